Context: an optimization exercise on an open-source flow, tuned for small area, a short achievable clock period and few clock cycles per item. The choices shown serve that exercise and are no tape-out recipe.
Where RTL was checked, it was by simulation tests only, not by an equivalence proof against the original.
The runs stand in the order in which they began. Some may have run side by side, so a run need not build on the results above it, and the first need not be the original design.
Not every run is shown, and edits may drop behaviour that the tests do not exercise.
No functional check of the RTL was part of runs 2 to 7, 9, 11 to 15 and 19.
Power is estimated from default activity; no workload was simulated.

### flow/design.v
module calc_alu64 (
  input  wire        clk,
  input  wire        rst,
  input  wire        in_valid,
  output wire        in_ready,
  input  wire [1:0]  op,         
  input  wire [63:0] a,
  input  wire [63:0] b,
  output reg         out_valid,
  output reg  [63:0] result
);
  localparam OP_ADD = 2'd0, OP_SUB = 2'd1, OP_MUL = 2'd2, OP_DIV = 2'd3;
  reg        busy;
  reg [1:0]  op_r;
  reg [5:0]  cnt;
  reg [63:0] x;      
  reg [63:0] y;      
  reg [63:0] acc;    
  assign in_ready = ~busy;
  wire accept = in_valid & ~busy;
  wire [63:0] mul_acc_n = y[0] ? acc + x : acc;
  wire [64:0] rem_sh   = {acc, x[63]};
  wire [64:0] rem_diff = rem_sh - {1'b0, y};
  wire        q_bit    = ~rem_diff[64];
  wire [63:0] rem_n    = q_bit ? rem_diff[63:0] : rem_sh[63:0];
  wire [63:0] quo_n    = {x[62:0], q_bit};
  always @(posedge clk) begin
    if (rst) begin
      busy      <= 1'b0;
      out_valid <= 1'b0;
    end else if (accept) begin
      out_valid <= 1'b0;
      op_r      <= op;
      cnt       <= 6'd0;
      case (op)
        OP_ADD: begin
          result    <= a + b;
          out_valid <= 1'b1;
        end
        OP_SUB: begin
          result    <= a - b;
          out_valid <= 1'b1;
        end
        OP_MUL: begin
          x    <= a;
          y    <= b;
          acc  <= 64'd0;
          busy <= 1'b1;
        end
        default: begin
          if (b == 64'd0) begin
            result    <= 64'd0;
            out_valid <= 1'b1;
          end else begin
            x    <= a;
            y    <= b;
            acc  <= 64'd0;
            busy <= 1'b1;
          end
        end
      endcase
    end else if (busy) begin
      out_valid <= 1'b0;
      cnt       <= cnt + 6'd1;
      if (op_r == OP_MUL) begin
        acc <= mul_acc_n;
        x   <= {x[62:0], 1'b0};
        y   <= {1'b0, y[63:1]};
        if (cnt == 6'd63) begin
          result    <= mul_acc_n;
          out_valid <= 1'b1;
          busy      <= 1'b0;
        end
      end else begin
        acc <= rem_n;
        x   <= quo_n;
        if (cnt == 6'd63) begin
          result    <= quo_n;
          out_valid <= 1'b1;
          busy      <= 1'b0;
        end
      end
    end else begin
      out_valid <= 1'b0;
    end
  end
endmodule
### flow/run.sh
#!/bin/bash
# synth_recipe.tcl (not shown) runs the flow's synth.tcl, then flattens the netlist and writes it again
# the make line also repeats each setting of config.mk as NAME=value (left out here)
make -C /OpenROAD-flow-scripts/flow DESIGN_CONFIG=/design/flow/config.mk WORK_HOME=/design/flow/orfs CLKGATE_MAP_FILE= SYNTH_SCRIPT=/design/flow/synth_recipe.tcl finish
### flow/config.mk
export PLATFORM = sky130hd
export DESIGN_NAME = calc_alu64
export DESIGN_NICKNAME = calc_alu64
export VERILOG_FILES = /design/flow/design.v
export SDC_FILE = /design/flow/constraint.sdc
export NUM_CORES = 4
export LEC_CHECK = 0
export CAP_MARGIN = 20
export CORE_MARGIN = 2
export CORE_UTILIZATION = 40
export PLACE_DENSITY = 0.6
export SLEW_MARGIN = 20
### flow/constraint.sdc
create_clock -name core_clock -period 10.0 [get_ports {clk}]
set_input_delay 2.0000 -clock core_clock [delete_from_list [all_inputs] [get_ports {clk}]]
set_output_delay 2.0000 -clock core_clock [all_outputs]
set_load 0.01 [all_outputs]
==> flow_metrics.tcl, run 1 <==
set metrics [dict create \
    status "no timing/DRC/antenna violations" \
    tns_ns 0 \
    die_w_um 254 \
    yosysUniqueCellTypes 104 \
    wirelength_um 95700 \
    synth-seq-area-share_pct 31.8 \
    synth-warning-count 1 \
    synth_cells 3000 \
    reg2reg_depth 16 \
    syn2layout_area_growth_pct 15.2 \
    die_h_um 254 \
    finalNonFillerCells 3963 \
    grt_pass1_vias 23100 \
    dpl_worst_slack_ns 1.49 \
    arrival_ns 8.50 \
    cp-end-kind "register" \
    cp-endpoint "result[63]$_DFFE_PP_" \
    syn_area_um2 25000 \
    ant_nets 0 \
    slew_headroom_pct 27.9 \
    max_freq_mhz 122 \
    port_buffers 198 \
    drt_iter0_drc 2642 \
    path_max_fanout 7 \
    clk_latency_ns 0.58 \
    place_hpwl_um 72200 \
    dp_cells 3896 \
    power_mw 4.27 \
    layout_commonest_cell "nand2_1" \
    worstHoldPathType "reg2reg" \
    initial_core_util_pct 40.5 \
    drt-wirelength-per-cell_um 24.2 \
    numCtsBuffers 36 \
    fin_util_pct 46.6 \
    finalCriticalPeriod_ns 8.20 \
    vias 24400 \
    grt_overflow 0 \
    worst_slew_pin_slew_ns 1.08 \
    die_area_um2 64600 \
    leakagePower_nw 11.6 \
    clock_skew_ns 0.0311 \
    clock_sink_count 266 \
    clkPwrFrac_pct 31.9 \
    drc 0 \
    r2r_start "y[0]$_DFFE_PP_" \
    irDropWorstVdd_v 0.0000970 \
    rsz0062_at_grt "false" \
    vias_per_cell 6.16 \
    setup_viol 0 \
    async_reset_ff_share_pct 0 \
    place.gp.congestion 0.973 \
    synth_edf_count 264 \
    hold_viol_final 0 \
    p_sw_mw 1.55 \
    drive_gt1_share_pct 4.77 \
    crit_start "b[0]" \
    period_share_pct 82.0 \
    grt_pass1_wl_um 143000 \
    avgSynthCellArea_um2 8.34 \
    critPathRequiredTime_ns 10.30 \
    r2r-end "acc[44]$_SDFFCE_PP0P_" \
    nets 3425 \
    slew_violations 0 \
    cellPowerDensity_nw_per_um2 148 \
    drv_cap 0 \
    clk_path_buf_depth 3 \
    netSwitchingFraction_pct 36.4 \
    most-common-layout-cells "nand2_1 (467), a21oi_1 (285), edfxtp_1 (264), o21ai_0 (208), clkdlybuf4s50_1 (198)" \
    dpl_cell_area_um2 27600 \
    seq_power_share_pct 32.3 \
    cts_tree "done" \
    cts-htree-levels 2 \
    fillers 5985 \
    drt_pass1_iterations 6 \
    setup_slack_ns 1.80 \
    ys_ff_latch 266 \
    worstSetupPathType "in2reg" \
    startpoint_type "primary input" \
    internal_power_mw 2.71 \
    synth_top_flop_cell "edfxtp_1" \
    antenna_found_initial 2 \
    grt_max_degree 122 \
    track_usage_pct 29.1 \
    rrSetupSlack_ns 4.17 \
    combPwrFrac_pct 35.8 \
    ctsResizeCount 0 \
    clk_pin_slew_ns 0.06 \
    synth_nets 3328 \
    fp.coreArea_um2 61800 \
    whs_ns 0.608 \
    fin_area_um2 28800 \
    post-cts-setup-buffers 0 \
    cts_hold_buffers 0 \
    num_rows 91 \
    cts_root_buf "clkbuf_16" \
    top_level_ports 199 \
]
[state kept, by name (all words and copies together), names as in the netlist]
signal	cells
x	64
result	64
acc	64
cnt	6
op_r	2
y	64
out_valid	1
busy	1
[layer usage]
layer	vias up	GRT usage (%)	wire length (µm)
met5	-	0	0
met4	0	9.45	3180
met3	179	4.97	8600
met2	1199	45.1	41700
met1	11800	41.1	42200
li1	11200	-	-
[area by class of cell]
cell class                 count  area [µm²]  area share [%]
antenna                        3        7.51          0.0260
clock buffer                  47         963            3.34
clock inverter                17         221           0.768
inverter                     122         458            1.59
multi-input combinational   2453       16000            55.6
sequential                   266        7970            27.6
tap                          837        1050            3.63
timing repair buffer         218        2140            7.44
[cells in the mapped netlist (all sizes together), types with 7 or more instances]
cell type	n	area (µm²)
nor2b	21	131
o21a	29	233
nor2	200	751
a21o	130	976
mux2i	39	390
edfxtp	264	7930
ha	192	2400
and3	20	125
o211ai	23	178
o21bai	45	338
clkbuf	124	465
a221o	10	100
mux2	13	146
or3	23	149
o22ai	37	231
and4	7	61.3
nor3	54	297
nor4	11	98.8
a211oi	22	185
a31oi	39	259
o221ai	11	103
buf	35	184
o31ai	23	196
inv	121	454
o31a	9	78.8
nand2b	20	125
a21boi	8	60.1
nand3	41	215
and2	11	68.8
nand2	471	1770
a21oi	290	1470
nor3b	7	57.6
o21ai	232	1160
xor2	106	943
a22oi	33	248
o41ai	7	95.1
xnor2	132	1160
nand4	48	300
[critical path: stages]
cell,delay (ns)
clkdlybuf4s50_1,0.51
inv_1,0.10
ha_1,0.17
nand2b_1,0.14
nor4_4,0.26
buf_4,0.26
nor4b_2,0.75
a21oi_1,0.19
xnor2_1,0.17
ha_1,0.44
nand2_1,0.17
or4_1,0.74
o22ai_1,0.49
a31oi_1,0.35
o31ai_1,0.57
a31o_1,0.22
a21o_1,0.22
a41oi_1,0.36
xnor2_1,0.28
o211ai_1,0.10
[worst min-delay path by stage]
stage,from,endpoint,slack [ns],depth (start not counted)
global route,cnt[0]$_SDFFCE_PP0P_,cnt[0]$_SDFFCE_PP0P_,0.64,1
finish,cnt[0]$_SDFFCE_PP0P_,cnt[0]$_SDFFCE_PP0P_,0.61,1
detailed placement,x[3]$_DFFE_PP_,x[4]$_DFFE_PP_,0.60,2
floorplan,x[49]$_DFFE_PP_,x[50]$_DFFE_PP_,0.54,2
global placement,cnt[0]$_SDFFCE_PP0P_,cnt[0]$_SDFFCE_PP0P_,0.58,1
CTS,cnt[0]$_SDFFCE_PP0P_,cnt[0]$_SDFFCE_PP0P_,0.61,1
[power by group through the flow]
stage	combinational (mW)	sequential, mW	clock, mW
global route	1.66	1.38	1.42
CTS	1.49	1.38	1.38
global placement	1.47	1.40	0
detailed placement	1.48	1.40	0
finish	1.53	1.38	1.36
floorplan	1.04	1.38	0
[cells by family after synthesis]
logic type | synth area share [%]
flip-flops | 31.8
multiplexers | 2.15
XOR/XNOR | 8.39
AO/OA/AOI/OAI | 25.8
AND/OR/NAND/NOR | 17.6
adder cells (fa/ha/maj) | 9.84
buffers and inverters | 4.43
Testbench counts, summed over its fixed seeds: cycles 152,397, items 4,800.
==> run 2, diff against run 1 <==
==> flow/design.v (replaced) <==
module calc_alu64 (
  input  wire        clk,
  input  wire        rst,
  input  wire        in_valid,
  output wire        in_ready,
  input  wire [1:0]  op,         
  input  wire [63:0] a,
  input  wire [63:0] b,
  output reg         out_valid,
  output wire [63:0] result
);
  localparam OP_ADD = 2'd0, OP_SUB = 2'd1, OP_MUL = 2'd2, OP_DIV = 2'd3;
  localparam K = 2;                   
  reg        rdy;      
  reg        v;        
  reg        busy;     
  reg [1:0]  opr;
  reg [6:0]  cnt;      
  reg [63:0] X;        
  reg [66:0] Y;        
  reg [63:0] R;        
  assign in_ready = rdy;
  assign result   = R;
  function automatic [6:0] lod64(input [63:0] x);    
    reg [63:0] vv;
    reg [383:0] pp;      
    integer lvl, i;
    begin
      vv = x;
      pp = 384'd0;
      for (lvl = 0; lvl < 6; lvl = lvl + 1) begin
        for (i = 0; i < (32 >> lvl); i = i + 1) begin
          if (vv[2*i+1]) begin
            pp[6*i +: 6] = pp[6*(2*i+1) +: 6] | (6'd1 << lvl);
          end else begin
            pp[6*i +: 6] = pp[6*(2*i) +: 6];
          end
          vv[i] = vv[2*i+1] | vv[2*i];
        end
      end
      lod64 = {vv[0], pp[5:0]};
    end
  endfunction
  wire [6:0] la = lod64(X);
  wire [6:0] lb = lod64(Y[63:0]);
  wire       za = ~la[6];
  wire       zb = ~lb[6];
  wire [6:0] dpos = {1'b0, la[5:0]} - {1'b0, lb[5:0]};    
  wire       b_longer = dpos[6];                          
  wire        inv  = opr[0];
  wire [67:0] asum = {4'd0, X} + {1'b0, Y ^ {67{inv}}} + {67'd0, inv};
  wire        q    = asum[67] | ~inv;    
  wire [63:0] pp0 = Y[0] ? X : 64'd0;
  wire [63:0] pp1 = Y[1] ? {X[62:0], 1'b0} : 64'd0;
  wire [63:0] cs_s = R ^ pp0 ^ pp1;
  wire [63:0] cs_c = (R & pp0) | (R & pp1) | (pp0 & pp1);
  wire [63:0] msum = cs_s + {cs_c[62:0], 1'b0};
  wire [3:0]  sh4     = dpos[5:2];
  wire [66:0] ybase   = {Y[63:0], 3'b000};
  wire [66:0] yshift  = ybase << {sh4, 2'b00};
  wire        div_q0  = zb | za | b_longer;        
  wire [6:0]  div_n   = {1'b0, sh4, 2'b00} + 7'd4;  
  wire mul_mode = ~opr[0];    
  always @(posedge clk) begin
    out_valid <= 1'b0;
    if (rst) begin
      rdy  <= 1'b1;
      v    <= 1'b0;
      busy <= 1'b0;
    end else begin
      v <= rdy & in_valid;
      if (v) begin
        case (opr)
          OP_ADD, OP_SUB: begin
            R         <= asum[63:0];
            out_valid <= 1'b1;
          end
          OP_MUL: begin
            R    <= 64'd0;
            busy <= 1'b1;
            if (b_longer) begin
              X <= Y[63:0];
              Y <= {3'b000, X};
            end
            rdy <= za | zb | ((b_longer ? la[5:0] : lb[5:0]) < K);
          end
          default: begin
            R <= 64'd0;
            if (div_q0) begin
              out_valid <= 1'b1;
              rdy       <= 1'b1;
            end else begin
              Y    <= yshift;
              cnt  <= div_n;
              busy <= 1'b1;
              rdy  <= 1'b0;
            end
          end
        endcase
      end else if (busy) begin
        if (mul_mode) begin
          R   <= msum;
          X   <= {X[63-K:0], {K{1'b0}}};
          Y   <= {{K{1'b0}}, Y[66:K]};
          rdy <= (Y[63:2*K] == 0);
        end else begin
          R   <= {R[62:0], q};
          if (q) X <= asum[63:0];
          Y   <= {1'b0, Y[66:1]};
          cnt <= cnt - 7'd1;
          rdy <= (cnt == 7'd2);
        end
        if (rdy) begin
          out_valid <= 1'b1;
          busy      <= 1'b0;
        end
      end
      if (rdy) begin
        X   <= a;
        Y   <= {3'b000, b};
        opr <= op;
        rdy <= ~(in_valid & op[1]);
      end
    end
  end
endmodule
==> flow_metrics.tcl, run 2 <==
set metrics [dict create \
    vias_per_cell 6.51 \
    crit_slowest_cell "inv_2" \
    hold_start "busy$_SDFFE_PP0P_" \
    worstSetupPathType "reg2reg" \
    clock_skew_ns 0.0256 \
    worstHoldPathType "reg2reg" \
    syn_area_um2 26200 \
    grt_pass1_wl_um 170000 \
    rrSetupSlack_ns 2.39 \
    place.gp.congestion 1.00 \
    cp_num_buf_inv 3 \
    fin_util_pct 46.0 \
    num_rows 93 \
    cp_num_cells 19 \
    antenna_found_initial 2 \
    clk_path_buf_depth 3 \
    nets 3640 \
    drt-wirelength-per-cell_um 28.0 \
    slowest_delay_ns 0.68 \
    reg_top3 "Y x67, R x64, X x64" \
    critPathRequiredTime_ns 10.37 \
    ys_ff_latch 208 \
    initial_core_util_pct 40.5 \
    crit_path_cell_trace "nor4_1 > nand2_1 > o311ai_0 > a2111oi_0 > o31a_1 > o311ai_0 > o41ai_1 > o211a_1 > ha_1 > or2_2 > a21oi_1 > inv_1 > nand3_1 > nand2_2 > inv_2 > buf_4 > mux4_2 > a221o_1 > a221o_1" \
    vias 27300 \
    cts_root_buf "clkbuf_16" \
    grt_overflow 0 \
    reg2reg_depth 19 \
    drt_pass1_iterations 7 \
    startpoint_type "register" \
    cp-end-kind "register" \
    cts_tree "done" \
    yosysMostFrequentCell "nand2_1" \
    met1_usage_pct 48.6 \
    finalCriticalPeriod_ns 7.61 \
    wirelength_um 117000 \
    cts-htree-levels 1 \
    hold_viol_final 0 \
    synth_top_area_cell "edfxtp_1" \
    die_area_um2 67600 \
    ctsResizeCount 0 \
    worst_slew_pin_slew_ns 1.23 \
    tns_ns 0 \
    drc 0 \
    r2r-end "Y[53]$_DFFE_PP_" \
    clk_pin_slew_ns 0.06 \
    grt_use_met3_pct 7.62 \
    track_usage_pct 33.6 \
    arrival_ns 7.98 \
    synth.area.top_cells "edfxtp_1 (23%), ha_1 (6.4%), a21oi_1 (6.3%)" \
    cellPowerDensity_nw_per_um2 193 \
    drv_cap 0 \
    r2r_start "Y[14]$_DFFE_PP_" \
    fp.coreArea_um2 64700 \
    synth_top_flop_cell "edfxtp_1" \
    synth-warning-count 1 \
    place_hpwl_um 86400 \
    register_area_um2 6210 \
    clk_latency_ns 0.62 \
    cts_hold_buffers 0 \
    use_met2_pct 48.3 \
    synth_nets 3626 \
    path_max_fanout 44 \
    status "no timing/DRC/antenna violations" \
    drt_iter0_drc 3695 \
    clock_sink_count 208 \
    multiInputGateArea_um2 18500 \
    numCtsBuffers 30 \
    layout_commonest_cell "nand2_1" \
    async_reset_ff_share_pct 0 \
    yosysUniqueCellTypes 90 \
    post-cts-setup-buffers 0 \
    slew_headroom_pct 18.0 \
    holdPathStages 2 \
    max_freq_mhz 131 \
    synth_common_cells "nand2_1 (374), a21oi_1 (328), nor2_1 (250)" \
    synth_edf_count 204 \
    synth_top_area_share_pct 23.4 \
    busiest_layer "met1" \
    top_level_ports 199 \
    grt_max_degree 152 \
    top_register "Y" \
    avgSynthCellArea_um2 7.96 \
    port_buffers 198 \
    most-common-layout-cells "nand2_1 (373), a21oi_1 (328), nor2_1 (243), o21ai_0 (220), edfxtp_1 (204)" \
    grt_pass1_vias 25200 \
    period_share_pct 76.1 \
    synth_cells 3294 \
    leakagePower_nw 11.9 \
    setup_viol 0 \
    syn2layout_area_growth_pct 13.6 \
    irDropWorstVdd_v 0.000160 \
    slew_violations 0 \
    die_w_um 260 \
    drive_gt1_share_pct 5.37 \
    largest_reg_flops 67 \
    hold_end "rdy$_SDFF_PP1_" \
    cpLargestDelayFamily "compound AO/OA/AOI/OAI gates" \
    die_h_um 260 \
    synth-seq-area-share_pct 23.7 \
    rsz0062_at_grt "false" \
    ant_nets 0 \
    fillers 6531 \
]
[run 2: cell count changes in the layout (fill, tap and decap cells not counted), moves of 57 or more]
cell	change
and2_1	+80
edfxtp_1	-60
fa_1	+61
ha_1	-57
mux2i_1	+69
nand2_1	-94
[run 2: worst min-delay path, delay by kind of cell, from the launching register on]
family | cells | cell delay, ns
AND/OR/NAND/NOR | 2 | 0.16
flip-flops | 1 | 0.34
[run 2: cells by family (layout without fill, tap and decap cells)]
logic type               Yosys count  count (layout)  share of synthesized area (%)
AND/OR/NAND/NOR                 1040            1040                           18.7
AO/OA/AOI/OAI                   1092            1092                           26.6
adder cells (fa/ha/maj)          199             199                           11.3
buffers and inverters            412             450                           6.17
other                              0               2                              0
multiplexers                     150             150                           7.05
XOR/XNOR                         193             193                           6.44
flip-flops                       208             208                           23.7
[run 2: metal layers]
layer,part of all wire [%],vias up
met1,43,13200
met4,4.4,0
met5,0,-
met2,41,1640
li1,-,12100
met3,12,285
[run 2: worst max-delay path by stage]
stage / start / to / slack, ns
2_1_floorplan: rst / X[0]$_DFFE_PP_ / 1.55
3_3_place_gp: Y[14]$_DFFE_PP_ / Y[53]$_DFFE_PP_ / 2.83
3_5_place_dp: Y[10]$_DFFE_PP_ / Y[53]$_DFFE_PP_ / 2.76
4_1_cts: Y[14]$_DFFE_PP_ / Y[53]$_DFFE_PP_ / 2.74
5_1_grt: Y[6]$_DFFE_PP_ / Y[53]$_DFFE_PP_ / 2.22
6_report: Y[14]$_DFFE_PP_ / Y[53]$_DFFE_PP_ / 2.39
[run 2: area by class of cell]
type	instances	share of cell area [%]
Clock inverter	25	1.21
Clock buffer	31	2.53
Sequential cell	208	20.9
Inverter	151	1.92
Multi-Input combinational cell	2674	62.0
Tap cell	855	3.59
Timing Repair Buffer	243	7.87
Antenna cell	2	0.0168
[run 2: report_power, final]
part | switching [mW] | internal (mW) | leakage, nW
registers | 0.243 | 1.09 | 1.98
logic | 1.96 | 1.21 | 9.34
clock network | 0.493 | 0.758 | 0.533
total | 2.69 | 3.06 | 11.9
[run 2: metrics by stage]
stage / cells / cell area, µm² / hold WS (ns) / total power [mW] / setup WS (ns)
floorplan: 3294 / 26200 / 0.485 / 3.44 / 1.55
global placement: 4131 / 28700 / 0.504 / 4.40 / 2.83
detailed placement: 4131 / 28700 / 0.512 / 4.39 / 2.76
CTS: 4187 / 29800 / 0.524 / 5.65 / 2.74
global route: 4188 / 29800 / 0.560 / 6.03 / 2.22
finish: 4189 / 29800 / 0.538 / 5.76 / 2.39
==> run 3, diff against run 2 <==
==> flow/design.v (replaced) <==
module calc_alu64 (
  input  wire        clk,
  input  wire        rst,
  input  wire        in_valid,
  output wire        in_ready,
  input  wire [1:0]  op,         
  input  wire [63:0] a,
  input  wire [63:0] b,
  output reg         out_valid,
  output wire [63:0] result
);
  localparam OP_ADD = 2'd0, OP_SUB = 2'd1, OP_MUL = 2'd2, OP_DIV = 2'd3;
  reg        rdy;      
  reg        v;        
  reg        e1;       
  reg        ms;       
  reg        ds;       
  reg [1:0]  opr;
  reg        inv;      
  reg [3:0]  sh;       
  reg [6:0]  cnt;      
  reg [67:0] X;        
  reg [66:0] Y;        
  reg [63:0] R;        
  assign in_ready = rdy;
  assign result   = R;
  function automatic [63:0] smear(input [63:0] x);    
    reg [63:0] s;
    integer k;
    begin
      s = x;
      for (k = 1; k < 64; k = k * 2)
        s = s | (s >> k);
      smear = s;
    end
  endfunction
  wire [63:0] sa = smear(X[63:0]);
  wire [63:0] sb = smear(Y[63:0]);
  wire        b_longer = |(sb & ~sa);
  wire        zb = ~sb[0];
  function automatic [5:0] lod64(input [63:0] x);
    reg [63:0] vv;
    reg [383:0] pp;      
    integer lvl, i;
    begin
      vv = x;
      pp = 384'd0;
      for (lvl = 0; lvl < 6; lvl = lvl + 1) begin
        for (i = 0; i < (32 >> lvl); i = i + 1) begin
          if (vv[2*i+1])
            pp[6*i +: 6] = pp[6*(2*i+1) +: 6] | (6'd1 << lvl);
          else
            pp[6*i +: 6] = pp[6*(2*i) +: 6];
          vv[i] = vv[2*i+1] | vv[2*i];
        end
      end
      lod64 = pp[5:0];
    end
  endfunction
  wire [5:0] pa = lod64(X[63:0]);
  wire [5:0] pb = lod64(Y[63:0]);
  wire [5:0] dpos = pa - pb;             
  wire [67:0] asum = X + ({1'b0, Y} ^ {68{inv}}) + {67'd0, inv};
  wire        q    = ~asum[67];          
  wire [63:0] pp0  = Y[0] ? X[63:0] : 64'd0;
  wire [63:0] pp1  = Y[1] ? {X[62:0], 1'b0} : 64'd0;
  wire [63:0] cs_s = R ^ pp0 ^ pp1;
  wire [63:0] cs_c = (R & pp0) | (R & pp1) | (pp0 & pp1);
  wire [63:0] msum = cs_s + {cs_c[62:0], 1'b0};
  wire [66:0] yshift = {Y[63:0], 3'b000} << {sh, 2'b00};
  wire addsub = ~opr[1];
  wire is_mul = (opr == OP_MUL);
  wire div_q0 = zb | b_longer;           
  always @(posedge clk) begin
    if (rst) begin
      rdy       <= 1'b1;
      v         <= 1'b0;
      e1        <= 1'b0;
      ms        <= 1'b0;
      ds        <= 1'b0;
      out_valid <= 1'b0;
    end else begin
      v         <= rdy & in_valid;
      e1        <= v & ~addsub & ~is_mul & ~div_q0;
      ms        <= (v & is_mul) | (ms & ~rdy);
      ds        <= e1 | (ds & ~rdy);
      out_valid <= (v & (addsub | (~is_mul & div_q0))) | ((ms | ds) & rdy);
      if (rdy)
        rdy <= ~(in_valid & op[1]);
      else if (v)
        rdy <= is_mul ? ((X[63:2] == 62'd0) | (Y[63:2] == 62'd0)) : div_q0;
      else if (ms)
        rdy <= (Y[63:4] == 60'd0);
      else if (ds)
        rdy <= (cnt == 7'd2);
      else
        rdy <= 1'b0;    
    end
  end
  always @(posedge clk) begin
    if (rdy) begin
      opr <= op;
      inv <= op[0];
    end else if (ds) begin
      inv <= q;
    end
    sh  <= dpos[5:2];
    cnt <= ds ? cnt - 7'd1 : {1'b0, sh, 2'b00} + 7'd4;
    if (rdy) begin
      X <= {4'd0, a};
      Y <= {3'd0, b};
    end else if (v & is_mul & b_longer) begin
      X <= {4'd0, Y[63:0]};
      Y <= {3'd0, X[63:0]};
    end else if (e1) begin
      Y <= yshift;
    end else if (ms) begin
      X <= {X[65:0], 2'b00};
      Y <= {2'b00, Y[66:2]};
    end else if (ds) begin
      X <= asum;
      Y <= {1'b0, Y[66:1]};
    end
    if (v | e1)
      R <= (v & addsub) ? asum[63:0] : 64'd0;
    else if (ds)
      R <= {R[62:0], q};
    else
      R <= msum;
  end
endmodule
--- a/flow/config.mk
+++ b/flow/config.mk
@@ -5,8 +5,10 @@
 export SDC_FILE = /design/flow/constraint.sdc
 export NUM_CORES = 4
 export LEC_CHECK = 0
+export ABC_CLOCK_PERIOD_IN_PS = 3000
 export CAP_MARGIN = 20
 export CORE_MARGIN = 2
 export CORE_UTILIZATION = 40
 export PLACE_DENSITY = 0.6
+export SETUP_SLACK_MARGIN = 5
 export SLEW_MARGIN = 20
==> flow_metrics.tcl, run 3 <==
set metrics [dict create \
    place.gp.congestion 0.993 \
    leakagePower_nw 12.9 \
    layout_commonest_cell "nand2_1" \
    hold_start "cnt[0]$_SDFF_PN0_" \
    num_rows 95 \
    yosysMostFrequentCell "nand2_1" \
    max_freq_mhz 204 \
    tns_ns 0 \
    vias 28800 \
    finalCriticalPeriod_ns 4.90 \
    dpl_cell_area_um2 29300 \
    cts_root_buf "clkbuf_16" \
    place_hpwl_um 90000 \
    setup_viol 0 \
    syn_area_um2 27100 \
    cp_num_buf_inv 2 \
    synth_top_area_share_pct 14.5 \
    top_register "X" \
    slew_violations 0 \
    crit_path_cell_trace "clkbuf_8 > buf_16 > xor2_1 > ha_1 > nor2b_1 > o31a_1 > o221ai_1 > a21oi_1 > o21ai_0 > a211o_1 > a21oi_1 > o21ai_1 > mux2i_1 > o211ai_1 > o21ai_0 > o21ai_1" \
    worstHoldPathType "reg2reg" \
    grt_pass1_vias 26500 \
    cpLargestDelayFamily "compound AO/OA/AOI/OAI gates" \
    irDropWorstVdd_v 0.000181 \
    cellPowerDensity_nw_per_um2 356 \
    antenna_found_initial 3 \
    nets 4016 \
    path_max_fanout 26 \
    synth_common_cells "nand2_1 (499), o21ai_0 (359), a21oi_1 (299)" \
    clk_pin_slew_ns 0.07 \
    drv_cap 0 \
    arrival_ns 5.23 \
    clk_latency_ns 0.63 \
    cp-end-kind "register" \
    numCtsBuffers 31 \
    drt_pass1_iterations 6 \
    clock_skew_ns 0.0351 \
    most-common-layout-cells "nand2_1 (495), o21ai_0 (353), a21oi_1 (295), nor2_1 (256), inv_1 (242)" \
    clock_sink_count 219 \
    synth_top_flop_cell "edfxtp_1" \
    critPathRequiredTime_ns 10.33 \
    track_usage_pct 32.9 \
    synth.area.top_cells "edfxtp_1 (15%), nand2_1 (6.9%), o21ai_0 (6.6%)" \
    cts-htree-levels 1 \
    ant_nets 0 \
    yosysUniqueCellTypes 85 \
    hold_viol_final 0 \
    drt-wirelength-per-cell_um 26.2 \
    synth-seq-area-share_pct 21.0 \
    avgSynthCellArea_um2 7.30 \
    initial_core_util_pct 40.4 \
    synth_cells 3709 \
    wirelength_um 120000 \
    vias_per_cell 6.28 \
    die_area_um2 69800 \
    rsz0062_at_grt "true" \
    crit_slowest_cell "o21ai_1" \
    synth_edf_count 131 \
    largest_reg_flops 68 \
    grt_max_degree 102 \
    slowest_delay_ns 0.45 \
    drc 0 \
    top_level_ports 199 \
    die_h_um 264 \
    worst_slew_pin_slew_ns 1.08 \
    startpoint_type "register" \
    period_share_pct 49.0 \
    crit_start "inv$_DFFE_PP_" \
    fin_area_um2 31000 \
    ys_ff_latch 219 \
    cts_tree "done" \
    async_reset_ff_share_pct 0 \
    clk_path_buf_depth 3 \
    worstSetupPathType "reg2reg" \
    port_buffers 198 \
    drive_gt1_share_pct 6.23 \
    synth_top_area_cell "edfxtp_1" \
    reg_top3 "X x68, Y x67, R x64" \
    die_w_um 264 \
    slew_headroom_pct 27.9 \
    grt_overflow 0 \
    fp.coreArea_um2 67000 \
    r2r_start "inv$_DFFE_PP_" \
    syn2layout_area_growth_pct 14.4 \
    synth-warning-count 1 \
    grt_pass1_wl_um 175000 \
    drt_iter0_drc 3771 \
    synth_nets 4044 \
    status "no timing/DRC/antenna violations" \
]
run 3: cell types whose count changed after synthesis, sizes merged, moves of 28 or more:
cell,change
mux2i,+36
o21ai,+169
a21oi,-28
edfxtp,-73
and2,-56
dfxtp,+84
nand2,+124
clkbuf,+67
inv,+94
run 3: timing repair:
action,in CTS,in global routing
setup endpoints to repair,252,199
setup buffers,0,11
hold buffers,0,0
resized for setup,48,38
pin swaps,0,7
gates cloned,1,3
run 3: where the power goes:
| group | internal [mW] | switching [mW] |
|---|---|---|
| clock network | 0.744 | 0.500 |
| logic | 3.11 | 4.73 |
| registers | 1.30 | 0.639 |
run 3: area by class of cell:
cell class | instances | area [µm²]
diodes | 1 | 2.50
clock buffers | 32 | 779
clock inverters | 26 | 314
fillers | 6876 | 36100
inverters | 245 | 920
multi-input cells | 2916 | 19400
flip-flops and latches | 219 | 5710
well taps | 873 | 1090
repair buffers | 268 | 2720
run 3: per-layer routing:
metal	share of wire [%]	routed length [µm]	GRT usage [%]
met5	0.0083	10	0
met4	3.5	4180	10.3
met3	10	12200	5.06
met2	41	49200	46.9
met1	45	54600	50.2
run 3: cells by family after synthesis:
kind of cell / after synthesis / share of synthesized area, %
AO/OA/AOI/OAI: 1206 / 27.4
AND/OR/NAND/NOR: 1156 / 19.7
buffers and inverters: 574 / 8.33
flip-flops: 219 / 21.0
adder cells (fa/ha/maj): 202 / 11.1
XOR/XNOR: 190 / 6.15
multiplexers: 162 / 6.24
run 3: final timing paths:
| kind | to | slack, ns | depth (start not counted) |
|---|---|---|---|
| worst max-delay path | X[60]$_DFFE_PP_ | 5.10 | 16 |
| worst min-delay path | cnt[0]$_SDFF_PN0_ | 0.48 | 1 |
| worst max register to register | X[60]$_DFFE_PP_ | 5.10 | 16 |
| worst min register to register | cnt[0]$_SDFF_PN0_ | 0.48 | 1 |
run 3: worst register-to-register path, cell delays in order (launching register included):
cell and delay [ns]:
edfxtp_1 0.38, clkbuf_8 0.27, buf_16 0.27, xor2_1 0.18, ha_1 0.37, nor2b_1 0.17
o31a_1 0.28, o221ai_1 0.41, a21oi_1 0.16, o21ai_0 0.42, a211o_1 0.30, a21oi_1 0.17
o21ai_1 0.45, mux2i_1 0.45, o211ai_1 0.12, o21ai_0 0.11, o21ai_1 0.07
run 3: metrics by stage:
stage	utilization [%]	setup WS, ns	hold WS [ns]	std cells	power [mW]
after floorplan	-	4.92	0.433	3709	7.01
after detailed placement	43.6	4.00	0.463	4506	9.39
after CTS	45.7	4.98	0.475	4565	10.7
after global placement	43.6	4.02	0.456	4506	9.39
after global routing	46.2	4.98	0.500	4579	11.8
final	46.2	5.10	0.480	4580	11.0
==> run 4, diff against run 3 <==
--- a/flow/config.mk
+++ b/flow/config.mk
@@ -5,10 +5,8 @@
 export SDC_FILE = /design/flow/constraint.sdc
 export NUM_CORES = 4
 export LEC_CHECK = 0
-export ABC_CLOCK_PERIOD_IN_PS = 3000
 export CAP_MARGIN = 20
 export CORE_MARGIN = 2
 export CORE_UTILIZATION = 40
 export PLACE_DENSITY = 0.6
-export SETUP_SLACK_MARGIN = 5
 export SLEW_MARGIN = 20
==> flow_metrics.tcl, run 4 <==
set metrics [dict create \
    slew_violations 0 \
    clk_pin_slew_ns 0.06 \
    rsz0062_at_grt "false" \
    synth_edf_count 131 \
    drt_pass1_iterations 6 \
    critPathRequiredTime_ns 10.32 \
    startpoint_type "register" \
    track_usage_pct 32.8 \
    period_share_pct 61.7 \
    antenna_found_initial 2 \
    vias_per_cell 6.26 \
    yosysMostFrequentCell "nand2_1" \
    post-cts-setup-buffers 0 \
    status "no timing/DRC/antenna violations" \
    cp-end-kind "register" \
    drive_gt1_share_pct 4.80 \
    arrival_ns 6.50 \
    syn_area_um2 27100 \
    synth_top_area_share_pct 14.5 \
    cp_num_buf_inv 3 \
    layout_commonest_cell "nand2_1" \
    most-common-layout-cells "nand2_1 (496), o21ai_0 (359), a21oi_1 (299), nor2_1 (257), inv_1 (242)" \
    slowest_delay_ns 0.79 \
    cts_tree "done" \
    grt_max_degree 102 \
    yosysUniqueCellTypes 85 \
    hold_viol_final 0 \
    max_freq_mhz 162 \
    cts_hold_buffers 0 \
    clk_latency_ns 0.63 \
    num_rows 95 \
    synth_nets 4044 \
    worst_slew_pin_slew_ns 1.09 \
    die_area_um2 69800 \
    netSwitchingFraction_pct 53.3 \
    clock_sink_count 219 \
    drv_cap 0 \
    numCtsBuffers 31 \
    irDropWorstVdd_v 0.000181 \
    grt_pass1_wl_um 174000 \
    reg_top3 "X x68, Y x67, R x64" \
    top_level_ports 199 \
    crit_slowest_cell "buf_4" \
    cts-htree-levels 1 \
    avgSynthCellArea_um2 7.30 \
    clock_skew_ns 0.0376 \
    fillers 6910 \
    top_register "X" \
    place_hpwl_um 90000 \
    p_sw_mw 5.81 \
    setup_viol 0 \
    cellPowerDensity_nw_per_um2 359 \
    synth_top_flop_cell "edfxtp_1" \
    grt_pass1_vias 26400 \
    synth_common_cells "nand2_1 (499), o21ai_0 (359), a21oi_1 (299)" \
    drc 0 \
    tns_ns 0 \
    finalCriticalPeriod_ns 6.17 \
    leakagePower_nw 12.7 \
    async_reset_ff_share_pct 0 \
    seq_power_share_pct 17.7 \
    whs_ns 0.477 \
    ant_nets 0 \
    synth_cells 3709 \
    slew_headroom_pct 27.5 \
    synth.area.top_cells "edfxtp_1 (15%), nand2_1 (6.9%), o21ai_0 (6.6%)" \
    drt_iter0_drc 3713 \
    die_h_um 264 \
    largest_reg_flops 68 \
    grt_overflow 0 \
    nets 4001 \
    drt-wirelength-per-cell_um 26.0 \
    die_w_um 264 \
    port_buffers 198 \
    crit_path_cell_trace "nor4_1 > nand4_2 > nor2_1 > inv_1 > ha_1 > a21oi_1 > nand4_1 > a2111oi_0 > and4b_1 > a31o_4 > buf_4 > buf_4 > nand2_1 > nor2_1 > a21oi_1" \
    cts_root_buf "clkbuf_16" \
    combPwrFrac_pct 70.9 \
    worstHoldPathType "reg2reg" \
    synth_top_area_cell "edfxtp_1" \
    ys_ff_latch 219 \
    fp.coreArea_um2 67000 \
    vias 28600 \
    fin_util_pct 45.3 \
    place.gp.congestion 0.993 \
    synth-warning-count 1 \
    initial_core_util_pct 40.4 \
    path_max_fanout 101 \
    clkPwrFrac_pct 11.4 \
    internal_power_mw 5.09 \
    synth-seq-area-share_pct 21.0 \
    clk_path_buf_depth 3 \
    ctsResizeCount 0 \
    syn2layout_area_growth_pct 12.1 \
    worstSetupPathType "reg2reg" \
    cpLargestDelayFamily "simple AND/OR/NAND/NOR gates" \
    wirelength_um 119000 \
]
[run 4: worst reg2reg max path, cell delays in order (launching register included)]
cell and delay [ns]:
edfxtp_1 0.58, nor4_1 0.71, nand4_2 0.47, nor2_1 0.42
inv_1 0.14, ha_1 0.21, a21oi_1 0.12, nand4_1 0.11
a2111oi_0 0.43, and4b_1 0.32, a31o_4 0.16, buf_4 0.79
buf_4 0.67, nand2_1 0.44, nor2_1 0.24, a21oi_1 0.09
[run 4: per-layer routing]
layer / vias to the layer above / global-route usage [%] / part of all wire [%]
li1: 13100 / - / -
met1: 13700 / 50.0 / 46
met2: 1574 / 46.7 / 41
met3: 200 / 5.16 / 10
met4: 2 / 10.0 / 3.3
met5: - / 0 / 0.010
[run 4: worst paths after layout]
| path | start | endpoint | slack (ns) | cells after the start |
|---|---|---|---|---|
| worst min-delay path | cnt[0]$_SDFF_PN0_ | cnt[0]$_SDFF_PN0_ | 0.48 | 1 |
| worst max-delay path | Y[53]$_DFFE_PP_ | X[58]$_DFFE_PP_ | 3.83 | 15 |
| worst min register to register | cnt[0]$_SDFF_PN0_ | cnt[0]$_SDFF_PN0_ | 0.48 | 1 |
| worst max register to register | Y[53]$_DFFE_PP_ | X[58]$_DFFE_PP_ | 3.83 | 15 |
[run 4: power by group through the flow]
stage | Sequential [mW] | Combinational [mW] | Clock [mW]
CTS | 1.90 | 7.52 | 1.25
detailed placement | 1.91 | 7.48 | 0
global route | 1.95 | 8.47 | 1.28
finish | 1.93 | 7.73 | 1.24
global placement | 1.91 | 7.48 | 0
floorplan | 1.54 | 5.46 | 0
[run 4: logic make-up after synthesis]
group	after synthesis	share of synthesized area, %
buffers and inverters	574	8.33
adders and majority gates	202	11.1
xor gates and xnor gates	190	6.15
muxes	162	6.24
DFF	219	21.0
AOI/OAI and AO/OA	1206	27.4
and+or+nand+nor	1156	19.7
[run 4: final cells by class]
class / count / area, µm² / area share, %
Antenna cell: 1 / 2.50 / 0.00824
Clock buffer: 32 / 779 / 2.57
Clock inverter: 26 / 314 / 1.03
Inverter: 245 / 920 / 3.03
Multi-Input combinational cell: 2916 / 19100 / 63.1
Sequential cell: 219 / 5710 / 18.8
Tap cell: 873 / 1090 / 3.60
Timing Repair Buffer: 253 / 2390 / 7.89
[run 4: through the flow]
step                      cell area (µm²)  total power [mW]  worst slack (ns)  instances
after global placement              29300              9.39              4.02       4506
after floorplan                     27100              7.01              4.92       3709
after global routing                30400              11.7              3.53       4564
after CTS                           30400              10.7              3.99       4564
final                               30400              10.9              3.83       4565
after detailed placement            29300              9.39              4.00       4506
==> run 5, diff against run 4 <==
==> flow/flow/run.sh (new file) <==
#!/bin/bash
set -euo pipefail
bash standard.sh SETUP_SLACK_MARGIN=6.4 finish > flow_make.log 2>&1
==> flow/standard.sh (new file) <==
#!/bin/bash
# synth_recipe.tcl (not shown) runs the flow's synth.tcl, then flattens the netlist and writes it again
# the make line also repeats each setting of config.mk as NAME=value (left out here)
make -C /OpenROAD-flow-scripts/flow DESIGN_CONFIG=/design/flow/config.mk WORK_HOME=/design/flow/orfs CLKGATE_MAP_FILE= SYNTH_SCRIPT=/design/flow/synth_recipe.tcl "${@:-finish}"
--- a/flow/config.mk
+++ b/flow/config.mk
@@ -5,8 +5,10 @@
 export SDC_FILE = /design/flow/constraint.sdc
 export NUM_CORES = 4
 export LEC_CHECK = 0
+export ABC_CLOCK_PERIOD_IN_PS = 3000
 export CAP_MARGIN = 20
 export CORE_MARGIN = 2
 export CORE_UTILIZATION = 40
 export PLACE_DENSITY = 0.6
+export SETUP_SLACK_MARGIN = 5
 export SLEW_MARGIN = 20
removed: flow/run.sh
==> flow_metrics.tcl, run 5 <==
set metrics [dict create \
    register_area_um2 5720 \
    worst_slew_pin_slew_ns 1.16 \
    place_hpwl_um 85900 \
    r2r_start "Y[0]$_DFFE_PP_" \
    drc 0 \
    top_level_ports 199 \
    synth_cells 3709 \
    die_h_um 264 \
    synth_top_flop_cell "edfxtp_1" \
    rrSetupSlack_ns 5.60 \
    internal_power_mw 6.49 \
    combPwrFrac_pct 77.5 \
    clock_sink_count 219 \
    irDropWorstVdd_v 0.000153 \
    hold_viol_final 0 \
    syn_area_um2 27100 \
    cellPowerDensity_nw_per_um2 358 \
    drive_gt1_share_pct 23.3 \
    synth_common_cells "nand2_1 (499), o21ai_0 (359), a21oi_1 (299)" \
    num_rows 95 \
    finalCriticalPeriod_ns 4.40 \
    max_freq_mhz 227 \
    port_buffers 198 \
    drt_pass1_iterations 6 \
    reg_top3 "X x68, Y x67, R x64" \
    cp_num_buf_inv 5 \
    synth.area.top_cells "edfxtp_1 (15%), nand2_1 (6.9%), o21ai_0 (6.6%)" \
    die_area_um2 69800 \
    seq_power_share_pct 12.7 \
    grt_pass1_wl_um 193000 \
    grt_overflow 0 \
    cts_tree "done" \
    holdPathStages 1 \
    yosysUniqueCellTypes 85 \
    vias_per_cell 6.42 \
    r2r-end "R[54]$_DFF_P_" \
    avgSynthCellArea_um2 7.30 \
    synth_edf_count 131 \
    fin_area_um2 37600 \
    place.gp.congestion 0.993 \
    cts-htree-levels 2 \
    clk_pin_slew_ns 0.06 \
    slew_headroom_pct 22.6 \
    drv_cap 0 \
    drt_iter0_drc 4365 \
    wl_met1_um 54500 \
    cp-end-kind "register" \
    arrival_ns 4.86 \
    reg2reg_depth 18 \
    path_max_fanout 8 \
    synth_nets 4044 \
    wirelength_um 134000 \
    clk_path_buf_depth 3 \
    critPathRequiredTime_ns 10.46 \
    layout_commonest_cell "nand2_1" \
    setup_viol 0 \
    yosysMostFrequentCell "nand2_1" \
    numCtsBuffers 34 \
    track_usage_pct 36.5 \
    die_w_um 264 \
    worstHoldPathType "reg2reg" \
    hold_end "cnt[0]$_SDFF_PN0_" \
    most-common-layout-cells "nand2_1 (476), buf_4 (341), a21oi_1 (251), inv_1 (235), nor2_1 (233)" \
    vias 31900 \
    synth-seq-area-share_pct 21.0 \
    hold_start "cnt[0]$_SDFF_PN0_" \
    slew_violations 0 \
    synth_top_area_cell "edfxtp_1" \
    worstSetupPathType "reg2reg" \
    fillers 6135 \
    initial_core_util_pct 40.4 \
    tns_ns 0 \
    clk_latency_ns 0.58 \
    period_share_pct 44.0 \
    largest_reg_flops 68 \
    status "no timing/DRC/antenna violations" \
    crit_slowest_cell "fa_1" \
    slowest_delay_ns 0.51 \
    multiInputGateArea_um2 22000 \
    nets 4415 \
    leakagePower_nw 15.7 \
    dpl_cell_area_um2 29400 \
    netSwitchingFraction_pct 51.7 \
    ys_ff_latch 219 \
    antenna_found_initial 1 \
    rsz0062_at_grt "true" \
    drt-wirelength-per-cell_um 27.0 \
    dr_wl_met3_um 16400 \
    clock_skew_ns 0.0288 \
    syn2layout_area_growth_pct 38.8 \
    p_sw_mw 6.96 \
    grt_pass1_vias 29600 \
    async_reset_ff_share_pct 0 \
    cpLargestDelayFamily "compound AO/OA/AOI/OAI gates" \
    synth_top_area_share_pct 14.5 \
    wl_met2_um 54800 \
    fp.coreArea_um2 67000 \
    crit_path_cell_trace "buf_12 > buf_16 > nand2_2 > fa_1 > inv_1 > ha_2 > a21oi_1 > o21ai_4 > a211oi_4 > o2111ai_2 > a211oi_2 > a211oi_2 > a211o_1 > o31a_1 > buf_4 > xor2_1 > a222oi_1 > inv_1" \
    clkPwrFrac_pct 9.8 \
    synth-warning-count 1 \
    startpoint_type "register" \
    cts_root_buf "clkbuf_16" \
    grt_max_degree 85 \
    top_layer "met5" \
    antenna_cells 0 \
    top_register "X" \
    ant_nets 0 \
]
[run 5: power groups by stage]
stage	sequential [mW]	combinational, mW	clock, mW
finish	1.71	10.4	1.32
global route	1.72	11.1	1.34
CTS	1.69	9.38	1.32
detailed placement	1.96	7.61	0
global placement	1.95	7.64	0
floorplan	1.54	5.77	0
[run 5: routing by layer]
layer  vias up  global-route usage, %
li1      14000                      -
met1     15100                   51.5
met2      2314                   52.9
met3       480                   7.62
met4         2                   17.7
met5         -                      0
[run 5: logic make-up (layout without fill, tap and decap cells)]
group | after synthesis | in the layout | synth area share [%]
compound gates | 1206 | 1210 | 27.4
simple gates | 1156 | 1166 | 19.7
buf+inv | 574 | 956 | 8.33
flops | 219 | 219 | 21.0
fa+ha+maj | 202 | 202 | 11.1
xor+xnor | 190 | 190 | 6.15
mux | 162 | 162 | 6.24
[run 5: per-stage QoR]
step	utilization [%]	hold WS, ns	worst slack (ns)	instances	power [mW]
after floorplan	-	0.433	5.90	3709	7.31
after global placement	43.9	0.456	4.15	4490	9.59
after detailed placement	43.9	0.467	4.11	4490	9.57
after CTS	53.6	0.473	5.67	4899	12.4
after global routing	56.0	0.508	5.43	4978	14.2
final	56.0	0.483	5.60	4978	13.4
[run 5: how the worst max path moves through the flow]
stage,start,end,cells past startpoint
finish,Y[0]$_DFFE_PP_,R[54]$_DFF_P_,18
global route,Y[0]$_DFFE_PP_,R[58]$_DFF_P_,17
CTS,Y[0]$_DFFE_PP_,R[58]$_DFF_P_,16
detailed placement,Y[53]$_DFFE_PP_,Y[2]$_DFFE_PP_,13
global placement,Y[53]$_DFFE_PP_,Y[7]$_DFFE_PP_,13
floorplan,Y[1]$_DFFE_PP_,R[57]$_DFF_P_,19
[run 5: layout make-up]
| class | count | share of cell area [%] |
|---|---|---|
| Multi-Input combinational cell | 2930 | 58.7 |
| Timing Repair Buffer | 650 | 17.6 |
| Sequential cell | 219 | 15.2 |
| Tap cell | 873 | 2.91 |
| Clock buffer | 44 | 2.58 |
| Inverter | 245 | 2.46 |
| Clock inverter | 17 | 0.553 |
[run 5: what timing repair did]
item                                    4_1_cts  5_1_grt
resized for setup                           449      209
hold buffers                                  0        0
hold endpoints to repair                      0        0
setup buffers                               308       72
pin swaps                                   122       94
endpoints found under the setup margin      332      324
gates cloned                                 40        6
==> run 6, diff against run 5 <==
--- a/flow/design.v
+++ b/flow/design.v
@@ -22,6 +22,7 @@
   reg [67:0] X;        
   reg [66:0] Y;        
   reg [63:0] R;        
+  reg        yp;       
   assign in_ready = rdy;
   assign result   = R;
   function automatic [63:0] smear(input [63:0] x);    
@@ -62,11 +63,19 @@
   wire [5:0] dpos = pa - pb;             
   wire [67:0] asum = X + ({1'b0, Y} ^ {68{inv}}) + {67'd0, inv};
   wire        q    = ~asum[67];          
-  wire [63:0] pp0  = Y[0] ? X[63:0] : 64'd0;
-  wire [63:0] pp1  = Y[1] ? {X[62:0], 1'b0} : 64'd0;
+  wire one0 = Y[0] ^ yp;
+  wire two0 = (Y[1] & ~Y[0] & ~yp) | (~Y[1] & Y[0] & yp);
+  wire neg0 = Y[1];
+  wire one1 = Y[2] ^ Y[1];
+  wire two1 = (Y[3] & ~Y[2] & ~Y[1]) | (~Y[3] & Y[2] & Y[1]);
+  wire neg1 = Y[3];
+  wire [63:0] m0   = ({64{one0}} & X[63:0]) | ({64{two0}} & {X[62:0], 1'b0});
+  wire [63:0] m1   = ({64{one1}} & X[63:0]) | ({64{two1}} & {X[62:0], 1'b0});
+  wire [63:0] pp0  = m0 ^ {64{neg0}};
+  wire [63:0] pp1  = {m1[61:0], 2'b00} ^ {64{neg1}};
   wire [63:0] cs_s = R ^ pp0 ^ pp1;
   wire [63:0] cs_c = (R & pp0) | (R & pp1) | (pp0 & pp1);
-  wire [63:0] msum = cs_s + {cs_c[62:0], 1'b0};
+  wire [63:0] msum = cs_s + {cs_c[62:0], neg0} + {63'd0, neg1};
   wire [66:0] yshift = {Y[63:0], 3'b000} << {sh, 2'b00};
   wire addsub = ~opr[1];
   wire is_mul = (opr == OP_MUL);
@@ -88,9 +97,9 @@
       if (rdy)
         rdy <= ~(in_valid & op[1]);
       else if (v)
-        rdy <= is_mul ? ((X[63:2] == 62'd0) | (Y[63:2] == 62'd0)) : div_q0;
+        rdy <= is_mul ? ((X[63:3] == 61'd0) | (Y[63:3] == 61'd0)) : div_q0;
       else if (ms)
-        rdy <= (Y[63:4] == 60'd0);
+        rdy <= (Y[63:7] == 57'd0);
       else if (ds)
         rdy <= (cnt == 7'd2);
       else
@@ -105,6 +114,7 @@
       inv <= q;
     end
     sh  <= dpos[5:2];
+    yp  <= ms & Y[3];
     cnt <= ds ? cnt - 7'd1 : {1'b0, sh, 2'b00} + 7'd4;
     if (rdy) begin
       X <= {4'd0, a};
@@ -115,8 +125,8 @@
     end else if (e1) begin
       Y <= yshift;
     end else if (ms) begin
-      X <= {X[65:0], 2'b00};
-      Y <= {2'b00, Y[66:2]};
+      X <= {X[63:0], 4'b0000};
+      Y <= {4'b0000, Y[66:4]};
     end else if (ds) begin
       X <= asum;
       Y <= {1'b0, Y[66:1]};
==> flow/run.sh (new file) <==
#!/bin/bash
# synth_recipe.tcl (not shown) runs the flow's synth.tcl, then flattens the netlist and writes it again
# the make line also repeats each setting of config.mk as NAME=value (left out here)
make -C /OpenROAD-flow-scripts/flow DESIGN_CONFIG=/design/flow/config.mk WORK_HOME=/design/flow/orfs CLKGATE_MAP_FILE= SYNTH_SCRIPT=/design/flow/synth_recipe.tcl finish
removed: flow/flow/run.sh
removed: flow/standard.sh
==> flow_metrics.tcl, run 6 <==
set metrics [dict create \
    hold_start "cnt[0]$_SDFF_PN0_" \
    drc 0 \
    yosysMostFrequentCell "nand2_1" \
    cp-end-kind "register" \
    synth_top_area_share_pct 13.3 \
    synth_top_flop_cell "edfxtp_1" \
    fillers 7374 \
    grt_pass1_vias 30100 \
    synth_edf_count 131 \
    drv_cap 0 \
    cts_root_buf "clkbuf_16" \
    cts_hold_buffers 0 \
    num_rows 99 \
    path_max_fanout 43 \
    hold_viol_final 0 \
    worstSetupPathType "reg2reg" \
    async_reset_ff_share_pct 0 \
    critPathRequiredTime_ns 10.49 \
    syn2layout_area_growth_pct 16.7 \
    slew_violations 0 \
    avgSynthCellArea_um2 7.17 \
    drt_iter0_drc 3979 \
    largest_reg_flops 68 \
    synth.area.top_cells "edfxtp_1 (13%), o21ai_0 (7.3%), nand2_1 (6.3%)" \
    clk_path_buf_depth 3 \
    track_usage_pct 33.3 \
    reg_top3 "X x68, Y x67, R x64" \
    place_hpwl_um 95000 \
    synthAdderAreaFrac_pct 10.2 \
    synth-seq-area-share_pct 19.3 \
    synthMuxAreaShare_pct 5.36 \
    top_level_ports 199 \
    use_met2_pct 53.5 \
    yosysUniqueCellTypes 83 \
    worstHoldPathType "reg2reg" \
    synth_common_cells "nand2_1 (494), o21ai_0 (430), clkbuf_1 (351)" \
    vias 32300 \
    grt_max_degree 226 \
    cts_tree "done" \
    drive_gt1_share_pct 8.84 \
    layout_commonest_cell "nand2_1" \
    syn_area_um2 29600 \
    tns_ns 0 \
    wirelength_um 134000 \
    slew_headroom_pct 26.3 \
    busiest_layer "met2" \
    die_area_um2 76300 \
    r2r_start "inv$_DFFE_PP_" \
    clock_skew_ns 0.0338 \
    die_h_um 276 \
    numCtsBuffers 34 \
    rsz0062_at_grt "true" \
    drt-wirelength-per-cell_um 26.2 \
    crit_start "inv$_DFFE_PP_" \
    place.gp.congestion 0.978 \
    synth_compound_area_share_pct 30.9 \
    setup_viol 0 \
    grt_use_met3_pct 5.84 \
    synth_nets 4471 \
    met1_usage_pct 43.6 \
    synthSimpleGateAreaFrac_pct 17.6 \
    port_buffers 198 \
    nets 4438 \
    initial_core_util_pct 40.5 \
    cts-htree-levels 2 \
    clk_latency_ns 0.58 \
    ant_nets 0 \
    grt_pass1_wl_um 195000 \
    synth_top_area_cell "edfxtp_1" \
    synth-warning-count 1 \
    antenna_found_initial 3 \
    period_share_pct 49.1 \
    grt_overflow 0 \
    arrival_ns 5.40 \
    startpoint_type "register" \
    drt_pass1_iterations 6 \
    finalCriticalPeriod_ns 4.91 \
    multiInputGateArea_um2 22000 \
    max_freq_mhz 204 \
    clock_sink_count 220 \
    most-common-layout-cells "nand2_1 (491), o21ai_0 (412), a21oi_1 (329), nor2_1 (298), inv_1 (254)" \
    ys_ff_latch 220 \
    status "no timing/DRC/antenna violations" \
    worst_slew_pin_slew_ns 1.10 \
    fp.coreArea_um2 73200 \
    register_area_um2 5730 \
    synth_cells 4135 \
    synth_comb_area_leader "compound AO/OA/AOI/OAI gates" \
    top_register "X" \
    clk_pin_slew_ns 0.06 \
    die_w_um 276 \
    synthXorXnorAreaFrac_pct 7.86 \
    vias_per_cell 6.35 \
]
==> run 6: changes by cell type after synthesis, sizes merged, moves of 13 or more <==
cell	delta
o21ai	+39
nor2b	-17
a211oi	+21
xor2	+21
a21oi	+36
clkbuf	+87
nor3	+14
a21o	-17
a22oi	+118
and2	-13
xnor2	+55
inv	+14
nor2	+42
==> run 6: layer usage <==
| layer | vias up | wire length, µm | part of all wire [%] |
|---|---|---|---|
| met1 | 15300 | 54600 | 41 |
| met3 | 310 | 12600 | 9.4 |
| met5 | - | 10 | 0.0075 |
| met2 | 1857 | 59900 | 45 |
| li1 | 14800 | - | - |
| met4 | 2 | 6500 | 4.9 |
==> run 6: critical path, stage by stage (launching register included) <==
cell,delay [ns]
edfxtp_1,0.36
buf_8,0.30
buf_12,0.31
xor2_1,0.15
ha_1,0.46
nand4_1,0.28
nor3_2,0.36
nand2_1,0.16
a2111oi_1,0.40
buf_4,0.22
nor3_2,0.07
o2111ai_1,0.33
a221oi_2,0.16
o41ai_1,0.62
xor2_1,0.23
nor3_1,0.07
nor3_1,0.23
==> run 6: path summary, 6_finish.rpt <==
check,end,slack (ns),cells past startpoint
worst max register to register,X[64]$_SDFFE_PP0P_,5.09,16
worst max-delay path,X[64]$_SDFFE_PP0P_,5.09,16
worst min-delay path,cnt[0]$_SDFF_PN0_,0.46,1
worst min register to register,cnt[0]$_SDFF_PN0_,0.46,1
==> run 6: per-stage QoR <==
stage	worst slack (ns)	hold WS (ns)	util [%]	area, µm²	std cells
2_1_floorplan	4.74	0.426	-	29600	4135
3_3_place_gp	3.45	0.445	43.4	31800	4949
3_5_place_dp	3.56	0.456	43.4	31800	4949
4_1_cts	5.01	0.467	46.2	33800	5056
5_1_grt	4.96	0.500	47.3	34600	5086
6_report	5.09	0.463	47.3	34600	5087
==> run 6: cell families (layout without fill, tap and decap cells) <==
group | after synthesis | count (layout)
buffers and inverters | 672 | 660
other | 0 | 1
and+or+nand+nor | 1163 | 1166
DFF | 220 | 220
AOI/OAI and AO/OA | 1457 | 1458
muxes | 154 | 154
adders and majority gates | 203 | 203
xor gates and xnor gates | 266 | 266
==> run 6: layout make-up <==
type	instances	share of cell area (%)
Clock buffer	42	2.66
Multi-Input combinational cell	3247	63.6
Clock inverter	19	0.803
Inverter	261	2.83
Sequential cell	220	16.6
Antenna cell	1	0.00723
Tap cell	959	3.47
Timing Repair Buffer	338	10.1
==> run 6: what timing repair did <==
| action | 4_1_cts | 5_1_grt |
|---|---|---|
| resized for setup | 77 | 117 |
| gates cloned | 7 | 7 |
| endpoints found under the setup margin | 316 | 276 |
| setup buffers | 39 | 23 |
| pin swaps | 12 | 22 |
| endpoints found under the hold margin | 0 | 0 |
Power of run 6 is not shown: the default activity estimate is doubtful for this run.
==> run 7, diff against run 6 <==
==> flow/design.v (replaced) <==
module calc_alu64 (
  input  wire        clk,
  input  wire        rst,
  input  wire        in_valid,
  output wire        in_ready,
  input  wire [1:0]  op,         
  input  wire [63:0] a,
  input  wire [63:0] b,
  output reg         out_valid,
  output wire [63:0] result
);
  localparam OP_ADD = 2'd0, OP_SUB = 2'd1, OP_MUL = 2'd2, OP_DIV = 2'd3;
  reg        rdy;      
  reg        v;        
  reg        ms;       
  reg        ds;       
  reg [1:0]  opr;
  reg        qz;       
  reg        sw;       
  reg        inv;      
  reg [3:0]  sh;       
  reg [6:0]  cnt;      
  reg [67:0] X;        
  reg [66:0] Y;        
  reg [63:0] R;        
  reg        yp;       
  assign in_ready = rdy;
  assign result   = R;
  function automatic [6:0] lod64(input [63:0] x);    
    reg [63:0] vv;
    reg [383:0] pp;      
    integer lvl, i;
    begin
      vv = x;
      pp = 384'd0;
      for (lvl = 0; lvl < 6; lvl = lvl + 1) begin
        for (i = 0; i < (32 >> lvl); i = i + 1) begin
          if (vv[2*i+1])
            pp[6*i +: 6] = pp[6*(2*i+1) +: 6] | (6'd1 << lvl);
          else
            pp[6*i +: 6] = pp[6*(2*i) +: 6];
          vv[i] = vv[2*i+1] | vv[2*i];
        end
      end
      lod64 = {vv[0], pp[5:0]};
    end
  endfunction
  wire [6:0] la = lod64(a);
  wire [6:0] lb = lod64(b);
  wire [6:0] dpos = {1'b0, la[5:0]} - {1'b0, lb[5:0]};    
  wire       b_longer = dpos[6] | (lb[6] & ~la[6]);
  wire       in_qz = ~lb[6] | b_longer;
  wire [67:0] asum = X + ({1'b0, Y} ^ {68{inv}}) + {67'd0, inv};
  wire        q    = ~asum[67];          
  wire [63:0] mc = sw ? Y[63:0] : X[63:0];
  wire [63:0] mp = sw ? X[63:0] : Y[63:0];
  wire one0 = mp[0] ^ yp;
  wire two0 = (mp[1] & ~mp[0] & ~yp) | (~mp[1] & mp[0] & yp);
  wire neg0 = mp[1];
  wire one1 = mp[2] ^ mp[1];
  wire two1 = (mp[3] & ~mp[2] & ~mp[1]) | (~mp[3] & mp[2] & mp[1]);
  wire neg1 = mp[3];
  wire [63:0] m0   = ({64{one0}} & mc) | ({64{two0}} & {mc[62:0], 1'b0});
  wire [63:0] m1   = ({64{one1}} & mc) | ({64{two1}} & {mc[62:0], 1'b0});
  wire [63:0] pp0  = m0 ^ {64{neg0}};
  wire [63:0] pp1  = {m1[61:0], 2'b00} ^ {64{neg1}};
  wire [63:0] racc = v ? 64'd0 : R;
  wire [63:0] cs_s = racc ^ pp0 ^ pp1;
  wire [63:0] cs_c = (racc & pp0) | (racc & pp1) | (pp0 & pp1);
  wire [63:0] msum = cs_s + {cs_c[62:0], neg0} + {63'd0, neg1};
  wire        mlast = (mp[63:3] == 61'd0);    
  wire        mnext = (mp[63:7] == 57'd0);    
  wire [66:0] yshift = {Y[63:0], 3'b000} << {sh, 2'b00};
  wire is_mul = (opr == OP_MUL);
  wire is_div = (opr == OP_DIV);
  wire one_cycle = ~opr[1] | (opr[0] & qz);    
  always @(posedge clk) begin
    if (rst) begin
      rdy       <= 1'b1;
      v         <= 1'b0;
      ms        <= 1'b0;
      ds        <= 1'b0;
      out_valid <= 1'b0;
    end else begin
      v         <= rdy & in_valid;
      ms        <= (v & is_mul & ~mlast) | (ms & ~rdy);
      ds        <= (v & is_div & ~qz) | (ds & ~rdy);
      out_valid <= (v & (one_cycle | (is_mul & mlast))) | ((ms | ds) & rdy);
      if (rdy)
        rdy <= ~in_valid | ~op[1] | (op[0] & in_qz);
      else if (v)
        rdy <= is_mul & mnext;    
      else if (ms)
        rdy <= mnext;
      else
        rdy <= (cnt == 7'd2);
    end
  end
  always @(posedge clk) begin
    if (rdy) begin
      opr <= op;
      inv <= op[0];
      qz  <= in_qz;
      sw  <= b_longer;
      sh  <= dpos[5:2];
    end else if (ds) begin
      inv <= q;
    end
    cnt <= ds ? cnt - 7'd1 : {1'b0, sh, 2'b00} + 7'd4;
    yp  <= ((v & is_mul) | ms) & mp[3];
    if (rdy) begin
      X <= {4'd0, a};
      Y <= {3'd0, b};
    end else if (v & is_div) begin
      Y <= yshift;
    end else if (v | ms) begin
      if (sw) begin
        X <= {8'd0, X[63:4]};
        Y <= {Y[62:0], 4'b0000};
      end else begin
        X <= {X[63:0], 4'b0000};
        Y <= {4'b0000, Y[66:4]};
      end
    end else if (ds) begin
      X <= asum;
      Y <= {1'b0, Y[66:1]};
    end
    if (v & ~is_mul)
      R <= (~opr[1]) ? asum[63:0] : 64'd0;
    else if (ds)
      R <= {R[62:0], q};
    else
      R <= msum;
  end
endmodule
==> flow_metrics.tcl, run 7 <==
set metrics [dict create \
    status "no timing/DRC/antenna violations" \
    cts_root_buf "clkbuf_16" \
    grt_overflow 0 \
    r2r_start "sw$_DFFE_PP_" \
    clock_skew_ns 0.0321 \
    drive_gt1_share_pct 15.1 \
    synth_cells 4099 \
    period_share_pct 52.4 \
    clk_path_buf_depth 3 \
    grt_use_met3_pct 5.13 \
    nets 4502 \
    largest_reg_flops 68 \
    cts-htree-levels 2 \
    setup_viol 0 \
    ys_ff_latch 221 \
    drc 0 \
    register_area_um2 5800 \
    hold_viol_final 0 \
    syn_area_um2 30600 \
    avgSynthCellArea_um2 7.46 \
    finalCriticalPeriod_ns 5.24 \
    slew_violations 0 \
    worst_slew_pin_slew_ns 1.06 \
    slowest_delay_ns 0.54 \
    die_h_um 280 \
    async_reset_ff_share_pct 0 \
    die_w_um 280 \
    antenna_cells 0 \
    grt_pass1_wl_um 192000 \
    vias 33100 \
    reg_top3 "X x68, Y x67, R x64" \
    drt-wirelength-per-cell_um 25.5 \
    max_freq_mhz 191 \
    clk_latency_ns 0.59 \
    num_rows 101 \
    synth_edf_count 137 \
    track_usage_pct 32.0 \
    wirelength_um 132000 \
    yosysMostFrequentCell "a21oi_1" \
    slew_headroom_pct 28.3 \
    clk_pin_slew_ns 0.06 \
    use_met2_pct 47.0 \
    initial_core_util_pct 40.3 \
    met1_usage_pct 45.2 \
    ant_nets 0 \
    clock_sink_count 221 \
    crit_path_cell_trace "buf_6 > buf_12 > mux2i_4 > xor2_4 > buf_12 > a21oi_4 > xnor2_2 > ha_1 > mux4_2 > inv_2 > fa_2 > nor2b_4 > o31a_1 > o311ai_4 > nand2_2 > o41ai_4 > buf_6 > o31ai_4 > a211oi_2 > o21a_1 > buf_4 > xnor2_1 > mux2i_1 > o22ai_1" \
    hold_start "cnt[0]$_SDFF_PN0_" \
    place_hpwl_um 95300 \
    drv_cap 0 \
    cts_tree "done" \
    crit_start "sw$_DFFE_PP_" \
    worstSetupPathType "reg2reg" \
    top_register "X" \
    whs_ns 0.463 \
    drt_pass1_iterations 6 \
    cp_num_buf_inv 6 \
    synth_top_flop_cell "edfxtp_1" \
    synth-seq-area-share_pct 19.0 \
    numCtsBuffers 34 \
    grt_pass1_vias 30200 \
    busiest_layer "met2" \
    critPathRequiredTime_ns 10.45 \
    antenna_found_initial 2 \
    layout_commonest_cell "a21oi_1" \
    cts_hold_buffers 0 \
    syn2layout_area_growth_pct 22.8 \
    synth_top_area_share_pct 13.5 \
    finalNonFillerCells 5171 \
    synth_nets 4434 \
    place.gp.congestion 1.00 \
    die_area_um2 78600 \
    cp-end-kind "register" \
    synth.area.top_cells "edfxtp_1 (13%), a21oi_1 (8.2%), o21ai_0 (6.1%)" \
    vias_per_cell 6.39 \
    crit_slowest_cell "mux4_2" \
    synth-warning-count 1 \
    multiInputGateArea_um2 24500 \
    worstHoldPathType "reg2reg" \
    grt_max_degree 93 \
    cpLargestDelayFamily "compound AO/OA/AOI/OAI gates" \
    most-common-layout-cells "a21oi_1 (445), nand2_1 (386), o21ai_0 (323), nor2_1 (248), inv_1 (173)" \
    startpoint_type "register" \
    arrival_ns 5.69 \
    port_buffers 198 \
    tns_ns 0 \
    dp_cells 4972 \
    yosysUniqueCellTypes 118 \
    top_level_ports 199 \
    fp.coreArea_um2 75800 \
    synth_common_cells "a21oi_1 (499), nand2_1 (397), o21ai_0 (371)" \
    rsz0062_at_grt "true" \
    drt_iter0_drc 4722 \
    synth_top_area_cell "edfxtp_1" \
    path_max_fanout 6 \
    fillers 7468 \
]
## run 7: area by class of cell
class | instances | share of cell area, %
Sequential cell | 221 | 15.4
Multi-Input combinational cell | 3343 | 65.2
Timing Repair Buffer | 385 | 10.9
Clock buffer | 41 | 2.48
Tap cell | 978 | 3.26
Inverter | 181 | 1.85
Clock inverter | 21 | 0.833
Timing Repair inverter | 1 | 0.0233
## run 7: kinds of logic (layout without fill, tap and decap cells)
group / after synthesis / count (layout) / synth area share, %
fa+ha+maj: 258 / 258 / 11.7
mux: 198 / 199 / 7.17
compound gates: 1510 / 1512 / 30.6
simple gates: 1107 / 1109 / 17.0
buf+inv: 540 / 629 / 6.95
flops: 221 / 221 / 19.0
xor+xnor: 265 / 265 / 7.64
## run 7: through the flow
stage	util [%]	setup slack (ns)	area [µm²]
global route	49.5	4.61	37500
floorplan	-	4.96	30600
finish	49.5	4.76	37500
global placement	43.4	3.46	32900
detailed placement	43.4	3.24	32900
CTS	48.2	4.80	36500
## run 7: per-layer routing
| layer | vias up | part of all wire [%] |
|---|---|---|
| met4 | 2 | 5.5 |
| met5 | - | 0.0099 |
| met2 | 1803 | 42 |
| met1 | 15800 | 42 |
| li1 | 15200 | - |
| met3 | 314 | 9.7 |
## run 7: path summary, 6_finish.rpt
path | end | cells past startpoint | slack (ns)
worst max-delay path | R[52]$_DFF_P_ | 24 | 4.76
worst min-delay path | cnt[0]$_SDFF_PN0_ | 1 | 0.46
worst max register to register | R[52]$_DFF_P_ | 24 | 4.76
worst min register to register | cnt[0]$_SDFF_PN0_ | 1 | 0.46
## run 7: repair_timing
item,CTS,global route
cloned,18,3
endpoints found under the setup margin,74,57
setup buffers,84,32
pin swaps,87,79
resized for setup,324,185
Power of run 7 is not shown: the default activity estimate is doubtful for this run.
==> run 8, diff against run 7 <==
--- a/flow/design.v
+++ b/flow/design.v
@@ -16,7 +16,6 @@
   reg        ds;       
   reg [1:0]  opr;
   reg        qz;       
-  reg        sw;       
   reg        inv;      
   reg [3:0]  sh;       
   reg [6:0]  cnt;      
@@ -50,10 +49,19 @@
   wire [6:0] dpos = {1'b0, la[5:0]} - {1'b0, lb[5:0]};    
   wire       b_longer = dpos[6] | (lb[6] & ~la[6]);
   wire       in_qz = ~lb[6] | b_longer;
+  function automatic [7:0] bytes_nz(input [63:0] x);
+    integer i;
+    for (i = 0; i < 8; i = i + 1) bytes_nz[i] = |x[8*i +: 8];
+  endfunction
+  wire [7:0] ba = bytes_nz(a);
+  wire [7:0] bb = bytes_nz(b);
+  wire [7:0] ba_s = ba | {1'b0, ba[7:1]} | {2'b0, ba[7:2]} | {3'b0, ba[7:3]} |
+                    {4'b0, ba[7:4]} | {5'b0, ba[7:5]} | {6'b0, ba[7:6]} | {7'b0, ba[7]};
+  wire       swap = (op == OP_MUL) & |(bb & ~ba_s);
   wire [67:0] asum = X + ({1'b0, Y} ^ {68{inv}}) + {67'd0, inv};
   wire        q    = ~asum[67];          
-  wire [63:0] mc = sw ? Y[63:0] : X[63:0];
-  wire [63:0] mp = sw ? X[63:0] : Y[63:0];
+  wire [63:0] mc = X[63:0];
+  wire [63:0] mp = Y[63:0];
   wire one0 = mp[0] ^ yp;
   wire two0 = (mp[1] & ~mp[0] & ~yp) | (~mp[1] & mp[0] & yp);
   wire neg0 = mp[1];
@@ -101,7 +109,6 @@
       opr <= op;
       inv <= op[0];
       qz  <= in_qz;
-      sw  <= b_longer;
       sh  <= dpos[5:2];
     end else if (ds) begin
       inv <= q;
@@ -109,18 +116,13 @@
     cnt <= ds ? cnt - 7'd1 : {1'b0, sh, 2'b00} + 7'd4;
     yp  <= ((v & is_mul) | ms) & mp[3];
     if (rdy) begin
-      X <= {4'd0, a};
-      Y <= {3'd0, b};
+      X <= {4'd0, swap ? b : a};
+      Y <= {3'd0, swap ? a : b};
     end else if (v & is_div) begin
       Y <= yshift;
     end else if (v | ms) begin
-      if (sw) begin
-        X <= {8'd0, X[63:4]};
-        Y <= {Y[62:0], 4'b0000};
-      end else begin
-        X <= {X[63:0], 4'b0000};
-        Y <= {4'b0000, Y[66:4]};
-      end
+      X <= {X[63:0], 4'b0000};
+      Y <= {4'b0000, Y[66:4]};
     end else if (ds) begin
       X <= asum;
       Y <= {1'b0, Y[66:1]};
==> flow_metrics.tcl, run 8 <==
set metrics [dict create \
    status "no timing/DRC/antenna violations" \
    yosysUniqueCellTypes 84 \
    dpl_worst_slack_ns 3.27 \
    busiest_layer "met2" \
    path_max_fanout 16 \
    cp-end-kind "register" \
    drive_gt1_share_pct 8.74 \
    num_rows 99 \
    arrival_ns 5.44 \
    die_w_um 274 \
    clk_pin_slew_ns 0.06 \
    cp_num_buf_inv 4 \
    grt_max_degree 80 \
    critPathRequiredTime_ns 10.32 \
    synth_nets 4434 \
    setup_slack_ns 4.88 \
    slowest_delay_ns 0.62 \
    largest_reg_flops 68 \
    cts_tree "done" \
    synth-seq-area-share_pct 19.7 \
    drt_pass1_iterations 8 \
    synth_top_area_share_pct 14.0 \
    crit_path_cell_trace "clkdlybuf4s50_1 > nor4_2 > nand3_2 > nor2_4 > and4_4 > nand2_2 > a311oi_4 > buf_6 > buf_4 > clkbuf_16 > mux2i_1 > a21oi_1" \
    combPwrFrac_pct 75.7 \
    port_buffers 198 \
    crit_slowest_cell "clkdlybuf4s50_1" \
    slew_headroom_pct 19.2 \
    setup_viol 0 \
    cts_root_buf "clkbuf_16" \
    leakagePower_nw 14.0 \
    grt_overflow 0 \
    synth-warning-count 1 \
    use_met2_pct 50.3 \
    grt_pass1_wl_um 193000 \
    clk_path_buf_depth 3 \
    yosysMostFrequentCell "nand2_1" \
    fin_area_um2 34600 \
    vias_per_cell 6.45 \
    cellPowerDensity_nw_per_um2 343 \
    grt_use_met3_pct 4.47 \
    wirelength_um 135000 \
    top_register "X" \
    drt_iter0_drc 4673 \
    ant_nets 0 \
    synth_top_flop_cell "edfxtp_1" \
    grt_pass1_vias 29600 \
    synth_edf_count 136 \
    cpLargestDelayFamily "simple AND/OR/NAND/NOR gates" \
    synth_cells 4099 \
    nets 4444 \
    internal_power_mw 5.55 \
    max_freq_mhz 195 \
    rsz0062_at_grt "true" \
    place.gp.congestion 0.994 \
    period_share_pct 51.2 \
    clk_latency_ns 0.62 \
    syn2layout_area_growth_pct 18.6 \
    numCtsBuffers 31 \
    syn_area_um2 29200 \
    irDropWorstVdd_v 0.000169 \
    finalCriticalPeriod_ns 5.12 \
    drt-wirelength-per-cell_um 26.5 \
    place_hpwl_um 94900 \
    startpoint_type "primary input" \
    cts-htree-levels 1 \
    seq_power_share_pct 15.0 \
    worstHoldPathType "reg2reg" \
    track_usage_pct 33.7 \
    worstSetupPathType "in2reg" \
    synth.area.top_cells "edfxtp_1 (14%), a21oi_1 (8.7%), nand2_1 (8.5%)" \
    antenna_found_initial 1 \
    met1_usage_pct 47.9 \
    hold_viol_final 0 \
    die_area_um2 75200 \
    drc 0 \
    synth_top_area_cell "edfxtp_1" \
    tns_ns 0 \
    dpl_cell_area_um2 31500 \
    clkPwrFrac_pct 9.3 \
    synth_common_cells "nand2_1 (659), a21oi_1 (506), o21ai_0 (311)" \
    clock_skew_ns 0.0301 \
    worst_slew_pin_slew_ns 1.20 \
    fp.coreArea_um2 72600 \
    fin_util_pct 47.7 \
    cts_hold_buffers 0 \
    power_mw 11.9 \
    clock_sink_count 220 \
    ys_ff_latch 220 \
    netSwitchingFraction_pct 53.3 \
    most-common-layout-cells "nand2_1 (650), a21oi_1 (498), o21ai_0 (289), nor2_1 (279), clkdlybuf4s50_1 (192)" \
    initial_core_util_pct 40.3 \
    reg_top3 "X x68, Y x67, R x64" \
    avgSynthCellArea_um2 7.13 \
    p_sw_mw 6.34 \
    slew_violations 0 \
    layout_commonest_cell "nand2_1" \
    drv_cap 0 \
    top_level_ports 199 \
    async_reset_ff_share_pct 0 \
    die_h_um 274 \
    vias 32900 \
]
-- run 8: cell count changes in the layout (fill, tap and decap cells not counted), sizes merged, moves of 29 or more --
cell	change
nand2	+260
o22ai	-102
a22oi	+69
buf	-69
maj3	-56
nor2b	-44
xnor2	-43
nor3	-42
o21ai	-42
and3	+37
clkdlybuf4s50	+34
mux2i	+29
-- run 8: cells by family after synthesis --
logic type | count (synthesis) | share of synthesized area (%)
adders and majority gates | 202 | 10.3
buffers and inverters | 539 | 7.11
muxes | 206 | 7.26
and+or+nand+nor | 1317 | 19.7
xor gates and xnor gates | 206 | 6.17
DFF | 220 | 19.7
AOI/OAI and AO/OA | 1409 | 29.7
-- run 8: worst register-to-register path: stages, from the launching register on --
cell,delay [ns]
edfxtp_1,0.48
buf_6,0.19
nand2_4,0.12
buf_12,0.17
nand2_1,0.08
a21oi_1,0.23
nor2_2,0.07
a221oi_4,0.20
fa_1,0.50
ha_4,0.31
o21ai_2,0.09
a2111oi_4,0.43
a221oi_4,0.13
buf_12,0.16
a2111oi_4,0.42
nor4_4,0.13
o41ai_4,0.41
a31oi_4,0.23
o31ai_4,0.24
mux2i_1,0.10
a211o_1,0.29
-- run 8: layout make-up --
| class | count | area [µm²] |
|---|---|---|
| diodes | 1 | 2.50 |
| clock buffers | 43 | 872 |
| clock inverters | 13 | 95.1 |
| fillers | 7305 | 37900 |
| inverters | 186 | 702 |
| multi-input cells | 3341 | 22200 |
| flip-flops and latches | 220 | 5780 |
| well taps | 959 | 1200 |
| repair buffers | 329 | 3760 |
-- run 8: timing repair --
| item | in CTS | in global routing |
|---|---|---|
| gates resized for setup | 134 | 100 |
| setup buffers | 30 | 27 |
| hold endpoints to repair | 0 | 0 |
| cloned | 15 | 10 |
| pin swaps | 15 | 27 |
| setup endpoints to repair | 195 | 119 |
-- run 8: per-stage QoR --
step,std cells,hold slack (ns)
after floorplan,4099,0.433
after detailed placement,4953,0.466
after CTS,5054,0.480
after global placement,4953,0.460
after global routing,5092,0.501
final,5092,0.475
-- run 8: layer usage --
metal / wire [µm] / up-vias / part of all wire (%)
met3: 13800 / 372 / 10
met4: 7640 / 0 / 5.7
met2: 57700 / 2096 / 43
li1: - / 14800 / -
met5: 0 / - / 0
met1: 55600 / 15600 / 41
-- run 8: power groups by stage --
stage                     Clock, mW  Combinational, mW  Sequential (mW)
after global routing           1.14               9.79             1.80
after detailed placement          0               8.04             1.78
after global placement            0               8.05             1.78
after floorplan                   0               5.90             1.52
final                          1.11               9.00             1.78
after CTS                      1.12               8.42             1.75
-- run 8: final timing paths --
path / from / end / slack [ns] / cells past startpoint
worst max-delay path: a[38] / Y[45]$_DFFE_PP_ / 4.88 / 12
worst min-delay path: cnt[0]$_SDFF_PN0_ / cnt[0]$_SDFF_PN0_ / 0.48 / 1
worst min register to register: cnt[0]$_SDFF_PN0_ / cnt[0]$_SDFF_PN0_ / 0.48 / 1
worst max register to register: Y[0]$_DFFE_PP_ / R[59]$_DFF_P_ / 4.92 / 20
Testbench counts for the RTL of run 8, summed over its fixed seeds: cycles 24,695, items 4,800.
==> run 9, diff against run 8 <==
--- a/flow/design.v
+++ b/flow/design.v
@@ -15,14 +15,13 @@
   reg        ms;       
   reg        ds;       
   reg [1:0]  opr;
-  reg        qz;       
+  reg [6:0]  la, lb;   
+  reg [5:0]  bc;       
   reg        inv;      
-  reg [3:0]  sh;       
   reg [6:0]  cnt;      
   reg [67:0] X;        
   reg [66:0] Y;        
   reg [63:0] R;        
-  reg        yp;       
   assign in_ready = rdy;
   assign result   = R;
   function automatic [6:0] lod64(input [63:0] x);    
@@ -44,11 +43,6 @@
       lod64 = {vv[0], pp[5:0]};
     end
   endfunction
-  wire [6:0] la = lod64(a);
-  wire [6:0] lb = lod64(b);
-  wire [6:0] dpos = {1'b0, la[5:0]} - {1'b0, lb[5:0]};    
-  wire       b_longer = dpos[6] | (lb[6] & ~la[6]);
-  wire       in_qz = ~lb[6] | b_longer;
   function automatic [7:0] bytes_nz(input [63:0] x);
     integer i;
     for (i = 0; i < 8; i = i + 1) bytes_nz[i] = |x[8*i +: 8];
@@ -57,17 +51,19 @@
   wire [7:0] bb = bytes_nz(b);
   wire [7:0] ba_s = ba | {1'b0, ba[7:1]} | {2'b0, ba[7:2]} | {3'b0, ba[7:3]} |
                     {4'b0, ba[7:4]} | {5'b0, ba[7:5]} | {6'b0, ba[7:6]} | {7'b0, ba[7]};
-  wire       swap = (op == OP_MUL) & |(bb & ~ba_s);
+  wire       b_above = |(bb & ~ba_s);
+  wire       swap = (op == OP_MUL) & b_above;
+  wire       in_qf = b_above | ~|bb;
+  function automatic [5:0] booth(input [3:0] p, input pb);
+    booth = {p[0] ^ pb, (p[1] & ~p[0] & ~pb) | (~p[1] & p[0] & pb), p[1],
+             p[2] ^ p[1], (p[3] & ~p[2] & ~p[1]) | (~p[3] & p[2] & p[1]), p[3]};
+  endfunction
   wire [67:0] asum = X + ({1'b0, Y} ^ {68{inv}}) + {67'd0, inv};
   wire        q    = ~asum[67];          
   wire [63:0] mc = X[63:0];
   wire [63:0] mp = Y[63:0];
-  wire one0 = mp[0] ^ yp;
-  wire two0 = (mp[1] & ~mp[0] & ~yp) | (~mp[1] & mp[0] & yp);
-  wire neg0 = mp[1];
-  wire one1 = mp[2] ^ mp[1];
-  wire two1 = (mp[3] & ~mp[2] & ~mp[1]) | (~mp[3] & mp[2] & mp[1]);
-  wire neg1 = mp[3];
+  wire one0 = bc[5], two0 = bc[4], neg0 = bc[3];
+  wire one1 = bc[2], two1 = bc[1], neg1 = bc[0];
   wire [63:0] m0   = ({64{one0}} & mc) | ({64{two0}} & {mc[62:0], 1'b0});
   wire [63:0] m1   = ({64{one1}} & mc) | ({64{two1}} & {mc[62:0], 1'b0});
   wire [63:0] pp0  = m0 ^ {64{neg0}};
@@ -78,6 +74,9 @@
   wire [63:0] msum = cs_s + {cs_c[62:0], neg0} + {63'd0, neg1};
   wire        mlast = (mp[63:3] == 61'd0);    
   wire        mnext = (mp[63:7] == 57'd0);    
+  wire [6:0]  dpos   = {1'b0, la[5:0]} - {1'b0, lb[5:0]};    
+  wire        qz     = ~lb[6] | ~la[6] | dpos[6];
+  wire [3:0]  sh     = dpos[5:2];
   wire [66:0] yshift = {Y[63:0], 3'b000} << {sh, 2'b00};
   wire is_mul = (opr == OP_MUL);
   wire is_div = (opr == OP_DIV);
@@ -95,9 +94,9 @@
       ds        <= (v & is_div & ~qz) | (ds & ~rdy);
       out_valid <= (v & (one_cycle | (is_mul & mlast))) | ((ms | ds) & rdy);
       if (rdy)
-        rdy <= ~in_valid | ~op[1] | (op[0] & in_qz);
+        rdy <= ~in_valid | ~op[1] | (op[0] & in_qf);
       else if (v)
-        rdy <= is_mul & mnext;    
+        rdy <= is_mul ? mnext : qz;    
       else if (ms)
         rdy <= mnext;
       else
@@ -108,13 +107,16 @@
     if (rdy) begin
       opr <= op;
       inv <= op[0];
-      qz  <= in_qz;
-      sh  <= dpos[5:2];
+      la  <= lod64(a);
+      lb  <= lod64(b);
     end else if (ds) begin
       inv <= q;
     end
     cnt <= ds ? cnt - 7'd1 : {1'b0, sh, 2'b00} + 7'd4;
-    yp  <= ((v & is_mul) | ms) & mp[3];
+    if (rdy)
+      bc <= swap ? booth(a[3:0], 1'b0) : booth(b[3:0], 1'b0);
+    else
+      bc <= booth(Y[7:4], Y[3]);
     if (rdy) begin
       X <= {4'd0, swap ? b : a};
       Y <= {3'd0, swap ? a : b};
==> flow_metrics.tcl, run 9 <==
set metrics [dict create \
    drc 0 \
    nets 4107 \
    ys_ff_latch 234 \
    avgSynthCellArea_um2 7.71 \
    grt_pass1_wl_um 182000 \
    most-common-layout-cells "nand2_1 (511), a21oi_1 (320), nor2_1 (236), clkdlybuf4s50_1 (192), o21ai_0 (187)" \
    yosysMostFrequentCell "nand2_1" \
    synth-seq-area-share_pct 21.3 \
    tns_ns 0 \
    place_hpwl_um 92900 \
    finalCriticalPeriod_ns 4.99 \
    largest_reg_flops 68 \
    place.gp.congestion 0.958 \
    status "no timing/DRC/antenna violations" \
    drv_cap 0 \
    synth_common_cells "nand2_1 (514), a21oi_1 (324), nor2_1 (239)" \
    r2r-end "X[59]$_DFFE_PP_" \
    die_w_um 273 \
    initial_core_util_pct 40.4 \
    rrSetupSlack_ns 5.11 \
    clock_skew_ns 0.0519 \
    cts-htree-levels 1 \
    hold_viol_final 0 \
    grt_overflow 0 \
    arrival_ns 5.29 \
    cts_tree "done" \
    r2r_start "inv$_DFFE_PP_" \
    syn_area_um2 28900 \
    drt_pass1_iterations 6 \
    ant_nets 0 \
    grt_pass1_vias 28300 \
    synth.area.top_cells "edfxtp_1 (15%), nand2_1 (6.7%), dfxtp_1 (6.2%)" \
    cp-end-kind "register" \
    cts_root_buf "clkbuf_16" \
    clk_pin_slew_ns 0.06 \
    worstHoldPathType "reg2reg" \
    grt_max_degree 84 \
    hold_start "cnt[0]$_SDFF_PN0_" \
    hold_end "cnt[0]$_SDFF_PN0_" \
    startpoint_type "primary input" \
    fillers 7152 \
    drive_gt1_share_pct 6.17 \
    clock_sink_count 234 \
    numCtsBuffers 29 \
    slew_headroom_pct 29.4 \
    die_h_um 273 \
    yosysUniqueCellTypes 88 \
    track_usage_pct 32.0 \
    holdPathStages 1 \
    synth_cells 3745 \
    vias 30100 \
    top_register "X" \
    reg_top3 "X x68, Y x67, R x64" \
    synth_nets 4082 \
    slew_violations 0 \
    port_buffers 198 \
    async_reset_ff_share_pct 0 \
    clk_latency_ns 0.63 \
    period_share_pct 49.9 \
    worst_slew_pin_slew_ns 1.06 \
    synth_edf_count 145 \
    top_level_ports 199 \
    clk_path_buf_depth 3 \
    synth_top_flop_cell "edfxtp_1" \
    wirelength_um 124000 \
    num_rows 98 \
    die_area_um2 74300 \
    critPathRequiredTime_ns 10.31 \
    vias_per_cell 6.34 \
    fp.coreArea_um2 71500 \
    antenna_found_initial 4 \
    reg2reg_depth 13 \
    synth_top_area_share_pct 15.1 \
    max_freq_mhz 201 \
    drt_iter0_drc 3996 \
    drt-wirelength-per-cell_um 26.1 \
    worstSetupPathType "in2reg" \
    syn2layout_area_growth_pct 14.3 \
    layout_commonest_cell "nand2_1" \
    synth_top_area_cell "edfxtp_1" \
    synth-warning-count 1 \
    setup_viol 0 \
    path_max_fanout 15 \
    rsz0062_at_grt "true" \
]
-- run 9: logic make-up (layout without fill, tap and decap cells) --
group,Yosys count,after routing,share of synthesized area (%)
buffers and inverters,448,494,6.07
adder cells (fa/ha/maj),204,204,10.5
other,0,2,0
flip-flops,234,234,21.3
AND/OR/NAND/NOR,1211,1213,19.3
multiplexers,148,148,6.70
XOR/XNOR,331,331,10.0
AO/OA/AOI/OAI,1169,1169,26.1
-- run 9: routing by layer --
metal / routed length, µm / up-vias / track usage [%]
met2: 52100 / 1800 / 47.3
met4: 6680 / 2 / 15.3
met3: 12200 / 311 / 5.11
met1: 52900 / 14300 / 45.4
met5: 10 / - / 0
li1: - / 13600 / -
-- run 9: per-stage QoR --
stage / setup slack, ns / cell area (µm²) / hold WS (ns) / std cells / util [%]
6_report: 5.01 / 33000 / 0.473 / 4745 / 46.2
5_1_grt: 4.95 / 33000 / 0.517 / 4744 / 46.1
3_5_place_dp: 3.52 / 31400 / 0.462 / 4674 / 44.0
4_1_cts: 4.98 / 32600 / 0.469 / 4736 / 45.6
3_3_place_gp: 3.59 / 31400 / 0.448 / 4674 / 44.0
2_1_floorplan: 5.34 / 28900 / 0.433 / 3745 / -
-- run 9: worst max path at each step --
stage	from	to	slack, ns	cells past startpoint
2_1_floorplan	rdy$_SDFF_PP1_	X[0]$_DFFE_PP_	5.34	6
3_3_place_gp	b[26]	Y[26]$_DFFE_PP_	3.59	11
3_5_place_dp	b[24]	Y[26]$_DFFE_PP_	3.52	11
4_1_cts	bc[0]$_DFF_P_	R[60]$_DFF_P_	4.98	18
5_1_grt	a[12]	Y[3]$_DFFE_PP_	4.95	12
6_report	a[25]	X[41]$_DFFE_PP_	5.01	11
-- run 9: critical path: stages --
cell	delay, ns
clkdlybuf4s50_1	0.59
nor4_4	0.50
nand2_1	0.19
o41ai_2	0.44
a21oi_2	0.13
buf_4	0.17
nor3b_4	0.29
buf_4	0.18
buf_12	0.15
mux2i_1	0.50
a21oi_1	0.13
-- run 9: cell type report --
type                       instances  area, µm²  area share (%)
timing repair buffer             258       2620            7.94
sequential                       234       6150            18.7
multi-input combinational       3065      21400            64.7
clock inverter                    19        224           0.679
inverter                         182        684            2.07
tap                              950       1190            3.60
antenna                            2       5.00          0.0152
clock buffer                      35        758            2.30
-- run 9: what timing repair did --
action,4_1_cts,5_1_grt
setup buffers,6,6
hold buffers,0,0
resized for setup,31,69
setup endpoints to repair,149,116
cloned,2,1
pin swaps,3,6
Power of run 9 is left out: the tool's default activity adds up to more than one toggle a clock period on the data nets, which glitch-free logic cannot reach.
==> run 10, diff against run 9 <==
--- a/flow/design.v
+++ b/flow/design.v
@@ -58,7 +58,28 @@
     booth = {p[0] ^ pb, (p[1] & ~p[0] & ~pb) | (~p[1] & p[0] & pb), p[1],
              p[2] ^ p[1], (p[3] & ~p[2] & ~p[1]) | (~p[3] & p[2] & p[1]), p[3]};
   endfunction
-  wire [67:0] asum = X + ({1'b0, Y} ^ {68{inv}}) + {67'd0, inv};
+  function automatic [67:0] bkadd(input [67:0] x, input [67:0] y, input c);
+    reg [68:0] g, p, G, P;    
+    integer i, d;
+    begin
+      g = {x & y, c};
+      p = {x ^ y, 1'b0};
+      G = g;
+      P = p;
+      for (d = 1; d < 69; d = d * 2)
+        for (i = 2*d - 1; i < 69; i = i + 2*d) begin
+          G[i] = G[i] | (P[i] & G[i-d]);
+          P[i] = P[i] & P[i-d];
+        end
+      for (d = 64; d >= 1; d = d / 2)
+        for (i = 3*d - 1; i < 69; i = i + 2*d) begin
+          G[i] = G[i] | (P[i] & G[i-d]);
+          P[i] = P[i] & P[i-d];
+        end
+      bkadd = p[68:1] ^ G[67:0];
+    end
+  endfunction
+  wire [67:0] asum = bkadd(X, {1'b0, Y} ^ {68{inv}}, inv);
   wire        q    = ~asum[67];          
   wire [63:0] mc = X[63:0];
   wire [63:0] mp = Y[63:0];
@@ -71,7 +92,8 @@
   wire [63:0] racc = v ? 64'd0 : R;
   wire [63:0] cs_s = racc ^ pp0 ^ pp1;
   wire [63:0] cs_c = (racc & pp0) | (racc & pp1) | (pp0 & pp1);
-  wire [63:0] msum = cs_s + {cs_c[62:0], neg0} + {63'd0, neg1};
+  wire [67:0] msum_w = bkadd({4'd0, cs_s}, {4'd0, cs_c[62:0], neg0}, neg1);
+  wire [63:0] msum = msum_w[63:0];
   wire        mlast = (mp[63:3] == 61'd0);    
   wire        mnext = (mp[63:7] == 57'd0);    
   wire [6:0]  dpos   = {1'b0, la[5:0]} - {1'b0, lb[5:0]};    
==> flow_metrics.tcl, run 10 <==
set metrics [dict create \
    cp_num_buf_inv 3 \
    slew_violations 0 \
    track_usage_pct 31.0 \
    hold_viol_final 0 \
    vias 26400 \
    power_mw 9.76 \
    startpoint_type "primary input" \
    die_h_um 261 \
    grt_pass1_vias 24200 \
    yosysUniqueCellTypes 76 \
    finalCriticalPeriod_ns 5.05 \
    syn_area_um2 26400 \
    synth-warning-count 1 \
    largest_reg_flops 68 \
    place_hpwl_um 78600 \
    worstSetupPathType "in2reg" \
    drc 0 \
    synth_top_area_cell "edfxtp_1" \
    cts_tree "done" \
    crit_path_cell_trace "clkdlybuf4s50_1 > or4_1 > o211ai_1 > a31oi_1 > o221a_1 > o21ai_4 > a211o_4 > inv_2 > buf_16 > a21oi_2 > a21oi_1" \
    netSwitchingFraction_pct 47.8 \
    worstHoldPathType "reg2reg" \
    crit_slowest_cell "or4_1" \
    arrival_ns 5.37 \
    syn2layout_area_growth_pct 18.7 \
    top_register "X" \
    synth_nets 3598 \
    die_area_um2 68100 \
    async_reset_ff_share_pct 0 \
    top_level_ports 199 \
    synth_common_cells "nand2_1 (455), a21oi_1 (218), nor2_1 (199)" \
    cts_hold_buffers 0 \
    port_buffers 198 \
    synth_cells 3199 \
    antenna_found_initial 5 \
    combPwrFrac_pct 69.5 \
    slew_headroom_pct 30.4 \
    clk_pin_slew_ns 0.06 \
    die_w_um 261 \
    clock_sink_count 234 \
    initial_core_util_pct 40.3 \
    worst_slew_pin_slew_ns 1.04 \
    dpl_worst_slack_ns 3.38 \
    cp_num_cells 11 \
    internal_power_mw 5.09 \
    reg2reg_depth 16 \
    drt_pass1_iterations 6 \
    critPathRequiredTime_ns 10.32 \
    layout_commonest_cell "nand2_1" \
    clk_latency_ns 0.61 \
    status "no timing/DRC/antenna violations" \
    drt-wirelength-per-cell_um 26.6 \
    cp-end-kind "register" \
    grt_pass1_wl_um 160000 \
    period_share_pct 50.5 \
    drv_cap 0 \
    num_rows 94 \
    whs_ns 0.470 \
    grt_max_degree 78 \
    fin_area_um2 31400 \
    leakagePower_nw 13.1 \
    numCtsBuffers 31 \
    vias_per_cell 6.24 \
    synth_top_area_share_pct 16.5 \
    drive_gt1_share_pct 7.60 \
    clock_skew_ns 0.0139 \
    path_max_fanout 38 \
    cts_root_buf "clkbuf_16" \
    yosysMostFrequentCell "nand2_1" \
    reg_top3 "X x68, Y x67, R x64" \
    synth-seq-area-share_pct 23.2 \
    synth.area.top_cells "edfxtp_1 (16%), fa_1 (9.6%), dfxtp_1 (6.7%)" \
    irDropWorstVdd_v 0.000162 \
    synth_top_flop_cell "edfxtp_1" \
    seq_power_share_pct 18.3 \
    cellPowerDensity_nw_per_um2 311 \
    avgSynthCellArea_um2 8.26 \
    rsz0062_at_grt "true" \
    setup_slack_ns 4.95 \
    slowest_delay_ns 0.64 \
    cts-htree-levels 1 \
    nets 3731 \
    wirelength_um 112000 \
    synth_edf_count 145 \
    cpLargestDelayFamily "compound AO/OA/AOI/OAI gates" \
    fp.coreArea_um2 65600 \
    drt_iter0_drc 3863 \
    ant_nets 0 \
    holdPathStages 2 \
    tns_ns 0 \
    ys_ff_latch 234 \
    max_freq_mhz 198 \
    most-common-layout-cells "nand2_1 (453), a21oi_1 (209), nor2_1 (198), clkdlybuf4s50_1 (198), mux2i_1 (178)" \
    p_sw_mw 4.67 \
    dpl_cell_area_um2 29000 \
    clk_path_buf_depth 3 \
    place.gp.congestion 0.997 \
    setup_viol 0 \
    clkPwrFrac_pct 12.2 \
    grt_overflow 0 \
]
-- run 10: cell types whose count changed in the layout (fill, tap and decap cells not counted), moves of 49 or more --
cell,change
a21oi_1,-111
fa_1,+62
mux2i_1,+80
nand2_1,-58
o21ai_0,-52
xnor2_1,-49
-- run 10: power groups by stage --
stage               combinational [mW]  clock (mW)  sequential [mW]
finish                            6.78        1.19             1.79
global route                      7.61        1.23             1.80
CTS                               6.53        1.19             1.78
detailed placement                6.40           0             1.80
global placement                  6.30           0             1.80
floorplan                         4.69           0             1.63
-- run 10: cell type report --
type,count,area (µm²)
fillers,6465,34300
multi-input cells,2595,19200
flip-flops and latches,234,6170
repair buffers,313,3260
well taps,864,1080
clock buffers,36,795
inverters,157,591
clock inverters,21,231
diodes,4,10.0
-- run 10: worst paths after layout --
path	start	endpoint	slack (ns)
max	b[1]	X[56]$_DFFE_PP_	4.95
min	X[64]$_SDFFE_PP0P_	X[64]$_SDFFE_PP0P_	0.47
max reg2reg	Y[4]$_DFFE_PP_	X[30]$_DFFE_PP_	5.05
min reg2reg	X[64]$_SDFFE_PP0P_	X[64]$_SDFFE_PP0P_	0.47
-- run 10: per-layer routing --
metal	global-route usage (%)	vias to the layer above	routed length (µm)
met4	12.3	0	5610
met2	46.0	1618	48100
met1	44.4	12700	46300
met5	0	-	0
li1	-	11800	-
met3	5.85	284	12200
-- run 10: tightest hold or removal path, delay by kind of cell, from the launching register on --
kind | cells | cell delay, ns
DFF | 1 | 0.32
and+or+nand+nor | 1 | 0.05
AOI/OAI and AO/OA | 1 | 0.05
-- run 10: repair_timing --
| action | in CTS | in global routing |
|---|---|---|
| resized for setup | 50 | 51 |
| setup endpoints to repair | 174 | 141 |
| setup buffers | 6 | 59 |
| cloned | 4 | 11 |
| pin swaps | 5 | 9 |
-- run 10: metrics by stage --
stage	cells	utilization (%)
4_1_cts	4150	46.3
3_3_place_gp	4083	44.2
5_1_grt	4224	47.8
3_5_place_dp	4083	44.2
6_report	4224	47.8
2_1_floorplan	3199	-
-- run 10: cells by family after synthesis --
group           after synthesis  share of synthesized area [%]
simple gates               1004                           17.6
compound gates              858                           20.9
buf+inv                     373                           5.55
xor+xnor                    274                           9.11
fa+ha+maj                   266                           16.2
flops                       234                           23.2
mux                         190                           7.45
Testbench counts for the RTL of run 10, summed over its fixed seeds: cycles 24,761, items 4,800.
==> run 11, diff against run 10 <==
--- a/flow/design.v
+++ b/flow/design.v
@@ -54,6 +54,7 @@
   wire       b_above = |(bb & ~ba_s);
   wire       swap = (op == OP_MUL) & b_above;
   wire       in_qf = b_above | ~|bb;
+  wire       in_m1 = (b[63:3] == 61'd0) | ((a[63:3] == 61'd0) & b_above);
   function automatic [5:0] booth(input [3:0] p, input pb);
     booth = {p[0] ^ pb, (p[1] & ~p[0] & ~pb) | (~p[1] & p[0] & pb), p[1],
              p[2] ^ p[1], (p[3] & ~p[2] & ~p[1]) | (~p[3] & p[2] & p[1]), p[3]};
@@ -116,7 +117,7 @@
       ds        <= (v & is_div & ~qz) | (ds & ~rdy);
       out_valid <= (v & (one_cycle | (is_mul & mlast))) | ((ms | ds) & rdy);
       if (rdy)
-        rdy <= ~in_valid | ~op[1] | (op[0] & in_qf);
+        rdy <= ~in_valid | ~op[1] | (op[0] ? in_qf : in_m1);
       else if (v)
         rdy <= is_mul ? mnext : qz;    
       else if (ms)
@@ -126,11 +127,11 @@
     end
   end
   always @(posedge clk) begin
+    la  <= lod64(a);    
+    lb  <= lod64(b);
     if (rdy) begin
       opr <= op;
       inv <= op[0];
-      la  <= lod64(a);
-      lb  <= lod64(b);
     end else if (ds) begin
       inv <= q;
     end
==> flow/flow/run.sh (new file) <==
#!/bin/bash
set -euo pipefail
bash standard.sh "BUFFER_PORTS_ARGS=-buffer_cell sky130_fd_sc_hd__buf_2" SETUP_SLACK_MARGIN=5.8 finish > flow_make.log 2>&1
==> flow/standard.sh (new file) <==
#!/bin/bash
# synth_recipe.tcl (not shown) runs the flow's synth.tcl, then flattens the netlist and writes it again
# the make line also repeats each setting of config.mk as NAME=value (left out here)
make -C /OpenROAD-flow-scripts/flow DESIGN_CONFIG=/design/flow/config.mk WORK_HOME=/design/flow/orfs CLKGATE_MAP_FILE= SYNTH_SCRIPT=/design/flow/synth_recipe.tcl "${@:-finish}"
removed: flow/run.sh
==> flow_metrics.tcl, run 11 <==
set metrics [dict create \
    track_usage_pct 33.3 \
    drt_pass1_iterations 7 \
    path_max_fanout 16 \
    clk_pin_slew_ns 0.07 \
    port_buffers 198 \
    top_register "X" \
    most-common-layout-cells "nand2_1 (331), nor2_1 (210), a21oi_1 (196), buf_2 (191), buf_4 (166)" \
    synth_top_area_share_pct 15.0 \
    fillers 5897 \
    yosysUniqueCellTypes 87 \
    rrSetupSlack_ns 5.20 \
    reg_top3 "X x68, Y x67, R x64" \
    fp.coreArea_um2 64600 \
    synth_edf_count 131 \
    holdPathStages 1 \
    yosysMostFrequentCell "nand2_1" \
    synth_cells 3111 \
    cts_tree "done" \
    die_w_um 260 \
    ant_nets 0 \
    cellPowerDensity_nw_per_um2 336 \
    grt_overflow 0 \
    hold_viol_final 0 \
    r2r-end "R[61]$_DFF_P_" \
    hold_end "cnt[0]$_SDFF_PN0_" \
    ys_ff_latch 234 \
    synth_common_cells "nand2_1 (376), a21oi_1 (231), nor2_1 (218)" \
    leakagePower_nw 14.1 \
    slew_violations 0 \
    crit_slowest_cell "fa_1" \
    worstHoldPathType "reg2reg" \
    grt_max_degree 84 \
    power_mw 11.3 \
    critPathRequiredTime_ns 10.42 \
    synth-seq-area-share_pct 22.9 \
    initial_core_util_pct 40.5 \
    synth_top_area_cell "edfxtp_1" \
    rsz0062_at_grt "true" \
    drc 0 \
    syn2layout_area_growth_pct 28.3 \
    hold_start "cnt[0]$_SDFF_PN0_" \
    slowest_delay_ns 0.58 \
    status "no timing/DRC/antenna violations" \
    max_freq_mhz 208 \
    synth-warning-count 1 \
    clk_latency_ns 0.57 \
    cp_num_buf_inv 3 \
    num_rows 93 \
    tns_ns 0 \
    place.gp.congestion 1.04 \
    irDropWorstVdd_v 0.000166 \
    crit_path_cell_trace "buf_12 > a22oi_2 > xor2_1 > fa_1 > inv_2 > ha_4 > nand4_1 > nor3_4 > buf_4 > a22oi_2 > a2111oi_4 > nor2_1 > o21a_2 > o21ai_4 > a211o_1 > nand3_1 > nand2_1 > fa_2 > mux2i_2 > o21ai_1" \
    largest_reg_flops 68 \
    synth_nets 3510 \
    cpLargestDelayFamily "compound AO/OA/AOI/OAI gates" \
    finalCriticalPeriod_ns 4.80 \
    drt_iter0_drc 3921 \
    die_h_um 260 \
    slew_headroom_pct 21.4 \
    r2r_start "bc[4]$_DFF_P_" \
    worstSetupPathType "reg2reg" \
    nets 3776 \
    clk_path_buf_depth 3 \
    cts_root_buf "clkbuf_16" \
    cts_hold_buffers 0 \
    clock_sink_count 234 \
    grt_pass1_vias 26000 \
    cts-htree-levels 2 \
    reg2reg_depth 20 \
    setup_viol 0 \
    layout_commonest_cell "nand2_1" \
    top_level_ports 199 \
    period_share_pct 48.0 \
    synth_top_flop_cell "edfxtp_1" \
    place_hpwl_um 77700 \
    drive_gt1_share_pct 26.0 \
    cp-end-kind "register" \
    numCtsBuffers 34 \
    avgSynthCellArea_um2 8.40 \
    wirelength_um 119000 \
    synth.area.top_cells "edfxtp_1 (15%), fa_1 (9.7%), dfxtp_1 (7.9%)" \
    vias_per_cell 6.42 \
    syn_area_um2 26100 \
    drv_cap 0 \
    async_reset_ff_share_pct 0 \
    vias 27300 \
    startpoint_type "register" \
    clock_skew_ns 0.0236 \
    antenna_found_initial 3 \
    worst_slew_pin_slew_ns 1.15 \
    drt-wirelength-per-cell_um 28.0 \
    arrival_ns 5.22 \
    grt_pass1_wl_um 169000 \
    die_area_um2 67400 \
    cpMostUsedCell "a22oi_2" \
]
run 11: changes by cell type in the layout (fill, tap and decap cells not counted), moves of 30 or more:
cell,delta
clkdlybuf4s50_1,-198
buf_4,+76
buf_2,+191
mux2i_1,-51
buf_6,+32
a22oi_2,+30
nand2_1,-122
o21ai_0,-38
run 11: cells by family after synthesis:
| group | after synthesis | share of synthesized area [%] |
|---|---|---|
| AOI/OAI and AO/OA | 877 | 21.9 |
| xor gates and xnor gates | 278 | 9.34 |
| adders and majority gates | 266 | 16.4 |
| buffers and inverters | 360 | 5.51 |
| DFF | 234 | 22.9 |
| muxes | 159 | 7.33 |
| and+or+nand+nor | 937 | 16.7 |
run 11: layer usage:
metal	routed length (µm)	track usage (%)	part of all wire, %	vias up
li1	-	-	-	11800
met1	46400	44.6	39	13100
met2	49800	48.9	42	1979
met3	14800	9.28	12	490
met4	8340	17.1	7.0	4
met5	21	0	0.018	-
run 11: metrics by stage:
step	utilization, %	area (µm²)	cells	hold slack, ns	setup WS (ns)
finish	51.9	33500	4259	0.479	5.20
global route	51.9	33500	4259	0.525	5.09
CTS	49.0	31600	4185	0.476	5.28
detailed placement	43.2	27900	3983	0.465	4.20
global placement	43.2	27900	3983	0.453	4.22
floorplan	-	26600	3111	0.433	5.77
run 11: area by class of cell:
class | instances | area, µm² | area share, %
Clock inverter | 17 | 230 | 0.687
Inverter | 142 | 538 | 1.60
Timing Repair Buffer | 447 | 3990 | 11.9
Clock buffer | 45 | 986 | 2.94
Sequential cell | 234 | 6030 | 18.0
Multi-Input combinational cell | 2518 | 20700 | 61.7
Tap cell | 855 | 1070 | 3.19
Antenna cell | 1 | 2.50 | 0.00746
run 11: where the power goes:
| part | internal [mW] | total (mW) | switching [mW] |
|---|---|---|---|
| clock network | 0.827 | 1.36 | 0.536 |
| registers | 1.35 | 1.77 | 0.420 |
| logic | 3.82 | 8.13 | 4.31 |
run 11: worst max path at each step:
stage,start,to,slack (ns),depth (start not counted)
CTS,X[13]$_DFFE_PP_,R[61]$_DFF_P_,5.28,20
global placement,a[48],X[31]$_DFFE_PP_,4.22,12
global route,X[9]$_DFFE_PP_,R[45]$_DFF_P_,5.09,20
floorplan,inv$_DFFE_PP_,X[62]$_DFFE_PP_,5.77,22
detailed placement,a[48],X[31]$_DFFE_PP_,4.20,12
finish,bc[4]$_DFF_P_,R[61]$_DFF_P_,5.20,20
run 11: what timing repair did:
item	in CTS	in global routing
hold endpoints to repair	0	0
cloned	21	13
gates resized for setup	213	269
setup endpoints to repair	259	160
setup buffers	119	60
pin swaps	136	174
==> run 12, diff against run 11 <==
==> flow/flow/run.sh (replaced) <==
#!/bin/bash
set -euo pipefail
bash standard.sh "BUFFER_PORTS_ARGS=-buffer_cell sky130_fd_sc_hd__buf_2" SETUP_SLACK_MARGIN=6.2 finish > flow_make.log 2>&1
==> flow_metrics.tcl, run 12 <==
set metrics [dict create \
    status "no timing/DRC/antenna violations" \
    grt_max_degree 74 \
    drv_cap 0 \
    num_rows 93 \
    reg_top3 "X x68, Y x67, R x64" \
    place_hpwl_um 79800 \
    worst_slew_pin_slew_ns 1.27 \
    rrSetupSlack_ns 5.14 \
    crit_slowest_cell "edfxtp_1" \
    drt_iter0_drc 4174 \
    path_max_fanout 5 \
    grt_pass1_vias 26900 \
    whs_ns 0.475 \
    synth-seq-area-share_pct 22.9 \
    nets 3834 \
    track_usage_pct 36.2 \
    synth-warning-count 1 \
    clock_sink_count 234 \
    grt_pass1_wl_um 181000 \
    ys_ff_latch 234 \
    cts_tree "done" \
    synth_top_area_share_pct 15.0 \
    top_level_ports 199 \
    synth_cells 3111 \
    initial_core_util_pct 40.5 \
    cellPowerDensity_nw_per_um2 323 \
    place.gp.congestion 1.04 \
    synth.area.top_cells "edfxtp_1 (15%), fa_1 (9.7%), dfxtp_1 (7.9%)" \
    vias_per_cell 6.50 \
    leakagePower_nw 14.7 \
    tns_ns 0 \
    hold_viol_final 0 \
    avgSynthCellArea_um2 8.40 \
    drive_gt1_share_pct 31.0 \
    antenna_found_initial 3 \
    die_area_um2 67400 \
    drt_pass1_iterations 9 \
    cts_root_buf "clkbuf_16" \
    rsz0062_at_grt "true" \
    setup_viol 0 \
    vias 28100 \
    most-common-layout-cells "nand2_1 (298), nor2_1 (204), buf_2 (188), a21oi_1 (181), buf_4 (175)" \
    crit_path_cell_trace "a22oi_2 > xor2_1 > fa_1 > inv_2 > ha_4 > nand4_1 > nor3_4 > o211ai_1 > buf_4 > a2111oi_4 > nor2_1 > o21a_2 > buf_4 > buf_6 > o21ai_4 > a21o_1 > a21oi_2 > fa_2 > xor2_1 > nor2_1 > a21oi_1 > o22ai_1" \
    fp.coreArea_um2 64600 \
    port_buffers 198 \
    slowest_delay_ns 0.59 \
    worstSetupPathType "reg2reg" \
    finalCriticalPeriod_ns 4.86 \
    synth_top_area_cell "edfxtp_1" \
    period_share_pct 48.6 \
    critPathRequiredTime_ns 10.40 \
    slew_violations 0 \
    clock_skew_ns 0.0256 \
    die_h_um 260 \
    yosysMostFrequentCell "nand2_1" \
    clk_path_buf_depth 3 \
    cts_hold_buffers 0 \
    die_w_um 260 \
    cp-end-kind "register" \
    top_register "X" \
    synth_common_cells "nand2_1 (376), a21oi_1 (231), nor2_1 (218)" \
    slew_headroom_pct 15.2 \
    arrival_ns 5.26 \
    synth_top_flop_cell "edfxtp_1" \
    largest_reg_flops 68 \
    irDropWorstVdd_v 0.000147 \
    clk_pin_slew_ns 0.06 \
    worstHoldPathType "reg2reg" \
    wirelength_um 127000 \
    drc 0 \
    layout_commonest_cell "nand2_1" \
    yosysUniqueCellTypes 87 \
    numCtsBuffers 35 \
    async_reset_ff_share_pct 0 \
    max_freq_mhz 206 \
    drt-wirelength-per-cell_um 29.4 \
    synth_edf_count 131 \
    syn_area_um2 26100 \
    clk_latency_ns 0.57 \
    synth_nets 3510 \
    grt_overflow 0 \
    ant_nets 0 \
    cts-htree-levels 2 \
    syn2layout_area_growth_pct 35.2 \
    startpoint_type "register" \
]
==> run 12: cell counts after synthesis <==
Identical to the previous run, type by type.
==> run 12: area by class of cell <==
class	instances	area, µm²
Antenna cell	1	2.50
Clock buffer	48	987
Clock inverter	14	134
Fill cell	5740	29200
Inverter	142	546
Multi-Input combinational cell	2519	21600
Sequential cell	234	6030
Tap cell	855	1070
Timing Repair Buffer	503	5000
==> run 12: cell families after synthesis <==
kind of cell | share of synthesized area [%]
AO/OA/AOI/OAI | 21.9
flip-flops | 22.9
XOR/XNOR | 9.34
AND/OR/NAND/NOR | 16.7
adder cells (fa/ha/maj) | 16.4
buffers and inverters | 5.51
multiplexers | 7.33
==> run 12: what timing repair did <==
action | CTS | global route
hold endpoints to repair | 0 | 0
setup buffers | 171 | 52
gates cloned | 44 | 2
gates resized for setup | 405 | 258
setup endpoints to repair | 270 | 266
pin swaps | 179 | 144
==> run 12: per-layer routing <==
metal	part of all wire (%)	wire length (µm)	track usage, %	vias to the layer above
li1	-	-	-	11900
met1	38	48300	47.3	13400
met2	41	51700	51.4	2116
met3	13	16800	11.3	637
met4	8.0	10200	23.4	0
met5	0	0	0.356	-
==> run 12: final timing paths <==
kind / depth (start not counted) / endpoint / startpoint
setup / recovery: 22 / R[38]$_DFF_P_ / X[11]$_DFFE_PP_
hold / removal: 1 / cnt[0]$_SDFF_PN0_ / cnt[0]$_SDFF_PN0_
setup reg to reg: 22 / R[38]$_DFF_P_ / X[11]$_DFFE_PP_
hold reg to reg: 1 / cnt[0]$_SDFF_PN0_ / cnt[0]$_SDFF_PN0_
==> run 12: power by group <==
part | internal [mW] | leakage (nW) | switching, mW
combinational | 3.93 | 12.0 | 4.48
sequential | 1.35 | 2.22 | 0.418
clock | 0.744 | 0.543 | 0.518
==> run 12: worst max-delay path, delay by kind of cell, from the launching register on <==
kind,cells,cell delay [ns]
XOR/XNOR,2,0.32
AO/OA/AOI/OAI,9,1.50
adder cells (fa/ha/maj),3,1.16
buffers and inverters,4,0.49
flip-flops,1,0.59
AND/OR/NAND/NOR,4,0.61
==> run 12: stage by stage <==
| stage | worst slack [ns] | utilization (%) | total power [mW] | area (µm²) | std cells |
|---|---|---|---|---|---|
| detailed placement | 4.37 | 43.6 | 8.44 | 28100 | 3984 |
| global placement | 4.34 | 43.6 | 8.42 | 28100 | 3984 |
| finish | 5.14 | 54.7 | 11.4 | 35300 | 4316 |
| floorplan | 5.83 | - | 6.68 | 27100 | 3111 |
| global route | 4.93 | 54.7 | 12.3 | 35300 | 4316 |
| CTS | 5.31 | 52.0 | 10.8 | 33600 | 4261 |
==> run 13, diff against run 12 <==
--- a/flow/design.v
+++ b/flow/design.v
@@ -17,6 +17,10 @@
   reg [1:0]  opr;
   reg [6:0]  la, lb;   
   reg [5:0]  bc;       
+  reg        s_add;    
+  reg        s_mul;    
+  reg        s_div;    
+  reg        s_aln;    
   reg        inv;      
   reg [6:0]  cnt;      
   reg [67:0] X;        
@@ -104,6 +108,9 @@
   wire is_mul = (opr == OP_MUL);
   wire is_div = (opr == OP_DIV);
   wire one_cycle = ~opr[1] | (opr[0] & qz);    
+  wire ms_n = (v & is_mul & ~mlast) | (ms & ~rdy);
+  wire ds_n = (v & is_div & ~qz) | (ds & ~rdy);
+  wire acc  = rdy & in_valid;
   always @(posedge clk) begin
     if (rst) begin
       rdy       <= 1'b1;
@@ -113,8 +120,8 @@
       out_valid <= 1'b0;
     end else begin
       v         <= rdy & in_valid;
-      ms        <= (v & is_mul & ~mlast) | (ms & ~rdy);
-      ds        <= (v & is_div & ~qz) | (ds & ~rdy);
+      ms        <= ms_n;
+      ds        <= ds_n;
       out_valid <= (v & (one_cycle | (is_mul & mlast))) | ((ms | ds) & rdy);
       if (rdy)
         rdy <= ~in_valid | ~op[1] | (op[0] ? in_qf : in_m1);
@@ -140,23 +147,23 @@
       bc <= swap ? booth(a[3:0], 1'b0) : booth(b[3:0], 1'b0);
     else
       bc <= booth(Y[7:4], Y[3]);
+    s_add <= acc & ~op[1];
+    s_mul <= (acc & (op == OP_MUL)) | ms_n;
+    s_div <= ds_n;
+    s_aln <= acc & (op == OP_DIV);
     if (rdy) begin
       X <= {4'd0, swap ? b : a};
       Y <= {3'd0, swap ? a : b};
-    end else if (v & is_div) begin
+    end else if (s_aln) begin
       Y <= yshift;
-    end else if (v | ms) begin
+    end else if (s_mul) begin
       X <= {X[63:0], 4'b0000};
       Y <= {4'b0000, Y[66:4]};
-    end else if (ds) begin
+    end else if (s_div) begin
       X <= asum;
       Y <= {1'b0, Y[66:1]};
     end
-    if (v & ~is_mul)
-      R <= (~opr[1]) ? asum[63:0] : 64'd0;
-    else if (ds)
-      R <= {R[62:0], q};
-    else
-      R <= msum;
+    R <= ({64{s_add}} & asum[63:0]) | ({64{s_div}} & {R[62:0], q}) |
+         ({64{s_mul}} & msum);
   end
 endmodule
==> flow/flow/run.sh (replaced) <==
#!/bin/bash
set -euo pipefail
bash standard.sh "BUFFER_PORTS_ARGS=-buffer_cell sky130_fd_sc_hd__buf_2" SETUP_SLACK_MARGIN=5.5 finish > flow_make.log 2>&1
==> flow_metrics.tcl, run 13 <==
set metrics [dict create \
    num_rows 93 \
    tns_ns 0 \
    fp.coreArea_um2 64200 \
    synth-seq-area-share_pct 23.5 \
    synth_edf_count 131 \
    clk_latency_ns 0.56 \
    clock_skew_ns 0.0180 \
    yosysMostFrequentCell "mux2i_1" \
    clock_sink_count 238 \
    synth_nets 3332 \
    cts_hold_buffers 0 \
    vias 26400 \
    avgSynthCellArea_um2 8.83 \
    cts_tree "done" \
    drt-wirelength-per-cell_um 28.6 \
    slew_violations 0 \
    synth_top_area_share_pct 15.2 \
    drt_iter0_drc 3353 \
    startpoint_type "primary input" \
    grt_pass1_vias 25100 \
    async_reset_ff_share_pct 0 \
    clk_pin_slew_ns 0.05 \
    drive_gt1_share_pct 26.0 \
    reg_top3 "X x68, Y x67, R x64" \
    rsz0062_at_grt "true" \
    critPathRequiredTime_ns 10.27 \
    worstHoldPathType "reg2reg" \
    hold_viol_final 0 \
    grt_max_degree 76 \
    worst_slew_pin_slew_ns 1.04 \
    grt_pass1_wl_um 163000 \
    power_mw 9.32 \
    clk_path_buf_depth 3 \
    syn2layout_area_growth_pct 28.9 \
    setup_viol 0 \
    fillers 5765 \
    top_level_ports 199 \
    antenna_found_initial 4 \
    path_max_fanout 6 \
    synth_top_flop_cell "edfxtp_1" \
    top_register "X" \
    drv_cap 0 \
    leakagePower_nw 13.4 \
    arrival_ns 5.02 \
    period_share_pct 47.5 \
    place_hpwl_um 76200 \
    synth-warning-count 1 \
    ys_ff_latch 238 \
    cp-end-kind "register" \
    die_w_um 258 \
    synth_top_area_cell "edfxtp_1" \
    cts-htree-levels 2 \
    grt_overflow 0 \
    finalCriticalPeriod_ns 4.75 \
    die_area_um2 66800 \
    wirelength_um 116000 \
    largest_reg_flops 68 \
    slew_headroom_pct 30.5 \
    ant_nets 0 \
    syn_area_um2 25900 \
    nets 3579 \
    r2r_start "inv$_DFFE_PP_" \
    hold_end "X[64]$_SDFFE_PP0P_" \
    die_h_um 258 \
    drt_pass1_iterations 9 \
    irDropWorstVdd_v 0.000152 \
    synth_common_cells "mux2i_1 (223), a21oi_1 (207), nand2_1 (195)" \
    layout_commonest_cell "buf_2" \
    cts_root_buf "clkbuf_16" \
    vias_per_cell 6.50 \
    hold_start "X[64]$_SDFFE_PP0P_" \
    synth_cells 2933 \
    initial_core_util_pct 40.3 \
    worstSetupPathType "in2reg" \
    synth.area.top_cells "edfxtp_1 (15%), fa_1 (9.8%), mux2i_1 (8.6%)" \
    holdPathStages 2 \
    r2r-end "X[35]$_DFFE_PP_" \
    port_buffers 198 \
    drc 0 \
    yosysUniqueCellTypes 72 \
    cellPowerDensity_nw_per_um2 279 \
    most-common-layout-cells "buf_2 (195), nand2_1 (188), inv_1 (177), mux2i_1 (165), a21oi_1 (160)" \
    track_usage_pct 32.2 \
    max_freq_mhz 211 \
    rrSetupSlack_ns 5.36 \
    reg2reg_depth 20 \
    place.gp.congestion 0.993 \
    status "no timing/DRC/antenna violations" \
    numCtsBuffers 34 \
]
run 13: cell families after synthesis:
| kind of cell | after synthesis | synth area share [%] |
|---|---|---|
| simple gates | 642 | 12.1 |
| compound gates | 864 | 22.3 |
| xor+xnor | 278 | 9.40 |
| flops | 238 | 23.5 |
| buf+inv | 389 | 6.14 |
| mux | 256 | 10.1 |
| fa+ha+maj | 266 | 16.5 |
run 13: worst max path at each step:
stage             startpoint         endpoint  slack [ns]  depth (start not counted)
2_1_floorplan  bc[2]$_DFF_P_    R[62]$_DFF_P_        5.46                         21
3_3_place_gp           a[51]  X[33]$_DFFE_PP_        3.73                         11
3_5_place_dp           a[55]  X[33]$_DFFE_PP_        3.64                         11
4_1_cts                 a[7]  Y[13]$_DFFE_PP_        5.46                         12
5_1_grt        inv$_DFFE_PP_  X[45]$_DFFE_PP_        5.21                         22
6_report                a[6]  X[33]$_DFFE_PP_        5.25                         14
run 13: area by class of cell:
cell class,count,area [µm²],share of cell area (%)
antenna,4,10.0,0.0300
sequential,238,6110,18.3
inverter,190,728,2.18
clock inverter,16,234,0.701
timing repair buffer,410,3830,11.5
multi-input combinational,2306,20500,61.4
clock buffer,45,913,2.74
tap,855,1070,3.20
run 13: metrics by stage:
step | cells | util (%) | hold WS (ns) | setup slack, ns | area [µm²]
global route | 4061 | 52.0 | 0.494 | 5.21 | 33400
detailed placement | 3821 | 42.8 | 0.453 | 3.64 | 27500
finish | 4064 | 52.0 | 0.466 | 5.25 | 33400
CTS | 3982 | 48.4 | 0.466 | 5.46 | 31100
floorplan | 2933 | - | 0.427 | 5.46 | 26000
global placement | 3821 | 42.8 | 0.449 | 3.73 | 27500
run 13: report_power, final:
group          internal, mW  total [mW]  switching (mW)
Combinational          2.85        6.35            3.50
Clock                 0.799        1.32           0.522
Sequential             1.27        1.64           0.376
run 13: repair_timing:
item,4_1_cts,5_1_grt
gates cloned,24,22
pin swaps,80,103
resized for setup,227,311
setup buffers,76,56
endpoints found under the setup margin,186,153
run 13: worst max-delay path, cell delays in order:
cell and delay (ns):
buf_6 0.10, or4_4 0.59, nor4b_4 0.37, o21ai_1 0.11
a31o_1 0.24, a21boi_2 0.20, o31ai_4 0.12, a21oi_4 0.27
buf_6 0.16, buf_12 0.10, buf_8 0.11, buf_12 0.15
mux2i_4 0.38, a21oi_2 0.08
run 13: per-layer routing:
layer / vias to the layer above / GRT usage, % / share of wire (%)
li1: 11200 / - / -
met1: 12900 / 43.1 / 39
met2: 1851 / 49.7 / 44
met3: 385 / 6.76 / 11
met4: 0 / 15.1 / 6.4
met5: - / 0 / 0
==> run 14, diff against run 13 <==
==> flow/flow/run.sh (replaced) <==
#!/bin/bash
set -euo pipefail
bash standard.sh "BUFFER_PORTS_ARGS=-buffer_cell sky130_fd_sc_hd__buf_2" SETUP_SLACK_MARGIN=5.0 finish > flow_make.log 2>&1
==> flow_metrics.tcl, run 14 <==
set metrics [dict create \
    status "no timing/DRC/antenna violations" \
    numCtsBuffers 31 \
    met1_usage_pct 42.3 \
    r2r-end "X[45]$_DFFE_PP_" \
    grt_pass1_wl_um 152000 \
    vias_per_cell 6.35 \
    r2r_start "inv$_DFFE_PP_" \
    die_area_um2 66800 \
    drt_pass1_iterations 10 \
    setup_viol 0 \
    synth-warning-count 1 \
    port_buffers 198 \
    synth-seq-area-share_pct 23.5 \
    drive_gt1_share_pct 14.3 \
    ys_ff_latch 238 \
    cts_hold_buffers 0 \
    rrSetupSlack_ns 5.05 \
    grt_pass1_vias 23800 \
    place.gp.congestion 1.02 \
    wirelength_um 106000 \
    num_rows 93 \
    layout_commonest_cell "mux2i_1" \
    slew_violations 0 \
    irDropWorstVdd_v 0.000145 \
    leakagePower_nw 12.1 \
    clock_skew_ns 0.0296 \
    grt_max_degree 174 \
    largest_reg_flops 68 \
    drv_cap 0 \
    synth_nets 3332 \
    use_met2_pct 44.6 \
    max_freq_mhz 194 \
    drc 0 \
    syn2layout_area_growth_pct 14.3 \
    synth_cells 2933 \
    synth.area.top_cells "edfxtp_1 (15%), fa_1 (9.8%), mux2i_1 (8.6%)" \
    yosysMostFrequentCell "mux2i_1" \
    grt_use_met3_pct 4.45 \
    whs_ns 0.471 \
    place_hpwl_um 76000 \
    cts-htree-levels 1 \
    critPathRequiredTime_ns 10.31 \
    clk_pin_slew_ns 0.06 \
    startpoint_type "primary input" \
    fillers 6164 \
    slew_headroom_pct 17.1 \
    synth_top_flop_cell "edfxtp_1" \
    clk_path_buf_depth 3 \
    synth_common_cells "mux2i_1 (223), a21oi_1 (207), nand2_1 (195)" \
    hold_viol_final 0 \
    worstSetupPathType "in2reg" \
    worstHoldPathType "reg2reg" \
    hold_start "cnt[0]$_SDFF_PN0_" \
    fp.coreArea_um2 64200 \
    most-common-layout-cells "mux2i_1 (218), a21oi_1 (199), buf_2 (198), nand2_1 (194), inv_1 (186)" \
    top_register "X" \
    ant_nets 0 \
    clk_latency_ns 0.62 \
    cp-end-kind "register" \
    clock_sink_count 238 \
    hold_end "cnt[0]$_SDFF_PN0_" \
    avgSynthCellArea_um2 8.83 \
    fin_util_pct 46.1 \
    drt-wirelength-per-cell_um 27.0 \
    rsz0062_at_grt "true" \
    async_reset_ff_share_pct 0 \
    fin_area_um2 29600 \
    finalCriticalPeriod_ns 5.14 \
    busiest_layer "met2" \
    nets 3452 \
    initial_core_util_pct 40.3 \
    yosysUniqueCellTypes 72 \
    synth_edf_count 131 \
    synth_top_area_cell "edfxtp_1" \
    vias 25000 \
    reg2reg_depth 19 \
    power_mw 8.30 \
    dpl_cell_area_um2 27400 \
    grt_overflow 0 \
    arrival_ns 5.45 \
    die_h_um 258 \
    cts_tree "done" \
    period_share_pct 51.4 \
    track_usage_pct 29.8 \
    synth_top_area_share_pct 15.2 \
    cts_root_buf "clkbuf_16" \
    die_w_um 258 \
    tns_ns 0 \
    antenna_found_initial 12 \
    worst_slew_pin_slew_ns 1.23 \
    top_level_ports 199 \
    holdPathStages 1 \
    cellPowerDensity_nw_per_um2 280 \
    path_max_fanout 10 \
    syn_area_um2 25900 \
    drt_iter0_drc 3241 \
    reg_top3 "X x68, Y x67, R x64" \
]
[run 14: cell counts after synthesis]
Identical to the previous run, type by type.
[run 14: timing repair]
action | in CTS | in global routing
endpoints found under the hold margin | 0 | 0
setup endpoints to repair | 154 | 72
gates cloned | 3 | 12
resized for setup | 39 | 58
setup buffers | 7 | 36
pin swaps | 5 | 18
[run 14: where the power goes]
| group | total, mW | switching (mW) | internal, mW | leakage (nW) |
|---|---|---|---|---|
| Clock | 1.21 | 0.505 | 0.710 | 0.524 |
| Sequential | 1.64 | 0.377 | 1.27 | 2.26 |
| Combinational | 5.44 | 3.12 | 2.33 | 9.34 |
[run 14: cell families (layout without fill, tap and decap cells)]
group | Yosys count | after routing | share of synthesized area, %
compound gates | 864 | 865 | 22.3
xor+xnor | 278 | 278 | 9.40
fa+ha+maj | 266 | 266 | 16.5
buf+inv | 389 | 532 | 6.14
flops | 238 | 238 | 23.5
mux | 256 | 256 | 10.1
other cells | 0 | 5 | 0
simple gates | 642 | 642 | 12.1
[run 14: area by class of cell]
type | count | area, µm² | area share (%)
multi-input cells | 2307 | 18500 | 62.6
flip-flops and latches | 238 | 6110 | 20.6
repair buffers | 285 | 2070 | 7.00
well taps | 855 | 1070 | 3.61
clock buffers | 34 | 807 | 2.73
inverters | 190 | 721 | 2.43
clock inverters | 23 | 262 | 0.883
diodes | 5 | 12.5 | 0.0423
[run 14: per-layer routing]
layer | part of all wire, % | wire, µm
met5 | 0.012 | 13
met4 | 5.0 | 5270
met3 | 10 | 11100
met2 | 43 | 46100
met1 | 41 | 43800
[run 14: critical path, cell delays in order]
cell and delay [ns]:
buf_2 0.13, or4_1 0.63, nor4b_2 0.43, o21ai_1 0.12, a31o_1 0.24, a21boi_1 0.25
o31ai_1 0.25, a21oi_4 0.33, buf_4 0.29, mux2i_1 0.63, a21oi_1 0.14
[run 14: how the worst max path moves through the flow]
stage | from | endpoint | slack, ns | depth (start not counted)
2_1_floorplan | bc[5]$_DFF_P_ | R[62]$_DFF_P_ | 5.04 | 21
3_3_place_gp | a[7] | X[26]$_DFFE_PP_ | 3.39 | 12
3_5_place_dp | a[7] | X[26]$_DFFE_PP_ | 3.42 | 12
4_1_cts | bc[2]$_DFF_P_ | R[62]$_DFF_P_ | 4.93 | 20
5_1_grt | inv$_DFFE_PP_ | X[45]$_DFFE_PP_ | 4.91 | 19
6_report | a[7] | X[37]$_DFFE_PP_ | 4.86 | 11
[run 14: stage by stage]
stage / instances / setup slack, ns
after floorplan: 2933 / 5.04
after detailed placement: 3817 / 3.42
after CTS: 3884 / 4.93
final: 3937 / 4.86
after global placement: 3817 / 3.39
after global routing: 3937 / 4.91
==> run 15, diff against run 14 <==
--- a/flow/design.v
+++ b/flow/design.v
@@ -56,9 +56,13 @@
   wire [7:0] ba_s = ba | {1'b0, ba[7:1]} | {2'b0, ba[7:2]} | {3'b0, ba[7:3]} |
                     {4'b0, ba[7:4]} | {5'b0, ba[7:5]} | {6'b0, ba[7:6]} | {7'b0, ba[7]};
   wire       b_above = |(bb & ~ba_s);
-  wire       swap = (op == OP_MUL) & b_above;
+  wire [3:0] qa = {|ba[7:6], |ba[5:4], |ba[3:2], |ba[1:0]};
+  wire [3:0] qb = {|bb[7:6], |bb[5:4], |bb[3:2], |bb[1:0]};
+  wire       swap = (op == OP_MUL) &
+                    ((qb[3] & ~qa[3]) | (qb[2] & ~|qa[3:2]) | (qb[1] & ~|qa[3:1]) |
+                     (qb[0] & ~|qa[3:0]));
   wire       in_qf = b_above | ~|bb;
-  wire       in_m1 = (b[63:3] == 61'd0) | ((a[63:3] == 61'd0) & b_above);
+  wire       in_m1 = (b[63:3] == 61'd0) | ((a[63:3] == 61'd0) & swap);
   function automatic [5:0] booth(input [3:0] p, input pb);
     booth = {p[0] ^ pb, (p[1] & ~p[0] & ~pb) | (~p[1] & p[0] & pb), p[1],
              p[2] ^ p[1], (p[3] & ~p[2] & ~p[1]) | (~p[3] & p[2] & p[1]), p[3]};
==> flow/flow/run.sh (replaced) <==
#!/bin/bash
set -euo pipefail
bash standard.sh "BUFFER_PORTS_ARGS=-buffer_cell sky130_fd_sc_hd__buf_2" SETUP_SLACK_MARGIN=5.5 finish > flow_make.log 2>&1
==> flow_metrics.tcl, run 15 <==
set metrics [dict create \
    status "no timing/DRC/antenna violations" \
    dpl_worst_slack_ns 3.70 \
    synthAdderAreaFrac_pct 16.5 \
    wirelength_um 112000 \
    yosysMostFrequentCell "mux2i_1" \
    layout_commonest_cell "mux2i_1" \
    critPathRequiredTime_ns 10.44 \
    fin_util_pct 50.1 \
    grt_pass1_vias 24800 \
    syn_area_um2 26000 \
    grt_pass1_wl_um 160000 \
    fillers 5928 \
    place_hpwl_um 75100 \
    clkPwrFrac_pct 14.5 \
    synth-warning-count 1 \
    drv_cap 0 \
    synth.area.top_cells "edfxtp_1 (15%), fa_1 (9.8%), mux2i_1 (8.3%)" \
    rsz0062_at_grt "true" \
    setup_slack_ns 5.14 \
    ant_nets 0 \
    most-common-layout-cells "mux2i_1 (217), buf_2 (198), inv_1 (180), a21oi_1 (179), nand2_1 (175)" \
    period_share_pct 48.6 \
    crit_path_cell_trace "buf_12 > a22oi_1 > xor2_1 > fa_1 > inv_2 > ha_4 > a21o_1 > a221o_1 > a221oi_2 > o21ai_2 > nand2_2 > nand2_4 > a21oi_4 > o21ai_1 > o21ai_1 > nand2b_1 > fa_2 > xor2_1 > a222oi_1 > inv_1" \
    cp_num_buf_inv 3 \
    worst_slew_pin_slew_ns 1.07 \
    clk_path_buf_depth 3 \
    synthSimpleGateAreaFrac_pct 12.3 \
    die_area_um2 67100 \
    holdPathStages 1 \
    synth_cells 2952 \
    clk_latency_ns 0.57 \
    cpLargestDelayFamily "compound AO/OA/AOI/OAI gates" \
    path_max_fanout 26 \
    grt_max_degree 88 \
    hold_viol_final 0 \
    cts-htree-levels 2 \
    cts_root_buf "clkbuf_16" \
    clock_sink_count 238 \
    synth_comb_area_leader "compound AO/OA/AOI/OAI gates" \
    drive_gt1_share_pct 22.9 \
    die_h_um 259 \
    ys_ff_latch 238 \
    async_reset_ff_share_pct 0 \
    slew_headroom_pct 28.4 \
    synthXorXnorAreaFrac_pct 9.33 \
    worstHoldPathType "reg2reg" \
    worstSetupPathType "reg2reg" \
    reg_top3 "X x68, Y x67, R x64" \
    internal_power_mw 4.57 \
    arrival_ns 5.29 \
    initial_core_util_pct 40.4 \
    leakagePower_nw 13.2 \
    power_mw 8.54 \
    seq_power_share_pct 18.1 \
    rrSetupSlack_ns 5.14 \
    drt_iter0_drc 3468 \
    synth_top_area_cell "edfxtp_1" \
    numCtsBuffers 35 \
    grt_overflow 0 \
    antenna_found_initial 14 \
    port_buffers 198 \
    startpoint_type "register" \
    cp_num_cells 20 \
    top_level_ports 199 \
    drt_pass1_iterations 6 \
    place.gp.congestion 1.02 \
    r2r-end "R[62]$_DFF_P_" \
    vias_per_cell 6.38 \
    drt-wirelength-per-cell_um 27.4 \
    synth_top_flop_cell "edfxtp_1" \
    crit_start "bc[1]$_DFF_P_" \
    vias 26100 \
    synth_compound_area_share_pct 22.7 \
    synth_common_cells "mux2i_1 (217), a21oi_1 (200), nand2_1 (194)" \
    reg2reg_depth 20 \
    synthMuxAreaShare_pct 9.88 \
    combPwrFrac_pct 67.4 \
    nets 3594 \
    clock_skew_ns 0.0234 \
    cp-end-kind "register" \
    largest_reg_flops 68 \
    die_w_um 259 \
    synth_top_area_share_pct 15.1 \
    synth-seq-area-share_pct 23.4 \
    cts_tree "done" \
    num_rows 93 \
    max_freq_mhz 206 \
    synth_edf_count 131 \
    cellPowerDensity_nw_per_um2 265 \
    p_sw_mw 3.96 \
    syn2layout_area_growth_pct 23.9 \
    cp-endpoint "R[62]$_DFF_P_" \
    finalCriticalPeriod_ns 4.86 \
    setup_viol 0 \
    avgSynthCellArea_um2 8.81 \
    crit_slowest_cell "fa_1" \
    r2r_start "bc[1]$_DFF_P_" \
    netSwitchingFraction_pct 46.4 \
    top_register "X" \
    synth_nets 3351 \
    yosysUniqueCellTypes 79 \
    drc 0 \
    irDropWorstVdd_v 0.000121 \
    clk_pin_slew_ns 0.06 \
    tns_ns 0 \
    fp.coreArea_um2 64300 \
    track_usage_pct 31.4 \
    slowest_delay_ns 0.58 \
    slew_violations 0 \
    cts_hold_buffers 0 \
]
run 15: changes by cell type after synthesis, sizes merged, moves of 7 or more:
cell / before / now
o22a: 16 / 0
o22ai: 15 / 29
and2: 3 / 12
buf: 52 / 59
clkbuf: 147 / 136
nor2b: 83 / 67
a211oi: 71 / 85
nor2: 126 / 145
o221ai: 31 / 24
a31oi: 9 / 17
nand3: 30 / 43
run 15: final cells by class:
type,instances,area (µm²),area share (%)
well taps,855,1070,3.32
clock buffers,49,1020,3.17
clock inverters,14,75.1,0.233
repair buffers,400,3360,10.4
diodes,11,27.5,0.0854
inverters,195,741,2.30
multi-input cells,2325,19800,61.5
flip-flops and latches,238,6110,19.0
run 15: logic make-up (layout without fill, tap and decap cells):
kind of cell    count (synthesis)  in the layout
mux                           251            251
simple gates                  650            650
other cells                     0             11
flops                         238            238
compound gates                880            880
xor+xnor                      277            278
buf+inv                       390            658
fa+ha+maj                     266            266
run 15: power groups by stage:
stage          Combinational, mW  Clock, mW  Sequential (mW)
4_1_cts                     5.08       1.25             1.53
6_report                    5.75       1.24             1.55
3_5_place_dp                4.44          0             1.57
5_1_grt                     6.22       1.28             1.57
2_1_floorplan               3.26          0             1.45
3_3_place_gp                4.34          0             1.57
run 15: timing repair:
item / CTS / global route
gates resized for setup: 179 / 178
pin swaps: 87 / 125
gates cloned: 10 / 9
setup buffers: 70 / 80
endpoints found under the setup margin: 191 / 131
run 15: worst min-delay path by stage:
| stage | start | endpoint | slack [ns] |
|---|---|---|---|
| finish | cnt[0]$_SDFF_PN0_ | cnt[0]$_SDFF_PN0_ | 0.46 |
| global route | cnt[0]$_SDFF_PN0_ | cnt[0]$_SDFF_PN0_ | 0.51 |
| CTS | cnt[0]$_SDFF_PN0_ | cnt[0]$_SDFF_PN0_ | 0.47 |
| detailed placement | cnt[0]$_SDFF_PN0_ | cnt[0]$_SDFF_PN0_ | 0.45 |
| global placement | cnt[0]$_SDFF_PN0_ | cnt[0]$_SDFF_PN0_ | 0.44 |
| floorplan | cnt[0]$_SDFF_PN0_ | cnt[0]$_SDFF_PN0_ | 0.43 |
run 15: per-layer routing:
metal	up-vias	GRT usage (%)	wire [µm]
met1	12900	41.4	43800
li1	11300	-	-
met2	1596	49.5	50400
met4	4	13.4	6020
met3	318	6.69	11700
met5	-	0	25
run 15: worst reg2reg max path: stages, from the launching register on:
cell and delay, ns:
dfxtp_4 0.37, buf_12 0.16, a22oi_1 0.37, xor2_1 0.14
fa_1 0.58, inv_2 0.05, ha_4 0.22, a21o_1 0.16
a221o_1 0.34, a221oi_2 0.37, o21ai_2 0.13, nand2_2 0.18
nand2_4 0.12, a21oi_4 0.30, o21ai_1 0.13, o21ai_1 0.15
nand2b_1 0.10, fa_2 0.37, xor2_1 0.16, a222oi_1 0.31
inv_1 0.07
run 15: metrics by stage:
stage / instance area (µm²) / cells / hold slack [ns]
after global placement: 27600 / 3844 / 0.444
after detailed placement: 27600 / 3844 / 0.454
final: 32200 / 4087 / 0.463
after floorplan: 26100 / 2952 / 0.427
after global routing: 32200 / 4085 / 0.505
after CTS: 30500 / 3987 / 0.468
==> run 16, diff against run 15 <==
==> flow/design.v: back to that of run 10 <==
==> flow_metrics.tcl, run 16 <==
set metrics [dict create \
    async_reset_ff_share_pct 0 \
    drt-wirelength-per-cell_um 27.0 \
    synth_edf_count 145 \
    initial_core_util_pct 40.3 \
    yosysUniqueCellTypes 76 \
    fp.coreArea_um2 65600 \
    r2r-end "R[61]$_DFF_P_" \
    critPathRequiredTime_ns 10.46 \
    synth_top_flop_cell "edfxtp_1" \
    drt_iter0_drc 3930 \
    wirelength_um 116000 \
    register_area_um2 6170 \
    syn2layout_area_growth_pct 21.3 \
    rrSetupSlack_ns 5.36 \
    startpoint_type "register" \
    cp-end-kind "register" \
    nets 3795 \
    holdPathStages 2 \
    die_h_um 261 \
    synth-warning-count 1 \
    cts_root_buf "clkbuf_16" \
    layout_commonest_cell "nand2_1" \
    max_freq_mhz 216 \
    status "no timing/DRC/antenna violations" \
    irDropWorstVdd_v 0.000179 \
    cts-htree-levels 1 \
    clk_pin_slew_ns 0.07 \
    port_buffers 198 \
    top_register "X" \
    drv_cap 0 \
    numCtsBuffers 31 \
    largest_reg_flops 68 \
    synth.area.top_cells "edfxtp_1 (16%), fa_1 (9.6%), dfxtp_1 (6.7%)" \
    track_usage_pct 32.4 \
    clock_skew_ns 0.0236 \
    antenna_found_initial 9 \
    grt_overflow 0 \
    synth_cells 3199 \
    ant_nets 0 \
    synth_top_area_cell "edfxtp_1" \
    drc 0 \
    place.gp.congestion 1.01 \
    reg2reg_depth 19 \
    fillers 6322 \
    worstSetupPathType "reg2reg" \
    cts_tree "done" \
    synth-seq-area-share_pct 23.2 \
    die_area_um2 68100 \
    multiInputGateArea_um2 20100 \
    drt_pass1_iterations 7 \
    hold_viol_final 0 \
    cts_hold_buffers 0 \
    clk_path_buf_depth 3 \
    slew_violations 0 \
    vias 27000 \
    vias_per_cell 6.29 \
    worstHoldPathType "reg2reg" \
    clock_sink_count 234 \
    synth_top_area_share_pct 16.5 \
    period_share_pct 46.4 \
    num_rows 94 \
    clk_latency_ns 0.62 \
    top_level_ports 199 \
    ys_ff_latch 234 \
    rsz0062_at_grt "true" \
    place_hpwl_um 78400 \
    hold_start "X[64]$_SDFFE_PP0P_" \
    arrival_ns 5.10 \
    synth_nets 3598 \
    cellPowerDensity_nw_per_um2 329 \
    reg_top3 "X x68, Y x67, R x64" \
    finalCriticalPeriod_ns 4.64 \
    setup_viol 0 \
    worst_slew_pin_slew_ns 1.06 \
    hold_end "X[64]$_SDFFE_PP0P_" \
    grt_pass1_wl_um 166000 \
    path_max_fanout 4 \
    avgSynthCellArea_um2 8.26 \
    power_mw 10.5 \
    drive_gt1_share_pct 19.0 \
    die_w_um 261 \
    grt_max_degree 84 \
    yosysMostFrequentCell "nand2_1" \
    most-common-layout-cells "nand2_1 (448), a21oi_1 (201), buf_2 (198), nor2_1 (196), mux2i_1 (177)" \
    tns_ns 0 \
    whs_ns 0.467 \
    r2r_start "X[9]$_DFFE_PP_" \
    syn_area_um2 26400 \
    grt_pass1_vias 25100 \
    synth_common_cells "nand2_1 (455), a21oi_1 (218), nor2_1 (199)" \
    leakagePower_nw 13.7 \
    slew_headroom_pct 29.4 \
]
[run 16: kinds of logic (layout without fill, tap and decap cells)]
group	count (synthesis)	count (layout)	share of synthesized area, %
AND/OR/NAND/NOR	1004	1004	17.6
AO/OA/AOI/OAI	858	860	20.9
buffers and inverters	373	592	5.55
XOR/XNOR	274	274	9.11
adder cells (fa/ha/maj)	266	266	16.2
flip-flops	234	234	23.2
multiplexers	190	190	7.45
other	0	7	0
[run 16: critical path, cell delays in order (launching register included)]
cell	delay (ns)
edfxtp_1	0.54
buf_6	0.19
a22oi_2	0.14
xor2_1	0.13
fa_1	0.56
inv_2	0.05
ha_4	0.27
o21a_1	0.17
o21bai_4	0.07
a2111o_1	0.46
a211oi_4	0.30
a211oi_2	0.09
buf_6	0.15
o21ai_4	0.25
a31oi_4	0.15
nor3_2	0.12
or2_4	0.14
fa_2	0.43
mux2i_2	0.19
o21ai_1	0.07
[run 16: area by class of cell]
class / instances / share of cell area (%)
Antenna cell: 7 / 0.0546
Clock buffer: 43 / 2.56
Clock inverter: 14 / 0.554
Inverter: 157 / 1.88
Multi-Input combinational cell: 2594 / 62.7
Sequential cell: 234 / 19.2
Tap cell: 864 / 3.37
Timing Repair Buffer: 377 / 9.63
Timing Repair inverter: 1 / 0.0273
[run 16: worst max path at each step]
stage | from | end | slack [ns] | cells after the start
after global routing | X[9]$_DFFE_PP_ | R[61]$_DFF_P_ | 5.19 | 19
final | X[9]$_DFFE_PP_ | R[61]$_DFF_P_ | 5.36 | 19
after detailed placement | b[40] | X[60]$_DFFE_PP_ | 3.64 | 11
after CTS | bc[2]$_DFF_P_ | R[58]$_DFF_P_ | 5.40 | 21
after floorplan | v$_SDFF_PP0_ | R[46]$_DFF_P_ | 5.51 | 21
after global placement | b[40] | X[60]$_DFFE_PP_ | 3.64 | 11
[run 16: stage by stage]
step / util (%) / cells / cell area, µm² / setup WS (ns)
finish: 48.8 / 4291 / 32100 / 5.36
global route: 48.8 / 4291 / 32100 / 5.19
CTS: 46.9 / 4224 / 30800 / 5.40
detailed placement: 42.7 / 4082 / 28000 / 3.64
global placement: 42.7 / 4082 / 28000 / 3.64
floorplan: - / 3199 / 26500 / 5.51
[run 16: metal layers]
metal / GRT usage (%) / wire (µm) / vias up
met3: 7.73 / 13300 / 346
met2: 48.1 / 49300 / 1764
met5: 0 / 11 / -
met4: 16.0 / 6930 / 2
met1: 44.0 / 46100 / 13000
li1: - / - / 11900
[run 16: repair_timing]
item | 4_1_cts | 5_1_grt
setup buffers | 68 | 55
pin swaps | 50 | 125
gates resized for setup | 145 | 142
gates cloned | 17 | 5
setup endpoints to repair | 187 | 117
[run 16: power by group]
part,switching [mW],leakage (nW),internal (mW)
logic,4.15,11.0,3.48
clock network,0.491,0.484,0.672
registers,0.406,2.22,1.35
Testbench counts for the RTL of run 16, summed over its fixed seeds: cycles 24,761, items 4,800.
==> run 17, diff against run 16 <==
--- a/flow/config.mk
+++ b/flow/config.mk
@@ -6,9 +6,9 @@
 export NUM_CORES = 4
 export LEC_CHECK = 0
 export ABC_CLOCK_PERIOD_IN_PS = 3000
-export CAP_MARGIN = 20
+export CAP_MARGIN = 5
 export CORE_MARGIN = 2
 export CORE_UTILIZATION = 40
 export PLACE_DENSITY = 0.6
 export SETUP_SLACK_MARGIN = 5
-export SLEW_MARGIN = 20
+export SLEW_MARGIN = 5
==> flow_metrics.tcl, run 17 <==
set metrics [dict create \
    drt_pass1_iterations 7 \
    die_area_um2 68100 \
    drt_iter0_drc 3930 \
    slew_violations 0 \
    synth_top_area_share_pct 16.5 \
    worst_slew_pin_slew_ns 1.06 \
    setup_viol 0 \
    largest_reg_flops 68 \
    finalCriticalPeriod_ns 4.64 \
    max_freq_mhz 216 \
    drv_cap 0 \
    clock_sink_count 234 \
    numCtsBuffers 31 \
    place.gp.congestion 1.01 \
    drt-wirelength-per-cell_um 27.0 \
    place_hpwl_um 78400 \
    clk_latency_ns 0.62 \
    cellPowerDensity_nw_per_um2 329 \
    worstSetupPathType "reg2reg" \
    startpoint_type "register" \
    ys_ff_latch 234 \
    ant_nets 0 \
    async_reset_ff_share_pct 0 \
    cts-htree-levels 1 \
    syn_area_um2 26400 \
    antenna_found_initial 9 \
    fp.coreArea_um2 65600 \
    irDropWorstVdd_v 0.000179 \
    reg_top3 "X x68, Y x67, R x64" \
    grt_pass1_vias 25100 \
    num_rows 94 \
    drive_gt1_share_pct 19.0 \
    synth_cells 3199 \
    yosysMostFrequentCell "nand2_1" \
    clock_skew_ns 0.0236 \
    synth_common_cells "nand2_1 (455), a21oi_1 (218), nor2_1 (199)" \
    cp-end-kind "register" \
    worstHoldPathType "reg2reg" \
    cts_root_buf "clkbuf_16" \
    clk_path_buf_depth 3 \
    path_max_fanout 4 \
    leakagePower_nw 13.7 \
    avgSynthCellArea_um2 8.26 \
    whs_ns 0.467 \
    cts_tree "done" \
    cts_hold_buffers 0 \
    layout_commonest_cell "nand2_1" \
    synth_top_flop_cell "edfxtp_1" \
    r2r_start "X[9]$_DFFE_PP_" \
    hold_start "X[64]$_SDFFE_PP0P_" \
    wirelength_um 116000 \
    initial_core_util_pct 40.3 \
    synth_nets 3598 \
    status "no timing/DRC/antenna violations" \
    synth_top_area_cell "edfxtp_1" \
    synth.area.top_cells "edfxtp_1 (16%), fa_1 (9.6%), dfxtp_1 (6.7%)" \
    grt_overflow 0 \
    hold_viol_final 0 \
    most-common-layout-cells "nand2_1 (448), a21oi_1 (201), buf_2 (198), nor2_1 (196), mux2i_1 (177)" \
    clk_pin_slew_ns 0.07 \
    slew_headroom_pct 29.4 \
    top_register "X" \
    drc 0 \
    track_usage_pct 32.4 \
    synth_edf_count 145 \
    port_buffers 198 \
    arrival_ns 5.10 \
    top_level_ports 199 \
    critPathRequiredTime_ns 10.46 \
    die_h_um 261 \
    vias_per_cell 6.29 \
    nets 3795 \
    grt_pass1_wl_um 166000 \
    yosysUniqueCellTypes 76 \
    crit_start "X[9]$_DFFE_PP_" \
    synth-seq-area-share_pct 23.2 \
    syn2layout_area_growth_pct 21.3 \
    tns_ns 0 \
    synth-warning-count 1 \
    period_share_pct 46.4 \
    vias 27000 \
    die_w_um 261 \
    rsz0062_at_grt "true" \
    fin_util_pct 48.8 \
    grt_max_degree 84 \
]
==> run 17: timing repair <==
item                                    4_1_cts  5_1_grt
pin swaps                                    50      125
gates cloned                                 17        5
endpoints found under the setup margin      187      117
resized for setup                           145      142
setup buffers                                68       55
==> run 17: power by group <==
group          internal (mW)  switching (mW)
combinational           3.48            4.15
sequential              1.35           0.406
clock                  0.672           0.491
==> run 17: worst paths after layout <==
check	endpoint	slack (ns)	cells after the start
worst max register to register	R[61]$_DFF_P_	5.36	19
worst max-delay path	R[61]$_DFF_P_	5.36	19
worst min-delay path	X[64]$_SDFFE_PP0P_	0.47	2
worst min register to register	X[64]$_SDFFE_PP0P_	0.47	2
==> run 17: critical path, cell delays in order, from the launching register on <==
cell and delay, ns:
edfxtp_1 0.54, buf_6 0.19, a22oi_2 0.14, xor2_1 0.13, fa_1 0.56, inv_2 0.05, ha_4 0.27, o21a_1 0.17
o21bai_4 0.07, a2111o_1 0.46, a211oi_4 0.30, a211oi_2 0.09, buf_6 0.15, o21ai_4 0.25, a31oi_4 0.15, nor3_2 0.12
or2_4 0.14, fa_2 0.43, mux2i_2 0.19, o21ai_1 0.07
==> run 17: kinds of logic after synthesis <==
kind of cell / after synthesis / synth area share, %
AOI/OAI and AO/OA: 858 / 20.9
xor gates and xnor gates: 274 / 9.11
adders and majority gates: 266 / 16.2
buffers and inverters: 373 / 5.55
DFF: 234 / 23.2
muxes: 190 / 7.45
and+or+nand+nor: 1004 / 17.6
==> run 17: stage by stage <==
| stage | cells | setup WS [ns] | power, mW | instance area [µm²] |
|---|---|---|---|---|
| after detailed placement | 4082 | 3.64 | 8.03 | 28000 |
| after CTS | 4224 | 5.40 | 9.74 | 30800 |
| after floorplan | 3199 | 5.51 | 6.34 | 26500 |
| after global placement | 4082 | 3.64 | 7.94 | 28000 |
| final | 4291 | 5.36 | 10.5 | 32100 |
| after global routing | 4291 | 5.19 | 11.4 | 32100 |
==> run 17: layer usage <==
metal	global-route usage, %	share of wire [%]	wire (µm)
met2	48.1	43	49300
met3	7.73	11	13300
met1	44.0	40	46100
met5	0	0.0095	11
met4	16.0	6.0	6930
==> run 17: final cells by class <==
type	instances	area (µm²)
antenna	7	17.5
clock buffer	43	821
clock inverter	14	178
fill	6322	33600
inverter	157	603
multi-input combinational	2594	20100
sequential	234	6170
tap	864	1080
timing repair buffer	377	3090
timing repair inverter	1	8.76
==> run 18, diff against run 17 <==
==> flow/flow/run.sh (replaced) <==
#!/bin/bash
set -euo pipefail
bash standard.sh "BUFFER_PORTS_ARGS=-buffer_cell sky130_fd_sc_hd__buf_2" SETUP_SLACK_MARGIN=5.25 finish > flow_make.log 2>&1
--- a/flow/config.mk
+++ b/flow/config.mk
@@ -6,9 +6,9 @@
 export NUM_CORES = 4
 export LEC_CHECK = 0
 export ABC_CLOCK_PERIOD_IN_PS = 3000
-export CAP_MARGIN = 5
+export CAP_MARGIN = 20
 export CORE_MARGIN = 2
 export CORE_UTILIZATION = 40
 export PLACE_DENSITY = 0.6
 export SETUP_SLACK_MARGIN = 5
-export SLEW_MARGIN = 5
+export SLEW_MARGIN = 20
==> flow_metrics.tcl, run 18 <==
set metrics [dict create \
    status "no timing/DRC/antenna violations" \
    worstHoldPathType "reg2reg" \
    synth_top_area_share_pct 16.5 \
    worst_slew_pin_slew_ns 1.07 \
    cts_tree "done" \
    synth_cells 3199 \
    drt-wirelength-per-cell_um 26.2 \
    slew_headroom_pct 28.8 \
    hold_viol_final 0 \
    ant_nets 0 \
    path_max_fanout 39 \
    grt_pass1_wl_um 161000 \
    cts_root_buf "clkbuf_16" \
    r2r-end "X[62]$_DFFE_PP_" \
    fin_area_um2 31000 \
    layout_commonest_cell "nand2_1" \
    synth_top_flop_cell "edfxtp_1" \
    drt_iter0_drc 3575 \
    largest_reg_flops 68 \
    synthXorXnorAreaFrac_pct 9.11 \
    critPathRequiredTime_ns 10.31 \
    crit_slowest_cell "or4_1" \
    synth-warning-count 1 \
    cpMostUsedCell "o21ai_0" \
    die_w_um 261 \
    synthAdderAreaFrac_pct 16.2 \
    fp.coreArea_um2 65600 \
    cts-htree-levels 1 \
    grt_max_degree 79 \
    leakagePower_nw 13.4 \
    cp-end-kind "register" \
    drc 0 \
    max_freq_mhz 210 \
    die_area_um2 68100 \
    synth_comb_area_leader "compound AO/OA/AOI/OAI gates" \
    period_share_pct 47.7 \
    cts_hold_buffers 0 \
    slew_violations 0 \
    grt_overflow 0 \
    place.gp.congestion 0.989 \
    arrival_ns 5.08 \
    antenna_found_initial 2 \
    worstSetupPathType "in2reg" \
    port_buffers 198 \
    clk_latency_ns 0.61 \
    rrSetupSlack_ns 5.30 \
    die_h_um 261 \
    clock_sink_count 234 \
    synth_compound_area_share_pct 20.9 \
    reg2reg_depth 17 \
    ys_ff_latch 234 \
    synth-seq-area-share_pct 23.2 \
    clk_path_buf_depth 3 \
    tns_ns 0 \
    nets 3761 \
    synthMuxAreaShare_pct 7.45 \
    yosysMostFrequentCell "nand2_1" \
    num_rows 94 \
    hold_start "X[64]$_SDFFE_PP0P_" \
    synth_edf_count 145 \
    synth.area.top_cells "edfxtp_1 (16%), fa_1 (9.6%), dfxtp_1 (6.7%)" \
    drv_cap 0 \
    syn_area_um2 26400 \
    most-common-layout-cells "nand2_1 (453), a21oi_1 (205), buf_2 (198), nor2_1 (197), mux2i_1 (178)" \
    syn2layout_area_growth_pct 17.2 \
    place_hpwl_um 78500 \
    synthSimpleGateAreaFrac_pct 17.6 \
    grt_pass1_vias 24600 \
    track_usage_pct 31.3 \
    slowest_delay_ns 0.61 \
    wirelength_um 112000 \
    crit_path_cell_trace "buf_2 > or4_1 > o211ai_1 > a31oi_1 > o221a_1 > o21ai_2 > a211o_4 > buf_8 > nor2_1 > o21ai_0 > o21ai_0" \
    dpl_worst_slack_ns 3.69 \
    drive_gt1_share_pct 16.0 \
    fillers 6456 \
    avgSynthCellArea_um2 8.26 \
    startpoint_type "primary input" \
    setup_viol 0 \
    async_reset_ff_share_pct 0 \
    r2r_start "Y[14]$_DFFE_PP_" \
    vias_per_cell 6.27 \
    synth_top_area_cell "edfxtp_1" \
    dpl_cell_area_um2 28000 \
    top_level_ports 199 \
    finalCriticalPeriod_ns 4.77 \
    rsz0062_at_grt "true" \
    vias 26600 \
    whs_ns 0.464 \
    holdPathStages 2 \
    reg_top3 "X x68, Y x67, R x64" \
    clk_pin_slew_ns 0.07 \
    hold_end "X[64]$_SDFFE_PP0P_" \
    irDropWorstVdd_v 0.000173 \
    cellPowerDensity_nw_per_um2 320 \
    drt_pass1_iterations 6 \
    initial_core_util_pct 40.3 \
    setup_slack_ns 5.23 \
    yosysUniqueCellTypes 76 \
    synth_nets 3598 \
    clock_skew_ns 0.0124 \
    numCtsBuffers 31 \
    top_register "X" \
    synth_common_cells "nand2_1 (455), a21oi_1 (218), nor2_1 (199)" \
]
-- run 18: what timing repair did --
item / 4_1_cts / 5_1_grt
gates resized for setup: 68 / 105
pin swaps: 7 / 63
setup endpoints to repair: 167 / 92
setup buffers: 12 / 84
gates cloned: 13 / 1
-- run 18: critical path: cells and delay by family --
family	cells	cell delay (ns)
AO/OA/AOI/OAI	7	1.95
buffers and inverters	2	0.44
AND/OR/NAND/NOR	2	0.67
-- run 18: per-stage QoR --
step / total power, mW / utilization (%) / std cells
after floorplan: 6.32 / - / 3199
final: 9.90 / 47.2 / 4251
after CTS: 9.35 / 45.4 / 4164
after detailed placement: 7.98 / 42.7 / 4083
after global placement: 7.93 / 42.7 / 4083
after global routing: 10.8 / 47.2 / 4251
-- run 18: where the power goes --
| group | leakage [nW] | switching (mW) | internal [mW] |
|---|---|---|---|
| clock | 0.493 | 0.494 | 0.664 |
| sequential | 2.22 | 0.403 | 1.35 |
| combinational | 10.7 | 3.90 | 3.09 |
-- run 18: logic make-up (layout without fill, tap and decap cells) --
logic type                 count (synthesis)  count (layout)
buffers and inverters                    373             557
and+or+nand+nor                         1004            1004
AOI/OAI and AO/OA                        858             860
xor gates and xnor gates                 274             274
other                                      0               2
adders and majority gates                266             266
muxes                                    190             190
DFF                                      234             234
-- run 18: worst max path at each step --
stage	start	to	slack [ns]	cells after the start
finish	b[1]	X[57]$_DFFE_PP_	5.23	11
global route	X[14]$_DFFE_PP_	R[58]$_DFF_P_	5.16	21
CTS	inv$_DFFE_PP_	X[62]$_DFFE_PP_	5.19	18
detailed placement	bc[2]$_DFF_P_	R[58]$_DFF_P_	3.69	20
global placement	bc[2]$_DFF_P_	R[58]$_DFF_P_	3.69	20
floorplan	bc[2]$_DFF_P_	R[58]$_DFF_P_	5.26	21
-- run 18: layout make-up --
cell class	count	area, µm²	area share [%]
diodes	2	5.00	0.0162
clock buffers	34	787	2.54
clock inverters	22	211	0.683
inverters	157	596	1.92
multi-input cells	2594	19500	63.1
flip-flops and latches	234	6170	19.9
well taps	864	1080	3.49
repair buffers	344	2570	8.30
-- run 18: layer usage --
layer / wire length, µm / global-route usage (%) / vias to the layer above
met5: 0 / 0 / -
li1: - / - / 11900
met2: 48700 / 48.2 / 1650
met1: 45800 / 44.3 / 12900
met4: 5580 / 12.8 / 0
met3: 11500 / 4.30 / 287
==> run 19, diff against run 18 <==
--- a/flow/design.v
+++ b/flow/design.v
@@ -54,6 +54,7 @@
   wire       b_above = |(bb & ~ba_s);
   wire       swap = (op == OP_MUL) & b_above;
   wire       in_qf = b_above | ~|bb;
+  wire       in_m1 = (b[63:3] == 61'd0) | ((a[63:3] == 61'd0) & b_above);
   function automatic [5:0] booth(input [3:0] p, input pb);
     booth = {p[0] ^ pb, (p[1] & ~p[0] & ~pb) | (~p[1] & p[0] & pb), p[1],
              p[2] ^ p[1], (p[3] & ~p[2] & ~p[1]) | (~p[3] & p[2] & p[1]), p[3]};
@@ -116,7 +117,7 @@
       ds        <= (v & is_div & ~qz) | (ds & ~rdy);
       out_valid <= (v & (one_cycle | (is_mul & mlast))) | ((ms | ds) & rdy);
       if (rdy)
-        rdy <= ~in_valid | ~op[1] | (op[0] & in_qf);
+        rdy <= ~in_valid | ~op[1] | (op[0] ? in_qf : in_m1);
       else if (v)
         rdy <= is_mul ? mnext : qz;    
       else if (ms)
==> flow/flow/run.sh (replaced) <==
#!/bin/bash
set -euo pipefail
bash standard.sh "BUFFER_PORTS_ARGS=-buffer_cell sky130_fd_sc_hd__buf_2" SETUP_SLACK_MARGIN=5.5 finish > flow_make.log 2>&1
==> flow_metrics.tcl, run 19 <==
set metrics [dict create \
    status "no timing/DRC/antenna violations" \
    dpl_worst_slack_ns 3.65 \
    irDropWorstVdd_v 0.000174 \
    drt_pass1_iterations 6 \
    grt_pass1_vias 25100 \
    worst_slew_pin_slew_ns 1.20 \
    period_share_pct 46.8 \
    r2r_start "X[9]$_DFFE_PP_" \
    port_buffers 198 \
    slew_violations 0 \
    reg2reg_depth 23 \
    vias_per_cell 6.35 \
    hold_end "X[64]$_SDFFE_PP0P_" \
    wirelength_um 113000 \
    clock_sink_count 234 \
    clk_path_buf_depth 3 \
    die_area_um2 68100 \
    holdPathStages 2 \
    worstHoldPathType "reg2reg" \
    ant_nets 0 \
    place.gp.congestion 0.986 \
    drive_gt1_share_pct 22.0 \
    num_rows 94 \
    synth-seq-area-share_pct 23.2 \
    path_max_fanout 5 \
    finalCriticalPeriod_ns 4.68 \
    ys_ff_latch 234 \
    clk_latency_ns 0.56 \
    max_freq_mhz 214 \
    antenna_found_initial 3 \
    async_reset_ff_share_pct 0 \
    grt_pass1_wl_um 162000 \
    numCtsBuffers 34 \
    drt_iter0_drc 4028 \
    grt_overflow 0 \
    tns_ns 0 \
    track_usage_pct 31.6 \
    cts_hold_buffers 0 \
    avgSynthCellArea_um2 8.53 \
    slew_headroom_pct 20.2 \
    setup_slack_ns 5.32 \
    arrival_ns 5.09 \
    cts_root_buf "clkbuf_16" \
    top_level_ports 199 \
    synth_nets 3495 \
    rsz0062_at_grt "true" \
    clock_skew_ns 0.0192 \
    yosysMostFrequentCell "a21oi_1" \
    synth-warning-count 1 \
    synth.area.top_cells "edfxtp_1 (16%), fa_1 (9.6%), mux2i_1 (6.8%)" \
    die_h_um 261 \
    syn2layout_area_growth_pct 23.7 \
    cellPowerDensity_nw_per_um2 337 \
    hold_start "X[64]$_SDFFE_PP0P_" \
    synth_edf_count 145 \
    nets 3710 \
    grt_max_degree 94 \
    cts-htree-levels 2 \
    synth_top_area_cell "edfxtp_1" \
    fin_area_um2 32700 \
    synth_cells 3096 \
    synth_top_flop_cell "edfxtp_1" \
    drc 0 \
    die_w_um 261 \
    drv_cap 0 \
    whs_ns 0.469 \
    vias 26700 \
    drt-wirelength-per-cell_um 26.8 \
    cp-end-kind "register" \
    hold_viol_final 0 \
    rrSetupSlack_ns 5.32 \
    cts_tree "done" \
    yosysUniqueCellTypes 71 \
    setup_viol 0 \
    leakagePower_nw 13.3 \
    syn_area_um2 26400 \
    fp.coreArea_um2 65600 \
    startpoint_type "register" \
    layout_commonest_cell "nand2_1" \
    reg_top3 "X x68, Y x67, R x64" \
    initial_core_util_pct 40.3 \
    top_register "X" \
    synth_common_cells "a21oi_1 (316), nand2_1 (297), nor2_1 (198)" \
    clk_pin_slew_ns 0.06 \
    dpl_cell_area_um2 28000 \
    power_mw 11.0 \
    place_hpwl_um 75900 \
    synth_top_area_share_pct 16.5 \
    most-common-layout-cells "nand2_1 (291), a21oi_1 (281), buf_2 (196), nor2_1 (192), mux2i_1 (164)" \
    r2r-end "R[46]$_DFF_P_" \
    critPathRequiredTime_ns 10.41 \
    largest_reg_flops 68 \
    worstSetupPathType "reg2reg" \
]
-- run 19: worst max-delay path by stage --
stage | startpoint | endpoint | slack [ns] | cells after the start
after detailed placement | a[44] | X[32]$_DFFE_PP_ | 3.65 | 10
after floorplan | bc[2]$_DFF_P_ | R[42]$_DFF_P_ | 5.50 | 23
final | X[9]$_DFFE_PP_ | R[46]$_DFF_P_ | 5.32 | 23
after CTS | bc[2]$_DFF_P_ | R[53]$_DFF_P_ | 5.39 | 23
after global placement | a[44] | X[33]$_DFFE_PP_ | 3.64 | 10
after global routing | X[11]$_DFFE_PP_ | R[46]$_DFF_P_ | 5.15 | 22
-- run 19: cell families after synthesis --
group	synth area share [%]
buffers and inverters	5.57
DFF	23.2
xor gates and xnor gates	9.27
AOI/OAI and AO/OA	21.2
adders and majority gates	16.2
and+or+nand+nor	15.6
muxes	8.96
-- run 19: worst max-delay path: stages (launching register included) --
cell,delay (ns)
edfxtp_1,0.54
buf_4,0.21
a22oi_2,0.16
xor2_1,0.25
fa_1,0.47
inv_1,0.11
ha_4,0.21
nand2_4,0.07
o21ai_4,0.06
a221oi_2,0.29
o31ai_2,0.10
buf_4,0.17
a21oi_4,0.18
nand2b_4,0.19
o21bai_4,0.07
a21oi_2,0.17
inv_2,0.07
a21oi_4,0.21
o21bai_4,0.08
fa_2,0.41
xnor2_2,0.16
nor2_1,0.06
a21oi_2,0.18
o22ai_1,0.09
-- run 19: timing repair --
| action | 4_1_cts | 5_1_grt |
|---|---|---|
| setup buffers | 90 | 45 |
| pin swaps | 83 | 123 |
| gates cloned | 17 | 10 |
| endpoints found under the setup margin | 192 | 160 |
| resized for setup | 201 | 187 |
-- run 19: routing by layer --
layer  part of all wire, %  up-vias  wire, µm  global-route usage (%)
li1                      -    11700         -                       -
met1                    40    12800     45400                    44.0
met2                    42     1852     47400                    46.5
met3                    12      410     13000                    6.72
met4                   6.1        2      6900                    15.3
met5                 0.016        -        18                   0.486
-- run 19: layout make-up --
class / count / area, µm²
fillers: 6184 / 32900
well taps: 864 / 1080
multi-input cells: 2501 / 20400
diodes: 2 / 5.00
repair buffers: 394 / 3410
clock inverters: 19 / 144
inverters: 146 / 549
clock buffers: 42 / 955
flip-flops and latches: 234 / 6170
-- run 19: power breakdown --
part,switching (mW),internal (mW),total (mW)
combinational,4.26,3.73,7.99
sequential,0.419,1.35,1.77
clock,0.517,0.729,1.25
-- run 19: stage by stage --
step | instances | util, %
finish | 4202 | 49.8
global route | 4201 | 49.8
CTS | 4145 | 47.7
detailed placement | 3977 | 42.6
global placement | 3977 | 42.6
floorplan | 3096 | -
==> run 20, diff against run 19 <==
--- a/flow/design.v
+++ b/flow/design.v
@@ -54,7 +54,6 @@
   wire       b_above = |(bb & ~ba_s);
   wire       swap = (op == OP_MUL) & b_above;
   wire       in_qf = b_above | ~|bb;
-  wire       in_m1 = (b[63:3] == 61'd0) | ((a[63:3] == 61'd0) & b_above);
   function automatic [5:0] booth(input [3:0] p, input pb);
     booth = {p[0] ^ pb, (p[1] & ~p[0] & ~pb) | (~p[1] & p[0] & pb), p[1],
              p[2] ^ p[1], (p[3] & ~p[2] & ~p[1]) | (~p[3] & p[2] & p[1]), p[3]};
@@ -117,7 +116,7 @@
       ds        <= (v & is_div & ~qz) | (ds & ~rdy);
       out_valid <= (v & (one_cycle | (is_mul & mlast))) | ((ms | ds) & rdy);
       if (rdy)
-        rdy <= ~in_valid | ~op[1] | (op[0] ? in_qf : in_m1);
+        rdy <= ~in_valid | ~op[1] | (op[0] & in_qf);
       else if (v)
         rdy <= is_mul ? mnext : qz;    
       else if (ms)
--- a/flow/config.mk
+++ b/flow/config.mk
@@ -9,6 +9,6 @@
 export CAP_MARGIN = 20
 export CORE_MARGIN = 2
 export CORE_UTILIZATION = 40
-export PLACE_DENSITY = 0.6
+export PLACE_DENSITY = 0.7
 export SETUP_SLACK_MARGIN = 5
 export SLEW_MARGIN = 20
==> flow_metrics.tcl, run 20 <==
set metrics [dict create \
    finalCriticalPeriod_ns 4.66 \
    synth_cells 3199 \
    synth_comb_area_leader "compound AO/OA/AOI/OAI gates" \
    syn_area_um2 26400 \
    r2r-end "R[61]$_DFF_P_" \
    grt_pass1_wl_um 161000 \
    cts_root_buf "clkbuf_16" \
    hold_viol_final 0 \
    grt_overflow 0 \
    track_usage_pct 31.1 \
    reg2reg_depth 20 \
    path_max_fanout 7 \
    vias_per_cell 6.39 \
    drt_pass1_iterations 8 \
    hold_start "X[64]$_SDFFE_PP0P_" \
    most-common-layout-cells "nand2_1 (449), a21oi_1 (198), buf_2 (198), nor2_1 (195), mux2i_1 (178)" \
    holdPathStages 2 \
    register_area_um2 6170 \
    drt_iter0_drc 3926 \
    worstSetupPathType "reg2reg" \
    drt-wirelength-per-cell_um 26.4 \
    multiInputGateArea_um2 20100 \
    vias 27400 \
    top_register "X" \
    nets 3796 \
    synthAdderAreaFrac_pct 16.2 \
    grt_pass1_vias 25100 \
    worst_slew_pin_slew_ns 1.06 \
    ys_ff_latch 234 \
    drc 0 \
    crit_slowest_cell "fa_1" \
    synth_top_area_share_pct 16.5 \
    clock_sink_count 234 \
    worstHoldPathType "reg2reg" \
    synth.area.top_cells "edfxtp_1 (16%), fa_1 (9.6%), dfxtp_1 (6.7%)" \
    p_sw_mw 5.12 \
    wirelength_um 113000 \
    tns_ns 0 \
    crit_path_cell_trace "buf_6 > clkbuf_16 > a22oi_2 > xor2_2 > fa_1 > inv_1 > ha_4 > nand4_1 > buf_4 > a2111o_1 > a211oi_2 > a211oi_2 > buf_6 > o21ai_4 > a31oi_4 > nor3_2 > or2_4 > fa_2 > mux2i_1 > o21ai_1" \
    clock_skew_ns 0.0263 \
    synth_edf_count 145 \
    setup_slack_ns 5.34 \
    irDropWorstVdd_v 0.000191 \
    drive_gt1_share_pct 19.1 \
    clkPwrFrac_pct 10.1 \
    cellPowerDensity_nw_per_um2 331 \
    seq_power_share_pct 16.8 \
    avgSynthCellArea_um2 8.26 \
    power_mw 10.6 \
    synth_compound_area_share_pct 20.9 \
    syn2layout_area_growth_pct 21.0 \
    synth-warning-count 1 \
    top_level_ports 199 \
    place_hpwl_um 76300 \
    fp.coreArea_um2 65600 \
    die_area_um2 68100 \
    synth_top_area_cell "edfxtp_1" \
    cts-htree-levels 1 \
    rsz0062_at_grt "true" \
    initial_core_util_pct 40.3 \
    cp-end-kind "register" \
    synthMuxAreaShare_pct 7.45 \
    port_buffers 198 \
    startpoint_type "register" \
    yosysMostFrequentCell "nand2_1" \
    combPwrFrac_pct 73.2 \
    ant_nets 0 \
    leakagePower_nw 13.8 \
    largest_reg_flops 68 \
    drv_cap 0 \
    critPathRequiredTime_ns 10.46 \
    slew_violations 0 \
    period_share_pct 46.6 \
    fillers 6103 \
    place.gp.congestion 1.03 \
    grt_max_degree 155 \
    cp_num_buf_inv 5 \
    numCtsBuffers 29 \
    setup_viol 0 \
    num_rows 94 \
    synth_nets 3598 \
    synth_top_flop_cell "edfxtp_1" \
    arrival_ns 5.11 \
    netSwitchingFraction_pct 48.4 \
    max_freq_mhz 215 \
    clk_pin_slew_ns 0.07 \
    layout_commonest_cell "nand2_1" \
    clk_path_buf_depth 3 \
    slew_headroom_pct 29.0 \
    die_h_um 261 \
    synth-seq-area-share_pct 23.2 \
    cts_tree "done" \
    reg_top3 "X x68, Y x67, R x64" \
    cp_num_cells 20 \
    async_reset_ff_share_pct 0 \
    status "no timing/DRC/antenna violations" \
    clk_latency_ns 0.60 \
    synth_common_cells "nand2_1 (455), a21oi_1 (218), nor2_1 (199)" \
    yosysUniqueCellTypes 76 \
    synthSimpleGateAreaFrac_pct 17.6 \
    dpl_worst_slack_ns 4.12 \
    internal_power_mw 5.45 \
    antenna_found_initial 8 \
    cpLargestDelayFamily "compound AO/OA/AOI/OAI gates" \
    r2r_start "bc[2]$_DFF_P_" \
    die_w_um 261 \
    rrSetupSlack_ns 5.34 \
    synthXorXnorAreaFrac_pct 9.11 \
    hold_end "X[64]$_SDFFE_PP0P_" \
    slowest_delay_ns 0.57 \
]
-- run 20: cell types whose count changed after synthesis, moves of 13 or more --
cell	before	now
nand2_1	297	455
a211oi_1	68	55
nor3_1	50	32
buf_2	14	29
a21o_1	76	59
o21ai_0	123	141
mux4_2	25	4
a31oi_1	19	76
a21oi_1	316	218
-- run 20: what timing repair did --
item | 4_1_cts | 5_1_grt
cloned | 18 | 3
endpoints found under the setup margin | 174 | 132
pin swaps | 42 | 120
setup buffers | 62 | 65
hold buffers | 0 | 0
hold endpoints to repair | 0 | 0
resized for setup | 133 | 152
-- run 20: worst register-to-register path: cells and delay by family (launching register included) --
kind,cells,cell delay [ns]
flops,1,0.41
simple gates,3,0.39
fa+ha+maj,3,1.26
compound gates,7,1.43
buf+inv,5,0.73
xor+xnor,1,0.13
mux,1,0.19
-- run 20: power groups by stage --
stage	logic [mW]	clock network (mW)	registers, mW
after floorplan	4.71	0	1.63
after global placement	6.07	0	1.77
after detailed placement	6.20	0	1.78
after CTS	6.74	1.06	1.74
after global routing	8.49	1.09	1.78
final	7.74	1.07	1.77
-- run 20: per-layer routing --
metal / vias to the layer above / track usage [%] / part of all wire [%]
li1: 11900 / - / -
met1: 13000 / 42.1 / 38
met2: 2042 / 47.7 / 43
met3: 439 / 5.90 / 12
met4: 2 / 15.3 / 6.5
met5: - / 0 / 0.016
-- run 20: how the worst max path moves through the flow --
stage / to / start / slack, ns
2_1_floorplan: R[46]$_DFF_P_ / v$_SDFF_PP0_ / 5.51
3_3_place_gp: X[63]$_DFFE_PP_ / b[20] / 4.17
3_5_place_dp: X[62]$_DFFE_PP_ / b[20] / 4.12
4_1_cts: R[58]$_DFF_P_ / X[26]$_DFFE_PP_ / 5.45
5_1_grt: R[58]$_DFF_P_ / X[14]$_DFFE_PP_ / 5.22
6_report: R[61]$_DFF_P_ / bc[2]$_DFF_P_ / 5.34
-- run 20: logic make-up (layout without fill, tap and decap cells) --
kind of cell | Yosys count | after routing
AND/OR/NAND/NOR | 1004 | 1004
XOR/XNOR | 274 | 274
other | 0 | 7
adder cells (fa/ha/maj) | 266 | 266
flip-flops | 234 | 234
AO/OA/AOI/OAI | 858 | 859
buffers and inverters | 373 | 592
multiplexers | 190 | 190
-- run 20: cell type report --
| class | instances | area share [%] |
|---|---|---|
| Multi-Input combinational cell | 2593 | 62.7 |
| Tap cell | 864 | 3.38 |
| Clock buffer | 44 | 2.60 |
| Timing Repair Buffer | 382 | 9.88 |
| Inverter | 157 | 1.84 |
| Antenna cell | 7 | 0.0548 |
| Clock inverter | 9 | 0.243 |
| Sequential cell | 234 | 19.3 |
-- run 20: stage by stage --
stage	util, %	hold WS (ns)	std cells	instance area (µm²)
after detailed placement	42.7	0.456	4082	28000
after CTS	46.7	0.465	4215	30700
after global placement	42.7	0.451	4082	28000
final	48.7	0.468	4290	32000
after floorplan	-	0.433	3199	26500
after global routing	48.7	0.490	4290	32000
Testbench counts for the RTL of run 20, summed over its fixed seeds: cycles 24,761, items 4,800.

==> port drivers added, routing unchanged <==
Ports are ideal in the flow. The routed layouts listed here were re-timed in OpenROAD.
Step 1: set_driving_cell puts a clkbuf_16 on clk and a buf_2 on each other input, an assumption about the parent block.
Step 2 moves the port delays by t, midway between the first and last clock arrival at a register: inputs arrive t later, outputs are due t later. That takes back most of the time a late clock gives input paths.
a / b / c = no drivers / after step 1 / after step 2; a / b = the first two.
| run | t, ns | setup slack, ns | worst setup path at the end | slew at the worst register clock pin (ns) | cell pins on the clock port's net |
|---|---|---|---|---|---|
| run 1 | 0.623 | 1.802 / 1.828 / 1.204 | input to register | 0.06 / 0.06 | 1 |
| run 2 | 0.677 | 2.389 / 2.389 / 2.389 | register to register | 0.07 / 0.07 | 1 |
| run 3 | 0.677 | 5.096 / 5.096 / 5.096 | register to register | 0.07 / 0.07 | 1 |
| run 4 | 0.676 | 3.827 / 3.827 / 3.827 | register to register | 0.07 / 0.07 | 1 |
| run 5 | 0.631 | 5.601 / 5.601 / 5.601 | register to register | 0.07 / 0.07 | 1 |
| run 6 | 0.628 | 5.094 / 5.094 / 5.094 | register to register | 0.06 / 0.06 | 1 |
| run 7 | 0.639 | 4.760 / 4.760 / 4.405 | input to register | 0.07 / 0.07 | 1 |
| run 8 | 0.672 | 4.882 / 4.919 / 4.255 | input to register | 0.07 / 0.07 | 1 |
| run 9 | 0.673 | 5.015 / 5.060 / 4.387 | input to register | 0.08 / 0.08 | 1 |
| run 10 | 0.663 | 4.954 / 4.985 / 4.321 | input to register | 0.07 / 0.07 | 1 |
| run 11 | 0.626 | 5.202 / 5.202 / 5.067 | input to register | 0.07 / 0.07 | 1 |
| run 12 | 0.628 | 5.145 / 5.145 / 5.055 | input to register | 0.07 / 0.07 | 1 |
| run 13 | 0.618 | 5.252 / 5.284 / 4.666 | input to register | 0.06 / 0.06 | 1 |
| run 14 | 0.666 | 4.856 / 4.900 / 4.234 | input to register | 0.07 / 0.07 | 1 |
| run 15 | 0.621 | 5.143 / 5.143 / 4.963 | input to register | 0.07 / 0.07 | 1 |
| run 16 | 0.669 | 5.360 / 5.360 / 4.897 | input to register | 0.07 / 0.07 | 1 |
| run 17 | 0.669 | 5.360 / 5.360 / 4.897 | input to register | 0.07 / 0.07 | 1 |
| run 18 | 0.667 | 5.234 / 5.277 / 4.611 | input to register | 0.07 / 0.07 | 1 |
| run 19 | 0.613 | 5.319 / 5.319 / 4.869 | input to register | 0.06 / 0.06 | 1 |
| run 20 | 0.653 | 5.344 / 5.344 / 4.925 | input to register | 0.07 / 0.07 | 1 |
After both steps setup and hold are still met in every run listed. For run 10, which loses most, drivers alone change the setup slack by +0.031 ns; drivers and shift together by -0.633 ns.
